This design comes from an exercise in tuning for small area, a short achievable clock period and few clock cycles on the open sky130 flow, not from production work.
Where RTL was checked, it was by simulation tests only, not by an equivalence proof against the original.
Order is by start time. A run may have started before the one above it ended, and the first run may already hold edits.
Some runs may be left out. An edit can pass the tests and still lose a function that they never use.
The RTL of runs 3 to 5 and 7 was laid out without a check of its function.

## flow/run.sh

```bash
#!/bin/bash
# synth_recipe.tcl (not shown) runs the flow's synth.tcl, then flattens the netlist and writes it again
# the make line also repeats each setting of config.mk as NAME=value (left out here)
make -C /OpenROAD-flow-scripts/flow DESIGN_CONFIG=/design/flow/config.mk WORK_HOME=/design/flow/orfs CLKGATE_MAP_FILE= SYNTH_SCRIPT=/design/flow/synth_recipe.tcl finish
```

## flow/config.mk

```make
export PLATFORM = sky130hd
export DESIGN_NAME = stepstick_motion
export DESIGN_NICKNAME = stepstick_motion
export VERILOG_FILES = /design/flow/design.v
export SDC_FILE = /design/flow/constraint.sdc
export NUM_CORES = 4
export LEC_CHECK = 0
export CAP_MARGIN = 20
export CORE_MARGIN = 2
export CORE_UTILIZATION = 40
export PLACE_DENSITY = 0.6
export SLEW_MARGIN = 20
```

## flow/constraint.sdc

```tcl
create_clock -name core_clock -period 7.0 [get_ports {clk}]
set_input_delay 1.4000 -clock core_clock [delete_from_list [all_inputs] [get_ports {clk}]]
set_output_delay 1.4000 -clock core_clock [all_outputs]
set_load 0.01 [all_outputs]
```

## flow/design.v

```verilog
module stepstick_motion (
    input  wire        clk,
    input  wire        rst,           
    input  wire        cmd_valid,
    output wire        cmd_ready,
    input  wire [1:0]  cmd_op,
    input  wire [31:0] cmd_arg,
    output reg         rsp_valid,
    output reg  [7:0]  rsp_status,
    output reg  [47:0] rsp_data
);
    localparam [1:0] OP_INIT      = 2'd0;
    localparam [1:0] OP_MICROSTEP = 2'd1;
    localparam [1:0] OP_SPEED     = 2'd2;
    localparam [1:0] OP_ANGLE     = 2'd3;
    localparam [7:0] ST_OK          = 8'h00;
    localparam [7:0] ST_INVALID_ST  = 8'h03;
    localparam [7:0] ST_OUT_OF_RNG  = 8'h04;
    localparam [7:0] ST_INVALID_ARG = 8'h07;
    localparam [29:0] CC_DIV    = 30'd720000000;   
    localparam [29:0] CC_HALF   = 30'd360000000;
    localparam [29:0] TURN      = 30'd23592960;    
    localparam [29:0] TURN_HALF = 30'd11796480;
    localparam [2:0] S_IDLE    = 3'd0;
    localparam [2:0] S_DIV_CC  = 3'd1;   
    localparam [2:0] S_MUL_SPD = 3'd2;   
    localparam [2:0] S_DIV_MOD = 3'd3;   
    localparam [2:0] S_MUL_ANG = 3'd4;   
    localparam [2:0] S_DIV_ANG = 3'd5;   
    localparam [2:0] S_FINISH  = 3'd6;
    reg        hs;
    reg [15:0] steps;
    reg [3:0]  mstep;
    reg [34:0] cc;
    reg [2:0]  state;
    reg [1:0]  op;
    reg [31:0] arg;
    reg [6:0]  cnt;
    reg [31:0] mul_a;
    reg [34:0] mul_b;
    reg [66:0] acc;
    reg [64:0] num;
    reg [30:0] rem;
    reg [29:0] dvs;
    assign cmd_ready = (state == S_IDLE);
    function [23:0] turn_steps(input [15:0] s, input [3:0] m);
        turn_steps = {8'd0, s} << (4'd8 - m);
    endfunction
    function [64:0] cc_num(input [15:0] s, input [3:0] m);
        cc_num = ({49'd0, s} << (6'd48 - {2'd0, m})) + {35'd0, CC_HALF};
    endfunction
    wire        arg_neg = arg[31];
    wire [35:0] mul_sum  = {1'b0, acc[66:32]} + (mul_a[0] ? {1'b0, mul_b} : 36'd0);
    wire [30:0] rem_sh   = {rem[29:0], num[64]};
    wire        div_take = (rem_sh >= {1'b0, dvs});
    wire [30:0] rem_next = div_take ? (rem_sh - {1'b0, dvs}) : rem_sh;
    wire [67:0] p_round  = {1'b0, acc} + 68'h80000000;
    wire [35:0] v_mag    = p_round[67:32];
    wire        v_ovf    = arg_neg ? (v_mag > 36'h800000) : (v_mag > 36'h7FFFFF);
    wire [23:0] v_field  = arg_neg ? (~v_mag[23:0] + 24'd1) : v_mag[23:0];
    wire [23:0] t_now    = turn_steps(steps, mstep);
    always @(posedge clk) begin
        if (rst) begin
            state     <= S_IDLE;
            hs        <= 1'b0;
            rsp_valid <= 1'b0;
        end else begin
            rsp_valid <= 1'b0;
            case (state)
            S_IDLE: begin
                if (cmd_valid) begin
                    op  <= cmd_op;
                    arg <= cmd_arg;
                    cnt <= 7'd0;
                    case (cmd_op)
                    OP_INIT: begin
                        num   <= cc_num(cmd_arg[15:0], 4'd8);
                        rem   <= 31'd0;
                        dvs   <= CC_DIV;
                        state <= S_DIV_CC;
                    end
                    OP_MICROSTEP: begin
                        if (!hs) begin
                            rsp_valid  <= 1'b1;
                            rsp_status <= ST_INVALID_ST;
                            rsp_data   <= 48'd0;
                        end else if (cmd_arg[7:0] > 8'd8) begin
                            rsp_valid  <= 1'b1;
                            rsp_status <= ST_INVALID_ARG;
                            rsp_data   <= 48'd0;
                        end else begin
                            num   <= cc_num(steps, cmd_arg[3:0]);
                            rem   <= 31'd0;
                            dvs   <= CC_DIV;
                            state <= S_DIV_CC;
                        end
                    end
                    OP_SPEED: begin
                        if (!hs) begin
                            rsp_valid  <= 1'b1;
                            rsp_status <= ST_INVALID_ST;
                            rsp_data   <= 48'd0;
                        end else begin
                            mul_a <= cmd_arg[31] ? (~cmd_arg + 32'd1) : cmd_arg;
                            mul_b <= cc;
                            acc   <= 67'd0;
                            state <= S_MUL_SPD;
                        end
                    end
                    default: begin  
                        if (!hs) begin
                            rsp_valid  <= 1'b1;
                            rsp_status <= ST_INVALID_ST;
                            rsp_data   <= 48'd0;
                        end else begin
                            num   <= {33'd0, cmd_arg};
                            rem   <= 31'd0;
                            dvs   <= TURN;
                            state <= S_DIV_MOD;
                        end
                    end
                    endcase
                end
            end
            S_DIV_CC, S_DIV_MOD, S_DIV_ANG: begin
                rem <= rem_next;
                num <= {num[63:0], div_take};
                cnt <= cnt + 7'd1;
                if (cnt == 7'd64) begin
                    cnt <= 7'd0;
                    if (state == S_DIV_MOD) begin
                        mul_a <= {1'b0, rem_next};
                        mul_b <= {11'd0, t_now};
                        acc   <= 67'd0;
                        state <= S_MUL_ANG;
                    end else begin
                        state <= S_FINISH;
                    end
                end
            end
            S_MUL_SPD, S_MUL_ANG: begin
                acc   <= {mul_sum, acc[31:1]};
                mul_a <= {1'b0, mul_a[31:1]};
                cnt   <= cnt + 7'd1;
                if (cnt == 7'd31) begin
                    cnt <= 7'd0;
                    if (state == S_MUL_ANG) begin
                        num   <= {mul_sum[33:0], acc[31:1]} + {35'd0, TURN_HALF};
                        rem   <= 31'd0;
                        dvs   <= TURN;
                        state <= S_DIV_ANG;
                    end else begin
                        state <= S_FINISH;
                    end
                end
            end
            S_FINISH: begin
                state     <= S_IDLE;
                rsp_valid <= 1'b1;
                case (op)
                OP_INIT: begin
                    hs         <= 1'b1;
                    steps      <= arg[15:0];
                    mstep      <= 4'd8;
                    cc         <= num[34:0];
                    rsp_status <= ST_OK;
                    rsp_data   <= {13'd0, num[34:0]};
                end
                OP_MICROSTEP: begin
                    mstep      <= arg[3:0];
                    cc         <= num[34:0];
                    rsp_status <= ST_OK;
                    rsp_data   <= {13'd0, num[34:0]};
                end
                OP_SPEED: begin
                    if (v_ovf) begin
                        rsp_status <= ST_OUT_OF_RNG;
                        rsp_data   <= 48'd0;
                    end else begin
                        rsp_status <= ST_OK;
                        rsp_data   <= {24'd0, v_field};
                    end
                end
                default: begin  
                    rsp_status <= ST_OK;
                    rsp_data   <= (num[24:0] == {1'b0, t_now}) ? 48'd0 : {23'd0, num[24:0]};
                end
                endcase
            end
            default: state <= S_IDLE;
            endcase
        end
    end
endmodule
```

==> results of run 1 <==
## state kept, by name, summed over array words and instances (netlist names)
name / flops
state: 3
mul_b: 35
steps: 16
mstep: 4
arg: 17
mul_a: 32
dvs: 2
rem: 30
hs: 1
rsp_data: 35
op: 2
rsp_valid: 1
rsp_status: 2
cc: 35
num: 65
cnt: 7
acc: 66
## stage by stage
stage	util, %	cell area, µm²	instances	hold slack, ps
detailed placement	42.9	23700	2902	405
global placement	42.9	23600	2902	401
floorplan	-	22400	2188	400
global route	45.2	24900	2973	415
CTS	45.2	24900	2973	416
finish	45.2	24900	2973	412
## synthesized netlist by cell type, types with 29 or more instances
library cell	number	area, µm²
nor3_1	45	225
and2_1	112	701
nand3_1	53	265
nor2_1	168	631
mux2i_1	32	320
and3_1	29	181
a22oi_1	32	240
edfxtp_1	348	10500
inv_1	53	199
a221o_1	32	320
o21ai_0	118	591
a21oi_1	121	606
nand2_1	238	893
clkbuf_1	87	327
nand4_1	29	181
xnor2_1	117	1020
ha_1	53	663
xor2_1	63	552
## metal layers
metal / up-vias / wire length, µm
met5: - / 0
met4: 0 / 2460
met3: 127 / 4320
met2: 692 / 31800
met1: 8714 / 30200
li1: 8140 / -
## cell families (layout without fill, tap and decap cells)
| group | after synthesis | count (layout) |
|---|---|---|
| xor+xnor | 183 | 183 |
| other cells | 1 | 18 |
| fa+ha+maj | 54 | 54 |
| mux | 58 | 58 |
| buf+inv | 193 | 230 |
| flops | 353 | 353 |
| simple gates | 799 | 799 |
| compound gates | 530 | 530 |
## final timing paths
path | from | end | cells past startpoint
max | mul_a[0] | num[63] | 13
min | arg[13] | steps[13] | 0
max reg2reg | mul_a[0] | num[63] | 13
min reg2reg | arg[13] | steps[13] | 0
## final cells by class
type                            count  area (µm²)
Fill cell                        5274       30200
Inverter                           55         206
Sequential cell                   353       10600
Clock inverter                     21         164
Multi-Input combinational cell   1642       11000
Clock buffer                       50        1060
Timing Repair Buffer              104         996
Tap cell                          748         936
==> results.txt, run 1 <==
- Grt peak-use layer: met2
- Crit-path slowest cell: edfxtp_1
- Setup TNS: 0 ps
- Seq/Total Area, Yosys: 47.3%
- Yosys reg bits: 353
- Num CTS Buffers: 41
- Routing usage on met1: 33.0%
- Initial Util: 40.5%
- Worst Hold Class: reg -> reg
- Final Cycle Share: 72.0%
- Post-synthesis adder-cell area fraction: 3.06%
- Clock buffer depth: 3
- Worst reg2reg setup slack: 1960 ps
- Post-synth top flop: edfxtp_1
- Delay-heaviest family, CP: simple AND/OR/NAND/NOR gates
- Worst path cell trace: and2_1 > ha_1 > fa_1 > xor2_1 > nand3_1 > nor2_1 > nand3_1 > nor4_4 > nand3b_1 > nor4_4 > nand3_2 > mux2_4 > a221o_1
- Final worst path period need: 5040 ps
- Post-Place Setup Slack: 1720 ps
- Area growth syn-to-layout: 11.5%
- Max_cap viols: 0
- Clock transition at path regs: 60 ps
- Cell Rows: 86
- Routed Antenna Nets: 0
- Die Y: 240 µm
- Clock H-tree levels: 2
- Status: finished clean
- Multiplexer share of the synthesized area: 3.52%
- Total track usage: 23.6%
- Number of DRC markers in iteration 0: 1753
- Tightest Pin Transition: 1100 ps
- Fmax: 198 MHz
- Critical path arrival: 5370 ps
- Initial antenna violation count: 0
- Simple logic cell fraction of the synthesized area: 18.2%
- Largest net degree at the start of global routing: 91
- Post-CTS sizing: 0
- Final #Nets: 2288
- EDFF count, synth: 348
- Compound-cell area share of the yosys netlist: 16.4%
- Final WL: 68700 µm
- Commonest cells after routing, fill and taps aside: edfxtp_1, nand2_1, nor2_1
- Setup slack after layout: 1960 ps
- CP Capture Type: flip-flop
- Postcts setup bufs: 0
- Full die area: 57700 µm²
- I/O pin cnt: 95
- Dpl hpwl: 50600 µm
- Skew-Pair Late Insertion Delay: 580 ps
- Clock root cell: clkbuf_16
- DRC violations left: 0
- Most common cell after layout, fill and taps aside: edfxtp_1
- CP required: 7330 ps
- Post-synthesis xor/xnor area fraction: 7.28%
- Final setup viols: 0
- Share of cells above drive strength 1: 7.96%
- CP peak stage delay: 780 ps
- Clock Sinks: 353
- DR vias: 17673
- Mean Syn Cell Area: 10.3 µm²
- Clk_skew: 30.4 ps
- Fin. Hold Viols: 0
- Netlist cell types: 103
- GR Util met3: 3.09%
- Worst relative slew slack: 26.8%
- Pins Over Slew Limit: 0
- RSZ-0062 raised after global routing: false
- Worst Path Buf+Inv: 0
- Post-CTS Hold Fix Bufs: 0
- RePlAce Congestion: 0.930
- Largest family of logic cells by synthesized area: simple AND/OR/NAND/NOR gates
- DR WL/cell: 23.1 µm
- Core area: 55100 µm²
- Critical path class: reg -> reg
- Async set-or-reset flop fraction in the synthesized netlist: 0%
- Synth warn: 1
- GR Layer Usage met2: 37.5%
- # diodes: 0
- Synth Instances: 2171
- Vias in the first global route: 16499
- CP Launch Type: flip-flop
- Cell Area, Synth: 22300 µm²
- Via/cell ratio: 5.94
- Die X: 240 µm
- CTS tree: built
- First-pass GRT wire length: 103000 µm
- Overflow after GRT: 0
- # port buffers: 76
- DRT Pass-1 Iters: 9
- Crit path max fanout: 35
Testbench counts, summed over its fixed seeds: cycles 303,669.
Power of run 1 is not shown: the default activity estimate is doubtful for this run.
==> run 2: changes to the inputs <==
==> flow/design.v (replaced) <==
module stepstick_motion (
    input  wire        clk,
    input  wire        rst,           
    input  wire        cmd_valid,
    output wire        cmd_ready,
    input  wire [1:0]  cmd_op,
    input  wire [31:0] cmd_arg,
    output reg         rsp_valid,
    output wire [7:0]  rsp_status,
    output wire [47:0] rsp_data
);
    localparam [1:0] OP_INIT      = 2'd0;
    localparam [1:0] OP_MICROSTEP = 2'd1;
    localparam [1:0] OP_SPEED     = 2'd2;
    localparam [1:0] OP_ANGLE     = 2'd3;
    localparam [21:0] DV  = 22'd1406250;    
    localparam [19:0] C7  = 20'd703125;     
    localparam [1:0] S_FIRST = 2'd0;
    localparam [1:0] S_RUN   = 2'd1;
    localparam [1:0] S_FIN   = 2'd2;
    reg        hs;
    reg [15:0] steps;
    reg [3:0]  ms;
    reg [34:0] cc;
    reg        rdy;
    reg [1:0]  st;
    reg [1:0]  op;
    reg [31:0] mr;       
    reg        ob;       
    reg [35:0] acc;      
    reg [23:0] q;        
    reg        p;        
    reg [1:0]  dif;      
    reg [5:0]  cnt;
    reg [3:0]  ks;       
    reg        sv;       
    reg        s2, s01;  
    assign cmd_ready  = rdy;
    assign rsp_status = {5'd0, s2, s01, s01};
    assign rsp_data   = {13'd0, acc[34:0]};
    wire        b_one = mr[0] ^ ob;
    wire        b_two = (mr[1] & ~mr[0] & ~ob) | (~mr[1] & mr[0] & ob);
    wire        b_neg = mr[1];
    wire [37:0] pp_mag = b_one ? {3'd0, cc} : (b_two ? {2'd0, cc, 1'b0} : 38'd0);
    wire [37:0] pp     = b_neg ? ~pp_mag : pp_mag;
    wire [37:0] bsum   = {{2{acc[35]}}, acc} + pp + {37'd0, b_neg};
    wire [35:0] bnext  = bsum[37:2];
    wire        v_ovf  = ~((&bnext[35:23]) | ~(|bnext[35:23]));
    wire [5:0]  hmod = mr[31:19] % 6'd45;
    wire [24:0] a_red = {hmod, mr[18:0]};
    wire        tb    = sv & steps[ks];
    wire [26:0] asum  = {1'b0, acc[24:0], 1'b0} + (tb ? {2'd0, mr[24:0]} : 27'd0);
    wire [7:0]  atop  = asum[26:19];
    wire        ge90  = atop >= 8'd90;
    wire        ge45  = atop >= 8'd45;
    wire [7:0]  atopr = ge90 ? atop - 8'd90 : (ge45 ? atop - 8'd45 : atop);
    wire        d1    = ge90;
    wire        d0    = ge45 & ~ge90;
    wire [2:0]  dval  = {dif, 1'b0} + {2'd0, tb} - {1'b0, d1, d0};
    wire [1:0]  dnext = (dval >= 3'd2) ? 2'd2 : dval[1:0];
    wire        rnd   = acc[24:18] >= 7'd45;
    wire        fin   = (st == S_FIN);
    wire [23:0] qinc  = q + {22'd0, p, fin & rnd};
    wire        czero = (dif == {1'b0, rnd});
    reg  [3:0]  msb;
    integer i;
    always @(*) begin
        msb = 4'd0;
        for (i = 0; i < 16; i = i + 1)
            if (steps[i]) msb = i[3:0];
    end
    wire        snz = |steps;
    wire [63:0] xpat = {43'd0, C7, 1'b0};
    wire        xb   = xpat[cnt];
    wire [21:0] r2   = {acc[20:0], xb};
    wire        take = r2 >= DV;
    wire [21:0] rn   = take ? r2 - DV : r2;
    always @(posedge clk) begin
        if (rst) begin
            rdy       <= 1'b1;
            hs        <= 1'b0;
            rsp_valid <= 1'b0;
        end else begin
            rsp_valid <= 1'b0;
            if (rdy) begin
                op  <= cmd_op;
                mr  <= cmd_arg;
                ob  <= 1'b0;
                acc <= {4'd0, ~cmd_arg[31], {31{cmd_arg[31]}}};
                st  <= S_FIRST;
                if (cmd_valid) rdy <= 1'b0;
            end else begin
                case (op)
                OP_INIT, OP_MICROSTEP: begin
                    if (st == S_FIRST) begin
                        if (op == OP_MICROSTEP && !hs) begin
                            rsp_valid <= 1'b1; s2 <= 1'b0; s01 <= 1'b1; rdy <= 1'b1;
                        end else if (op == OP_MICROSTEP && mr[7:0] > 8'd8) begin
                            rsp_valid <= 1'b1; s2 <= 1'b1; s01 <= 1'b1; rdy <= 1'b1;
                        end else begin
                            if (op == OP_INIT) begin
                                hs    <= 1'b1;
                                steps <= mr[15:0];
                                ms    <= 4'd8;
                                acc   <= {16'd0, mr[15:0], 4'd0};
                                cnt   <= 6'd27;
                            end else begin
                                ms    <= mr[3:0];
                                acc   <= {16'd0, steps, 4'd0};
                                cnt   <= 6'd35 - {2'd0, mr[3:0]};
                            end
                            cc <= 35'd0;
                            st <= S_RUN;
                        end
                    end else begin
                        acc <= {14'd0, rn};
                        cc  <= {cc[33:0], take};
                        cnt <= cnt - 6'd1;
                        if (cnt == 6'd1) begin
                            acc <= {1'b0, cc[33:0], take};
                            rsp_valid <= 1'b1; s2 <= 1'b0; s01 <= 1'b0; rdy <= 1'b1;
                        end
                    end
                end
                OP_SPEED: begin
                    if (st == S_FIRST && !hs) begin
                        rsp_valid <= 1'b1; s2 <= 1'b0; s01 <= 1'b1; rdy <= 1'b1;
                    end else begin
                        acc <= bnext;
                        mr  <= {2'b00, mr[31:2]};
                        ob  <= mr[1];
                        if (st == S_FIRST) begin
                            cnt <= 6'd15;
                            st  <= S_RUN;
                        end else begin
                            cnt <= cnt - 6'd1;
                            if (cnt == 6'd1) begin
                                acc <= {12'd0, bnext[23:0]};
                                rsp_valid <= 1'b1; s2 <= v_ovf; s01 <= 1'b0; rdy <= 1'b1;
                            end
                        end
                    end
                end
                default: begin  
                    if (st == S_FIRST) begin
                        if (!hs) begin
                            rsp_valid <= 1'b1; s2 <= 1'b0; s01 <= 1'b1; rdy <= 1'b1;
                        end else begin
                            mr[24:19] <= hmod;
                            acc <= snz ? {11'd0, a_red} : 36'd0;
                            q   <= 24'd0;
                            p   <= 1'b0;
                            dif <= {1'b0, snz};
                            ks  <= msb - 4'd1;
                            sv  <= (msb != 4'd0);
                            cnt <= {2'd0, msb} + {2'd0, 4'd8 - ms};
                            st  <= ({2'd0, msb} + {2'd0, 4'd8 - ms} == 6'd0) ? S_FIN : S_RUN;
                        end
                    end else if (st == S_RUN) begin
                        acc <= {11'd0, atopr[5:0], asum[18:0]};
                        q   <= {qinc[22:0], d0};
                        p   <= d1;
                        dif <= dnext;
                        if (ks == 4'd0) sv <= 1'b0;
                        ks  <= ks - 4'd1;
                        cnt <= cnt - 6'd1;
                        if (cnt == 6'd1) st <= S_FIN;
                    end else begin
                        acc <= czero ? 36'd0 : {12'd0, qinc};
                        rsp_valid <= 1'b1; s2 <= 1'b0; s01 <= 1'b0; rdy <= 1'b1;
                    end
                end
                endcase
            end
        end
    end
endmodule
==> run 2 against run 1 <==
  * Sequential cell count decreased by 182
  * Cell count decreased by 13%
  * Worst setup slack got worse by 1800 ps
  * Sequential share of layout area decreased by 16 points
  * Register-to-register slack got worse by 1800 ps
  * Synthesized cell count decreased by 9.4%
  * Worst hold slack improved by 190 ps
  * Wire length decreased by 20%
  * Still clean on timing, DRC and antenna
==> results.txt, run 2 <==
- Total track usage: 24.4%
- Vias in the first global route: 14622
- Worst Hold Class: reg -> reg
- Synth top cells by count: nor2_1, edfxtp_1, a21oi_1
- Worst relative slew slack: 27.1%
- Final instance area: 19300 µm²
- Clock root cell: clkbuf_16
- Synth warn: 1
- Critical path class: reg -> reg
- CP Capture Type: flip-flop
- Clock transition at path regs: 70 ps
- Synth area leaders: edfxtp_1, ha_1, nor2_1
- Dpl hpwl: 39500 µm
- Largest regs: acc: 36 flops, cc: 35 flops, mr: 32 flops
- Commonest cells after routing, fill and taps aside: nor2_1, edfxtp_1, a21oi_1
- Tightest Pin Transition: 1090 ps
- Die X: 208 µm
- Critical path arrival: 7090 ps
- RePlAce Congestion: 0.921
- Crit path max fanout: 8
- Async set-or-reset flop fraction in the synthesized netlist: 0%
- Post-CTS Hold Fix Bufs: 0
- Clk_skew: 18.1 ps
- R2R cell count: 25
- Via/cell ratio: 6.08
- Status: finished clean
- Synth Instances: 1967
- Area after DPL: 18100 µm²
- Mean Syn Cell Area: 8.46 µm²
- Netlist cell types: 107
- First-pass GRT wire length: 83900 µm
- Number of DRC markers in iteration 0: 1520
- EDFF count, synth: 168
- Full die area: 43300 µm²
- Largest area contributor in the netlist: edfxtp_1
- Largest net degree at the start of global routing: 56
- RR Startpoint: mr[28]
- CP required: 7210 ps
- Largest register FFs: 36
- Synth top area share: 30.3%
- DR WL/cell: 21.2 µm
- Final Cycle Share: 98.3%
- Hold Startpoint: mr[2]
- Yosys reg bits: 171
- Top reg by flops: acc
- Seq/Total Area, Yosys: 30.7%
- Pins Over Slew Limit: 0
- Worst reg2reg setup slack: 120 ps
- Num CTS Buffers: 17
- Initial antenna violation count: 0
- Cell Rows: 74
- Most common cell after layout, fill and taps aside: nor2_1
- DR vias: 15718
- Core area: 40900 µm²
- Fmax: 145 MHz
- Skew-Pair Late Insertion Delay: 470 ps
- Most frequent cell after synthesis: nor2_1
- Final worst path period need: 6880 ps
- Post-synth top flop: edfxtp_1
- DRT Pass-1 Iters: 9
- CTS tree: built
- CP Launch Type: flip-flop
- I/O pin cnt: 95
- # port buffers: 76
- Overflow after GRT: 0
- Clock Sinks: 171
- Final #Nets: 2167
- Fin. Hold Viols: 0
- Reg2reg end: mr[22]
- Most used cell, CP: buf_4
- Setup slack after layout: 122 ps
- # diodes: 0
- # fillers: 3985
- Crit-path slowest cell: edfxtp_1
- CP peak stage delay: 460 ps
- Worst Path Buf+Inv: 3
- DRC violations left: 0
- Clock buffer depth: 2
- Initial Util: 40.7%
- Cell Area, Synth: 16600 µm²
- Share of cells above drive strength 1: 14.8%
- Area growth syn-to-layout: 15.8%
- Die Y: 208 µm
- Hold-critical path depth: 1
- Final setup viols: 0
- Routed Antenna Nets: 0
- Max_cap viols: 0
- Delay-heaviest family, CP: compound AO/OA/AOI/OAI gates
- Clock H-tree levels: 4
- Post-Place Setup Slack: -118 ps
- Final WL: 54700 µm
- WHS Endpoint: steps[2]
==> run 2: cell type report <==
type | count | area (µm²) | share of cell area [%]
Clock inverter | 12 | 165 | 0.857
Inverter | 71 | 267 | 1.38
Multi-Input combinational cell | 1573 | 10900 | 56.4
Sequential cell | 171 | 5110 | 26.5
Clock buffer | 18 | 429 | 2.23
Timing Repair Buffer | 209 | 1770 | 9.18
Tap cell | 532 | 666 | 3.45
==> run 2: metrics by stage <==
| step | util, % | setup TNS [ps] | instances | hold WS (ps) |
|---|---|---|---|---|
| after floorplan | - | 0 | 1984 | 424 |
| after global placement | 44.2 | 0 | 2523 | 575 |
| after detailed placement | 44.2 | -135 | 2523 | 582 |
| after CTS | 45.7 | 0 | 2554 | 604 |
| after global routing | 47.1 | -783 | 2586 | 627 |
| final | 47.1 | 0 | 2586 | 606 |
==> run 2: how the worst max path moves through the flow <==
| stage | from | end | slack [ps] | depth (start not counted) |
|---|---|---|---|---|
| after global routing | mr[28] | mr[22] | -130 | 26 |
| after detailed placement | ks[0] | dif[0] | -120 | 31 |
| after CTS | ks[0] | dif[0] | 2 | 31 |
| after global placement | ks[0] | dif[0] | 20 | 31 |
| after floorplan | ks[0] | dif[0] | 40 | 31 |
| final | mr[28] | mr[22] | 120 | 25 |
==> run 2: per-layer routing <==
layer	vias up	track usage [%]	wire length [µm]
li1	7423	-	-
met1	7623	32.8	23600
met2	592	41.4	26800
met3	80	3.12	3170
met4	0	6.75	1160
met5	-	0	0
==> run 2: cell families after synthesis <==
group,share of synthesized area [%]
simple gates,20.4
compound gates,24.5
buf+inv,6.83
flops,30.7
xor+xnor,6.15
fa+ha+maj,6.96
mux,4.46
other cells,0.0225
==> run 2: what timing repair did <==
| item | in CTS | in global routing |
|---|---|---|
| pin swaps | 2 | 32 |
| resized for setup | 6 | 88 |
| setup endpoints to repair | 5 | 15 |
| setup buffers | 1 | 32 |
Testbench counts for the RTL of run 2, summed over its fixed seeds: cycles 54,497.
Power of run 2 is not shown: the default activity estimate is doubtful for this run.
==> run 3: changes to the inputs <==
==> flow/design.v (replaced) <==
module stepstick_motion (
    input  wire        clk,
    input  wire        rst,           
    input  wire        cmd_valid,
    output wire        cmd_ready,
    input  wire [1:0]  cmd_op,
    input  wire [31:0] cmd_arg,
    output reg         rsp_valid,
    output wire [7:0]  rsp_status,
    output wire [47:0] rsp_data
);
    localparam [1:0] OP_INIT      = 2'd0;
    localparam [1:0] OP_MICROSTEP = 2'd1;
    localparam [1:0] OP_SPEED     = 2'd2;
    localparam [1:0] OP_ANGLE     = 2'd3;
    localparam [22:0] DV1 = 23'd1406250;    
    localparam [22:0] DV2 = 23'd2812500;
    localparam [22:0] DV3 = 23'd4218750;
    localparam [19:0] C7  = 20'd703125;     
    localparam [1:0] S_FIRST = 2'd0;
    localparam [1:0] S_RUN   = 2'd1;
    localparam [1:0] S_FIN   = 2'd2;
    reg        hs;
    reg [15:0] steps;
    reg [3:0]  ms;
    reg [34:0] cc;
    reg        rdy;
    reg [1:0]  st;
    reg [1:0]  op;
    reg [31:0] mr;       
    reg        ob;       
    reg [35:0] acc;      
    reg [23:0] q;        
    reg        p;
    reg [1:0]  dif;      
    reg [4:0]  cnt;
    reg [5:0]  ix;       
    reg [1:0]  tp;       
    reg        s2, s01;  
    assign cmd_ready  = rdy;
    assign rsp_status = {5'd0, s2, s01, s01};
    assign rsp_data   = {13'd0, acc[34:0]};
    function [38:0] bpp(input [2:0] b, input [34:0] x);
        reg one, two;
        reg [37:0] mag;
        begin
            one = b[1] ^ b[0];
            two = (b[2] & ~b[1] & ~b[0]) | (~b[2] & b[1] & b[0]);
            mag = one ? {3'd0, x} : (two ? {2'd0, x, 1'b0} : 38'd0);
            bpp = {b[2], b[2] ? ~mag : mag};
        end
    endfunction
    wire [38:0] bp0 = bpp({mr[1], mr[0], ob}, cc);
    wire [38:0] bp1 = bpp({mr[3], mr[2], mr[1]}, cc);
    wire [39:0] bsum = {{4{acc[35]}}, acc} + {{2{bp0[37]}}, bp0[37:0]}
                     + {bp1[37:0], 1'b0, bp0[38]} + {37'd0, bp1[38], 2'b00};
    wire [35:0] bnext = bsum[39:4];
    wire        v_ovf = ~((&bnext[35:23]) | ~(|bnext[35:23]));
    wire [5:0]  hmod  = mr[31:19] % 6'd45;
    wire [27:0] asum  = {1'b0, acc[24:0], 2'b00}
                      + (tp[1] ? {2'd0, mr[24:0], 1'b0} : 28'd0)
                      + (tp[0] ? {3'd0, mr[24:0]} : 28'd0);
    wire [8:0]  atop  = asum[27:19];
    reg  [2:0]  ad;
    reg  [5:0]  atopr;
    always @(*) begin
        if      (atop >= 9'd270) begin ad = 3'd6; atopr = atop - 9'd270; end
        else if (atop >= 9'd225) begin ad = 3'd5; atopr = atop - 9'd225; end
        else if (atop >= 9'd180) begin ad = 3'd4; atopr = atop - 9'd180; end
        else if (atop >= 9'd135) begin ad = 3'd3; atopr = atop - 9'd135; end
        else if (atop >= 9'd90)  begin ad = 3'd2; atopr = atop - 9'd90;  end
        else if (atop >= 9'd45)  begin ad = 3'd1; atopr = atop - 9'd45;  end
        else                     begin ad = 3'd0; atopr = atop[5:0];     end
    end
    wire [4:0]  dval  = {1'b0, dif, 2'b00} + {3'd0, tp} - {2'd0, ad};
    wire [1:0]  dnext = (dval[4] || dval >= 5'd2) ? 2'd2 : dval[1:0];
    wire        rnd   = acc[24:18] >= 7'd45;
    wire        fin   = (st == S_FIN);
    wire [23:0] qinc  = q + {21'd0, p, 1'b0, fin & rnd};
    wire        czero = (dif == {1'b0, rnd});
    reg  [3:0]  msb;
    integer i;
    always @(*) begin
        msb = 4'd0;
        for (i = 0; i < 16; i = i + 1)
            if (steps[i]) msb = i[3:0];
    end
    wire        snz  = |steps;
    wire [4:0]  zb   = 5'd8 - {1'b0, ms};
    wire [4:0]  nb   = {1'b0, msb} + 5'd1 + zb;           
    wire [5:0]  ix0  = nb[0] ? {2'd0, msb} - 6'd1 : {2'd0, msb};
    function sbit(input [15:0] s, input [5:0] k);
        sbit = k[5] ? 1'b0 : s[k[3:0]];
    endfunction
    wire [5:0]  ixn  = (st == S_FIRST) ? ix0 : ix - 6'd2;
    wire [1:0]  tpn  = {sbit(steps, ixn), sbit(steps, ixn - 6'd1)};
    wire [73:0] xpp  = {52'd0, C7, 2'b00};
    wire [1:0]  xpr  = xpp[{cnt, 1'b0} +: 2];
    wire [22:0] r4   = {acc[20:0], xpr};
    wire [23:0] t1   = {1'b0, r4} - {1'b0, DV1};
    wire [23:0] t2   = {1'b0, r4} - {1'b0, DV2};
    wire [23:0] t3   = {1'b0, r4} - {1'b0, DV3};
    wire [1:0]  dd   = !t3[23] ? 2'd3 : !t2[23] ? 2'd2 : !t1[23] ? 2'd1 : 2'd0;
    wire [20:0] rn   = !t3[23] ? t3[20:0] : !t2[23] ? t2[20:0] : !t1[23] ? t1[20:0] : r4[20:0];
    wire [3:0]  msn   = (op == OP_INIT) ? 4'd8 : mr[3:0];
    wire [15:0] sv    = (op == OP_INIT) ? mr[15:0] : steps;
    always @(posedge clk) begin
        if (rst) begin
            rdy       <= 1'b1;
            hs        <= 1'b0;
            rsp_valid <= 1'b0;
        end else begin
            rsp_valid <= 1'b0;
            if (rdy) begin
                op  <= cmd_op;
                mr  <= cmd_arg;
                ob  <= 1'b0;
                acc <= {4'd0, ~cmd_arg[31], {31{cmd_arg[31]}}};
                st  <= S_FIRST;
                if (cmd_valid) rdy <= 1'b0;
            end else begin
                case (op)
                OP_INIT, OP_MICROSTEP: begin
                    if (st == S_FIRST) begin
                        if (op == OP_MICROSTEP && !hs) begin
                            rsp_valid <= 1'b1; s2 <= 1'b0; s01 <= 1'b1; rdy <= 1'b1;
                        end else if (op == OP_MICROSTEP && mr[7:0] > 8'd8) begin
                            rsp_valid <= 1'b1; s2 <= 1'b1; s01 <= 1'b1; rdy <= 1'b1;
                        end else begin
                            if (op == OP_INIT) begin
                                hs    <= 1'b1;
                                steps <= mr[15:0];
                            end
                            ms  <= msn;
                            if (msn[0]) begin
                                acc <= {16'd0, sv, 4'd0};
                                cnt <= 5'd17 - {2'd0, msn[3:1]};
                            end else begin
                                acc <= {17'd0, sv, 3'd0};
                                cnt <= 5'd18 - {2'd0, msn[3:1]};
                            end
                            cc <= 35'd0;
                            st <= S_RUN;
                        end
                    end else begin
                        acc <= {15'd0, rn};
                        cc  <= {cc[32:0], dd};
                        cnt <= cnt - 5'd1;
                        if (cnt == 5'd1) begin
                            acc <= {1'b0, cc[32:0], dd};
                            rsp_valid <= 1'b1; s2 <= 1'b0; s01 <= 1'b0; rdy <= 1'b1;
                        end
                    end
                end
                OP_SPEED: begin
                    if (st == S_FIRST && !hs) begin
                        rsp_valid <= 1'b1; s2 <= 1'b0; s01 <= 1'b1; rdy <= 1'b1;
                    end else begin
                        acc <= bnext;
                        mr  <= {4'b0000, mr[31:4]};
                        ob  <= mr[3];
                        if (st == S_FIRST) begin
                            cnt <= 5'd7;
                            st  <= S_RUN;
                        end else begin
                            cnt <= cnt - 5'd1;
                            if (cnt == 5'd1) begin
                                acc <= {12'd0, bnext[23:0]};
                                rsp_valid <= 1'b1; s2 <= v_ovf; s01 <= 1'b0; rdy <= 1'b1;
                            end
                        end
                    end
                end
                default: begin  
                    if (st == S_FIRST) begin
                        if (!hs) begin
                            rsp_valid <= 1'b1; s2 <= 1'b0; s01 <= 1'b1; rdy <= 1'b1;
                        end else begin
                            mr[24:19] <= hmod;
                            acc <= (snz & nb[0]) ? {11'd0, hmod, mr[18:0]} : 36'd0;
                            q   <= 24'd0;
                            p   <= 1'b0;
                            dif <= {1'b0, snz & nb[0]};
                            ix  <= ixn;
                            tp  <= tpn;
                            cnt <= nb[4:1];
                            st  <= (snz && nb[4:1] != 4'd0) ? S_RUN : S_FIN;
                        end
                    end else if (st == S_RUN) begin
                        acc <= {11'd0, atopr, asum[18:0]};
                        q   <= {qinc[21:0], ad[1:0]};
                        p   <= ad[2];
                        dif <= dnext;
                        ix  <= ixn;
                        tp  <= tpn;
                        cnt <= cnt - 5'd1;
                        if (cnt == 5'd1) st <= S_FIN;
                    end else begin
                        acc <= czero ? 36'd0 : {12'd0, qinc};
                        rsp_valid <= 1'b1; s2 <= 1'b0; s01 <= 1'b0; rdy <= 1'b1;
                    end
                end
                endcase
            end
        end
    end
endmodule
==> run 3 against run 2 <==
  * Now fails the layout checks on setup timing
  * Non-clock buffer count up 196
  * Synthesized cell count grew 49%
  * Die area increased by 36%
  * Count of clock-buffer cells in the layout fell by 1
  * Maximum frequency shrank 8.9%
  * Via count grew 50%
  * Cell count grew 50%
  * Critical path depth up 12
  * Utilization increased by 1.1 points
  * Wire length is 54% higher
  * Highest routed layer is now met5
==> results.txt, run 3 <==
- Top reg by flops: acc
- Yosys reg bits: 173
- Cell Rows: 87
- Synth warn: 1
- Final #Nets: 3352
- # diodes: 0
- Post-synth top flop: edfxtp_1
- Synth top area share: 22.4%
- Skew-Pair Late Insertion Delay: 500 ps
- CP Capture Type: flip-flop
- Synth area leaders: edfxtp_1, ha_1, nor2_1
- Largest area contributor in the netlist: edfxtp_1
- Delay-heaviest family, CP: compound AO/OA/AOI/OAI gates
- Most frequent cell after synthesis: nor2_1
- Vias in the first global route: 22731
- Crit-path slowest cell: edfxtp_1
- Largest register FFs: 36
- RSZ-0062 raised after global routing: true
- Largest net degree at the start of global routing: 60
- Fmax: 132 MHz
- Area growth syn-to-layout: 19.1%
- Overflow after GRT: 0
- R2R cell count: 37
- Die Y: 243 µm
- Tightest Pin Transition: 1240 ps
- EDFF count, synth: 170
- Num CTS Buffers: 17
- CP peak stage delay: 520 ps
- Fin. Hold Viols: 0
- Commonest cells after routing, fill and taps aside: nor2_1, buf_4, nand2_1
- Synth top cells by count: nor2_1, nand2_1, a21oi_1
- CTS tree: built
- Worst Hold Class: reg -> reg
- # fillers: 5577
- Post-Place Setup Slack: -878 ps
- CP required: 7250 ps
- Blocking Checks: setup timing
- Synth Instances: 2925
- RePlAce Congestion: 0.943
- Initial antenna violation count: 1
- Register area: 5170 µm²
- DRC violations left: 0
- Dpl hpwl: 61900 µm
- Mean Syn Cell Area: 7.80 µm²
- I/O pin cnt: 95
- Clock root cell: clkbuf_16
- Worst path depth: 37
- Final worst path period need: 7550 ps
- Clock Sinks: 173
- Final WL: 84400 µm
- Crit path max fanout: 6
- DRT Pass-1 Iters: 6
- First-pass GRT wire length: 131000 µm
- Largest regs: acc: 36 flops, cc: 35 flops, mr: 32 flops
- Hold-critical path depth: 2
- Cell Area, Synth: 22800 µm²
- Most used cell, CP: o21ai_2
- Most common cell after layout, fill and taps aside: nor2_1
- Number of DRC markers in iteration 0: 2285
- Multi-input logic area: 16600 µm²
- Async set-or-reset flop fraction in the synthesized netlist: 0%
- Initial Util: 40.5%
- # port buffers: 76
- Critical path class: reg -> reg
- Max_cap viols: 0
- Netlist cell types: 113
- Clock H-tree levels: 4
- Full die area: 59000 µm²
- DR WL/cell: 21.8 µm
- Worst Path Buf+Inv: 1
- Die X: 243 µm
- Final Cycle Share: 108%
- Total track usage: 27.8%
- CP Launch Type: flip-flop
- Worst relative slew slack: 17.4%
- Setup slack after layout: -551 ps
- Status: complete, but fails checks
- Clock transition at path regs: 90 ps
- Pins Over Slew Limit: 0
- Via/cell ratio: 6.11
- Seq/Total Area, Yosys: 22.6%
- DR vias: 23651
- Core area: 56400 µm²
- Share of cells above drive strength 1: 19.0%
- Critical path arrival: 7800 ps
- Routed Antenna Nets: 0
- Final setup viols: 7
- Clk_skew: 17.4 ps
- Clock buffer depth: 2
-- run 3: area by class of cell --
class | count | area share [%]
sequential | 173 | 19.0
multi-input combinational | 2353 | 61.1
clock inverter | 14 | 0.552
tap | 756 | 3.48
timing repair buffer | 405 | 12.1
clock buffer | 17 | 1.57
inverter | 156 | 2.15
-- run 3: final timing paths --
kind,from,to,slack [ps]
worst max-delay path,mr[0],s2,-550
worst min-delay path,hs,hs,650
worst max register to register,mr[0],s2,-550
worst min register to register,hs,hs,650
-- run 3: metal layers --
metal / wire length [µm] / vias to the layer above / GRT usage (%) / share of wire, %
met1: 36500 / 11558 / 36.8 / 43
met2: 39900 / 892 / 46.1 / 47
met4: 3270 / 2 / 11.7 / 3.9
met5: 13 / - / 0 / 0.015
li1: - / 11038 / - / -
met3: 4780 / 161 / 2.90 / 5.7
-- run 3: cell families (layout without fill, tap and decap cells) --
logic type	count (synthesis)	after routing	share of synthesized area (%)
simple gates	972	972	20.0
compound gates	917	917	27.1
buf+inv	416	592	8.02
fa+ha+maj	210	210	12.4
flops	173	173	22.6
xor+xnor	159	159	6.14
mux	77	77	3.76
other cells	1	18	0.0164
-- run 3: repair_timing --
action,CTS,global route
cloned,0,0
pin swaps,59,66
setup buffers,40,29
hold buffers,0,0
setup endpoints to repair,18,23
resized for setup,54,114
-- run 3: tightest hold or removal path: cells and delay by family (launching register included) --
kind,cells,cell delay (ps)
DFF,1,410
and+or+nand+nor,1,50
AOI/OAI and AO/OA,1,150
-- run 3: metrics by stage --
step | util [%] | std cells | instance area, µm² | setup TNS, ps | hold WS, ps
final | 48.2 | 3874 | 27200 | -1520 | 649
after global routing | 48.2 | 3874 | 27200 | -5850 | 681
after CTS | 46.9 | 3848 | 26500 | -1200 | 640
after detailed placement | 45.1 | 3779 | 25400 | -5810 | 624
after global placement | 45.1 | 3779 | 25400 | -3510 | 615
after floorplan | - | 2942 | 22900 | 0 | 586
Power of run 3 is not shown: the default activity estimate is doubtful for this run.
==> run 4: changes to the inputs <==
==> flow/design.v (replaced) <==
module stepstick_motion (
    input  wire        clk,
    input  wire        rst,           
    input  wire        cmd_valid,
    output wire        cmd_ready,
    input  wire [1:0]  cmd_op,
    input  wire [31:0] cmd_arg,
    output reg         rsp_valid,
    output wire [7:0]  rsp_status,
    output wire [47:0] rsp_data
);
    localparam [1:0] OP_INIT      = 2'd0;
    localparam [1:0] OP_MICROSTEP = 2'd1;
    localparam [1:0] OP_SPEED     = 2'd2;
    localparam [1:0] OP_ANGLE     = 2'd3;
    localparam [22:0] DV1 = 23'd1406250;    
    localparam [22:0] DV2 = 23'd2812500;
    localparam [22:0] DV3 = 23'd4218750;
    localparam [19:0] C7  = 20'd703125;     
    localparam [35:0] KK  = 36'haab2aaab0;
    localparam [1:0] S_FIRST = 2'd0;
    localparam [1:0] S_RUN   = 2'd1;
    localparam [1:0] S_FIN   = 2'd2;
    reg        hs;
    reg [15:0] steps;
    reg [3:0]  ms;
    reg [34:0] cc;
    reg [3:0]  smsb;     
    reg        snz;      
    reg        rdy;
    reg [1:0]  st;
    reg [1:0]  op;
    reg [31:0] mr;       
    reg        ob;       
    reg [35:0] S;        
    reg [35:0] C;        
    reg [1:0]  cy;       
    reg [4:0]  cnt;
    reg [5:0]  ix;       
    reg [1:0]  tp;       
    reg        p;        
    reg [1:0]  dif;      
    reg [2:0]  dpv;      
    reg [1:0]  tpv;      
    reg        pend;     
    reg        s2, s01;  
    assign cmd_ready  = rdy;
    assign rsp_status = {5'd0, s2, s01, s01};
    assign rsp_data   = {13'd0, S[34:0]};
    function [37:0] bsel(input [2:0] b, input [34:0] x);
        reg one, two, neg;
        reg [35:0] mag;
        begin
            one = b[1] ^ b[0];
            two = (b[2] & ~b[1] & ~b[0]) | (~b[2] & b[1] & b[0]);
            neg = b[2];
            mag = one ? {1'b0, x} : (two ? {x, 1'b0} : 36'd0);
            bsel = {neg, ~neg, neg ? ~mag : mag};
        end
    endfunction
    wire [37:0] be0 = bsel({mr[1], mr[0], ob}, cc);
    wire [37:0] be1 = bsel({mr[3], mr[2], mr[1]}, cc);
    wire [39:0] l1a = {4'd0, S};
    wire [39:0] l1b = {4'd0, C};
    wire [39:0] l1c = {3'd0, be0[36:0]};
    wire [39:0] s1  = l1a ^ l1b ^ l1c;
    wire [39:0] c1  = (l1a & l1b) | (l1a & l1c) | (l1b & l1c);
    wire [39:0] l2b = {c1[38:0], cy[0]};
    wire [39:0] l2c = {1'b0, be1[36:0], cy[1], be0[37]};
    wire [39:0] s2v = s1 ^ l2b ^ l2c;
    wire [39:0] c2v = (s1 & l2b) | (s1 & l2c) | (l2b & l2c);
    wire [39:0] c2s = {c2v[38:0], 1'b0};
    wire [5:0]  low = {2'd0, s2v[3:0]} + {2'd0, c2s[3:0]} + {3'd0, be1[37], 2'b00};
    wire [35:0] kc  = KK | {34'd0, cy};
    wire [35:0] fs  = S ^ C ^ kc;
    wire [35:0] fc  = {((S & C) | (S & kc) | (C & kc)), 1'b0};
    wire [35:0] wv  = fs + fc;
    wire        v_ovf = |wv[35:24];
    reg  [5:0]  hr1;
    always @(*) begin
        hr1 = 6'd0;
        case (cmd_arg[31:26])
            6'd0: hr1 = 6'd0;
            6'd1: hr1 = 6'd38;
            6'd2: hr1 = 6'd31;
            6'd3: hr1 = 6'd24;
            6'd4: hr1 = 6'd17;
            6'd5: hr1 = 6'd10;
            6'd6: hr1 = 6'd3;
            6'd7: hr1 = 6'd41;
            6'd8: hr1 = 6'd34;
            6'd9: hr1 = 6'd27;
            6'd10: hr1 = 6'd20;
            6'd11: hr1 = 6'd13;
            6'd12: hr1 = 6'd6;
            6'd13: hr1 = 6'd44;
            6'd14: hr1 = 6'd37;
            6'd15: hr1 = 6'd30;
            6'd16: hr1 = 6'd23;
            6'd17: hr1 = 6'd16;
            6'd18: hr1 = 6'd9;
            6'd19: hr1 = 6'd2;
            6'd20: hr1 = 6'd40;
            6'd21: hr1 = 6'd33;
            6'd22: hr1 = 6'd26;
            6'd23: hr1 = 6'd19;
            6'd24: hr1 = 6'd12;
            6'd25: hr1 = 6'd5;
            6'd26: hr1 = 6'd43;
            6'd27: hr1 = 6'd36;
            6'd28: hr1 = 6'd29;
            6'd29: hr1 = 6'd22;
            6'd30: hr1 = 6'd15;
            6'd31: hr1 = 6'd8;
            6'd32: hr1 = 6'd1;
            6'd33: hr1 = 6'd39;
            6'd34: hr1 = 6'd32;
            6'd35: hr1 = 6'd25;
            6'd36: hr1 = 6'd18;
            6'd37: hr1 = 6'd11;
            6'd38: hr1 = 6'd4;
            6'd39: hr1 = 6'd42;
            6'd40: hr1 = 6'd35;
            6'd41: hr1 = 6'd28;
            6'd42: hr1 = 6'd21;
            6'd43: hr1 = 6'd14;
            6'd44: hr1 = 6'd7;
            6'd45: hr1 = 6'd0;
            6'd46: hr1 = 6'd38;
            6'd47: hr1 = 6'd31;
            6'd48: hr1 = 6'd24;
            6'd49: hr1 = 6'd17;
            6'd50: hr1 = 6'd10;
            6'd51: hr1 = 6'd3;
            6'd52: hr1 = 6'd41;
            6'd53: hr1 = 6'd34;
            6'd54: hr1 = 6'd27;
            6'd55: hr1 = 6'd20;
            6'd56: hr1 = 6'd13;
            6'd57: hr1 = 6'd6;
            6'd58: hr1 = 6'd44;
            6'd59: hr1 = 6'd37;
            6'd60: hr1 = 6'd30;
            6'd61: hr1 = 6'd23;
            6'd62: hr1 = 6'd16;
            6'd63: hr1 = 6'd9;
            default: hr1 = 6'd0;
        endcase
    end
    wire [6:0]  hl  = cmd_arg[25:19];
    wire [5:0]  hr2 = (hl >= 7'd90) ? hl - 7'd90 : (hl >= 7'd45) ? hl - 7'd45 : hl[5:0];
    wire [6:0]  hsum = {1'b0, mr[30:25]} + {1'b0, mr[24:19]};
    wire [5:0]  At0 = (hsum >= 7'd45) ? hsum - 7'd45 : hsum[5:0];
    wire [5:0]  At  = mr[24:19];
    wire [18:0] Al  = mr[18:0];
    wire [7:0]  A3  = {ob, mr[31:25]};
    wire [23:0] q   = {C[35:19], S[35:29]};
    wire [5:0]  Rt  = S[28:23];
    wire [3:0]  Pt  = S[22:19];
    wire [18:0] Ls  = S[18:0];
    wire [18:0] Lc  = C[18:0];
    wire [7:0]  Ut  = tp[1] ? (tp[0] ? A3 : {1'b0, At, 1'b0}) : (tp[0] ? {2'b0, At} : 8'd0);
    wire [8:0]  T9  = {1'b0, Rt, 2'b00} + {3'b0, Pt, 2'b00} + {1'b0, Ut};
    reg  [2:0]  ad;
    reg  [5:0]  atr;
    always @(*) begin
        if      (T9 >= 9'd315) begin ad = 3'd7; atr = T9 - 9'd315; end
        else if (T9 >= 9'd270) begin ad = 3'd6; atr = T9 - 9'd270; end
        else if (T9 >= 9'd225) begin ad = 3'd5; atr = T9 - 9'd225; end
        else if (T9 >= 9'd180) begin ad = 3'd4; atr = T9 - 9'd180; end
        else if (T9 >= 9'd135) begin ad = 3'd3; atr = T9 - 9'd135; end
        else if (T9 >= 9'd90)  begin ad = 3'd2; atr = T9 - 9'd90;  end
        else if (T9 >= 9'd45)  begin ad = 3'd1; atr = T9 - 9'd45;  end
        else                   begin ad = 3'd0; atr = T9[5:0];     end
    end
    wire [22:0] o1  = {2'd0, Ls, 2'b00};
    wire [22:0] o2  = {2'd0, Lc, 2'b00};
    wire [22:0] o3  = tp[1] ? {3'd0, Al, 1'b0} : 23'd0;
    wire [22:0] o4  = tp[0] ? {4'd0, Al} : 23'd0;
    wire [22:0] x1  = o1 ^ o2 ^ o3;
    wire [22:0] y1  = {((o1 & o2) | (o1 & o3) | (o2 & o3)), 1'b0};
    wire [22:0] x2  = x1 ^ y1 ^ o4;
    wire [22:0] y2  = {((x1 & y1) | (x1 & o4) | (y1 & o4)), 1'b0};
    wire [3:0]  ptn = x2[22:19] + y2[22:19];
    wire [23:0] qa  = q + {21'd0, p, 2'b00};
    wire [23:0] qn  = {qa[21:0], ad[1:0]};
    wire [4:0]  dval = {1'b0, dif, 2'b00} + {3'd0, tpv} - {2'd0, dpv};
    wire [1:0]  dupd = pend ? ((dval >= 5'd3) ? 2'd3 : dval[1:0]) : dif;
    wire [19:0] lsum = {1'b0, Ls} + {1'b0, Lc};
    wire [6:0]  vt   = {1'b0, Rt} + {3'd0, Pt};
    wire [8:0]  v2u  = {1'b0, vt, 1'b0} + {7'd0, lsum[19:18]};
    wire        rnd  = v2u >= 9'd45;
    wire [23:0] qb   = qa + 24'd1;
    wire        czero = (dupd == {1'b0, rnd});
    function sbit(input [15:0] s, input [5:0] k);
        sbit = k[5] ? 1'b0 : s[k[3:0]];
    endfunction
    wire [4:0]  nb   = {1'b0, smsb} + 5'd9 - {1'b0, ms};      
    wire [5:0]  ix0  = nb[0] ? {2'd0, smsb} - 6'd1 : {2'd0, smsb};
    wire [5:0]  ixn  = (st == S_FIRST) ? ix0 : ix - 6'd2;
    wire [1:0]  tpn  = {sbit(steps, ixn), sbit(steps, ixn - 6'd1)};
    reg  [3:0]  imsb;
    integer i;
    always @(*) begin
        imsb = 4'd0;
        for (i = 0; i < 16; i = i + 1)
            if (mr[i]) imsb = i[3:0];
    end
    wire [73:0] xpp  = {52'd0, C7, 2'b00};
    wire [1:0]  xpr  = xpp[{cnt, 1'b0} +: 2];
    wire [22:0] r4   = {S[20:0], xpr};
    wire [23:0] t1   = {1'b0, r4} - {1'b0, DV1};
    wire [23:0] t2   = {1'b0, r4} - {1'b0, DV2};
    wire [23:0] t3   = {1'b0, r4} - {1'b0, DV3};
    wire [1:0]  dd   = !t3[23] ? 2'd3 : !t2[23] ? 2'd2 : !t1[23] ? 2'd1 : 2'd0;
    wire [20:0] rn   = !t3[23] ? t3[20:0] : !t2[23] ? t2[20:0] : !t1[23] ? t1[20:0] : r4[20:0];
    wire [3:0]  msn  = (op == OP_INIT) ? 4'd8 : mr[3:0];
    wire [15:0] sv   = (op == OP_INIT) ? mr[15:0] : steps;
    always @(posedge clk) begin
        if (rst) begin
            rdy       <= 1'b1;
            hs        <= 1'b0;
            rsp_valid <= 1'b0;
        end else begin
            rsp_valid <= 1'b0;
            if (rdy) begin
                op  <= cmd_op;
                mr  <= (cmd_op == OP_ANGLE) ? {1'b0, hr1, hr2, cmd_arg[18:0]} : cmd_arg;
                ob  <= 1'b0;
                S   <= {4'd0, ~cmd_arg[31], {31{cmd_arg[31]}}};
                C   <= 36'd0;
                cy  <= 2'd0;
                st  <= S_FIRST;
                if (cmd_valid) rdy <= 1'b0;
            end else begin
                case (op)
                OP_INIT, OP_MICROSTEP: begin
                    if (st == S_FIRST) begin
                        if (op == OP_MICROSTEP && !hs) begin
                            rsp_valid <= 1'b1; s2 <= 1'b0; s01 <= 1'b1; rdy <= 1'b1;
                        end else if (op == OP_MICROSTEP && mr[7:0] > 8'd8) begin
                            rsp_valid <= 1'b1; s2 <= 1'b1; s01 <= 1'b1; rdy <= 1'b1;
                        end else begin
                            if (op == OP_INIT) begin
                                hs    <= 1'b1;
                                steps <= mr[15:0];
                                smsb  <= imsb;
                                snz   <= |mr[15:0];
                            end
                            ms  <= msn;
                            if (msn[0]) begin
                                S   <= {16'd0, sv, 4'd0};
                                cnt <= 5'd17 - {2'd0, msn[3:1]};
                            end else begin
                                S   <= {17'd0, sv, 3'd0};
                                cnt <= 5'd18 - {2'd0, msn[3:1]};
                            end
                            cc <= 35'd0;
                            st <= S_RUN;
                        end
                    end else begin
                        S   <= {15'd0, rn};
                        cc  <= {cc[32:0], dd};
                        cnt <= cnt - 5'd1;
                        if (cnt == 5'd1) begin
                            S <= {1'b0, cc[32:0], dd};
                            rsp_valid <= 1'b1; s2 <= 1'b0; s01 <= 1'b0; rdy <= 1'b1;
                        end
                    end
                end
                OP_SPEED: begin
                    if (st == S_FIRST && !hs) begin
                        rsp_valid <= 1'b1; s2 <= 1'b0; s01 <= 1'b1; rdy <= 1'b1;
                    end else if (st == S_FIN) begin
                        S <= {12'd0, ~wv[23], wv[22:0]};
                        rsp_valid <= 1'b1; s2 <= v_ovf; s01 <= 1'b0; rdy <= 1'b1;
                    end else begin
                        S   <= s2v[39:4];
                        C   <= c2s[39:4];
                        cy  <= low[5:4];
                        mr  <= {4'b0000, mr[31:4]};
                        ob  <= mr[3];
                        if (st == S_FIRST) begin
                            cnt <= 5'd7;
                            st  <= S_RUN;
                        end else begin
                            cnt <= cnt - 5'd1;
                            if (cnt == 5'd1) st <= S_FIN;
                        end
                    end
                end
                default: begin  
                    if (st == S_FIRST) begin
                        if (!hs) begin
                            rsp_valid <= 1'b1; s2 <= 1'b0; s01 <= 1'b1; rdy <= 1'b1;
                        end else begin
                            {ob, mr[31:25]} <= {2'd0, At0} + {1'b0, At0, 1'b0};
                            mr[24:19] <= At0;
                            S   <= (snz & nb[0]) ? {17'd0, Al} : 36'd0;
                            S[28:23] <= (snz & nb[0]) ? At0 : 6'd0;
                            C   <= 36'd0;
                            p   <= 1'b0;
                            dif <= {1'b0, snz & nb[0]};
                            pend <= 1'b0;
                            ix  <= ixn;
                            tp  <= tpn;
                            cnt <= nb[4:1];
                            st  <= (snz && nb[4:1] != 4'd0) ? S_RUN : S_FIN;
                        end
                    end else if (st == S_RUN) begin
                        S   <= {qn[6:0], atr, ptn, x2[18:0]};
                        C   <= {qn[23:7], y2[18:0]};
                        p   <= ad[2];
                        dif <= dupd;
                        dpv <= ad;
                        tpv <= tp;
                        pend <= 1'b1;
                        ix  <= ixn;
                        tp  <= tpn;
                        cnt <= cnt - 5'd1;
                        if (cnt == 5'd1) st <= S_FIN;
                    end else begin
                        S <= czero ? 36'd0 : {12'd0, rnd ? qb : qa};
                        rsp_valid <= 1'b1; s2 <= 1'b0; s01 <= 1'b0; rdy <= 1'b1;
                    end
                end
                endcase
            end
        end
    end
endmodule
==> run 4 against run 3 <==
  * Synthesized area grew 11%
  * Global-route usage down 0.097 points
  * Now clean on timing, DRC and antenna
  * Clock skew up 7.1 ps
  * Cell count decreased by 4.4%
  * Critical path type unchanged
  * Worst setup slack improved by 1700 ps
  * Via count shrank 3.9%
==> results.txt, run 4 <==
- Worst relative slew slack: 22.8%
- Cell Area, Synth: 25200 µm²
- CP Launch Type: flip-flop
- Share of cells above drive strength 1: 6.76%
- Skew-Pair Late Insertion Delay: 490 ps
- Most common cell after layout, fill and taps aside: a21oi_1
- Netlist cell types: 95
- Clock Sinks: 198
- Num CTS Buffers: 17
- Pins Over Slew Limit: 0
- Final Util: 43.3%
- Largest regs: C: 36 flops, S: 36 flops, cc: 35 flops
- Initial antenna violation count: 2
- Die Y: 255 µm
- Dpl hpwl: 70100 µm
- Synth top area share: 23.2%
- Synth warn: 1
- Core area: 62700 µm²
- # port buffers: 76
- Final worst path period need: 5870 ps
- Clock root cell: clkbuf_16
- Vias in the first global route: 21437
- Synth Instances: 2908
- Largest net degree at the start of global routing: 74
- Routed Antenna Nets: 0
- Status: finished clean
- RR Startpoint: S[4]
- DRT Pass-1 Iters: 6
- Worst Hold Class: reg -> reg
- CP Capture Type: flip-flop
- R2R cell count: 23
- Grt peak-use layer: met2
- RSZ-0062 raised after global routing: false
- Post-CTS sizing: 0
- Largest area contributor in the netlist: edfxtp_1
- Final WL: 91300 µm
- Die X: 255 µm
- Clock buffer depth: 2
- GR Layer Usage met2: 44.1%
- CP endpoint: S[5]
- Async set-or-reset flop fraction in the synthesized netlist: 0%
- RePlAce Congestion: 0.990
- Crit-path slowest cell: edfxtp_1
- Tightest Pin Transition: 1150 ps
- Final setup viols: 0
- Most used cell, CP: a21oi_1
- Seq/Total Area, Yosys: 23.5%
- DRC violations left: 0
- Initial Util: 40.2%
- Full die area: 65100 µm²
- Most frequent cell after synthesis: a21oi_1
- Overflow after GRT: 0
- Hold-critical path depth: 1
- Synth area leaders: edfxtp_1, fa_1, ha_1
- Fmax: 170 MHz
- First-pass GRT wire length: 135000 µm
- Fin. Hold Viols: 0
- Clk_skew: 24.6 ps
- Mean Syn Cell Area: 8.67 µm²
- # diodes: 0
- Post-CTS Hold Fix Bufs: 0
- Max_cap viols: 0
- DR WL/cell: 24.7 µm
- Final #Nets: 3186
- CP peak stage delay: 650 ps
- Total track usage: 27.7%
- I/O pin cnt: 95
- CP required: 7230 ps
- Via/cell ratio: 6.14
- Critical path arrival: 6100 ps
- CTS tree: built
- Final Cycle Share: 83.9%
- Post-synth top flop: edfxtp_1
- GR Util met3: 4.52%
- Clock H-tree levels: 4
- Cell Rows: 92
- Worst reg2reg setup slack: 1130 ps
- Synth top cells by count: a21oi_1, inv_1, edfxtp_1
- Postcts setup bufs: 0
- Routing usage on met1: 36.1%
- Commonest cells after routing, fill and taps aside: a21oi_1, inv_1, edfxtp_1
- EDFF count, synth: 195
- Crit path max fanout: 11
- Area growth syn-to-layout: 7.73%
- Critical path class: reg -> reg
- Reg2reg end: S[5]
- Yosys reg bits: 198
- CP startpoint: S[4]
- Clock transition at path regs: 100 ps
- Setup TNS: 0 ps
- Worst path cell trace: inv_1 > ha_1 > and4_1 > a21oi_1 > a21oi_1 > o31ai_1 > nand2b_1 > a21oi_1 > o21ai_0 > a211oi_1 > o21ai_0 > o211a_1 > ha_1 > nor3b_4 > xnor3_1 > nor3_1 > and3_1 > o31ai_4 > buf_4 > and2_0 > a2111oi_0 > o21ai_0 > a21oi_1
- DR vias: 22724
- Number of DRC markers in iteration 0: 2430
-- run 4: metrics by stage --
| step | hold WS [ps] | setup WS (ps) | area (µm²) | cells |
|---|---|---|---|---|
| floorplan | 421 | 2120 | 25300 | 2925 |
| global placement | 644 | 1380 | 26500 | 3670 |
| detailed placement | 660 | 1310 | 26500 | 3670 |
| CTS | 682 | 1240 | 27100 | 3702 |
| global route | 700 | 646 | 27200 | 3703 |
| finish | 696 | 1130 | 27200 | 3703 |
-- run 4: worst min path at each step --
stage               from   endpoint  slack (ps)
6_report        steps[5]   steps[5]         700
2_1_floorplan      tp[1]     tpv[1]         420
4_1_cts        steps[15]  steps[15]         680
3_5_place_dp   steps[15]  steps[15]         660
5_1_grt         steps[1]   steps[1]         700
3_3_place_gp   steps[15]  steps[15]         640
-- run 4: metal layers --
layer | share of wire, % | vias to the layer above
met4 | 5.5 | 2
li1 | - | 10266
met2 | 46 | 1108
met1 | 40 | 11123
met3 | 7.9 | 225
met5 | 0.013 | -
-- run 4: worst max-delay path, delay by kind of cell (launching register included) --
kind,cells,cell delay [ps]
buffers and inverters,2,530
flip-flops,1,650
adder cells (fa/ha/maj),2,560
AND/OR/NAND/NOR,6,1090
AO/OA/AOI/OAI,12,2390
XOR/XNOR,1,360
-- run 4: final cells by class --
cell class,count,area [µm²]
inverters,241,905
flip-flops and latches,198,5920
repair buffers,132,1200
clock inverters,15,211
well taps,846,1060
multi-input cells,2254,17500
clock buffers,17,425
fillers,6221,35600
-- run 4: kinds of logic (layout without fill, tap and decap cells) --
group	count (synthesis)	count (layout)	synth area share, %
multiplexers	103	103	4.98
adder cells (fa/ha/maj)	339	339	20.3
flip-flops	198	198	23.5
buffers and inverters	473	405	7.93
XOR/XNOR	168	168	5.98
AND/OR/NAND/NOR	791	791	15.9
AO/OA/AOI/OAI	835	835	21.4
other	1	18	0.0149
Power of run 4 is not shown: the default activity estimate is doubtful for this run.
==> run 5: changes to the inputs <==
--- a/flow/design.v
+++ b/flow/design.v
@@ -47,30 +47,39 @@
     assign cmd_ready  = rdy;
     assign rsp_status = {5'd0, s2, s01, s01};
     assign rsp_data   = {13'd0, S[34:0]};
-    function [37:0] bsel(input [2:0] b, input [34:0] x);
-        reg one, two, neg;
+    function [2:0] bdec(input [2:0] b);
+        bdec = {b[2], (b[2] & ~b[1] & ~b[0]) | (~b[2] & b[1] & b[0]), b[1] ^ b[0]};
+    endfunction
+    function [11:0] bdec4(input [8:0] b);
+        bdec4 = {bdec(b[8:6]), bdec(b[6:4]), bdec(b[4:2]), bdec(b[2:0])};
+    endfunction
+    function [37:0] bsel(input [2:0] d, input [34:0] x);
         reg [35:0] mag;
         begin
-            one = b[1] ^ b[0];
-            two = (b[2] & ~b[1] & ~b[0]) | (~b[2] & b[1] & b[0]);
-            neg = b[2];
-            mag = one ? {1'b0, x} : (two ? {x, 1'b0} : 36'd0);
-            bsel = {neg, ~neg, neg ? ~mag : mag};
+            mag = d[0] ? {1'b0, x} : (d[1] ? {x, 1'b0} : 36'd0);
+            bsel = {d[2], ~d[2], d[2] ? ~mag : mag};
         end
     endfunction
-    wire [37:0] be0 = bsel({mr[1], mr[0], ob}, cc);
-    wire [37:0] be1 = bsel({mr[3], mr[2], mr[1]}, cc);
-    wire [39:0] l1a = {4'd0, S};
-    wire [39:0] l1b = {4'd0, C};
-    wire [39:0] l1c = {3'd0, be0[36:0]};
-    wire [39:0] s1  = l1a ^ l1b ^ l1c;
-    wire [39:0] c1  = (l1a & l1b) | (l1a & l1c) | (l1b & l1c);
-    wire [39:0] l2b = {c1[38:0], cy[0]};
-    wire [39:0] l2c = {1'b0, be1[36:0], cy[1], be0[37]};
-    wire [39:0] s2v = s1 ^ l2b ^ l2c;
-    wire [39:0] c2v = (s1 & l2b) | (s1 & l2c) | (l2b & l2c);
-    wire [39:0] c2s = {c2v[38:0], 1'b0};
-    wire [5:0]  low = {2'd0, s2v[3:0]} + {2'd0, c2s[3:0]} + {3'd0, be1[37], 2'b00};
+    reg  [11:0] bd;      
+    wire [37:0] be0 = bsel(bd[2:0], cc);
+    wire [37:0] be1 = bsel(bd[5:3], cc);
+    wire [37:0] be2 = bsel(bd[8:6], cc);
+    wire [37:0] be3 = bsel(bd[11:9], cc);
+    wire [43:0] oa = {8'd0, S};
+    wire [43:0] ob_ = {8'd0, C};
+    wire [43:0] oc = {7'd0, be0[36:0]};
+    wire [43:0] od = {5'd0, be1[36:0], 1'b0, be0[37]};
+    wire [43:0] oe = {3'd0, be2[36:0], 1'b0, be1[37], cy};
+    wire [43:0] of = {1'b0, be3[36:0], 1'b0, be2[37], 4'd0};
+    wire [43:0] sa = oa ^ ob_ ^ oc;
+    wire [43:0] ca = {((oa & ob_) | (oa & oc) | (ob_ & oc)), 1'b0};
+    wire [43:0] sb = od ^ oe ^ of;
+    wire [43:0] cb = {((od & oe) | (od & of) | (oe & of)), 1'b0};
+    wire [43:0] sc = sa ^ ca ^ sb;
+    wire [43:0] ccv = {((sa & ca) | (sa & sb) | (ca & sb)), 1'b0};
+    wire [43:0] s2v = sc ^ ccv ^ cb;
+    wire [43:0] c2s = {((sc & ccv) | (sc & cb) | (ccv & cb)), 1'b0};
+    wire [9:0]  low = {2'd0, s2v[7:0]} + {2'd0, c2s[7:0]} + {3'd0, be3[37], 6'd0};
     wire [35:0] kc  = KK | {34'd0, cy};
     wire [35:0] fs  = S ^ C ^ kc;
     wire [35:0] fc  = {((S & C) | (S & kc) | (C & kc)), 1'b0};
@@ -186,10 +195,21 @@
     wire [23:0] qn  = {qa[21:0], ad[1:0]};
     wire [4:0]  dval = {1'b0, dif, 2'b00} + {3'd0, tpv} - {2'd0, dpv};
     wire [1:0]  dupd = pend ? ((dval >= 5'd3) ? 2'd3 : dval[1:0]) : dif;
-    wire [19:0] lsum = {1'b0, Ls} + {1'b0, Lc};
+    reg  [17:0] pg, pp_;
+    integer  lv, j;
+    always @(*) begin
+        pg  = Ls[17:0] & Lc[17:0];
+        pp_ = Ls[17:0] ^ Lc[17:0];
+        for (lv = 1; lv < 18; lv = lv * 2)
+            for (j = 17; j >= lv; j = j - 1) begin
+                pg[j]  = pg[j] | (pp_[j] & pg[j - lv]);
+                pp_[j] = pp_[j] & pp_[j - lv];
+            end
+    end
+    wire        c18  = pg[17];
+    wire [1:0]  u    = {(Ls[18] & Lc[18]) | ((Ls[18] ^ Lc[18]) & c18), Ls[18] ^ Lc[18] ^ c18};
     wire [6:0]  vt   = {1'b0, Rt} + {3'd0, Pt};
-    wire [8:0]  v2u  = {1'b0, vt, 1'b0} + {7'd0, lsum[19:18]};
-    wire        rnd  = v2u >= 9'd45;
+    wire        rnd  = (vt >= 7'd23) | ((u != 2'd0) & (vt >= 7'd22)) | ((u == 2'd3) & (vt >= 7'd21));
     wire [23:0] qb   = qa + 24'd1;
     wire        czero = (dupd == {1'b0, rnd});
     function sbit(input [15:0] s, input [5:0] k);
@@ -227,12 +247,15 @@
                 op  <= cmd_op;
                 mr  <= (cmd_op == OP_ANGLE) ? {1'b0, hr1, hr2, cmd_arg[18:0]} : cmd_arg;
                 ob  <= 1'b0;
+                bd  <= bdec4({cmd_arg[7:0], 1'b0});
                 S   <= {4'd0, ~cmd_arg[31], {31{cmd_arg[31]}}};
                 C   <= 36'd0;
                 cy  <= 2'd0;
                 st  <= S_FIRST;
                 if (cmd_valid) rdy <= 1'b0;
             end else begin
+                S <= s2v[43:8];
+                C <= c2s[43:8];
                 case (op)
                 OP_INIT, OP_MICROSTEP: begin
                     if (st == S_FIRST) begin
@@ -275,13 +298,13 @@
                         S <= {12'd0, ~wv[23], wv[22:0]};
                         rsp_valid <= 1'b1; s2 <= v_ovf; s01 <= 1'b0; rdy <= 1'b1;
                     end else begin
-                        S   <= s2v[39:4];
-                        C   <= c2s[39:4];
-                        cy  <= low[5:4];
-                        mr  <= {4'b0000, mr[31:4]};
-                        ob  <= mr[3];
+                        S   <= s2v[43:8];
+                        C   <= c2s[43:8];
+                        cy  <= low[9:8];
+                        mr  <= {8'd0, mr[31:8]};
+                        bd  <= bdec4(mr[15:7]);
                         if (st == S_FIRST) begin
-                            cnt <= 5'd7;
+                            cnt <= 5'd3;
                             st  <= S_RUN;
                         end else begin
                             cnt <= cnt - 5'd1;
--- a/flow/config.mk
+++ b/flow/config.mk
@@ -9,4 +9,5 @@
 export CORE_MARGIN = 2
 export CORE_UTILIZATION = 40
 export PLACE_DENSITY = 0.6
+export SETUP_SLACK_MARGIN = 2.5
 export SLEW_MARGIN = 20
==> run 5 against run 4 <==
  * Global-route usage rose by 4.0 points
  * Via count rose by 14%
  * Utilization rose by 3.5 points
  * Die area rose by 11%
  * Critical path depth rose by 1
  * Non-clock buffer count rose by 135
  * First-iteration DRC count rose by 50%
  * Synthesized area rose by 11%
  * Synthesized cell count rose by 9.0%
  * Sequential share of layout area fell by 2.7 points
  * Register-to-register slack improved by 970 ps
  * Count of clock-buffer cells in the layout rose by 13
==> results.txt, run 5 <==
- Via/cell ratio: 6.20
- Number of DRC markers in iteration 0: 3634
- Clock Sinks: 206
- Share of cells above drive strength 1: 13.8%
- Largest area contributor in the netlist: edfxtp_1
- Clock transition at path regs: 70 ps
- Final setup viols: 0
- DR vias: 25803
- Initial antenna violation count: 2
- Largest regs: C: 36 flops, S: 36 flops, cc: 35 flops
- Synth top area share: 21.8%
- Async set-or-reset flop fraction in the synthesized netlist: 0%
- Tightest Pin Transition: 1120 ps
- Final worst path period need: 4900 ps
- Clock root cell: clkbuf_16
- Critical path arrival: 5200 ps
- CP required: 7300 ps
- Cell Area, Synth: 27900 µm²
- Worst path cell trace: buf_6 > ha_4 > fa_2 > a31oi_4 > o21bai_1 > a21oi_1 > o21ai_1 > nand3_1 > a21oi_2 > nor2_2 > o221ai_4 > fa_1 > o21bai_1 > a221o_1 > nand4_1 > a211oi_2 > clkbuf_16 > nor3_4 > buf_6 > xnor2_4 > a21oi_4 > buf_4 > a221oi_2 > a311oi_1
- Full die area: 71900 µm²
- Synth warn: 1
- CP peak stage delay: 500 ps
- Largest net degree at the start of global routing: 69
- RePlAce Congestion: 1.04
- Clock buffer depth: 3
- Synth top cells by count: inv_1, nand2_1, nor2_1
- RSZ-0062 raised after global routing: true
- Seq/Total Area, Yosys: 22.0%
- Max_cap viols: 0
- Total track usage: 31.7%
- Synth area leaders: edfxtp_1, fa_1, ha_1
- Final Cycle Share: 70.0%
- Final #Nets: 3635
- CP Launch Type: flip-flop
- CP Capture Type: flip-flop
- Overflow after GRT: 0
- Setup TNS: 0 ps
- Post-synth top flop: edfxtp_1
- Die Y: 268 µm
- Critical path class: reg -> reg
- Netlist cell types: 102
- # port buffers: 76
- DRT Pass-1 Iters: 6
- Fmax: 204 MHz
- Setup slack after layout: 2100 ps
- Status: finished clean
- Dpl hpwl: 84300 µm
- Area growth syn-to-layout: 15.4%
- Skew-Pair Late Insertion Delay: 600 ps
- Die X: 268 µm
- # diodes: 0
- Cell Rows: 96
- Fin. Hold Viols: 0
- I/O pin cnt: 95
- First-pass GRT wire length: 167000 µm
- Yosys reg bits: 206
- Crit-path slowest cell: fa_1
- Pins Over Slew Limit: 0
- Worst Hold Class: reg -> reg
- Final WL: 115000 µm
- Vias in the first global route: 24260
- Synth Instances: 3170
- Worst reg2reg setup slack: 2100 ps
- Worst relative slew slack: 25.2%
- Initial Util: 40.6%
- Most frequent cell after synthesis: inv_1
- Most common cell after layout, fill and taps aside: inv_1
- Clock H-tree levels: 1
- Core area: 68800 µm²
- EDFF count, synth: 203
- Post-Place Setup Slack: 1260 ps
- Num CTS Buffers: 27
- CTS tree: built
- DR WL/cell: 27.7 µm
- Clk_skew: 25.5 ps
- Routed Antenna Nets: 0
- DRC violations left: 0
- Crit path max fanout: 6
- Mean Syn Cell Area: 8.81 µm²
- Worst hold slack: 643 ps
- Commonest cells after routing, fill and taps aside: inv_1, nand2_1, nor2_1
## run 5: worst paths after layout
path | startpoint | end | depth (start not counted)
setup reg to reg | S[2] | S[3] | 24
setup / recovery | S[2] | S[3] | 24
hold / removal | rdy | C[33] | 1
hold reg to reg | rdy | C[33] | 1
## run 5: per-stage QoR
step	utilization (%)	instance area, µm²	instances
floorplan	-	28000	3187
global placement	42.5	29300	3998
detailed placement	42.5	29300	3998
CTS	45.6	31400	4108
global route	46.8	32200	4165
finish	46.8	32200	4165
## run 5: per-layer routing
| metal | GRT usage, % | wire length, µm | up-vias |
|---|---|---|---|
| met2 | 48.3 | 50300 | 1541 |
| met5 | 0 | 26 | - |
| li1 | - | - | 11276 |
| met3 | 5.52 | 11100 | 343 |
| met1 | 42.1 | 45600 | 12639 |
| met4 | 19.5 | 8460 | 4 |
## run 5: repair_timing
action                     CTS  global route
cloned                       5             0
hold endpoints to repair     0             0
setup endpoints to repair   37            36
resized for setup          114            70
hold buffers                 0             0
pin swaps                   54            47
setup buffers               55            56
## run 5: logic make-up after synthesis
group	after synthesis	synth area share, %
DFF	206	22.0
muxes	94	3.97
xor gates and xnor gates	280	8.81
other	1	0.0134
buffers and inverters	532	8.05
AOI/OAI and AO/OA	871	20.8
and+or+nand+nor	800	13.7
adders and majority gates	386	22.6
## run 5: final cells by class
| type | count | area [µm²] |
|---|---|---|
| fillers | 6602 | 36600 |
| clock inverters | 20 | 308 |
| multi-input cells | 2450 | 20400 |
| repair buffers | 267 | 2480 |
| clock buffers | 30 | 687 |
| well taps | 931 | 1160 |
| inverters | 261 | 996 |
| flip-flops and latches | 206 | 6160 |
## run 5: critical path: cells and delay by family (launching register included)
kind,cells,cell delay (ps)
xor gates and xnor gates,1,170
DFF,1,380
adders and majority gates,3,1010
buffers and inverters,4,620
and+or+nand+nor,4,400
AOI/OAI and AO/OA,12,2020
Power of run 5 is not shown: the default activity estimate is doubtful for this run.
==> run 6: changes to the inputs <==
--- a/flow/design.v
+++ b/flow/design.v
@@ -237,11 +237,7 @@
     wire [3:0]  msn  = (op == OP_INIT) ? 4'd8 : mr[3:0];
     wire [15:0] sv   = (op == OP_INIT) ? mr[15:0] : steps;
     always @(posedge clk) begin
-        if (rst) begin
-            rdy       <= 1'b1;
-            hs        <= 1'b0;
-            rsp_valid <= 1'b0;
-        end else begin
+        begin
             rsp_valid <= 1'b0;
             if (rdy) begin
                 op  <= cmd_op;
@@ -350,5 +346,10 @@
                 endcase
             end
         end
+        if (rst) begin
+            rdy       <= 1'b1;
+            hs        <= 1'b0;
+            rsp_valid <= 1'b0;
+        end
     end
 endmodule
==> run 6 against run 5 <==
  * Worst hold slack got worse by 120 ps
  * Critical endpoint is now S[27]
  * Wire length decreased by 0.40%
  * Maximum frequency up 7.5%
  * Synthesized cell count rose by 3.2%
  * Highest routed layer is now met4
  * Count of clock-buffer cells in the layout rose by 6
  * Clock skew is 7.6 ps lower
  * Still clean
==> results.txt, run 6 <==
- Seq/Total Area, Yosys: 19.5%
- Clock root cell: clkbuf_16
- Worst relative slew slack: 21.4%
- Largest net degree at the start of global routing: 47
- Area growth syn-to-layout: 12.5%
- Final #Nets: 3669
- Crit-path slowest cell: fa_1
- Total track usage: 31.2%
- Number of DRC markers in iteration 0: 3623
- Via/cell ratio: 6.33
- CTS tree: built
- Clock transition at path regs: 60 ps
- Synth area leaders: fa_1, edfxtp_1, ha_1
- Dpl hpwl: 82500 µm
- Synth top area share: 14.3%
- CP peak stage delay: 500 ps
- Delay-heaviest family, CP: compound AO/OA/AOI/OAI gates
- Worst Hold Class: reg -> reg
- Final worst path period need: 4550 ps
- Final non-filler cell total: 4203
- Largest regs: C: 36 flops, S: 36 flops, cc: 35 flops
- Clock buffer depth: 3
- Final WL: 115000 µm
- Pins Over Slew Limit: 0
- Worst path cell trace: buf_6 > mux2_2 > a22o_1 > fa_1 > ha_2 > fa_2 > buf_4 > nor3_2 > o21ai_0 > a32o_1 > a221o_1 > a311oi_2 > xor2_1 > a221oi_1 > nor3_1
- Clock H-tree levels: 1
- Die X: 267 µm
- First-pass GRT wire length: 166000 µm
- Initial Util: 40.3%
- Critical path class: reg -> reg
- Commonest cells after routing, fill and taps aside: inv_1, nand2_1, xnor2_1
- Largest area contributor in the netlist: fa_1
- DRT Pass-1 Iters: 7
- Yosys reg bits: 206
- CP required: 7460 ps
- Post-Place Setup Slack: 1550 ps
- Worst Path Buf+Inv: 2
- Fin. Hold Viols: 0
- Critical path arrival: 5020 ps
- Tightest Pin Transition: 1170 ps
- Most frequent cell after synthesis: inv_1
- Most common cell after layout, fill and taps aside: inv_1
- Die Y: 267 µm
- Vias in the first global route: 24809
- Clk_skew: 17.9 ps
- DR vias: 26591
- Post-synth top flop: edfxtp_1
- Max_cap viols: 0
- Num CTS Buffers: 28
- Skew-Pair Late Insertion Delay: 590 ps
- Cell Area, Synth: 27700 µm²
- Overflow after GRT: 0
- Routed Antenna Nets: 0
- Share of cells above drive strength 1: 11.7%
- Netlist cell types: 98
- Setup TNS: 0 ps
- Area after DPL: 28900 µm²
- I/O pin cnt: 95
- Synth top cells by count: inv_1, nand2_1, xnor2_1
- DR WL/cell: 27.3 µm
- RePlAce Congestion: 1.02
- Full die area: 71300 µm²
- Clock Sinks: 206
- CP Capture Type: flip-flop
- Synth warn: 1
- DRC violations left: 0
- Synth Instances: 3271
- Status: finished clean
- # port buffers: 76
- EDFF count, synth: 126
- Async set-or-reset flop fraction in the synthesized netlist: 0%
- Cell Rows: 96
- Final Cycle Share: 65.1%
- Final instance area: 31100 µm²
- Mean Syn Cell Area: 8.46 µm²
- CP Launch Type: flip-flop
- Initial antenna violation count: 3
- Final setup viols: 0
- Placed Instances: 4081
- RSZ-0062 raised after global routing: true
- Crit path max fanout: 7
- Core area: 68600 µm²
- Setup slack after layout: 2450 ps
- Fmax: 220 MHz
run 6: cell types whose count changed in the layout (fill, tap and decap cells not counted), sizes merged, moves of 12 or more:
cell / delta
dfxtp: +77
edfxtp: -77
buf: -55
inv: +49
nor2: -26
nor3: +26
mux2i: -15
a21oi: +12
a22oi: -12
run 6: path summary, 6_finish.rpt:
check	from	endpoint	slack [ps]	cells past startpoint
setup reg to reg	tp[1]	S[27]	2450	15
hold / removal	ob	ob	530	2
setup / recovery	tp[1]	S[27]	2450	15
hold reg to reg	ob	ob	530	2
run 6: per-stage QoR:
step | hold WS [ps] | util (%)
after CTS | 529 | 44.1
after global routing | 556 | 45.3
final | 527 | 45.4
after floorplan | 454 | -
after detailed placement | 512 | 42.1
after global placement | 497 | 42.1
run 6: cell families (layout without fill, tap and decap cells):
| group | count (synthesis) | after routing | share of synthesized area, % |
|---|---|---|---|
| buffers and inverters | 589 | 567 | 9.12 |
| other | 1 | 22 | 0.0136 |
| muxes | 81 | 81 | 3.67 |
| AOI/OAI and AO/OA | 912 | 912 | 22.0 |
| xor gates and xnor gates | 269 | 269 | 8.52 |
| DFF | 206 | 206 | 19.5 |
| and+or+nand+nor | 827 | 829 | 14.4 |
| adders and majority gates | 386 | 386 | 22.8 |
run 6: tightest hold or removal path: cells and delay by family, from the launching register on:
family / cells / cell delay, ps
AND/OR/NAND/NOR: 1 / 110
AO/OA/AOI/OAI: 1 / 40
flip-flops: 1 / 320
run 6: layout make-up:
cell class | instances | area (µm²)
Clock buffer | 36 | 782
Inverter | 304 | 1150
Sequential cell | 206 | 5420
Multi-Input combinational cell | 2495 | 20400
Timing Repair Buffer | 212 | 2020
Tap cell | 931 | 1160
Clock inverter | 15 | 134
Fill cell | 6674 | 37500
Antenna cell | 4 | 10.0
run 6: routing by layer:
layer	up-vias	global-route usage [%]	part of all wire (%)	routed length [µm]
li1	11483	-	-	-
met3	384	7.45	12	13400
met2	1747	46.9	43	49300
met4	0	17.7	6.9	7950
met5	-	0	0	0
met1	12977	41.1	38	44200
run 6: what timing repair did:
item	CTS	global route
resized for setup	58	104
setup buffers	26	34
pin swaps	20	60
setup endpoints to repair	35	33
hold buffers	0	0
cloned	2	5
Testbench counts for the RTL of run 6, summed over its fixed seeds: cycles 26,747.
Power of run 6 is not shown: the default activity estimate is doubtful for this run.
==> run 7: changes to the inputs <==
--- a/flow/design.v
+++ b/flow/design.v
@@ -13,10 +13,9 @@
     localparam [1:0] OP_MICROSTEP = 2'd1;
     localparam [1:0] OP_SPEED     = 2'd2;
     localparam [1:0] OP_ANGLE     = 2'd3;
-    localparam [22:0] DV1 = 23'd1406250;    
-    localparam [22:0] DV2 = 23'd2812500;
-    localparam [22:0] DV3 = 23'd4218750;
-    localparam [19:0] C7  = 20'd703125;     
+    localparam [22:0] GV1 = 23'd703125;     
+    localparam [22:0] GV2 = 23'd1406250;
+    localparam [22:0] GV3 = 23'd2109375;
     localparam [35:0] KK  = 36'haab2aaab0;
     localparam [1:0] S_FIRST = 2'd0;
     localparam [1:0] S_RUN   = 2'd1;
@@ -25,6 +24,7 @@
     reg [15:0] steps;
     reg [3:0]  ms;
     reg [34:0] cc;
+    reg [35:0] G;        
     reg [3:0]  smsb;     
     reg        snz;      
     reg        rdy;
@@ -80,7 +80,7 @@
     wire [43:0] s2v = sc ^ ccv ^ cb;
     wire [43:0] c2s = {((sc & ccv) | (sc & cb) | (ccv & cb)), 1'b0};
     wire [9:0]  low = {2'd0, s2v[7:0]} + {2'd0, c2s[7:0]} + {3'd0, be3[37], 6'd0};
-    wire [35:0] kc  = KK | {34'd0, cy};
+    wire [35:0] kc  = (op == OP_SPEED) ? (KK | {34'd0, cy}) : 36'd1;
     wire [35:0] fs  = S ^ C ^ kc;
     wire [35:0] fc  = {((S & C) | (S & kc) | (C & kc)), 1'b0};
     wire [35:0] wv  = fs + fc;
@@ -226,16 +226,13 @@
         for (i = 0; i < 16; i = i + 1)
             if (mr[i]) imsb = i[3:0];
     end
-    wire [73:0] xpp  = {52'd0, C7, 2'b00};
-    wire [1:0]  xpr  = xpp[{cnt, 1'b0} +: 2];
-    wire [22:0] r4   = {S[20:0], xpr};
-    wire [23:0] t1   = {1'b0, r4} - {1'b0, DV1};
-    wire [23:0] t2   = {1'b0, r4} - {1'b0, DV2};
-    wire [23:0] t3   = {1'b0, r4} - {1'b0, DV3};
-    wire [1:0]  dd   = !t3[23] ? 2'd3 : !t2[23] ? 2'd2 : !t1[23] ? 2'd1 : 2'd0;
-    wire [20:0] rn   = !t3[23] ? t3[20:0] : !t2[23] ? t2[20:0] : !t1[23] ? t1[20:0] : r4[20:0];
-    wire [3:0]  msn  = (op == OP_INIT) ? 4'd8 : mr[3:0];
-    wire [15:0] sv   = (op == OP_INIT) ? mr[15:0] : steps;
+    wire [21:0] r4   = {S[19:0], 2'b00};
+    wire [22:0] t1   = {1'b0, r4} - GV1;
+    wire [22:0] t2   = {1'b0, r4} - GV2;
+    wire [22:0] t3   = {1'b0, r4} - GV3;
+    wire [1:0]  dd   = !t3[22] ? 2'd3 : !t2[22] ? 2'd2 : !t1[22] ? 2'd1 : 2'd0;
+    wire [19:0] rn   = !t3[22] ? t3[19:0] : !t2[22] ? t2[19:0] : !t1[22] ? t1[19:0] : r4[19:0];
+    wire [35:0] gn   = {G[33:0], dd};
     always @(posedge clk) begin
         begin
             rsp_valid <= 1'b0;
@@ -254,37 +251,40 @@
                 C <= c2s[43:8];
                 case (op)
                 OP_INIT, OP_MICROSTEP: begin
+                    C <= 36'd0;
                     if (st == S_FIRST) begin
                         if (op == OP_MICROSTEP && !hs) begin
                             rsp_valid <= 1'b1; s2 <= 1'b0; s01 <= 1'b1; rdy <= 1'b1;
                         end else if (op == OP_MICROSTEP && mr[7:0] > 8'd8) begin
                             rsp_valid <= 1'b1; s2 <= 1'b1; s01 <= 1'b1; rdy <= 1'b1;
+                        end else if (op == OP_INIT) begin
+                            hs    <= 1'b1;
+                            steps <= mr[15:0];
+                            smsb  <= imsb;
+                            snz   <= |mr[15:0];
+                            ms    <= 4'd8;
+                            S     <= {13'd0, mr[15:0], 3'd0};
+                            cnt   <= 5'd18;
+                            st    <= S_RUN;
                         end else begin
-                            if (op == OP_INIT) begin
-                                hs    <= 1'b1;
-                                steps <= mr[15:0];
-                                smsb  <= imsb;
-                                snz   <= |mr[15:0];
-                            end
-                            ms  <= msn;
-                            if (msn[0]) begin
-                                S   <= {16'd0, sv, 4'd0};
-                                cnt <= 5'd17 - {2'd0, msn[3:1]};
-                            end else begin
-                                S   <= {17'd0, sv, 3'd0};
-                                cnt <= 5'd18 - {2'd0, msn[3:1]};
-                            end
-                            cc <= 35'd0;
-                            st <= S_RUN;
+                            ms    <= mr[3:0];
+                            S     <= G;
+                            cnt   <= {1'b0, mr[3:0]};
+                            st    <= (mr[3:0] == 4'd0) ? S_FIN : S_RUN;
                         end
-                    end else begin
-                        S   <= {15'd0, rn};
-                        cc  <= {cc[32:0], dd};
+                    end else if (st == S_RUN) begin
                         cnt <= cnt - 5'd1;
-                        if (cnt == 5'd1) begin
-                            S <= {1'b0, cc[32:0], dd};
-                            rsp_valid <= 1'b1; s2 <= 1'b0; s01 <= 1'b0; rdy <= 1'b1;
+                        if (cnt == 5'd1) st <= S_FIN;
+                        if (op == OP_INIT) begin
+                            G <= gn;
+                            S <= (cnt == 5'd1) ? {8'd0, gn[35:8]} : {16'd0, rn};
+                        end else begin
+                            S <= {1'b0, S[35:1]};
                         end
+                    end else begin
+                        cc <= wv[35:1];
+                        S  <= {1'b0, wv[35:1]};
+                        rsp_valid <= 1'b1; s2 <= 1'b0; s01 <= 1'b0; rdy <= 1'b1;
                     end
                 end
                 OP_SPEED: begin
==> run 7 against run 6 <==
  * Still clean
  * Utilization up 0.86 points
  * Maximum frequency down 6.5%
  * Synthesized area up 4.7%
  * Synthesized cell count up 3.3%
  * Highest routed layer is now met5
==> results.txt, run 7 <==
- RePlAce Congestion: 1.04
- CP Capture Type: flip-flop
- DR vias: 27671
- Critical path arrival: 5380 ps
- Worst path cell trace: ha_4 > fa_2 > o21bai_1 > a21o_1 > a21o_1 > a21o_1 > a21o_1 > a21oi_2 > o21ai_1 > o221a_2 > fa_1 > a21bo_2 > a2bb2oi_4 > o211ai_1 > a31oi_4 > buf_4 > nor3_4 > buf_6 > mux2i_1 > xor2_1 > a21boi_1 > o22ai_1
- RR Startpoint: C[2]
- Largest area contributor in the netlist: edfxtp_1
- Synth Instances: 3379
- DR WL/cell: 28.5 µm
- DRC violations left: 0
- EDFF count, synth: 162
- Die Y: 273 µm
- Clock root cell: clkbuf_16
- Fin. Hold Viols: 0
- Tightest Pin Transition: 1200 ps
- CP peak stage delay: 570 ps
- Reg2reg end: S[5]
- Full die area: 74600 µm²
- Clock buffer depth: 3
- CP Launch Type: flip-flop
- Skew-Pair Late Insertion Delay: 650 ps
- Vias in the first global route: 26231
- Final WL: 124000 µm
- Worst relative slew slack: 19.0%
- Clock Sinks: 242
- Seq/Total Area, Yosys: 22.3%
- Hold Startpoint: G[4]
- Largest regs: C: 36 flops, G: 36 flops, S: 36 flops
- Final Cycle Share: 69.6%
- Most frequent cell after synthesis: inv_1
- Delay-heaviest family, CP: compound AO/OA/AOI/OAI gates
- Final Util: 46.2%
- Largest net degree at the start of global routing: 61
- Worst Hold Class: reg -> reg
- Setup TNS: 0 ps
- Worst reg2reg setup slack: 2130 ps
- Crit-path slowest cell: fa_1
- Final setup viols: 0
- Commonest cells after routing, fill and taps aside: inv_1, nand2_1, a21oi_1
- Cell Rows: 98
- Post-CTS Hold Fix Bufs: 0
- Die X: 273 µm
- Final #Nets: 3798
- Max_cap viols: 0
- RSZ-0062 raised after global routing: true
- Share of cells above drive strength 1: 12.3%
- Clk_skew: 47.0 ps
- Synth top cells by count: inv_1, nand2_1, a21oi_1
- Cell Area, Synth: 29000 µm²
- Clock H-tree levels: 1
- Synth top area share: 16.8%
- Synth warn: 1
- Critical path class: reg -> reg
- CTS tree: built
- Crit path max fanout: 6
- Initial Util: 40.5%
- Mean Syn Cell Area: 8.57 µm²
- Fmax: 205 MHz
- Synth area leaders: edfxtp_1, fa_1, ha_1
- Dpl hpwl: 93500 µm
- I/O pin cnt: 95
- Hold-critical path depth: 0
- Most common cell after layout, fill and taps aside: inv_1
- Status: finished clean
- Num CTS Buffers: 30
- Overflow after GRT: 0
- Netlist cell types: 100
- Area growth syn-to-layout: 14.2%
- Async set-or-reset flop fraction in the synthesized netlist: 0%
- Via/cell ratio: 6.35
- Most used cell, CP: a21o_1
- Total track usage: 32.4%
- Final worst path period need: 4870 ps
- WHS Endpoint: G[6]
- Routed Antenna Nets: 0
- Worst Path Buf+Inv: 2
- DRT Pass-1 Iters: 9
- Post-synth top flop: edfxtp_1
- Initial antenna violation count: 6
- CP required: 7510 ps
- First-pass GRT wire length: 180000 µm
- Pins Over Slew Limit: 0
- # port buffers: 76
- Yosys reg bits: 242
- Clock transition at path regs: 60 ps
- R2R cell count: 22
- Number of DRC markers in iteration 0: 3744
- Core area: 71600 µm²
[run 7: changes by cell type after synthesis, moves of 23 or more]
cell and change:
and2_1 -27, clkbuf_2 +23, edfxtp_1 +36, inv_1 +50, nand2_1 +71, nor2_1 -24
nor3_1 -26
[run 7: stage by stage]
step           hold slack (ps)  cell area, µm²  cells  setup slack, ps
3_5_place_dp               448           30500   4236             1470
5_1_grt                    464           33100   4360             2050
3_3_place_gp               442           30500   4235             1480
2_1_floorplan              421           29100   3396             2480
6_report                   466           33100   4361             2130
4_1_cts                    463           32500   4338             2200
[run 7: per-layer routing]
metal / up-vias / part of all wire [%] / GRT usage [%]
li1: 11887 / - / -
met1: 13406 / 40 / 44.1
met2: 1966 / 41 / 46.3
met3: 402 / 14 / 10.4
met4: 10 / 5.7 / 15.2
met5: - / 0.052 / 0
[run 7: worst register-to-register path: stages (launching register included)]
cell       delay (ps)
dfxtp_4           360
ha_4              160
fa_2              310
o21bai_1          150
a21o_1            150
a21o_1            180
a21o_1            160
a21o_1            170
a21oi_2           130
o21ai_1            70
o221a_2           300
fa_1              570
a21bo_2           180
a2bb2oi_4          80
o211ai_1          250
a31oi_4           180
buf_4             190
nor3_4            220
buf_6             150
mux2i_1           230
xor2_1            260
a21boi_1          140
o22ai_1           170
[run 7: kinds of logic after synthesis]
family	count (synthesis)	share of synthesized area [%]
flops	242	22.3
mux	69	2.87
compound gates	958	22.3
other cells	1	0.0129
buf+inv	641	9.34
simple gates	812	13.1
fa+ha+maj	377	21.6
xor+xnor	279	8.44
[run 7: layout make-up]
| type | instances | area [µm²] |
|---|---|---|
| Antenna cell | 1 | 2.50 |
| Clock buffer | 32 | 758 |
| Inverter | 356 | 1360 |
| Sequential cell | 242 | 6490 |
| Multi-Input combinational cell | 2514 | 20700 |
| Fill cell | 7020 | 38500 |
| Clock inverter | 24 | 337 |
| Timing Repair Buffer | 242 | 2270 |
| Tap cell | 950 | 1190 |
[run 7: what timing repair did]
| action | in CTS | in global routing |
|---|---|---|
| gates resized for setup | 116 | 89 |
| pin swaps | 48 | 49 |
| setup buffers | 45 | 20 |
| endpoints found under the setup margin | 50 | 43 |
| gates cloned | 1 | 2 |
[run 7: worst max-delay path by stage]
| stage | from | endpoint | cells after the start |
|---|---|---|---|
| 4_1_cts | S[2] | S[14] | 22 |
| 3_5_place_dp | S[3] | S[14] | 20 |
| 5_1_grt | S[2] | S[5] | 22 |
| 3_3_place_gp | S[3] | S[14] | 20 |
| 2_1_floorplan | S[2] | S[11] | 21 |
| 6_report | C[2] | S[5] | 22 |
Power of run 7 is not shown: the default activity estimate is doubtful for this run.
==> run 8: changes to the inputs <==
--- a/flow/design.v
+++ b/flow/design.v
@@ -13,9 +13,10 @@
     localparam [1:0] OP_MICROSTEP = 2'd1;
     localparam [1:0] OP_SPEED     = 2'd2;
     localparam [1:0] OP_ANGLE     = 2'd3;
-    localparam [22:0] GV1 = 23'd703125;     
-    localparam [22:0] GV2 = 23'd1406250;
-    localparam [22:0] GV3 = 23'd2109375;
+    localparam [22:0] DV1 = 23'd1406250;    
+    localparam [22:0] DV2 = 23'd2812500;
+    localparam [22:0] DV3 = 23'd4218750;
+    localparam [19:0] C7  = 20'd703125;     
     localparam [35:0] KK  = 36'haab2aaab0;
     localparam [1:0] S_FIRST = 2'd0;
     localparam [1:0] S_RUN   = 2'd1;
@@ -24,7 +25,6 @@
     reg [15:0] steps;
     reg [3:0]  ms;
     reg [34:0] cc;
-    reg [35:0] G;        
     reg [3:0]  smsb;     
     reg        snz;      
     reg        rdy;
@@ -38,9 +38,9 @@
     reg [4:0]  cnt;
     reg [5:0]  ix;       
     reg [1:0]  tp;       
-    reg        p;        
+    reg [1:0]  p;        
     reg [1:0]  dif;      
-    reg [2:0]  dpv;      
+    reg [3:0]  dpv;      
     reg [1:0]  tpv;      
     reg        pend;     
     reg        s2, s01;  
@@ -80,7 +80,7 @@
     wire [43:0] s2v = sc ^ ccv ^ cb;
     wire [43:0] c2s = {((sc & ccv) | (sc & cb) | (ccv & cb)), 1'b0};
     wire [9:0]  low = {2'd0, s2v[7:0]} + {2'd0, c2s[7:0]} + {3'd0, be3[37], 6'd0};
-    wire [35:0] kc  = (op == OP_SPEED) ? (KK | {34'd0, cy}) : 36'd1;
+    wire [35:0] kc  = KK | {34'd0, cy};
     wire [35:0] fs  = S ^ C ^ kc;
     wire [35:0] fc  = {((S & C) | (S & kc) | (C & kc)), 1'b0};
     wire [35:0] wv  = fs + fc;
@@ -169,19 +169,146 @@
     wire [18:0] Ls  = S[18:0];
     wire [18:0] Lc  = C[18:0];
     wire [7:0]  Ut  = tp[1] ? (tp[0] ? A3 : {1'b0, At, 1'b0}) : (tp[0] ? {2'b0, At} : 8'd0);
-    wire [8:0]  T9  = {1'b0, Rt, 2'b00} + {3'b0, Pt, 2'b00} + {1'b0, Ut};
-    reg  [2:0]  ad;
-    reg  [5:0]  atr;
-    always @(*) begin
-        if      (T9 >= 9'd315) begin ad = 3'd7; atr = T9 - 9'd315; end
-        else if (T9 >= 9'd270) begin ad = 3'd6; atr = T9 - 9'd270; end
-        else if (T9 >= 9'd225) begin ad = 3'd5; atr = T9 - 9'd225; end
-        else if (T9 >= 9'd180) begin ad = 3'd4; atr = T9 - 9'd180; end
-        else if (T9 >= 9'd135) begin ad = 3'd3; atr = T9 - 9'd135; end
-        else if (T9 >= 9'd90)  begin ad = 3'd2; atr = T9 - 9'd90;  end
-        else if (T9 >= 9'd45)  begin ad = 3'd1; atr = T9 - 9'd45;  end
-        else                   begin ad = 3'd0; atr = T9[5:0];     end
-    end
+    function [9:0] lut4(input [6:0] x);
+        begin
+            lut4 = 10'd0;
+            case (x)
+                7'd0: lut4 = 10'd0;
+                7'd1: lut4 = 10'd4;
+                7'd2: lut4 = 10'd8;
+                7'd3: lut4 = 10'd12;
+                7'd4: lut4 = 10'd16;
+                7'd5: lut4 = 10'd20;
+                7'd6: lut4 = 10'd24;
+                7'd7: lut4 = 10'd28;
+                7'd8: lut4 = 10'd32;
+                7'd9: lut4 = 10'd36;
+                7'd10: lut4 = 10'd40;
+                7'd11: lut4 = 10'd44;
+                7'd12: lut4 = 10'd67;
+                7'd13: lut4 = 10'd71;
+                7'd14: lut4 = 10'd75;
+                7'd15: lut4 = 10'd79;
+                7'd16: lut4 = 10'd83;
+                7'd17: lut4 = 10'd87;
+                7'd18: lut4 = 10'd91;
+                7'd19: lut4 = 10'd95;
+                7'd20: lut4 = 10'd99;
+                7'd21: lut4 = 10'd103;
+                7'd22: lut4 = 10'd107;
+                7'd23: lut4 = 10'd130;
+                7'd24: lut4 = 10'd134;
+                7'd25: lut4 = 10'd138;
+                7'd26: lut4 = 10'd142;
+                7'd27: lut4 = 10'd146;
+                7'd28: lut4 = 10'd150;
+                7'd29: lut4 = 10'd154;
+                7'd30: lut4 = 10'd158;
+                7'd31: lut4 = 10'd162;
+                7'd32: lut4 = 10'd166;
+                7'd33: lut4 = 10'd170;
+                7'd34: lut4 = 10'd193;
+                7'd35: lut4 = 10'd197;
+                7'd36: lut4 = 10'd201;
+                7'd37: lut4 = 10'd205;
+                7'd38: lut4 = 10'd209;
+                7'd39: lut4 = 10'd213;
+                7'd40: lut4 = 10'd217;
+                7'd41: lut4 = 10'd221;
+                7'd42: lut4 = 10'd225;
+                7'd43: lut4 = 10'd229;
+                7'd44: lut4 = 10'd233;
+                7'd45: lut4 = 10'd256;
+                7'd46: lut4 = 10'd260;
+                7'd47: lut4 = 10'd264;
+                7'd48: lut4 = 10'd268;
+                7'd49: lut4 = 10'd272;
+                7'd50: lut4 = 10'd276;
+                7'd51: lut4 = 10'd280;
+                7'd52: lut4 = 10'd284;
+                7'd53: lut4 = 10'd288;
+                7'd54: lut4 = 10'd292;
+                7'd55: lut4 = 10'd296;
+                7'd56: lut4 = 10'd300;
+                7'd57: lut4 = 10'd323;
+                7'd58: lut4 = 10'd327;
+                7'd59: lut4 = 10'd331;
+                7'd60: lut4 = 10'd335;
+                7'd61: lut4 = 10'd339;
+                7'd62: lut4 = 10'd343;
+                7'd63: lut4 = 10'd347;
+                7'd64: lut4 = 10'd351;
+                7'd65: lut4 = 10'd355;
+                7'd66: lut4 = 10'd359;
+                7'd67: lut4 = 10'd363;
+                7'd68: lut4 = 10'd386;
+                7'd69: lut4 = 10'd390;
+                7'd70: lut4 = 10'd394;
+                7'd71: lut4 = 10'd398;
+                7'd72: lut4 = 10'd402;
+                7'd73: lut4 = 10'd406;
+                7'd74: lut4 = 10'd410;
+                7'd75: lut4 = 10'd414;
+                7'd76: lut4 = 10'd418;
+                7'd77: lut4 = 10'd422;
+                7'd78: lut4 = 10'd426;
+                7'd79: lut4 = 10'd449;
+                7'd80: lut4 = 10'd453;
+                7'd81: lut4 = 10'd457;
+                7'd82: lut4 = 10'd461;
+                7'd83: lut4 = 10'd465;
+                7'd84: lut4 = 10'd469;
+                7'd85: lut4 = 10'd473;
+                7'd86: lut4 = 10'd477;
+                7'd87: lut4 = 10'd481;
+                7'd88: lut4 = 10'd485;
+                7'd89: lut4 = 10'd489;
+                7'd90: lut4 = 10'd512;
+                7'd91: lut4 = 10'd516;
+                7'd92: lut4 = 10'd520;
+                7'd93: lut4 = 10'd524;
+                7'd94: lut4 = 10'd528;
+                7'd95: lut4 = 10'd532;
+                7'd96: lut4 = 10'd536;
+                7'd97: lut4 = 10'd540;
+                7'd98: lut4 = 10'd544;
+                7'd99: lut4 = 10'd548;
+                7'd100: lut4 = 10'd552;
+                7'd101: lut4 = 10'd556;
+                7'd102: lut4 = 10'd579;
+                7'd103: lut4 = 10'd583;
+                7'd104: lut4 = 10'd587;
+                7'd105: lut4 = 10'd591;
+                7'd106: lut4 = 10'd595;
+                7'd107: lut4 = 10'd599;
+                7'd108: lut4 = 10'd603;
+                7'd109: lut4 = 10'd607;
+                7'd110: lut4 = 10'd611;
+                7'd111: lut4 = 10'd615;
+                7'd112: lut4 = 10'd619;
+                7'd113: lut4 = 10'd642;
+                7'd114: lut4 = 10'd646;
+                7'd115: lut4 = 10'd650;
+                7'd116: lut4 = 10'd654;
+                7'd117: lut4 = 10'd658;
+                7'd118: lut4 = 10'd662;
+                7'd119: lut4 = 10'd666;
+                7'd120: lut4 = 10'd670;
+                7'd121: lut4 = 10'd674;
+                7'd122: lut4 = 10'd678;
+                7'd123: lut4 = 10'd682;
+                7'd124: lut4 = 10'd705;
+                7'd125: lut4 = 10'd709;
+                7'd126: lut4 = 10'd713;
+                7'd127: lut4 = 10'd717;
+                default: ;
+            endcase
+        end
+    endfunction
+    wire [6:0]  tx  = {1'b0, Rt} + {3'b0, Pt} + {1'b0, Ut[7:2]};
+    wire [9:0]  fd  = lut4(tx);
+    wire [3:0]  ad  = fd[9:6];
+    wire [5:0]  atr = fd[5:0] + {4'd0, Ut[1:0]};
     wire [22:0] o1  = {2'd0, Ls, 2'b00};
     wire [22:0] o2  = {2'd0, Lc, 2'b00};
     wire [22:0] o3  = tp[1] ? {3'd0, Al, 1'b0} : 23'd0;
@@ -191,9 +318,9 @@
     wire [22:0] x2  = x1 ^ y1 ^ o4;
     wire [22:0] y2  = {((x1 & y1) | (x1 & o4) | (y1 & o4)), 1'b0};
     wire [3:0]  ptn = x2[22:19] + y2[22:19];
-    wire [23:0] qa  = q + {21'd0, p, 2'b00};
+    wire [23:0] qa  = q + {20'd0, p, 2'b00};
     wire [23:0] qn  = {qa[21:0], ad[1:0]};
-    wire [4:0]  dval = {1'b0, dif, 2'b00} + {3'd0, tpv} - {2'd0, dpv};
+    wire [4:0]  dval = {1'b0, dif, 2'b00} + {3'd0, tpv} - {1'b0, dpv};
     wire [1:0]  dupd = pend ? ((dval >= 5'd3) ? 2'd3 : dval[1:0]) : dif;
     reg  [17:0] pg, pp_;
     integer  lv, j;
@@ -226,13 +353,16 @@
         for (i = 0; i < 16; i = i + 1)
             if (mr[i]) imsb = i[3:0];
     end
-    wire [21:0] r4   = {S[19:0], 2'b00};
-    wire [22:0] t1   = {1'b0, r4} - GV1;
-    wire [22:0] t2   = {1'b0, r4} - GV2;
-    wire [22:0] t3   = {1'b0, r4} - GV3;
-    wire [1:0]  dd   = !t3[22] ? 2'd3 : !t2[22] ? 2'd2 : !t1[22] ? 2'd1 : 2'd0;
-    wire [19:0] rn   = !t3[22] ? t3[19:0] : !t2[22] ? t2[19:0] : !t1[22] ? t1[19:0] : r4[19:0];
-    wire [35:0] gn   = {G[33:0], dd};
+    wire [73:0] xpp  = {52'd0, C7, 2'b00};
+    wire [1:0]  xpr  = xpp[{cnt, 1'b0} +: 2];
+    wire [22:0] r4   = {S[20:0], xpr};
+    wire [23:0] t1   = {1'b0, r4} - {1'b0, DV1};
+    wire [23:0] t2   = {1'b0, r4} - {1'b0, DV2};
+    wire [23:0] t3   = {1'b0, r4} - {1'b0, DV3};
+    wire [1:0]  dd   = !t3[23] ? 2'd3 : !t2[23] ? 2'd2 : !t1[23] ? 2'd1 : 2'd0;
+    wire [20:0] rn   = !t3[23] ? t3[20:0] : !t2[23] ? t2[20:0] : !t1[23] ? t1[20:0] : r4[20:0];
+    wire [3:0]  msn  = (op == OP_INIT) ? 4'd8 : mr[3:0];
+    wire [15:0] sv   = (op == OP_INIT) ? mr[15:0] : steps;
     always @(posedge clk) begin
         begin
             rsp_valid <= 1'b0;
@@ -251,40 +381,37 @@
                 C <= c2s[43:8];
                 case (op)
                 OP_INIT, OP_MICROSTEP: begin
-                    C <= 36'd0;
                     if (st == S_FIRST) begin
                         if (op == OP_MICROSTEP && !hs) begin
                             rsp_valid <= 1'b1; s2 <= 1'b0; s01 <= 1'b1; rdy <= 1'b1;
                         end else if (op == OP_MICROSTEP && mr[7:0] > 8'd8) begin
                             rsp_valid <= 1'b1; s2 <= 1'b1; s01 <= 1'b1; rdy <= 1'b1;
-                        end else if (op == OP_INIT) begin
-                            hs    <= 1'b1;
-                            steps <= mr[15:0];
-                            smsb  <= imsb;
-                            snz   <= |mr[15:0];
-                            ms    <= 4'd8;
-                            S     <= {13'd0, mr[15:0], 3'd0};
-                            cnt   <= 5'd18;
-                            st    <= S_RUN;
                         end else begin
-                            ms    <= mr[3:0];
-                            S     <= G;
-                            cnt   <= {1'b0, mr[3:0]};
-                            st    <= (mr[3:0] == 4'd0) ? S_FIN : S_RUN;
+                            if (op == OP_INIT) begin
+                                hs    <= 1'b1;
+                                steps <= mr[15:0];
+                                smsb  <= imsb;
+                                snz   <= |mr[15:0];
+                            end
+                            ms  <= msn;
+                            if (msn[0]) begin
+                                S   <= {16'd0, sv, 4'd0};
+                                cnt <= 5'd17 - {2'd0, msn[3:1]};
+                            end else begin
+                                S   <= {17'd0, sv, 3'd0};
+                                cnt <= 5'd18 - {2'd0, msn[3:1]};
+                            end
+                            cc <= 35'd0;
+                            st <= S_RUN;
                         end
-                    end else if (st == S_RUN) begin
+                    end else begin
+                        S   <= {15'd0, rn};
+                        cc  <= {cc[32:0], dd};
                         cnt <= cnt - 5'd1;
-                        if (cnt == 5'd1) st <= S_FIN;
-                        if (op == OP_INIT) begin
-                            G <= gn;
-                            S <= (cnt == 5'd1) ? {8'd0, gn[35:8]} : {16'd0, rn};
-                        end else begin
-                            S <= {1'b0, S[35:1]};
+                        if (cnt == 5'd1) begin
+                            S <= {1'b0, cc[32:0], dd};
+                            rsp_valid <= 1'b1; s2 <= 1'b0; s01 <= 1'b0; rdy <= 1'b1;
                         end
-                    end else begin
-                        cc <= wv[35:1];
-                        S  <= {1'b0, wv[35:1]};
-                        rsp_valid <= 1'b1; s2 <= 1'b0; s01 <= 1'b0; rdy <= 1'b1;
                     end
                 end
                 OP_SPEED: begin
@@ -318,7 +445,7 @@
                             S   <= (snz & nb[0]) ? {17'd0, Al} : 36'd0;
                             S[28:23] <= (snz & nb[0]) ? At0 : 6'd0;
                             C   <= 36'd0;
-                            p   <= 1'b0;
+                            p   <= 2'd0;
                             dif <= {1'b0, snz & nb[0]};
                             pend <= 1'b0;
                             ix  <= ixn;
@@ -329,7 +456,7 @@
                     end else if (st == S_RUN) begin
                         S   <= {qn[6:0], atr, ptn, x2[18:0]};
                         C   <= {qn[23:7], y2[18:0]};
-                        p   <= ad[2];
+                        p   <= ad[3:2];
                         dif <= dupd;
                         dpv <= ad;
                         tpv <= tp;
==> run 8 against run 7 <==
  * Worst setup slack worse by 50 ps
  * Synthesized cell count is 5.6% lower
  * Cell count is 6.3% lower
  * Synthesized area is 6.1% lower
  * Clock skew is 19 ps lower
  * Global-route usage is 3.2 points lower
  * Sequential cell count is 34 lower
  * First-iteration DRC count is 17% lower
  * Utilization is 0.16 points lower
  * Via count is 9.9% lower
==> results.txt, run 8 <==
- Tightest Pin Transition: 1200 ps
- Post-synthesis adder-cell area fraction: 22.9%
- Clk_skew: 28.2 ps
- Grt peak-use layer: met2
- Pins Over Slew Limit: 0
- Routed Antenna Nets: 0
- # fillers: 6570
- Skew-Pair Late Insertion Delay: 590 ps
- CTS tree: built
- Async set-or-reset flop fraction in the synthesized netlist: 0%
- Worst Hold Class: reg -> reg
- Synth top area share: 14.4%
- Initial antenna violation count: 2
- Die Y: 265 µm
- Post-synthesis xor/xnor area fraction: 9.38%
- RePlAce Congestion: 1.03
- DRC violations left: 0
- DR vias: 24925
- GR Util met3: 5.16%
- Netlist cell types: 111
- Synth top cells by count: inv_1, nand2_1, xnor2_1
- Clock transition at path regs: 60 ps
- Number of DRC markers in iteration 0: 3118
- Synth area leaders: fa_1, edfxtp_1, ha_1
- EDFF count, synth: 128
- Final WL: 106000 µm
- Status: finished clean
- Overflow after GRT: 0
- Via/cell ratio: 6.10
- Post-synth top flop: edfxtp_1
- Seq/Total Area, Yosys: 20.0%
- Synth warn: 1
- Cell Rows: 95
- Num CTS Buffers: 28
- Worst reg2reg setup slack: 2080 ps
- Largest area contributor in the netlist: fa_1
- Delay-heaviest family, CP: adder cells
- Reg2reg end: S[13]
- Worst Path Buf+Inv: 1
- Core area: 67300 µm²
- Post-CTS Hold Fix Bufs: 0
- Fin. Hold Viols: 0
- Commonest cells after routing, fill and taps aside: inv_1, nand2_1, a21oi_1
- DRT Pass-1 Iters: 10
- Yosys reg bits: 208
- GR Layer Usage met2: 44.9%
- # port buffers: 76
- Crit-path slowest cell: a2111oi_0
- Full die area: 70100 µm²
- Register area: 5490 µm²
- Total track usage: 29.3%
- Clock buffer depth: 3
- Worst relative slew slack: 20.3%
- Worst path cell trace: nor2b_2 > buf_4 > a22oi_1 > xnor2_1 > fa_1 > fa_1 > fa_1 > a21oi_1 > a21oi_1 > o2bb2ai_1 > a21oi_1 > a2111oi_0 > o31ai_1
- Vias in the first global route: 23730
- Final Cycle Share: 70.3%
- Compound-cell area share of the yosys netlist: 21.4%
- Most frequent cell after synthesis: inv_1
- RSZ-0062 raised after global routing: true
- WHS Endpoint: ob
- Max_cap viols: 0
- R2R cell count: 13
- Mean Syn Cell Area: 8.52 µm²
- Synth Instances: 3191
- CP required: 7440 ps
- Critical path class: reg -> reg
- CP Capture Type: flip-flop
- Setup TNS: 0 ps
- Clock Sinks: 208
- Multi-input logic area: 20100 µm²
- Clock H-tree levels: 1
- Critical path arrival: 5360 ps
- CP Launch Type: flip-flop
- Fmax: 203 MHz
- Initial Util: 40.4%
- Clock root cell: clkbuf_16
- Crit path max fanout: 19
- Die X: 265 µm
- Largest net degree at the start of global routing: 46
- CP peak stage delay: 850 ps
- Largest regs: C: 36 flops, S: 36 flops, cc: 35 flops
- First-pass GRT wire length: 155000 µm
- Most common cell after layout, fill and taps aside: inv_1
- Final #Nets: 3607
- Area growth syn-to-layout: 13.9%
- Final worst path period need: 4920 ps
- Cell Area, Synth: 27200 µm²
- Final setup viols: 0
- DR WL/cell: 25.8 µm
- Simple logic cell fraction of the synthesized area: 13.5%
- I/O pin cnt: 95
- Share of cells above drive strength 1: 13.2%
- Hold Startpoint: ob
- RR Startpoint: bd[10]
- Multiplexer share of the synthesized area: 3.67%
- Routing usage on met1: 38.4%
- Largest family of logic cells by synthesized area: adder cells
- Dpl hpwl: 80100 µm
- Hold-critical path depth: 2
[run 8: cell count changes after synthesis, moves of 22 or more]
cell      before  now
and2_1        42   65
o21ai_0      200  178
nand2_1      310  268
edfxtp_1     162  128
clkbuf_2      25    2
a31oi_1       49   26
inv_1        349  298
[run 8: how the worst max path moves through the flow]
| stage | start | end | slack (ps) | cells past startpoint |
|---|---|---|---|---|
| global route | S[2] | S[17] | 1870 | 25 |
| floorplan | S[2] | S[21] | 2490 | 23 |
| finish | bd[10] | S[13] | 2080 | 13 |
| CTS | S[2] | S[21] | 2100 | 25 |
| global placement | S[1] | S[21] | 1490 | 23 |
| detailed placement | S[1] | S[17] | 1430 | 23 |
[run 8: stage by stage]
stage | setup slack [ps] | cells | area [µm²] | utilization, % | hold slack (ps)
final | 2080 | 4086 | 31000 | 46.1 | 509
after global routing | 1870 | 4085 | 31000 | 46.0 | 563
after CTS | 2100 | 4027 | 30100 | 44.7 | 511
after detailed placement | 1430 | 3939 | 28400 | 42.1 | 500
after global placement | 1490 | 3939 | 28400 | 42.1 | 483
after floorplan | 2490 | 3208 | 27300 | - | 464
[run 8: per-layer routing]
layer | up-vias | share of wire, %
met4 | 0 | 7.6
met5 | - | 0
li1 | 11104 | -
met3 | 364 | 9.0
met2 | 1364 | 43
met1 | 12093 | 40
[run 8: layout make-up]
type / count / share of cell area [%]
Multi-Input combinational cell: 2413 / 65.0
Sequential cell: 208 / 17.7
Timing Repair Buffer: 233 / 6.90
Inverter: 306 / 3.74
Tap cell: 873 / 3.53
Clock buffer: 33 / 2.52
Clock inverter: 19 / 0.553
Antenna cell: 1 / 0.00808
[run 8: worst reg2reg max path: stages (launching register included)]
cell	delay [ps]
edfxtp_1	780
nor2b_2	280
buf_4	280
a22oi_1	130
xnor2_1	210
fa_1	470
fa_1	470
fa_1	720
a21oi_1	110
a21oi_1	140
o2bb2ai_1	140
a21oi_1	110
a2111oi_0	850
o31ai_1	110
[run 8: logic make-up (layout without fill, tap and decap cells)]
| logic type | Yosys count | count (layout) |
|---|---|---|
| multiplexers | 79 | 79 |
| adder cells (fa/ha/maj) | 382 | 382 |
| other | 1 | 19 |
| XOR/XNOR | 285 | 285 |
| AND/OR/NAND/NOR | 772 | 773 |
| AO/OA/AOI/OAI | 876 | 876 |
| buffers and inverters | 588 | 591 |
| flip-flops | 208 | 208 |
[run 8: repair_timing]
| action | CTS | global route |
|---|---|---|
| cloned | 0 | 4 |
| gates resized for setup | 97 | 87 |
| setup buffers | 36 | 54 |
| pin swaps | 34 | 35 |
| setup endpoints to repair | 38 | 37 |
Testbench counts for the RTL of run 8, summed over its fixed seeds: cycles 26,747.
Power of run 8 is not shown: default switching activity piles up to over one toggle a cycle in this logic, so the estimate is an artifact.
==> run 9: changes to the inputs <==
--- a/flow/design.v
+++ b/flow/design.v
@@ -34,7 +34,8 @@
     reg        ob;       
     reg [35:0] S;        
     reg [35:0] C;        
-    reg [1:0]  cy;       
+    reg [7:0]  lS, lC;   
+    reg        ln;       
     reg [4:0]  cnt;
     reg [5:0]  ix;       
     reg [1:0]  tp;       
@@ -69,22 +70,25 @@
     wire [43:0] ob_ = {8'd0, C};
     wire [43:0] oc = {7'd0, be0[36:0]};
     wire [43:0] od = {5'd0, be1[36:0], 1'b0, be0[37]};
-    wire [43:0] oe = {3'd0, be2[36:0], 1'b0, be1[37], cy};
+    wire [9:0]  low = {2'd0, lS} + {2'd0, lC} + {3'd0, ln, 6'd0};
+    wire        cya = low[9] | low[8];
+    wire        cyb = low[9];
+    wire [43:0] oe = {3'd0, be2[36:0], 1'b0, be1[37], 2'b00};
     wire [43:0] of = {1'b0, be3[36:0], 1'b0, be2[37], 4'd0};
     wire [43:0] sa = oa ^ ob_ ^ oc;
     wire [43:0] ca = {((oa & ob_) | (oa & oc) | (ob_ & oc)), 1'b0};
     wire [43:0] sb = od ^ oe ^ of;
-    wire [43:0] cb = {((od & oe) | (od & of) | (oe & of)), 1'b0};
+    wire [43:0] cb = {((od & oe) | (od & of) | (oe & of)), cyb};
     wire [43:0] sc = sa ^ ca ^ sb;
-    wire [43:0] ccv = {((sa & ca) | (sa & sb) | (ca & sb)), 1'b0};
+    wire [43:0] ccv = {((sa & ca) | (sa & sb) | (ca & sb)), cya};
     wire [43:0] s2v = sc ^ ccv ^ cb;
     wire [43:0] c2s = {((sc & ccv) | (sc & cb) | (ccv & cb)), 1'b0};
-    wire [9:0]  low = {2'd0, s2v[7:0]} + {2'd0, c2s[7:0]} + {3'd0, be3[37], 6'd0};
-    wire [35:0] kc  = KK | {34'd0, cy};
-    wire [35:0] fs  = S ^ C ^ kc;
-    wire [35:0] fc  = {((S & C) | (S & kc) | (C & kc)), 1'b0};
-    wire [35:0] wv  = fs + fc;
-    wire        v_ovf = |wv[35:24];
+    wire [35:0] fs  = S ^ C ^ KK;
+    wire [35:0] fc  = {((S & C) | (S & KK) | (C & KK)), cyb};
+    wire [24:0] wlo = {1'b0, fs[23:0]} + {1'b0, fc[23:0]} + {24'd0, cya};
+    wire [11:0] fsh = fs[35:24];
+    wire [11:0] fch = fc[35:24];
+    wire        v_ovf = ((fsh ^ fch) != {fsh[10:0] | fch[10:0], wlo[24]});
     reg  [5:0]  hr1;
     always @(*) begin
         hr1 = 6'd0;
@@ -322,23 +326,19 @@
     wire [23:0] qn  = {qa[21:0], ad[1:0]};
     wire [4:0]  dval = {1'b0, dif, 2'b00} + {3'd0, tpv} - {1'b0, dpv};
     wire [1:0]  dupd = pend ? ((dval >= 5'd3) ? 2'd3 : dval[1:0]) : dif;
-    reg  [17:0] pg, pp_;
-    integer  lv, j;
-    always @(*) begin
-        pg  = Ls[17:0] & Lc[17:0];
-        pp_ = Ls[17:0] ^ Lc[17:0];
-        for (lv = 1; lv < 18; lv = lv * 2)
-            for (j = 17; j >= lv; j = j - 1) begin
-                pg[j]  = pg[j] | (pp_[j] & pg[j - lv]);
-                pp_[j] = pp_[j] & pp_[j - lv];
-            end
-    end
-    wire        c18  = pg[17];
+    wire [6:0]  ub0 = {1'b0, Ls[5:0]}   + {1'b0, Lc[5:0]};
+    wire [6:0]  ub1 = {1'b0, Ls[11:6]}  + {1'b0, Lc[11:6]};
+    wire [6:0]  ub1c = {1'b0, Ls[11:6]} + {1'b0, Lc[11:6]} + 7'd1;
+    wire [6:0]  ub2 = {1'b0, Ls[17:12]} + {1'b0, Lc[17:12]};
+    wire [6:0]  ub2c = {1'b0, Ls[17:12]} + {1'b0, Lc[17:12]} + 7'd1;
+    wire        c12 = ub0[6] ? ub1c[6] : ub1[6];
+    wire        c18 = c12 ? ub2c[6] : ub2[6];
     wire [1:0]  u    = {(Ls[18] & Lc[18]) | ((Ls[18] ^ Lc[18]) & c18), Ls[18] ^ Lc[18] ^ c18};
     wire [6:0]  vt   = {1'b0, Rt} + {3'd0, Pt};
     wire        rnd  = (vt >= 7'd23) | ((u != 2'd0) & (vt >= 7'd22)) | ((u == 2'd3) & (vt >= 7'd21));
     wire [23:0] qb   = qa + 24'd1;
-    wire        czero = (dupd == {1'b0, rnd});
+    wire [23:0] cr0  = (dupd == 2'd0) ? 24'd0 : qa;
+    wire [23:0] cr1  = (dupd == 2'd1) ? 24'd0 : qb;
     function sbit(input [15:0] s, input [5:0] k);
         sbit = k[5] ? 1'b0 : s[k[3:0]];
     endfunction
@@ -373,7 +373,9 @@
                 bd  <= bdec4({cmd_arg[7:0], 1'b0});
                 S   <= {4'd0, ~cmd_arg[31], {31{cmd_arg[31]}}};
                 C   <= 36'd0;
-                cy  <= 2'd0;
+                lS  <= 8'd0;
+                lC  <= 8'd0;
+                ln  <= 1'b0;
                 st  <= S_FIRST;
                 if (cmd_valid) rdy <= 1'b0;
             end else begin
@@ -418,12 +420,14 @@
                     if (st == S_FIRST && !hs) begin
                         rsp_valid <= 1'b1; s2 <= 1'b0; s01 <= 1'b1; rdy <= 1'b1;
                     end else if (st == S_FIN) begin
-                        S <= {12'd0, ~wv[23], wv[22:0]};
+                        S <= {12'd0, ~wlo[23], wlo[22:0]};
                         rsp_valid <= 1'b1; s2 <= v_ovf; s01 <= 1'b0; rdy <= 1'b1;
                     end else begin
                         S   <= s2v[43:8];
                         C   <= c2s[43:8];
-                        cy  <= low[9:8];
+                        lS  <= s2v[7:0];
+                        lC  <= c2s[7:0];
+                        ln  <= be3[37];
                         mr  <= {8'd0, mr[31:8]};
                         bd  <= bdec4(mr[15:7]);
                         if (st == S_FIRST) begin
@@ -466,7 +470,7 @@
                         cnt <= cnt - 5'd1;
                         if (cnt == 5'd1) st <= S_FIN;
                     end else begin
-                        S <= czero ? 36'd0 : {12'd0, rnd ? qb : qa};
+                        S <= {12'd0, rnd ? cr1 : cr0};
                         rsp_valid <= 1'b1; s2 <= 1'b0; s01 <= 1'b0; rdy <= 1'b1;
                     end
                 end
==> run 9 against run 8 <==
  * First-iteration DRC count shrank 7.0%
  * Synthesized area increased by 2.1%
  * Worst setup slack gained 82 ps
  * Critical endpoint is now S[9]
  * Wire length up 5.3%
  * Design area increased by 1.6%
  * Sequential cell count up 13
  * Register-to-register slack improved by 80 ps
  * Via count rose by 1.7%
==> results.txt, run 9 <==
- CP required: 7570 ps
- DRT Pass-1 Iters: 9
- Fin. Hold Viols: 0
- Final #Nets: 3654
- Tightest Pin Transition: 1130 ps
- Overflow after GRT: 0
- Clock Sinks: 221
- Worst relative slew slack: 24.9%
- Final Cycle Share: 69.1%
- Full die area: 71600 µm²
- Final worst path period need: 4840 ps
- Post-CTS Hold Fix Bufs: 0
- Routed Antenna Nets: 0
- Critical path class: reg -> reg
- Cell Area, Synth: 27800 µm²
- Post-synth top flop: edfxtp_1
- Most frequent cell after synthesis: inv_1
- Met2 WL: 48300 µm
- Final setup viols: 0
- Met1 WL: 44200 µm
- Crit path max fanout: 5
- Share of cells above drive strength 1: 13.2%
- Crit-path slowest cell: fa_2
- CP Launch Type: flip-flop
- Die X: 268 µm
- Mean Syn Cell Area: 8.55 µm²
- Clock transition at path regs: 70 ps
- Commonest cells after routing, fill and taps aside: inv_1, nand2_1, a21oi_1
- CP Capture Type: flip-flop
- Setup TNS: 0 ps
- Skew-Pair Late Insertion Delay: 640 ps
- Yosys reg bits: 221
- Initial antenna violation count: 4
- Most used cell, CP: buf_6
- Worst hold slack: 458 ps
- Max_cap viols: 0
- Netlist cell types: 99
- CP peak stage delay: 550 ps
- Final WL: 111000 µm
- Clk_skew: 20.8 ps
- Pins Over Slew Limit: 0
- Clock H-tree levels: 1
- Synth top cells by count: inv_1, nand2_1, a21oi_1
- First-pass GRT wire length: 162000 µm
- EDFF count, synth: 128
- Synth area leaders: fa_1, edfxtp_1, ha_1
- Number of DRC markers in iteration 0: 2899
- Cell Rows: 96
- Async set-or-reset flop fraction in the synthesized netlist: 0%
- Synth warn: 1
- Clock buffer depth: 3
- DRC violations left: 0
- DR vias: 25361
- Vias in the first global route: 24006
- Largest net degree at the start of global routing: 55
- Worst Hold Class: reg -> reg
- Status: finished clean
- Initial Util: 40.4%
- Via/cell ratio: 6.05
- Area growth syn-to-layout: 13.3%
- Total track usage: 30.6%
- Fmax: 207 MHz
- Largest area contributor in the netlist: fa_1
- Max layer used: met5
- Die Y: 268 µm
- Largest regs: C: 36 flops, S: 36 flops, cc: 35 flops
- DR WL/cell: 26.5 µm
- Most common cell after layout, fill and taps aside: inv_1
- RSZ-0062 raised after global routing: true
- Dpl hpwl: 82900 µm
- Clock root cell: clkbuf_16
- Synth top area share: 14.0%
- Metal3 WL: 10700 µm
- CTS tree: built
- Core area: 68700 µm²
- I/O pin cnt: 95
- Synth Instances: 3249
- RePlAce Congestion: 1.02
- # port buffers: 76
- Seq/Total Area, Yosys: 20.5%
- Num CTS Buffers: 31
- Critical path arrival: 5410 ps
[run 9: cell count changes after synthesis, sizes merged, moves of 9 or more]
| cell | previous run | this run |
|---|---|---|
| a221oi | 27 | 17 |
| dfxtp | 80 | 93 |
| a21oi | 208 | 241 |
| mux2i | 24 | 53 |
| a211oi | 32 | 43 |
| nor2 | 181 | 169 |
| xor2 | 74 | 112 |
| o31ai | 14 | 23 |
| nand2 | 268 | 256 |
| xnor2 | 210 | 173 |
[run 9: cells by family (layout without fill, tap and decap cells)]
logic type      after synthesis  after routing  share of synthesized area [%]
mux                         103            103                           4.22
compound gates              914            914                           21.6
other cells                   1             21                         0.0135
flops                       221            221                           20.5
simple gates                746            746                           13.0
xor+xnor                    286            286                           9.07
buf+inv                     592            582                           8.96
fa+ha+maj                   386            386                           22.6
[run 9: worst paths after layout]
path,from,to,slack (ps),cells after the start
setup / recovery,S[2],S[9],2160,25
hold / removal,lC[2],lC[2],460,2
setup reg to reg,S[2],S[9],2160,25
hold reg to reg,lC[2],lC[2],460,2
[run 9: cell type report]
cell class | instances | area (µm²)
fill | 6797 | 37200
antenna | 3 | 7.51
clock buffer | 33 | 783
multi-input combinational | 2453 | 20500
clock inverter | 25 | 191
timing repair buffer | 222 | 1970
sequential | 221 | 5750
tap | 931 | 1160
inverter | 302 | 1140
[run 9: timing repair]
item                       CTS  global route
pin swaps                   47            60
gates resized for setup    128            89
gates cloned                 1             0
setup buffers               28            29
setup endpoints to repair   35            38
[run 9: stage by stage]
step	setup slack (ps)	cells	area (µm²)	util, %
global route	1990	4187	31500	45.8
floorplan	2500	3266	27900	-
CTS	2200	4158	30900	44.9
global placement	1010	4071	29200	42.5
detailed placement	873	4071	29200	42.5
finish	2160	4190	31500	45.8
[run 9: metal layers]
metal	vias to the layer above	track usage, %
met5	-	0
met4	2	17.9
met3	322	6.19
met2	1429	47.0
met1	12268	40.0
li1	11340	-
[run 9: critical path: cells and delay by family, from the launching register on]
kind | cells | cell delay [ps]
flip-flops | 1 | 320
XOR/XNOR | 1 | 220
AND/OR/NAND/NOR | 4 | 600
AO/OA/AOI/OAI | 12 | 2090
adder cells (fa/ha/maj) | 3 | 1030
buffers and inverters | 5 | 520
Testbench counts for the RTL of run 9, summed over its fixed seeds: cycles 26,747.
Power of run 9 is not shown: the default activity estimate is doubtful for this run.
==> run 10: changes to the inputs <==
--- a/flow/design.v
+++ b/flow/design.v
@@ -21,6 +21,7 @@
     localparam [1:0] S_FIRST = 2'd0;
     localparam [1:0] S_RUN   = 2'd1;
     localparam [1:0] S_FIN   = 2'd2;
+    localparam [1:0] S_FIN2  = 2'd3;
     reg        hs;
     reg [15:0] steps;
     reg [3:0]  ms;
@@ -39,6 +40,13 @@
     reg [4:0]  cnt;
     reg [5:0]  ix;       
     reg [1:0]  tp;       
+    reg [1:0]  tq;       
+    reg [1:0]  h_tp, h_tq;
+    reg [5:0]  h_ix;
+    reg [3:0]  h_cnt;
+    reg        h_odd;
+    reg [5:0]  pu;       
+    reg [1:0]  ulr;      
     reg [1:0]  p;        
     reg [1:0]  dif;      
     reg [3:0]  dpv;      
@@ -169,10 +177,12 @@
     wire [7:0]  A3  = {ob, mr[31:25]};
     wire [23:0] q   = {C[35:19], S[35:29]};
     wire [5:0]  Rt  = S[28:23];
-    wire [3:0]  Pt  = S[22:19];
+    wire [5:0]  Pt  = pu;        
     wire [18:0] Ls  = S[18:0];
     wire [18:0] Lc  = C[18:0];
-    wire [7:0]  Ut  = tp[1] ? (tp[0] ? A3 : {1'b0, At, 1'b0}) : (tp[0] ? {2'b0, At} : 8'd0);
+    wire [7:0]  A30 = {2'd0, At0} + {1'b0, At0, 1'b0};
+    wire [7:0]  Ut0 = h_tp[1] ? (h_tp[0] ? A30 : {1'b0, At0, 1'b0}) : (h_tp[0] ? {2'b0, At0} : 8'd0);
+    wire [7:0]  Utn = tq[1] ? (tq[0] ? A3 : {1'b0, At, 1'b0}) : (tq[0] ? {2'b0, At} : 8'd0);
     function [9:0] lut4(input [6:0] x);
         begin
             lut4 = 10'd0;
@@ -309,10 +319,10 @@
             endcase
         end
     endfunction
-    wire [6:0]  tx  = {1'b0, Rt} + {3'b0, Pt} + {1'b0, Ut[7:2]};
+    wire [6:0]  tx  = {1'b0, Rt} + {1'b0, pu};
     wire [9:0]  fd  = lut4(tx);
     wire [3:0]  ad  = fd[9:6];
-    wire [5:0]  atr = fd[5:0] + {4'd0, Ut[1:0]};
+    wire [5:0]  atr = fd[5:0];
     wire [22:0] o1  = {2'd0, Ls, 2'b00};
     wire [22:0] o2  = {2'd0, Lc, 2'b00};
     wire [22:0] o3  = tp[1] ? {3'd0, Al, 1'b0} : 23'd0;
@@ -321,7 +331,7 @@
     wire [22:0] y1  = {((o1 & o2) | (o1 & o3) | (o2 & o3)), 1'b0};
     wire [22:0] x2  = x1 ^ y1 ^ o4;
     wire [22:0] y2  = {((x1 & y1) | (x1 & o4) | (y1 & o4)), 1'b0};
-    wire [3:0]  ptn = x2[22:19] + y2[22:19];
+    wire [5:0]  ptn = {2'd0, x2[22:19]} + {2'd0, y2[22:19]} + {4'd0, ulr} + {1'b0, Utn[7:2]};
     wire [23:0] qa  = q + {20'd0, p, 2'b00};
     wire [23:0] qn  = {qa[21:0], ad[1:0]};
     wire [4:0]  dval = {1'b0, dif, 2'b00} + {3'd0, tpv} - {1'b0, dpv};
@@ -334,18 +344,28 @@
     wire        c12 = ub0[6] ? ub1c[6] : ub1[6];
     wire        c18 = c12 ? ub2c[6] : ub2[6];
     wire [1:0]  u    = {(Ls[18] & Lc[18]) | ((Ls[18] ^ Lc[18]) & c18), Ls[18] ^ Lc[18] ^ c18};
-    wire [6:0]  vt   = {1'b0, Rt} + {3'd0, Pt};
-    wire        rnd  = (vt >= 7'd23) | ((u != 2'd0) & (vt >= 7'd22)) | ((u == 2'd3) & (vt >= 7'd21));
-    wire [23:0] qb   = qa + 24'd1;
-    wire [23:0] cr0  = (dupd == 2'd0) ? 24'd0 : qa;
-    wire [23:0] cr1  = (dupd == 2'd1) ? 24'd0 : qb;
+    wire [6:0]  vt   = {1'b0, Rt} + {1'b0, pu};
+    wire [1:0]  f2d  = S[34:33];
+    wire [23:0] f2q  = S[32:9];
+    wire [6:0]  f2v  = S[8:2];
+    wire [1:0]  f2u  = S[1:0];
+    wire        rnd  = (f2v >= 7'd23) | ((f2u != 2'd0) & (f2v >= 7'd22)) | ((f2u == 2'd3) & (f2v >= 7'd21));
+    wire [23:0] qb   = f2q + 24'd1;
+    wire [23:0] cr0  = (f2d == 2'd0) ? 24'd0 : f2q;
+    wire [23:0] cr1  = (f2d == 2'd1) ? 24'd0 : qb;
     function sbit(input [15:0] s, input [5:0] k);
         sbit = k[5] ? 1'b0 : s[k[3:0]];
     endfunction
     wire [4:0]  nb   = {1'b0, smsb} + 5'd9 - {1'b0, ms};      
     wire [5:0]  ix0  = nb[0] ? {2'd0, smsb} - 6'd1 : {2'd0, smsb};
-    wire [5:0]  ixn  = (st == S_FIRST) ? ix0 : ix - 6'd2;
-    wire [1:0]  tpn  = {sbit(steps, ixn), sbit(steps, ixn - 6'd1)};
+    always @(posedge clk) begin
+        h_tp  <= {sbit(steps, ix0), sbit(steps, ix0 - 6'd1)};
+        h_tq  <= {sbit(steps, ix0 - 6'd2), sbit(steps, ix0 - 6'd3)};
+        h_ix  <= ix0 - 6'd4;
+        h_cnt <= nb[4:1];
+        h_odd <= nb[0];
+    end
+    wire [1:0]  tqn  = {sbit(steps, ix), sbit(steps, ix - 6'd1)};
     reg  [3:0]  imsb;
     integer i;
     always @(*) begin
@@ -444,31 +464,40 @@
                         if (!hs) begin
                             rsp_valid <= 1'b1; s2 <= 1'b0; s01 <= 1'b1; rdy <= 1'b1;
                         end else begin
-                            {ob, mr[31:25]} <= {2'd0, At0} + {1'b0, At0, 1'b0};
+                            {ob, mr[31:25]} <= A30;
+                            pu  <= {1'b0, Ut0[7:2]};
+                            ulr <= Ut0[1:0];
                             mr[24:19] <= At0;
-                            S   <= (snz & nb[0]) ? {17'd0, Al} : 36'd0;
-                            S[28:23] <= (snz & nb[0]) ? At0 : 6'd0;
+                            S   <= (snz & h_odd) ? {17'd0, Al} : 36'd0;
+                            S[28:23] <= (snz & h_odd) ? At0 : 6'd0;
                             C   <= 36'd0;
                             p   <= 2'd0;
-                            dif <= {1'b0, snz & nb[0]};
+                            dif <= {1'b0, snz & h_odd};
                             pend <= 1'b0;
-                            ix  <= ixn;
-                            tp  <= tpn;
-                            cnt <= nb[4:1];
-                            st  <= (snz && nb[4:1] != 4'd0) ? S_RUN : S_FIN;
+                            ix  <= h_ix;
+                            tp  <= h_tp;
+                            tq  <= h_tq;
+                            cnt <= h_cnt;
+                            st  <= (snz && h_cnt != 4'd0) ? S_RUN : S_FIN;
                         end
                     end else if (st == S_RUN) begin
-                        S   <= {qn[6:0], atr, ptn, x2[18:0]};
+                        S   <= {qn[6:0], atr, 4'd0, x2[18:0]};
+                        pu  <= ptn;
+                        ulr <= Utn[1:0];
                         C   <= {qn[23:7], y2[18:0]};
                         p   <= ad[3:2];
                         dif <= dupd;
                         dpv <= ad;
                         tpv <= tp;
                         pend <= 1'b1;
-                        ix  <= ixn;
-                        tp  <= tpn;
+                        ix  <= ix - 6'd2;
+                        tp  <= tq;
+                        tq  <= tqn;
                         cnt <= cnt - 5'd1;
                         if (cnt == 5'd1) st <= S_FIN;
+                    end else if (st == S_FIN) begin
+                        S  <= {1'b0, dupd, qa, vt, u};
+                        st <= S_FIN2;
                     end else begin
                         S <= {12'd0, rnd ? cr1 : cr0};
                         rsp_valid <= 1'b1; s2 <= 1'b0; s01 <= 1'b0; rdy <= 1'b1;
--- a/flow/config.mk
+++ b/flow/config.mk
@@ -9,5 +9,5 @@
 export CORE_MARGIN = 2
 export CORE_UTILIZATION = 40
 export PLACE_DENSITY = 0.6
-export SETUP_SLACK_MARGIN = 2.5
+export SETUP_SLACK_MARGIN = 3.0
 export SLEW_MARGIN = 20
==> run 10 against run 9 <==
  * Utilization up 0.56 points
  * Still clean on timing, DRC and antenna
  * Global-route usage increased by 0.90 points
  * Worst setup slack better by 600 ps
==> results.txt, run 10 <==
- Final setup viols: 0
- CTS tree: built
- Die Y: 275 µm
- Area growth syn-to-layout: 15.1%
- Worst relative slew slack: 17.2%
- Multiplexer share of the synthesized area: 4.97%
- Overflow after GRT: 0
- R2R cell count: 12
- Synth top cells by count: inv_1, nand2_1, o21ai_0
- Via/cell ratio: 6.34
- Most frequent cell after synthesis: inv_1
- Synth Instances: 3427
- Yosys reg bits: 246
- Simple logic cell fraction of the synthesized area: 13.0%
- DRC violations left: 0
- Clock H-tree levels: 1
- Clock Sinks: 246
- Dpl hpwl: 89600 µm
- Total track usage: 31.5%
- Full die area: 75500 µm²
- Clock buffer depth: 3
- Post-synthesis adder-cell area fraction: 21.8%
- Status: finished clean
- CP Launch Type: flip-flop
- # port buffers: 76
- Clock root cell: clkbuf_16
- First-pass GRT wire length: 177000 µm
- Compound-cell area share of the yosys netlist: 21.9%
- Num CTS Buffers: 31
- Critical path arrival: 4680 ps
- Worst Hold Class: reg -> reg
- Largest area contributor in the netlist: edfxtp_1
- Cell Area, Synth: 29300 µm²
- Largest family of logic cells by synthesized area: compound AO/OA/AOI/OAI gates
- Cell Rows: 99
- Final #Nets: 3879
- Largest net degree at the start of global routing: 47
- Final WL: 124000 µm
- Pins Over Slew Limit: 0
- Fin. Hold Viols: 0
- Initial Util: 40.3%
- Mean Syn Cell Area: 8.56 µm²
- I/O pin cnt: 95
- Initial antenna violation count: 6
- Critical path class: reg -> reg
- Most common cell after layout, fill and taps aside: inv_1
- DRT Pass-1 Iters: 8
- Synth top area share: 14.1%
- Final worst path period need: 4240 ps
- Crit path max fanout: 12
- EDFF count, synth: 138
- Clk_skew: 30.1 ps
- CP required: 7440 ps
- Setup TNS: 0 ps
- Core area: 72800 µm²
- Die X: 275 µm
- Max_cap viols: 0
- Post-synthesis xor/xnor area fraction: 8.20%
- Largest regs: C: 36 flops, S: 36 flops, cc: 35 flops
- Post-synth top flop: edfxtp_1
- Tightest Pin Transition: 1240 ps
- Vias in the first global route: 25863
- Skew-Pair Late Insertion Delay: 610 ps
- Synth warn: 1
- Routed Antenna Nets: 0
- Seq/Total Area, Yosys: 21.5%
- Share of cells above drive strength 1: 14.7%
- Commonest cells after routing, fill and taps aside: inv_1, nand2_1, o21ai_0
- Clock transition at path regs: 60 ps
- Hold-critical path depth: 2
- Synth area leaders: edfxtp_1, fa_1, ha_1
- DR vias: 28103
- RePlAce Congestion: 1.05
- Netlist cell types: 93
- Post-CTS Hold Fix Bufs: 0
- Number of DRC markers in iteration 0: 4049
- Final Cycle Share: 60.5%
- CP Capture Type: flip-flop
- DR WL/cell: 28.0 µm
- RSZ-0062 raised after global routing: true
- Fmax: 236 MHz
- Async set-or-reset flop fraction in the synthesized netlist: 0%
## run 10: per-stage QoR
stage                     cells  util (%)  instance area, µm²  worst slack [ps]  hold slack (ps)
after detailed placement   4257      42.1               30700              2010              459
after global routing       4430      46.4               33800              2630              500
after global placement     4257      42.1               30700              1940              447
final                      4431      46.4               33800              2760              468
after CTS                  4349      44.7               32600              2940              475
after floorplan            3444         -               29400              3020              424
## run 10: worst max-delay path, stage by stage, from the launching register on
cell	delay, ps
dfxtp_1	890
ha_1	350
inv_1	70
fa_1	560
a21o_1	220
a211oi_1	420
nor2_1	90
a211oi_1	520
o21ai_4	200
a211oi_2	290
a21oi_2	100
xnor2_1	130
a211oi_1	240
## run 10: routing by layer
| layer | global-route usage [%] | up-vias | share of wire, % |
|---|---|---|---|
| met5 | 0 | - | 0.031 |
| met1 | 43.6 | 13751 | 40 |
| met2 | 45.3 | 1874 | 42 |
| met4 | 15.5 | 6 | 6.0 |
| met3 | 8.47 | 387 | 12 |
| li1 | - | 12085 | - |
## run 10: area by class of cell
type,count,area [µm²]
tap,959,1200
multi-input combinational,2595,21400
clock buffer,44,921
timing repair buffer,267,2530
fill,7052,39100
sequential,246,6360
clock inverter,13,198
inverter,306,1170
antenna,1,2.50
## run 10: cell families after synthesis
logic type | Yosys count
compound gates | 972
mux | 116
buf+inv | 605
other cells | 1
flops | 246
fa+ha+maj | 395
xor+xnor | 273
simple gates | 819
## run 10: repair_timing
item | 4_1_cts | 5_1_grt
resized for setup | 110 | 136
endpoints found under the setup margin | 43 | 41
pin swaps | 45 | 98
gates cloned | 3 | 7
setup buffers | 32 | 74
## run 10: worst paths after layout
| check | from | slack [ps] | to |
|---|---|---|---|
| min reg2reg | lS[7] | 470 | lS[7] |
| max reg2reg | S[12] | 2760 | s2 |
| max | S[12] | 2760 | s2 |
| min | lS[7] | 470 | lS[7] |
Testbench counts for the RTL of run 10, summed over its fixed seeds: cycles 28,168.
Power of run 10 is not shown: the default activity estimate is doubtful for this run.
==> run 11: changes to the inputs <==
--- a/flow/config.mk
+++ b/flow/config.mk
@@ -9,5 +9,5 @@
 export CORE_MARGIN = 2
 export CORE_UTILIZATION = 40
 export PLACE_DENSITY = 0.6
-export SETUP_SLACK_MARGIN = 3.0
+export SETUP_SLACK_MARGIN = 2.5
 export SLEW_MARGIN = 20
==> run 11 against run 10 <==
  * Highest routed layer unchanged
  * Critical endpoint is now pu[3]
  * Still clean
  * Worst hold slack better by 7.0 ps
  * Global-route usage shrank 0.34 points
  * Utilization decreased by 2.2 points
  * Non-clock buffer count fell by 85
  * Via count shrank 2.6%
==> results.txt, run 11 <==
- Core area: 72800 µm²
- RePlAce Congestion: 1.06
- Post-Place Setup Slack: 1890 ps
- Synth area leaders: edfxtp_1, fa_1, ha_1
- Most frequent cell after synthesis: inv_1
- Clock transition at path regs: 60 ps
- CTS tree: built
- DR WL/cell: 27.8 µm
- CP Launch Type: flip-flop
- First-pass GRT wire length: 175000 µm
- Reg2reg end: pu[3]
- Initial Util: 40.3%
- Post-CTS Hold Fix Bufs: 0
- Setup slack after layout: 2600 ps
- RSZ-0062 raised after global routing: true
- DRC violations left: 0
- Clock root cell: clkbuf_16
- Hold Startpoint: lS[7]
- Final setup viols: 0
- Crit path max fanout: 4
- Largest net degree at the start of global routing: 60
- Placed Instances: 4253
- Initial antenna violation count: 4
- Vias in the first global route: 25548
- Fmax: 227 MHz
- Clock buffer depth: 3
- Status: finished clean
- Final Cycle Share: 62.9%
- Async set-or-reset flop fraction in the synthesized netlist: 0%
- Worst reg2reg setup slack: 2600 ps
- # diodes: 0
- Mean Syn Cell Area: 8.56 µm²
- Largest regs: C: 36 flops, S: 36 flops, cc: 35 flops
- I/O pin cnt: 95
- Max_cap viols: 0
- # fillers: 7274
- Seq/Total Area, Yosys: 21.5%
- Synth Instances: 3427
- Die X: 275 µm
- EDFF count, synth: 138
- Routed Antenna Nets: 0
- Final WL: 121000 µm
- Number of DRC markers in iteration 0: 3360
- Setup TNS: 0 ps
- Commonest cells after routing, fill and taps aside: inv_1, nand2_1, o21ai_0
- Final non-filler cell total: 4344
- Worst Hold Class: reg -> reg
- Total track usage: 31.2%
- Fin. Hold Viols: 0
- Clk_skew: 30.2 ps
- R2R cell count: 17
- Yosys reg bits: 246
- Clock Sinks: 246
- Worst relative slew slack: 18.2%
- Critical path arrival: 4750 ps
- Post-synth top flop: edfxtp_1
- Cell Area, Synth: 29300 µm²
- Die Y: 275 µm
- Share of cells above drive strength 1: 9.34%
- WHS Endpoint: lS[7]
- Tightest Pin Transition: 1210 ps
- RR Startpoint: mr[25]
- DR vias: 27364
- Final #Nets: 3792
- Overflow after GRT: 0
- DRT Pass-1 Iters: 6
- Num CTS Buffers: 31
- CP Capture Type: flip-flop
- Hold-critical path depth: 2
- Final worst path period need: 4400 ps
- Worst hold slack: 475 ps
- # port buffers: 76
- CP required: 7340 ps
- Netlist cell types: 93
- Dpl hpwl: 90200 µm
- Pins Over Slew Limit: 0
- Synth top cells by count: inv_1, nand2_1, o21ai_0
- Skew-Pair Late Insertion Delay: 630 ps
- Area growth syn-to-layout: 9.72%
- Largest area contributor in the netlist: edfxtp_1
- Cell Rows: 99
- Synth top area share: 14.1%
- Via/cell ratio: 6.30
- Critical path class: reg -> reg
- Clock H-tree levels: 1
- Full die area: 75500 µm²
- Most common cell after layout, fill and taps aside: inv_1
- Synth warn: 1
==> run 11: cell families (layout without fill, tap and decap cells) <==
| group | Yosys count | after routing | synth area share [%] |
|---|---|---|---|
| simple gates | 819 | 819 | 13.0 |
| other cells | 1 | 18 | 0.0128 |
| buf+inv | 605 | 546 | 8.57 |
| fa+ha+maj | 395 | 395 | 21.8 |
| mux | 116 | 116 | 4.97 |
| compound gates | 972 | 972 | 21.9 |
| xor+xnor | 273 | 273 | 8.20 |
| flops | 246 | 246 | 21.5 |
==> run 11: area by class of cell <==
type	instances	area [µm²]	area share, %
multi-input cells	2593	20900	64.8
flip-flops and latches	246	6330	19.7
repair buffers	182	1600	4.97
well taps	959	1200	3.73
inverters	306	1150	3.58
clock buffers	44	855	2.65
clock inverters	14	186	0.579
==> run 11: per-stage QoR <==
step | area (µm²) | utilization (%)
2_1_floorplan | 29400 | -
3_3_place_gp | 30600 | 42.0
3_5_place_dp | 30600 | 42.0
4_1_cts | 31800 | 43.6
5_1_grt | 32200 | 44.2
6_report | 32200 | 44.2
==> run 11: worst max path at each step <==
stage	slack (ps)	endpoint	from
2_1_floorplan	2600	cc[0]	mr[4]
3_3_place_gp	1890	S[0]	S[9]
3_5_place_dp	1890	S[0]	S[9]
4_1_cts	2500	S[5]	bd[2]
5_1_grt	2360	pu[3]	mr[25]
6_report	2600	pu[3]	mr[25]
==> run 11: routing by layer <==
metal	part of all wire, %	global-route usage (%)	wire length [µm]	vias to the layer above
li1	-	-	-	11898
met1	41	43.5	49400	13407
met2	42	45.6	50400	1721
met3	12	7.92	14300	332
met4	5.3	13.2	6380	6
met5	0.056	0.376	68	-
==> run 11: what timing repair did <==
item | 4_1_cts | 5_1_grt
pin swaps | 2 | 18
setup endpoints to repair | 24 | 28
gates resized for setup | 27 | 47
setup buffers | 4 | 29
==> run 11: critical path, cell delays in order, from the launching register on <==
cell      delay, ps
edfxtp_1        430
ha_1            270
fa_1            550
inv_1            80
ha_1            180
o31ai_1         220
nor3_1           70
o21ai_1         240
nand2_2         140
mux2_4          360
ha_1            230
fa_1            470
a21o_1          180
a21oi_2         170
xor2_1          210
nand2_1          90
o211ai_1        130
a22oi_1         120
Power of run 11 is not shown: the default activity estimate is doubtful for this run.
==> run 12: changes to the inputs <==
==> flow/design.v: back to that of run 6 <==
--- a/flow/config.mk
+++ b/flow/config.mk
@@ -9,5 +9,5 @@
 export CORE_MARGIN = 2
 export CORE_UTILIZATION = 40
 export PLACE_DENSITY = 0.6
-export SETUP_SLACK_MARGIN = 2.5
+export SETUP_SLACK_MARGIN = 3.0
 export SLEW_MARGIN = 20
==> run 12 against run 11 <==
  * Still clean
  * Register-to-register slack lost 60 ps
  * Synthesized cell count decreased by 4.6%
  * Sequential share of layout area shrank 3.0 points
  * Global-route usage grew 1.9 points
  * Die area is 5.6% lower
  * Utilization grew 3.3 points
  * Worst hold slack better by 45 ps
  * Count of clock-buffer cells in the layout down 11
  * Sequential cell count down 40
  * First-iteration DRC count shrank 1.6%
  * Design area rose by 1.2%
  * Worst setup slack lost 59 ps
  * Critical endpoint is now S[18]
==> results.txt, run 12 <==
- Synth top area share: 14.3%
- Multi-input logic area: 21100 µm²
- Worst Hold Class: reg -> reg
- Largest area contributor in the netlist: fa_1
- Tightest Pin Transition: 1160 ps
- Clock H-tree levels: 1
- Largest family of logic cells by synthesized area: adder cells
- Skew-Pair Late Insertion Delay: 590 ps
- Reg2reg end: S[18]
- Clock root cell: clkbuf_16
- Cell Rows: 96
- Worst reg2reg setup slack: 2540 ps
- Largest net degree at the start of global routing: 54
- Final WL: 121000 µm
- Grt peak-use layer: met2
- RSZ-0062 raised after global routing: true
- Largest regs: C: 36 flops, S: 36 flops, cc: 35 flops
- Number of DRC markers in iteration 0: 3307
- Routing usage on met1: 43.6%
- Commonest cells after routing, fill and taps aside: inv_1, nand2_1, xnor2_1
- Clock transition at path regs: 60 ps
- Area growth syn-to-layout: 17.8%
- Multiplexer share of the synthesized area: 3.67%
- # fillers: 6590
- RR Startpoint: S[31]
- Dpl hpwl: 85000 µm
- Mean Syn Cell Area: 8.46 µm²
- Initial antenna violation count: 2
- Final worst path period need: 4460 ps
- CP endpoint: S[18]
- CP required: 7470 ps
- Post-synth top flop: edfxtp_1
- R2R cell count: 10
- Yosys reg bits: 206
- Async set-or-reset flop fraction in the synthesized netlist: 0%
- Pins Over Slew Limit: 0
- RePlAce Congestion: 1.01
- Max_cap viols: 0
- Most frequent cell after synthesis: inv_1
- Status: finished clean
- Total track usage: 33.1%
- CP Launch Type: flip-flop
- Critical path arrival: 4930 ps
- Worst relative slew slack: 22.3%
- Vias in the first global route: 25570
- Critical path class: reg -> reg
- Post-synthesis adder-cell area fraction: 22.8%
- Full die area: 71300 µm²
- I/O pin cnt: 95
- Setup slack after layout: 2540 ps
- Overflow after GRT: 0
- Clock Sinks: 206
- Final setup viols: 0
- EDFF count, synth: 126
- Synth Instances: 3271
- DRC violations left: 0
- CTS tree: built
- First-pass GRT wire length: 174000 µm
- Via/cell ratio: 6.33
- Fin. Hold Viols: 0
- Post-synthesis xor/xnor area fraction: 8.52%
- Synth warn: 1
- Setup TNS: 0 ps
- Synth area leaders: fa_1, edfxtp_1, ha_1
- Crit path max fanout: 15
- Fmax: 224 MHz
- Most common cell after layout, fill and taps aside: inv_1
- Core area: 68600 µm²
- Cell Area, Synth: 27700 µm²
- DRT Pass-1 Iters: 8
- # port buffers: 76
- Final Cycle Share: 63.8%
- Netlist cell types: 98
- Simple logic cell fraction of the synthesized area: 14.4%
- Final #Nets: 3742
- Share of cells above drive strength 1: 16.8%
- Die Y: 267 µm
- DR vias: 27068
- Initial Util: 40.3%
- GR Util met3: 7.91%
- Clk_skew: 27.3 ps
- Compound-cell area share of the yosys netlist: 22.0%
- Clock buffer depth: 3
- DR WL/cell: 28.2 µm
- CP Capture Type: flip-flop
- Post-Place Setup Slack: 1590 ps
- Seq/Total Area, Yosys: 19.5%
- Synth top cells by count: inv_1, nand2_1, xnor2_1
- CP startpoint: S[31]
- Register area: 5440 µm²
- GR Layer Usage met2: 48.9%
- Routed Antenna Nets: 0
- Die X: 267 µm
- Num CTS Buffers: 28
run 12: worst min-delay path by stage:
stage          startpoint  end  slack, ps  cells after the start
2_1_floorplan          ob   ob        480                      2
3_5_place_dp           ob   ob        510                      2
3_3_place_gp           ob   ob        510                      2
4_1_cts                ob   ob        520                      2
6_report               ob   ob        520                      2
5_1_grt                ob   ob        570                      2
run 12: logic make-up after synthesis:
| family | count (synthesis) |
|---|---|
| buffers and inverters | 589 |
| other | 1 |
| adder cells (fa/ha/maj) | 386 |
| AO/OA/AOI/OAI | 912 |
| XOR/XNOR | 269 |
| multiplexers | 81 |
| flip-flops | 206 |
| AND/OR/NAND/NOR | 827 |
run 12: area by class of cell:
type / count / share of cell area (%)
Antenna cell: 2 / 0.0154
Sequential cell: 206 / 16.7
Tap cell: 931 / 3.57
Timing Repair Buffer: 283 / 8.38
Multi-Input combinational cell: 2497 / 64.9
Clock inverter: 19 / 0.603
Inverter: 304 / 3.57
Clock buffer: 33 / 2.30
run 12: timing repair:
| action | CTS | global route |
|---|---|---|
| gates resized for setup | 178 | 131 |
| hold buffers | 0 | 0 |
| setup endpoints to repair | 67 | 41 |
| hold endpoints to repair | 0 | 0 |
| pin swaps | 69 | 88 |
| cloned | 8 | 1 |
| setup buffers | 86 | 49 |
run 12: per-layer routing:
| metal | up-vias | share of wire (%) |
|---|---|---|
| met2 | 1776 | 42 |
| li1 | 11635 | - |
| met3 | 418 | 11 |
| met5 | - | 0 |
| met4 | 0 | 7.6 |
| met1 | 13239 | 39 |
run 12: critical path, stage by stage (launching register included):
cell and delay, ps:
dfxtp_1 410, ha_1 340, ha_1 430, a21oi_1 570, o311ai_0 360, a2111oi_4 680
nand4b_2 480, or4_4 620, a31o_2 210, o211a_1 130, o31a_1 110
run 12: metrics by stage:
step / hold WS, ps / util, % / area, µm² / std cells
finish: 520 / 47.5 / 32600 / 4275
global route: 573 / 47.5 / 32600 / 4273
CTS: 523 / 46.0 / 31600 / 4223
detailed placement: 510 / 42.2 / 28900 / 4077
global placement: 513 / 42.2 / 28900 / 4077
floorplan: 478 / - / 27900 / 3288
Testbench counts for the RTL of run 12, summed over its fixed seeds: cycles 26,747.
Power of run 12 is not shown: the default activity estimate is doubtful for this run.
==> run 13: changes to the inputs <==
--- a/flow/config.mk
+++ b/flow/config.mk
@@ -7,7 +7,7 @@
 export LEC_CHECK = 0
 export CAP_MARGIN = 20
 export CORE_MARGIN = 2
-export CORE_UTILIZATION = 40
-export PLACE_DENSITY = 0.6
-export SETUP_SLACK_MARGIN = 3.0
+export CORE_UTILIZATION = 50
+export PLACE_DENSITY = 0.7
+export SETUP_SLACK_MARGIN = 2.5
 export SLEW_MARGIN = 20
==> run 13 against run 12 <==
  * Sequential share of layout area rose by 0.90 points
  * Design area fell by 5.2%
  * Register-to-register slack got worse by 30 ps
  * Critical path depth rose by 6
==> results.txt, run 13 <==
- Worst path cell trace: buf_4 > mux2_2 > a22o_1 > fa_1 > ha_1 > a211oi_4 > or2_4 > buf_4 > o311a_1 > buf_4 > nor3_2 > a221o_1 > a311oi_2 > xor2_1 > a221oi_2 > nor3_1
- Largest area contributor in the netlist: fa_1
- Vias in the first global route: 25840
- Cell Rows: 86
- Area growth syn-to-layout: 11.7%
- Final setup viols: 0
- First-pass GRT wire length: 172000 µm
- RePlAce Congestion: 1.09
- CP Launch Type: flip-flop
- Met2 WL: 50400 µm
- # port buffers: 76
- Share of cells above drive strength 1: 12.4%
- RR Startpoint: tp[1]
- EDFF count, synth: 126
- RSZ-0062 raised after global routing: true
- Num CTS Buffers: 27
- Number of DRC markers in iteration 0: 3514
- Critical path class: reg -> reg
- Reg2reg end: S[27]
- Clock buffer depth: 3
- Mean Syn Cell Area: 8.46 µm²
- Netlist cell types: 98
- Final WL: 120000 µm
- Max_cap viols: 0
- CTS tree: built
- Post-synth top flop: edfxtp_1
- Register area: 5430 µm²
- Crit path max fanout: 6
- Hold-critical path depth: 2
- Critical path arrival: 4970 ps
- Worst Hold Class: reg -> reg
- Total track usage: 40.9%
- WHS Endpoint: ob
- Post-CTS Hold Fix Bufs: 0
- Hold Startpoint: ob
- Setup TNS: 0 ps
- Async set-or-reset flop fraction in the synthesized netlist: 0%
- Clk_skew: 18.0 ps
- Seq/Total Area, Yosys: 19.5%
- Synth top area share: 14.3%
- Pins Over Slew Limit: 0
- Clock H-tree levels: 1
- DRC violations left: 0
- I/O pin cnt: 95
- Met1 WL: 44500 µm
- Initial antenna violation count: 1
- Dpl hpwl: 86900 µm
- Yosys reg bits: 206
- Overflow after GRT: 0
- Final worst path period need: 4490 ps
- Synth Instances: 3271
- Largest regs: C: 36 flops, S: 36 flops, cc: 35 flops
- Synth warn: 1
- Full die area: 57200 µm²
- Most common cell after layout, fill and taps aside: inv_1
- Fmax: 223 MHz
- Clock Sinks: 206
- Max layer used: met4
- Via/cell ratio: 6.85
- # fillers: 5102
- Synth area leaders: fa_1, edfxtp_1, ha_1
- Commonest cells after routing, fill and taps aside: inv_1, nand2_1, xnor2_1
- Core area: 54900 µm²
- CP required: 7470 ps
- Die X: 239 µm
- Metal3 WL: 15800 µm
- Most used cell, CP: buf_4
- Worst reg2reg setup slack: 2510 ps
- Worst relative slew slack: 26.0%
- DR WL/cell: 30.3 µm
- DR vias: 27206
- Final #Nets: 3669
- Clock transition at path regs: 60 ps
- Routed Antenna Nets: 0
- Initial Util: 50.4%
- Status: finished clean
- CP peak stage delay: 500 ps
- Crit-path slowest cell: fa_1
- CP Capture Type: flip-flop
- Clock root cell: clkbuf_16
- Final Cycle Share: 64.2%
- Largest net degree at the start of global routing: 79
- Cell Area, Synth: 27700 µm²
- Fin. Hold Viols: 0
- Tightest Pin Transition: 1110 ps
- DRT Pass-1 Iters: 6
- Most frequent cell after synthesis: inv_1
- Skew-Pair Late Insertion Delay: 600 ps
- Synth top cells by count: inv_1, nand2_1, xnor2_1
- R2R cell count: 16
- Die Y: 239 µm
- Multi-input logic area: 20600 µm²
-- run 13: area by class of cell --
type                    instances  share of cell area [%]
multi-input cells            2497                    66.7
repair buffers                211                    6.45
well taps                     704                    2.85
clock inverters                16                   0.377
diodes                          1                 0.00810
inverters                     304                    3.72
clock buffers                  34                    2.34
flip-flops and latches        206                    17.6
-- run 13: worst max-delay path by stage --
| stage | to | start | slack [ps] |
|---|---|---|---|
| after floorplan | cy[0] | bd[5] | 2500 |
| after global placement | S[4] | S[2] | 1610 |
| after detailed placement | S[4] | S[1] | 1470 |
| after CTS | tp[0] | st[1] | 2450 |
| after global routing | S[26] | tp[1] | 2380 |
| final | S[27] | tp[1] | 2510 |
-- run 13: kinds of logic (layout without fill, tap and decap cells) --
group	Yosys count	in the layout	synth area share [%]
adder cells (fa/ha/maj)	386	386	22.8
AO/OA/AOI/OAI	912	912	22.0
other	1	19	0.0136
AND/OR/NAND/NOR	827	831	14.4
XOR/XNOR	269	269	8.52
multiplexers	81	81	3.67
buffers and inverters	589	565	9.12
flip-flops	206	206	19.5
-- run 13: worst max-delay path: cells and delay by family, from the launching register on --
family	cells	cell delay, ps
simple gates	3	360
flops	1	460
buf+inv	3	410
compound gates	6	1810
xor+xnor	1	150
fa+ha+maj	2	850
mux	1	320
-- run 13: stage by stage --
step	instance area, µm²	std cells	setup slack (ps)	hold WS [ps]	util (%)
after floorplan	27700	3288	2500	454	-
after global placement	28500	3841	1610	497	51.9
after detailed placement	28500	3842	1470	506	51.9
after CTS	29900	3921	2450	520	54.5
after global routing	30900	3972	2380	561	56.3
final	30900	3973	2510	519	56.3
-- run 13: routing by layer --
layer | GRT usage, % | vias up
li1 | - | 11477
met1 | 53.4 | 13209
met2 | 60.1 | 2044
met3 | 11.5 | 476
met4 | 25.0 | 0
met5 | 0 | -
-- run 13: repair_timing --
| action | in CTS | in global routing |
|---|---|---|
| resized for setup | 77 | 115 |
| pin swaps | 19 | 51 |
| endpoints found under the hold margin | 0 | 0 |
| setup buffers | 26 | 45 |
| gates cloned | 3 | 5 |
| endpoints found under the setup margin | 36 | 36 |
Power of run 13 is not shown: the default activity estimate is doubtful for this run.
==> run 14: changes to the inputs <==
--- a/flow/config.mk
+++ b/flow/config.mk
@@ -7,7 +7,7 @@
 export LEC_CHECK = 0
 export CAP_MARGIN = 20
 export CORE_MARGIN = 2
-export CORE_UTILIZATION = 50
-export PLACE_DENSITY = 0.7
+export CORE_UTILIZATION = 60
+export PLACE_DENSITY = 0.75
 export SETUP_SLACK_MARGIN = 2.5
 export SLEW_MARGIN = 20
==> run 14 against run 13 <==
  * Die area decreased by 16%
  * Sequential share of layout area increased by 0.19 points
  * Worst setup slack lost 90 ps
  * Wire length is 2.6% lower
  * Register-to-register slack got worse by 90 ps
  * Worst hold slack improved by 9.6 ps
  * Synthesized area stayed put
  * Critical path type unchanged
  * Largest cell class unchanged
==> results.txt, run 14 <==
- Largest net degree at the start of global routing: 62
- Metal3 WL: 17300 µm
- Synth area leaders: fa_1, edfxtp_1, ha_1
- Share of cells above drive strength 1: 11.9%
- Final worst path period need: 4580 ps
- Core area: 45500 µm²
- CTS tree: built
- Final setup viols: 0
- Pins Over Slew Limit: 0
- Synth Instances: 3271
- Post-synth top flop: edfxtp_1
- First-pass GRT wire length: 169000 µm
- DRT Pass-1 Iters: 7
- CP Launch Type: flip-flop
- Cell Area, Synth: 27700 µm²
- Post-CTS Hold Fix Bufs: 0
- Worst path cell trace: buf_4 > mux2_2 > a22o_1 > fa_2 > ha_4 > fa_2 > buf_6 > a21oi_2 > o21a_1 > or2_4 > a32o_2 > a221o_1 > a311oi_2 > xor2_1 > a221oi_2 > nor3_1
- Cell Rows: 78
- Synth warn: 1
- I/O pin cnt: 95
- # fillers: 3698
- Tightest Pin Transition: 1140 ps
- Num CTS Buffers: 26
- Largest regs: C: 36 flops, S: 36 flops, cc: 35 flops
- Post-Place Setup Slack: 1580 ps
- Total track usage: 47.4%
- Clock buffer depth: 3
- Most common cell after layout, fill and taps aside: inv_1
- Worst Hold Class: reg -> reg
- Register area: 5420 µm²
- Dpl hpwl: 86100 µm
- Status: finished clean
- Most frequent cell after synthesis: inv_1
- Fin. Hold Viols: 0
- Yosys reg bits: 206
- Max layer used: met5
- Full die area: 47800 µm²
- RSZ-0062 raised after global routing: true
- Final #Nets: 3660
- Commonest cells after routing, fill and taps aside: inv_1, nand2_1, xnor2_1
- Critical path arrival: 5080 ps
- Async set-or-reset flop fraction in the synthesized netlist: 0%
- Clock Sinks: 206
- Crit-path slowest cell: fa_2
- Met1 WL: 40300 µm
- Setup slack after layout: 2420 ps
- # port buffers: 76
- CP required: 7490 ps
- Initial Util: 60.8%
- Clk_skew: 28.6 ps
- Via/cell ratio: 7.14
- Critical path class: reg -> reg
- Routed Antenna Nets: 0
- Vias in the first global route: 26470
- Skew-Pair Late Insertion Delay: 590 ps
- Number of DRC markers in iteration 0: 4438
- Most used cell, CP: fa_2
- Clock root cell: clkbuf_16
- Fmax: 218 MHz
- DR WL/cell: 30.3 µm
- Largest area contributor in the netlist: fa_1
- Worst Path Buf+Inv: 2
- Max_cap viols: 0
- Crit path max fanout: 7
- Die X: 219 µm
- Setup TNS: 0 ps
- Die Y: 219 µm
- Worst relative slew slack: 23.9%
- EDFF count, synth: 126
- Synth top area share: 14.3%
- Clock transition at path regs: 60 ps
- CP Capture Type: flip-flop
- DRC violations left: 0
- Multi-input logic area: 20500 µm²
- Final Cycle Share: 65.5%
- Mean Syn Cell Area: 8.46 µm²
- Overflow after GRT: 0
- Seq/Total Area, Yosys: 19.5%
- Synth top cells by count: inv_1, nand2_1, xnor2_1
- Initial antenna violation count: 3
- Final WL: 117000 µm
- Delay-heaviest family, CP: compound AO/OA/AOI/OAI gates
- Worst reg2reg setup slack: 2420 ps
- Clock H-tree levels: 1
- RePlAce Congestion: 1.10
- CP peak stage delay: 650 ps
- Met2 WL: 48700 µm
- DR vias: 27569
- Area growth syn-to-layout: 10.2%
- Netlist cell types: 98
- Worst hold slack: 529 ps
-- run 14: kinds of logic (layout without fill, tap and decap cells) --
group | after synthesis | after routing | share of synthesized area [%]
fa+ha+maj | 386 | 386 | 22.8
compound gates | 912 | 912 | 22.0
buf+inv | 589 | 557 | 9.12
xor+xnor | 269 | 269 | 8.52
flops | 206 | 206 | 19.5
simple gates | 827 | 829 | 14.4
other cells | 1 | 19 | 0.0136
mux | 81 | 81 | 3.67
-- run 14: tightest hold or removal path: stages, from the launching register on --
cell,delay (ps)
dfxtp_1,320
a31oi_1,40
nor3_1,120
-- run 14: layout make-up --
class | instances | share of cell area, %
antenna | 1 | 0.00821
clock buffer | 36 | 2.43
clock inverter | 12 | 0.242
inverter | 304 | 3.77
multi-input combinational | 2495 | 67.2
sequential | 206 | 17.8
tap | 600 | 2.46
timing repair buffer | 205 | 6.14
-- run 14: path summary, 6_finish.rpt --
path | startpoint | end | cells after the start
max | tp[1] | S[27] | 16
max reg2reg | tp[1] | S[27] | 16
min | ob | ob | 2
min reg2reg | ob | ob | 2
-- run 14: timing repair --
action / in CTS / in global routing
gates cloned: 0 / 4
gates resized for setup: 58 / 115
setup buffers: 19 / 50
endpoints found under the setup margin: 37 / 36
pin swaps: 23 / 44
-- run 14: stage by stage --
stage | utilization (%) | std cells | cell area [µm²]
detailed placement | 62.3 | 3736 | 28300
CTS | 64.9 | 3803 | 29500
floorplan | - | 3288 | 27700
global placement | 62.3 | 3735 | 28300
global route | 67.0 | 3858 | 30500
finish | 67.0 | 3859 | 30500
-- run 14: metal layers --
metal	up-vias	GRT usage, %
li1	11465	-
met1	13074	59.1
met2	2405	69.5
met3	623	15.4
met4	2	33.2
met5	-	0
Power of run 14 is not shown: the default activity estimate is doubtful for this run.
==> run 15: changes to the inputs <==
--- a/flow/config.mk
+++ b/flow/config.mk
@@ -7,7 +7,8 @@
 export LEC_CHECK = 0
 export CAP_MARGIN = 20
 export CORE_MARGIN = 2
-export CORE_UTILIZATION = 60
-export PLACE_DENSITY = 0.75
+export CORE_UTILIZATION = 50
+export PLACE_DENSITY = 0.7
 export SETUP_SLACK_MARGIN = 2.5
 export SLEW_MARGIN = 20
+export TNS_END_PERCENT = 5
==> run 15 against run 14 <==
  * Cell count up 2.6%
  * Maximum frequency is 0.87% higher
  * Count of clock-buffer cells in the layout down 2
  * Design area increased by 0.57%
  * Clock skew decreased by 16 ps
  * Highest routed layer unchanged
  * Sequential cell count unchanged
  * Worst hold slack better by 17 ps
  * Synthesized cell count is the same
  * Non-clock buffer count decreased by 7
  * Via count down 2.3%
  * Die area increased by 20%
  * First-iteration DRC count fell by 27%
==> results.txt, run 15 <==
- Clock H-tree levels: 1
- Routed Antenna Nets: 0
- Synth Instances: 3271
- Synth area leaders: fa_1, edfxtp_1, ha_1
- Crit path max fanout: 6
- Final worst path period need: 4540 ps
- Pins Over Slew Limit: 0
- Total track usage: 40.4%
- Yosys reg bits: 206
- Setup TNS: 0 ps
- Clock Sinks: 206
- Final Cycle Share: 64.9%
- Synth top area share: 14.3%
- Max_cap viols: 0
- DR WL/cell: 30.2 µm
- Tightest Pin Transition: 1300 ps
- Post-Place Setup Slack: 1530 ps
- Initial Util: 50.4%
- Final #Nets: 3654
- I/O pin cnt: 95
- Seq/Total Area, Yosys: 19.5%
- Core area: 54900 µm²
- RSZ-0062 raised after global routing: true
- Commonest cells after routing, fill and taps aside: inv_1, nand2_1, xnor2_1
- CP peak stage delay: 550 ps
- Clk_skew: 12.3 ps
- Fmax: 220 MHz
- Clock transition at path regs: 60 ps
- DR vias: 26925
- Netlist cell types: 98
- Synth warn: 1
- Synth top cells by count: inv_1, nand2_1, xnor2_1
- Post-synth top flop: edfxtp_1
- EDFF count, synth: 126
- Vias in the first global route: 25778
- CTS tree: built
- Clock buffer depth: 3
- Die X: 239 µm
- Skew-Pair Late Insertion Delay: 610 ps
- Cell Rows: 86
- Most frequent cell after synthesis: inv_1
- Worst relative slew slack: 12.5%
- Worst Hold Class: reg -> reg
- First-pass GRT wire length: 171000 µm
- Num CTS Buffers: 28
- Critical path arrival: 5010 ps
- Overflow after GRT: 0
- Full die area: 57200 µm²
- Most common cell after layout, fill and taps aside: inv_1
- # port buffers: 76
- Largest regs: C: 36 flops, S: 36 flops, cc: 35 flops
- RePlAce Congestion: 1.07
- DRT Pass-1 Iters: 6
- DRC violations left: 0
- Worst path cell trace: mux2_2 > a22o_1 > fa_1 > ha_4 > fa_2 > nand2_2 > nor2_1 > o311a_1 > or2_4 > o41a_1 > mux2_4 > a211oi_4 > mux2i_1 > nand3_1
- Crit-path slowest cell: fa_2
- Via/cell ratio: 6.80
- Number of DRC markers in iteration 0: 3240
- Cell Area, Synth: 27700 µm²
- Die Y: 239 µm
- Mean Syn Cell Area: 8.46 µm²
- Initial antenna violation count: 6
- CP Launch Type: flip-flop
- CP required: 7470 ps
- Share of cells above drive strength 1: 11.3%
- Setup slack after layout: 2460 ps
- Status: finished clean
- CP Capture Type: flip-flop
- Fin. Hold Viols: 0
- Final setup viols: 0
- Largest area contributor in the netlist: fa_1
- Area growth syn-to-layout: 10.9%
- Clock root cell: clkbuf_16
- Final WL: 119000 µm
- Largest net degree at the start of global routing: 62
- Critical path class: reg -> reg
- Async set-or-reset flop fraction in the synthesized netlist: 0%
- Dpl hpwl: 87200 µm
==> run 15: cell counts after synthesis <==
Identical to the previous run, type by type.
==> run 15: repair_timing <==
| item | CTS | global route |
|---|---|---|
| hold buffers | 0 | 0 |
| setup buffers | 13 | 49 |
| resized for setup | 48 | 92 |
| setup endpoints to repair | 34 | 39 |
| pin swaps | 17 | 40 |
| gates cloned | 0 | 3 |
==> run 15: worst paths after layout <==
kind,end,cells past startpoint,from,slack (ps)
hold / removal,ob,2,ob,550
hold reg to reg,ob,2,ob,550
setup / recovery,S[28],14,tp[1],2460
setup reg to reg,S[28],14,tp[1],2460
==> run 15: area by class of cell <==
| type | count | area, µm² |
|---|---|---|
| inverter | 304 | 1140 |
| sequential | 206 | 5420 |
| fill | 5015 | 24200 |
| tap | 704 | 881 |
| multi-input combinational | 2494 | 20400 |
| antenna | 1 | 2.50 |
| clock buffer | 34 | 763 |
| timing repair buffer | 198 | 1780 |
| clock inverter | 18 | 280 |
==> run 15: cell families after synthesis <==
logic type | synth area share (%)
AOI/OAI and AO/OA | 22.0
and+or+nand+nor | 14.4
buffers and inverters | 9.12
adders and majority gates | 22.8
xor gates and xnor gates | 8.52
DFF | 19.5
muxes | 3.67
other | 0.0136
==> run 15: critical path, delay by kind of cell, from the launching register on <==
family	cells	cell delay (ps)
flops	1	490
mux	3	880
compound gates	4	1210
fa+ha+maj	3	1290
simple gates	4	540
==> run 15: routing by layer <==
layer  track usage, %  vias to the layer above  wire [µm]
li1                 -                    11452          -
met1             52.3                    13098      45200
met2             60.9                     1896      51000
met3             10.5                      471      14300
met4             23.8                        8       8780
met5                0                        -         53
==> run 15: metrics by stage <==
stage	cells	area (µm²)	util [%]	hold WS (ps)
final	3959	30700	55.9	546
after global routing	3958	30700	55.9	583
after CTS	3905	29800	54.3	530
after detailed placement	3840	28500	51.9	521
after global placement	3840	28500	51.9	503
after floorplan	3288	27700	-	454
Power of run 15 is not shown: the default activity estimate is doubtful for this run.
==> run 16: changes to the inputs <==
--- a/flow/design.v
+++ b/flow/design.v
@@ -38,6 +38,7 @@
     reg [4:0]  cnt;
     reg [5:0]  ix;       
     reg [1:0]  tp;       
+    reg [7:0]  Ut;       
     reg        p;        
     reg [1:0]  dif;      
     reg [2:0]  dpv;      
@@ -168,7 +169,10 @@
     wire [3:0]  Pt  = S[22:19];
     wire [18:0] Ls  = S[18:0];
     wire [18:0] Lc  = C[18:0];
-    wire [7:0]  Ut  = tp[1] ? (tp[0] ? A3 : {1'b0, At, 1'b0}) : (tp[0] ? {2'b0, At} : 8'd0);
+    wire [7:0]  A30 = {2'd0, At0} + {1'b0, At0, 1'b0};
+    wire [5:0]  Atx = (st == S_FIRST) ? At0 : At;
+    wire [7:0]  A3x = (st == S_FIRST) ? A30 : A3;
+    wire [7:0]  Utn = tpn[1] ? (tpn[0] ? A3x : {1'b0, Atx, 1'b0}) : (tpn[0] ? {2'b0, Atx} : 8'd0);
     wire [8:0]  T9  = {1'b0, Rt, 2'b00} + {3'b0, Pt, 2'b00} + {1'b0, Ut};
     reg  [2:0]  ad;
     reg  [5:0]  atr;
@@ -313,7 +317,7 @@
                         if (!hs) begin
                             rsp_valid <= 1'b1; s2 <= 1'b0; s01 <= 1'b1; rdy <= 1'b1;
                         end else begin
-                            {ob, mr[31:25]} <= {2'd0, At0} + {1'b0, At0, 1'b0};
+                            {ob, mr[31:25]} <= A30;
                             mr[24:19] <= At0;
                             S   <= (snz & nb[0]) ? {17'd0, Al} : 36'd0;
                             S[28:23] <= (snz & nb[0]) ? At0 : 6'd0;
@@ -323,6 +327,7 @@
                             pend <= 1'b0;
                             ix  <= ixn;
                             tp  <= tpn;
+                            Ut  <= Utn;
                             cnt <= nb[4:1];
                             st  <= (snz && nb[4:1] != 4'd0) ? S_RUN : S_FIN;
                         end
@@ -336,6 +341,7 @@
                         pend <= 1'b1;
                         ix  <= ixn;
                         tp  <= tpn;
+                        Ut  <= Utn;
                         cnt <= cnt - 5'd1;
                         if (cnt == 5'd1) st <= S_FIN;
                     end else begin
==> run 16 against run 15 <==
  * Count of clock-buffer cells in the layout increased by 1
  * Wire length decreased by 1.9%
  * Synthesized area about the same
==> results.txt, run 16 <==
- RePlAce Congestion: 1.07
- Synth top area share: 14.6%
- Initial antenna violation count: 3
- Setup slack after layout: 2400 ps
- Skew-Pair Late Insertion Delay: 610 ps
- Pins Over Slew Limit: 0
- DRT Pass-1 Iters: 6
- Largest family of logic cells by synthesized area: adder cells
- Core area: 54900 µm²
- Crit path max fanout: 8
- Die X: 239 µm
- Synth Instances: 3209
- First-pass GRT wire length: 170000 µm
- Post-CTS Hold Fix Bufs: 0
- Compound-cell area share of the yosys netlist: 21.3%
- Cell Area, Synth: 27600 µm²
- Clock Sinks: 214
- Tightest Pin Transition: 1230 ps
- DRC violations left: 0
- Post-Place Setup Slack: 1210 ps
- Largest area contributor in the netlist: edfxtp_1
- Post-synth top flop: edfxtp_1
- I/O pin cnt: 95
- Netlist cell types: 85
- Critical path class: reg -> reg
- Most used cell, CP: a21oi_2
- Final setup viols: 0
- Clock H-tree levels: 1
- Overflow after GRT: 0
- Worst relative slew slack: 16.9%
- Routed Antenna Nets: 0
- Initial Util: 50.4%
- Multiplexer share of the synthesized area: 4.32%
- Full die area: 57200 µm²
- Synth warn: 1
- Yosys reg bits: 214
- Simple logic cell fraction of the synthesized area: 13.6%
- Post-synthesis xor/xnor area fraction: 8.94%
- Post-synthesis adder-cell area fraction: 22.8%
- Fin. Hold Viols: 0
- Final #Nets: 3608
- Worst path cell trace: buf_8 > ha_4 > fa_2 > a31oi_1 > o21bai_1 > a21oi_2 > o21ai_2 > a31oi_1 > o21ai_1 > nand3_1 > a21oi_2 > nor2_4 > fa_2 > a21oi_2 > o21ai_2 > o211ai_1 > nand4_1 > buf_6 > or2_4 > nor3b_2 > o22ai_2 > xnor2_2 > o211ai_1
- CP Capture Type: flip-flop
- # port buffers: 76
- Synth top cells by count: inv_1, nand2_1, o21ai_0
- Vias in the first global route: 25444
- CP Launch Type: flip-flop
- Crit-path slowest cell: fa_2
- Final worst path period need: 4600 ps
- Mean Syn Cell Area: 8.61 µm²
- Register area: 5650 µm²
- Clock buffer depth: 3
- CP required: 7410 ps
- Cell Rows: 86
- Largest net degree at the start of global routing: 59
- Num CTS Buffers: 29
- Most common cell after layout, fill and taps aside: inv_1
- Critical path arrival: 5010 ps
- Number of DRC markers in iteration 0: 2996
- Synth area leaders: edfxtp_1, fa_1, ha_1
- Dpl hpwl: 90100 µm
- Share of cells above drive strength 1: 10.7%
- CTS tree: built
- Most frequent cell after synthesis: inv_1
- Commonest cells after routing, fill and taps aside: inv_1, nand2_1, o21ai_0
- Largest regs: C: 36 flops, S: 36 flops, cc: 35 flops
- Fmax: 217 MHz
- Async set-or-reset flop fraction in the synthesized netlist: 0%
- RSZ-0062 raised after global routing: true
- Final Cycle Share: 65.7%
- Final WL: 117000 µm
- Multi-input logic area: 20000 µm²
- Seq/Total Area, Yosys: 20.4%
- CP peak stage delay: 450 ps
- Setup TNS: 0 ps
- Max_cap viols: 0
- Status: finished clean
- DR vias: 26193
- Via/cell ratio: 6.69
- # fillers: 5005
- Clock root cell: clkbuf_16
- Total track usage: 40.5%
- EDFF count, synth: 134
- Area growth syn-to-layout: 10.9%
- Worst Hold Class: reg -> reg
- Clock transition at path regs: 70 ps
- DR WL/cell: 29.9 µm
- Clk_skew: 19.1 ps
- Die Y: 239 µm
[run 16: changes by cell type after synthesis, sizes merged, moves of 11 or more]
cell    delta
a211oi    +11
buf       -11
mux2i     +27
nand2     -16
nand2b    +16
nand3     -13
nor2      -35
nor3      -21
xor2      +18
[run 16: worst max-delay path, delay by kind of cell (launching register included)]
kind	cells	cell delay, ps
AO/OA/AOI/OAI	12	1580
AND/OR/NAND/NOR	5	960
adder cells (fa/ha/maj)	3	930
flip-flops	1	330
XOR/XNOR	1	320
buffers and inverters	2	290
[run 16: cells by family (layout without fill, tap and decap cells)]
group	after synthesis	count (layout)
AOI/OAI and AO/OA	894	894
and+or+nand+nor	758	758
buffers and inverters	572	555
adders and majority gates	386	386
xor gates and xnor gates	282	282
DFF	214	214
muxes	102	102
other	1	20
[run 16: routing by layer]
layer  track usage (%)  vias up  part of all wire, %
met5                 0        -                    0
met4              27.0        0                  7.9
met3              9.18      408                   10
met2              62.1     1710                   44
met1              51.1    12826                   38
li1                  -    11249                    -
[run 16: final timing paths]
kind | depth (start not counted) | endpoint | slack (ps) | from
setup / recovery | 23 | S[5] | 2400 | S[2]
hold / removal | 2 | ob | 520 | ob
setup reg to reg | 23 | S[5] | 2400 | S[2]
hold reg to reg | 2 | ob | 520 | ob
[run 16: timing repair]
action,4_1_cts,5_1_grt
cloned,4,1
setup endpoints to repair,42,37
pin swaps,19,39
resized for setup,65,41
setup buffers,26,22
[run 16: metrics by stage]
| stage | hold WS (ps) | utilization [%] | std cells | area [µm²] |
|---|---|---|---|---|
| detailed placement | 518 | 52.3 | 3806 | 28700 |
| global route | 552 | 55.8 | 3913 | 30600 |
| floorplan | 424 | - | 3226 | 27700 |
| global placement | 511 | 52.3 | 3806 | 28700 |
| CTS | 525 | 55.2 | 3890 | 30300 |
| finish | 525 | 55.8 | 3915 | 30600 |
[run 16: area by class of cell]
type,count,area share [%]
clock buffers,35,2.64
inverters,298,3.67
multi-input cells,2440,65.4
clock inverters,19,0.719
diodes,2,0.0163
repair buffers,203,6.26
flip-flops and latches,214,18.4
well taps,704,2.87
Testbench counts for the RTL of run 16, summed over its fixed seeds: cycles 26,747.
Power of run 16 is not shown: the default activity estimate is doubtful for this run.
==> run 17: changes to the inputs <==
--- a/flow/design.v
+++ b/flow/design.v
@@ -34,7 +34,8 @@
     reg        ob;       
     reg [35:0] S;        
     reg [35:0] C;        
-    reg [1:0]  cy;       
+    reg [7:0]  lS, lC;   
+    reg        ln;       
     reg [4:0]  cnt;
     reg [5:0]  ix;       
     reg [1:0]  tp;       
@@ -66,26 +67,29 @@
     wire [37:0] be1 = bsel(bd[5:3], cc);
     wire [37:0] be2 = bsel(bd[8:6], cc);
     wire [37:0] be3 = bsel(bd[11:9], cc);
+    wire [9:0]  low = {2'd0, lS} + {2'd0, lC} + {3'd0, ln, 6'd0};
+    wire        cya = low[9] | low[8];      
+    wire        cyb = low[9];
     wire [43:0] oa = {8'd0, S};
     wire [43:0] ob_ = {8'd0, C};
     wire [43:0] oc = {7'd0, be0[36:0]};
     wire [43:0] od = {5'd0, be1[36:0], 1'b0, be0[37]};
-    wire [43:0] oe = {3'd0, be2[36:0], 1'b0, be1[37], cy};
+    wire [43:0] oe = {3'd0, be2[36:0], 1'b0, be1[37], 2'b00};
     wire [43:0] of = {1'b0, be3[36:0], 1'b0, be2[37], 4'd0};
     wire [43:0] sa = oa ^ ob_ ^ oc;
     wire [43:0] ca = {((oa & ob_) | (oa & oc) | (ob_ & oc)), 1'b0};
     wire [43:0] sb = od ^ oe ^ of;
-    wire [43:0] cb = {((od & oe) | (od & of) | (oe & of)), 1'b0};
+    wire [43:0] cb = {((od & oe) | (od & of) | (oe & of)), cyb};
     wire [43:0] sc = sa ^ ca ^ sb;
-    wire [43:0] ccv = {((sa & ca) | (sa & sb) | (ca & sb)), 1'b0};
+    wire [43:0] ccv = {((sa & ca) | (sa & sb) | (ca & sb)), cya};
     wire [43:0] s2v = sc ^ ccv ^ cb;
     wire [43:0] c2s = {((sc & ccv) | (sc & cb) | (ccv & cb)), 1'b0};
-    wire [9:0]  low = {2'd0, s2v[7:0]} + {2'd0, c2s[7:0]} + {3'd0, be3[37], 6'd0};
-    wire [35:0] kc  = KK | {34'd0, cy};
-    wire [35:0] fs  = S ^ C ^ kc;
-    wire [35:0] fc  = {((S & C) | (S & kc) | (C & kc)), 1'b0};
-    wire [35:0] wv  = fs + fc;
-    wire        v_ovf = |wv[35:24];
+    wire [35:0] fs  = S ^ C ^ KK;
+    wire [35:0] fc  = {((S & C) | (S & KK) | (C & KK)), cyb};
+    wire [24:0] wlo = {1'b0, fs[23:0]} + {1'b0, fc[23:0]} + {24'd0, cya};
+    wire [11:0] fsh = fs[35:24];
+    wire [11:0] fch = fc[35:24];
+    wire        v_ovf = ((fsh ^ fch) != {fsh[10:0] | fch[10:0], wlo[24]});
     reg  [5:0]  hr1;
     always @(*) begin
         hr1 = 6'd0;
@@ -250,7 +254,9 @@
                 bd  <= bdec4({cmd_arg[7:0], 1'b0});
                 S   <= {4'd0, ~cmd_arg[31], {31{cmd_arg[31]}}};
                 C   <= 36'd0;
-                cy  <= 2'd0;
+                lS  <= 8'd0;
+                lC  <= 8'd0;
+                ln  <= 1'b0;
                 st  <= S_FIRST;
                 if (cmd_valid) rdy <= 1'b0;
             end else begin
@@ -295,12 +301,14 @@
                     if (st == S_FIRST && !hs) begin
                         rsp_valid <= 1'b1; s2 <= 1'b0; s01 <= 1'b1; rdy <= 1'b1;
                     end else if (st == S_FIN) begin
-                        S <= {12'd0, ~wv[23], wv[22:0]};
+                        S <= {12'd0, ~wlo[23], wlo[22:0]};
                         rsp_valid <= 1'b1; s2 <= v_ovf; s01 <= 1'b0; rdy <= 1'b1;
                     end else begin
                         S   <= s2v[43:8];
                         C   <= c2s[43:8];
-                        cy  <= low[9:8];
+                        lS  <= s2v[7:0];
+                        lC  <= c2s[7:0];
+                        ln  <= be3[37];
                         mr  <= {8'd0, mr[31:8]};
                         bd  <= bdec4(mr[15:7]);
                         if (st == S_FIRST) begin
--- a/flow/config.mk
+++ b/flow/config.mk
@@ -5,10 +5,10 @@
 export SDC_FILE = /design/flow/constraint.sdc
 export NUM_CORES = 4
 export LEC_CHECK = 0
+export ABC_AREA = 1
 export CAP_MARGIN = 20
 export CORE_MARGIN = 2
 export CORE_UTILIZATION = 50
 export PLACE_DENSITY = 0.7
-export SETUP_SLACK_MARGIN = 2.5
+export SETUP_SLACK_MARGIN = 3.0
 export SLEW_MARGIN = 20
-export TNS_END_PERCENT = 5
==> run 17 against run 16 <==
  * Still clean
  * Sequential cell count rose by 13
  * Cell count grew 20%
  * Synthesized area increased by 2.7%
  * Worst setup slack better by 350 ps
  * Global-route usage is 3.8 points lower
  * Utilization increased by 0.90 points
  * Clock skew up 15 ps
  * Non-clock buffer count shrank 30
  * Synthesized cell count grew 22%
  * Register-to-register slack better by 350 ps
  * Die area increased by 2.7%
  * First-iteration DRC count rose by 34%
  * Critical path type unchanged
  * Highest routed layer unchanged
==> results.txt, run 17 <==
- Status: finished clean
- Number of DRC markers in iteration 0: 4015
- Final WL: 111000 µm
- Synth top area share: 14.2%
- Post-synthesis xor/xnor area fraction: 6.87%
- Clock H-tree levels: 1
- Cell Area, Synth: 28400 µm²
- Num CTS Buffers: 30
- Initial Util: 50.4%
- Simple logic cell fraction of the synthesized area: 20.8%
- Crit path max fanout: 8
- DR vias: 28757
- # fillers: 5368
- Area growth syn-to-layout: 12.5%
- DR WL/cell: 23.5 µm
- RSZ-0062 raised after global routing: true
- Critical path arrival: 4790 ps
- Routed Antenna Nets: 0
- Largest regs: C: 36 flops, S: 36 flops, cc: 35 flops
- Synth top cells by count: nand2_1, inv_1, o21ai_0
- Hold-critical path depth: 2
- WHS Endpoint: lS[1]
- Share of cells above drive strength 1: 9.12%
- Final worst path period need: 4250 ps
- Full die area: 58700 µm²
- Vias in the first global route: 26892
- Multi-input logic area: 20000 µm²
- Most frequent cell after synthesis: nand2_1
- Async set-or-reset flop fraction in the synthesized netlist: 0%
- Dpl hpwl: 82400 µm
- Register area: 5920 µm²
- Multiplexer share of the synthesized area: 0.110%
- Clk_skew: 33.9 ps
- Clock Sinks: 227
- Synth area leaders: edfxtp_1, fa_1, nand2_1
- DRC violations left: 0
- Clock root cell: clkbuf_16
- Clock buffer depth: 3
- Worst hold slack: 470 ps
- Die Y: 242 µm
- RePlAce Congestion: 1.06
- Via/cell ratio: 6.10
- Pins Over Slew Limit: 0
- Yosys reg bits: 227
- Compound-cell area share of the yosys netlist: 17.3%
- Synth Instances: 3919
- DRT Pass-1 Iters: 7
- Reg2reg end: S[0]
- CTS tree: built
- CP Launch Type: flip-flop
- Skew-Pair Late Insertion Delay: 610 ps
- R2R cell count: 23
- Total track usage: 36.7%
- Post-synthesis adder-cell area fraction: 22.3%
- Tightest Pin Transition: 1070 ps
- # port buffers: 76
- CP required: 7540 ps
- Final Cycle Share: 60.8%
- Largest area contributor in the netlist: edfxtp_1
- Worst relative slew slack: 28.5%
- Die X: 242 µm
- Netlist cell types: 70
- CP Capture Type: flip-flop
- Most common cell after layout, fill and taps aside: nand2_1
- Largest net degree at the start of global routing: 60
- Initial antenna violation count: 0
- Synth warn: 1
- Post-CTS Hold Fix Bufs: 0
- Hold Startpoint: lS[1]
- Overflow after GRT: 0
- Cell Rows: 87
- Clock transition at path regs: 70 ps
- Commonest cells after routing, fill and taps aside: nand2_1, inv_1, nor2_1
- First-pass GRT wire length: 165000 µm
- Setup TNS: 0 ps
- Mean Syn Cell Area: 7.24 µm²
- Seq/Total Area, Yosys: 20.7%
- Final #Nets: 4360
- EDFF count, synth: 134
- Max_cap viols: 0
- Largest family of logic cells by synthesized area: adder cells
- Critical path class: reg -> reg
- Fmax: 235 MHz
- # diodes: 0
- Post-synth top flop: edfxtp_1
- Worst Hold Class: reg -> reg
- Worst reg2reg setup slack: 2750 ps
- Final setup viols: 0
- I/O pin cnt: 95
- Fin. Hold Viols: 0
- Core area: 56300 µm²
- RR Startpoint: S[6]
==> run 17: cell count changes after synthesis, moves of 118 or more <==
cell / before / now
a22oi_1: 128 / 5
xnor2_1: 202 / 14
o22ai_1: 26 / 159
nand3_1: 50 / 193
nand2_1: 223 / 802
nor2_1: 170 / 288
xor2_1: 80 / 205
inv_1: 292 / 557
==> run 17: logic make-up after synthesis <==
kind of cell,count (synthesis)
adder cells (fa/ha/maj),388
AO/OA/AOI/OAI,842
XOR/XNOR,221
other,1
buffers and inverters,823
AND/OR/NAND/NOR,1414
multiplexers,3
flip-flops,227
==> run 17: worst max path at each step <==
stage	to	depth (start not counted)	from
2_1_floorplan	S[9]	27	S[0]
3_3_place_gp	S[21]	31	S[2]
3_5_place_dp	S[21]	31	S[2]
4_1_cts	S[20]	28	S[0]
5_1_grt	S[22]	29	S[0]
6_report	S[0]	23	S[6]
==> run 17: stage by stage <==
step | util [%] | cells | cell area, µm² | worst slack (ps)
2_1_floorplan | - | 3936 | 28500 | 3180
3_3_place_gp | 52.4 | 4611 | 29500 | 2070
3_5_place_dp | 52.4 | 4611 | 29500 | 2060
4_1_cts | 55.6 | 4688 | 31300 | 2670
5_1_grt | 56.7 | 4715 | 31900 | 2550
6_report | 56.7 | 4715 | 31900 | 2750
==> run 17: cell type report <==
type                            instances  share of cell area [%]
Inverter                              617                    7.35
Clock inverter                         23                    1.08
Timing Repair Buffer                  173                    5.05
Clock buffer                           33                    2.45
Tap cell                              756                    2.96
Multi-Input combinational cell       2886                    62.6
Sequential cell                       227                    18.5
==> run 17: critical path: stages, from the launching register on <==
cell	delay, ps
dfxtp_1	730
ha_1	300
inv_1	60
fa_1	370
o21ai_2	120
a31oi_2	150
nor2_1	150
o211ai_1	100
o211ai_1	110
fa_1	480
nor3_2	170
o21ai_1	70
nand2_1	60
nand2_1	60
nand2_2	130
nand2_8	110
buf_6	160
buf_12	140
xor2_4	160
o21ai_2	140
nand2_1	70
a21oi_1	170
o21ai_1	90
nand2_1	80
==> run 17: repair_timing <==
item,in CTS,in global routing
resized for setup,146,114
setup endpoints to repair,58,39
setup buffers,21,26
pin swaps,59,59
==> run 17: layer usage <==
layer  track usage [%]  vias up  share of wire (%)
li1                  -    12901                  -
met1              49.0    13449                 38
met2              55.0     2047                 42
met3              11.5      360                 14
met4              15.3        0                5.4
met5                 0        -                  0
Testbench counts for the RTL of run 17, summed over its fixed seeds: cycles 26,747.
Power of run 17 is not shown: the default activity estimate is doubtful for this run.
==> run 18: changes to the inputs <==
--- a/flow/config.mk
+++ b/flow/config.mk
@@ -6,9 +6,9 @@
 export NUM_CORES = 4
 export LEC_CHECK = 0
 export ABC_AREA = 1
-export CAP_MARGIN = 20
+export CAP_MARGIN = 30
 export CORE_MARGIN = 2
 export CORE_UTILIZATION = 50
 export PLACE_DENSITY = 0.7
-export SETUP_SLACK_MARGIN = 3.0
-export SLEW_MARGIN = 20
+export SETUP_SLACK_MARGIN = 2.5
+export SLEW_MARGIN = 30
==> run 18 against run 17 <==
  * Die area unchanged
  * Highest routed layer is now met5
  * First-iteration DRC count up 4.9%
  * Wire length down 1.5%
  * Critical endpoint is now S[25]
  * Still clean on timing, DRC and antenna
==> results.txt, run 18 <==
- Status: finished clean
- Initial antenna violation count: 1
- CP startpoint: bd[3]
- First-pass GRT wire length: 163000 µm
- Area growth syn-to-layout: 9.05%
- Routed Antenna Nets: 0
- DRT Pass-1 Iters: 6
- Full die area: 58700 µm²
- Multiplexer share of the synthesized area: 0.110%
- Synth area leaders: edfxtp_1, fa_1, nand2_1
- Clock transition at path regs: 60 ps
- Synth top area share: 14.2%
- Skew-Pair Late Insertion Delay: 600 ps
- Synth Instances: 3919
- CTS tree: built
- I/O pin cnt: 95
- Worst relative slew slack: 29.8%
- Seq/Total Area, Yosys: 20.7%
- R2R cell count: 14
- Post-CTS Hold Fix Bufs: 0
- Post-synthesis xor/xnor area fraction: 6.87%
- Final non-filler cell total: 4680
- Mean Syn Cell Area: 7.24 µm²
- Post-synth top flop: edfxtp_1
- Final worst path period need: 4360 ps
- Largest regs: C: 36 flops, S: 36 flops, cc: 35 flops
- Share of cells above drive strength 1: 6.22%
- # port buffers: 76
- Compound-cell area share of the yosys netlist: 17.3%
- Largest area contributor in the netlist: edfxtp_1
- Clock root cell: clkbuf_16
- Initial Util: 50.4%
- RSZ-0062 raised after global routing: true
- Worst Hold Class: reg -> reg
- Crit-path slowest cell: fa_1
- Setup TNS: 0 ps
- Num CTS Buffers: 29
- Reg2reg end: S[25]
- Hold-critical path depth: 2
- Number of DRC markers in iteration 0: 4213
- Via/cell ratio: 6.09
- Commonest cells after routing, fill and taps aside: nand2_1, inv_1, o21ai_0
- Crit path max fanout: 35
- CP endpoint: S[25]
- Simple logic cell fraction of the synthesized area: 20.8%
- Dpl hpwl: 82300 µm
- Die Y: 242 µm
- Yosys reg bits: 227
- CP peak stage delay: 630 ps
- Total track usage: 36.1%
- Synth warn: 1
- Cell Rows: 87
- Clock H-tree levels: 1
- Tightest Pin Transition: 1050 ps
- CP Launch Type: flip-flop
- Largest family of logic cells by synthesized area: adder cells
- CP required: 7490 ps
- Cell Area, Synth: 28400 µm²
- Final setup viols: 0
- Async set-or-reset flop fraction in the synthesized netlist: 0%
- DR WL/cell: 23.4 µm
- Placed Instances: 4612
- EDFF count, synth: 134
- Core area: 56300 µm²
- RePlAce Congestion: 1.06
- CP Capture Type: flip-flop
- Critical path class: reg -> reg
- RR Startpoint: bd[3]
- Synth top cells by count: nand2_1, inv_1, o21ai_0
- Pins Over Slew Limit: 0
- Final Cycle Share: 62.3%
- Clk_skew: 15.8 ps
- Netlist cell types: 70
- Post-synthesis adder-cell area fraction: 22.3%
- Fmax: 229 MHz
- Worst reg2reg setup slack: 2640 ps
- Fin. Hold Viols: 0
- DRC violations left: 0
- DR vias: 28501
- Final #Nets: 4328
- Clock Sinks: 227
- Final WL: 109000 µm
- Clock buffer depth: 3
- Vias in the first global route: 26331
- Most common cell after layout, fill and taps aside: nand2_1
- Max_cap viols: 0
- Largest net degree at the start of global routing: 60
- # diodes: 0
- Worst path cell trace: clkinv_1 > buf_4 > nand2_4 > buf_4 > o22ai_1 > xor2_1 > fa_1 > fa_1 > fa_1 > o21ai_0 > a311oi_1 > o21ai_0 > inv_1 > nand2_1
- Overflow after GRT: 0
- Die X: 242 µm
- Most used cell, CP: fa_1
- Critical path arrival: 4850 ps
- Most frequent cell after synthesis: nand2_1
==> run 18: cell counts after synthesis <==
No cell type changed its count.
==> run 18: cells by family (layout without fill, tap and decap cells) <==
family                   after synthesis  in the layout
flip-flops                           227            227
other                                  1             18
buffers and inverters                823            811
XOR/XNOR                             221            221
AND/OR/NAND/NOR                     1414           1414
multiplexers                           3              3
adder cells (fa/ha/maj)              388            388
AO/OA/AOI/OAI                        842            842
==> run 18: worst min path at each step <==
| stage | endpoint | slack [ps] | startpoint |
|---|---|---|---|
| 4_1_cts | ob | 470 | ob |
| 3_3_place_gp | ob | 450 | ob |
| 2_1_floorplan | tpv[0] | 420 | tp[0] |
| 5_1_grt | ob | 500 | ob |
| 6_report | ob | 470 | ob |
| 3_5_place_dp | ob | 460 | ob |
==> run 18: timing repair <==
action | in CTS | in global routing
pin swaps | 4 | 17
setup endpoints to repair | 35 | 36
setup buffers | 4 | 12
resized for setup | 23 | 69
==> run 18: per-layer routing <==
layer / routed length (µm) / vias to the layer above / part of all wire, % / track usage, %
li1: - / 12839 / - / -
met1: 42200 / 13258 / 39 / 48.5
met2: 46000 / 2042 / 42 / 53.6
met3: 15500 / 360 / 14 / 11.0
met4: 5670 / 2 / 5.2 / 15.9
met5: 12 / - / 0.011 / 0
==> run 18: metrics by stage <==
step	util (%)	hold slack (ps)	setup WS, ps	area, µm²
global placement	52.4	447	2070	29500
detailed placement	52.5	458	2070	29500
CTS	54.5	469	2480	30700
floorplan	-	424	3180	28500
global route	55.0	496	2450	31000
finish	55.0	468	2640	31000
==> run 18: layout make-up <==
class | count | area, µm²
fill | 5425 | 25300
multi-input combinational | 2886 | 19400
sequential | 227 | 5910
inverter | 617 | 2340
timing repair buffer | 142 | 1280
tap | 756 | 946
clock buffer | 30 | 729
clock inverter | 22 | 299
==> run 18: critical path: cells and delay by family, from the launching register on <==
kind                       cells  cell delay [ps]
AOI/OAI and AO/OA              4              680
buffers and inverters          4              960
DFF                            1              390
xor gates and xnor gates       1              240
adders and majority gates      3             1550
and+or+nand+nor                2              400
Power of run 18 is not shown: the default activity estimate is doubtful for this run.
==> run 19: changes to the inputs <==
--- a/flow/design.v
+++ b/flow/design.v
@@ -172,7 +172,6 @@
     wire [5:0]  Rt  = S[28:23];
     wire [3:0]  Pt  = S[22:19];
     wire [18:0] Ls  = S[18:0];
-    wire [18:0] Lc  = C[18:0];
     wire [7:0]  A30 = {2'd0, At0} + {1'b0, At0, 1'b0};
     wire [5:0]  Atx = (st == S_FIRST) ? At0 : At;
     wire [7:0]  A3x = (st == S_FIRST) ? A30 : A3;
@@ -190,32 +189,14 @@
         else if (T9 >= 9'd45)  begin ad = 3'd1; atr = T9 - 9'd45;  end
         else                   begin ad = 3'd0; atr = T9[5:0];     end
     end
-    wire [22:0] o1  = {2'd0, Ls, 2'b00};
-    wire [22:0] o2  = {2'd0, Lc, 2'b00};
-    wire [22:0] o3  = tp[1] ? {3'd0, Al, 1'b0} : 23'd0;
-    wire [22:0] o4  = tp[0] ? {4'd0, Al} : 23'd0;
-    wire [22:0] x1  = o1 ^ o2 ^ o3;
-    wire [22:0] y1  = {((o1 & o2) | (o1 & o3) | (o2 & o3)), 1'b0};
-    wire [22:0] x2  = x1 ^ y1 ^ o4;
-    wire [22:0] y2  = {((x1 & y1) | (x1 & o4) | (y1 & o4)), 1'b0};
-    wire [3:0]  ptn = x2[22:19] + y2[22:19];
+    wire [21:0] lsum = {1'b0, Ls, 2'b00} + (tp[1] ? {2'd0, Al, 1'b0} : 22'd0)
+                     + (tp[0] ? {3'd0, Al} : 22'd0);
+    wire [3:0]  ptn = {1'b0, lsum[21:19]};
     wire [23:0] qa  = q + {21'd0, p, 2'b00};
     wire [23:0] qn  = {qa[21:0], ad[1:0]};
     wire [4:0]  dval = {1'b0, dif, 2'b00} + {3'd0, tpv} - {2'd0, dpv};
     wire [1:0]  dupd = pend ? ((dval >= 5'd3) ? 2'd3 : dval[1:0]) : dif;
-    reg  [17:0] pg, pp_;
-    integer  lv, j;
-    always @(*) begin
-        pg  = Ls[17:0] & Lc[17:0];
-        pp_ = Ls[17:0] ^ Lc[17:0];
-        for (lv = 1; lv < 18; lv = lv * 2)
-            for (j = 17; j >= lv; j = j - 1) begin
-                pg[j]  = pg[j] | (pp_[j] & pg[j - lv]);
-                pp_[j] = pp_[j] & pp_[j - lv];
-            end
-    end
-    wire        c18  = pg[17];
-    wire [1:0]  u    = {(Ls[18] & Lc[18]) | ((Ls[18] ^ Lc[18]) & c18), Ls[18] ^ Lc[18] ^ c18};
+    wire [1:0]  u    = {1'b0, Ls[18]};
     wire [6:0]  vt   = {1'b0, Rt} + {3'd0, Pt};
     wire        rnd  = (vt >= 7'd23) | ((u != 2'd0) & (vt >= 7'd22)) | ((u == 2'd3) & (vt >= 7'd21));
     wire [23:0] qb   = qa + 24'd1;
@@ -340,8 +321,8 @@
                             st  <= (snz && nb[4:1] != 4'd0) ? S_RUN : S_FIN;
                         end
                     end else if (st == S_RUN) begin
-                        S   <= {qn[6:0], atr, ptn, x2[18:0]};
-                        C   <= {qn[23:7], y2[18:0]};
+                        S   <= {qn[6:0], atr, ptn, lsum[18:0]};
+                        C   <= {qn[23:7], 19'd0};
                         p   <= ad[2];
                         dif <= dupd;
                         dpv <= ad;
==> run 19 against run 18 <==
  * Cell count grew 2.1%
  * Die area grew 1.3%
  * Utilization shrank 0.41 points
  * Sequential share of layout area shrank 0.057 points
  * Wire length grew 3.1%
  * Sequential cell count is the same
  * First-iteration DRC count shrank 17%
==> results.txt, run 19 <==
- Status: finished clean
- Synth area leaders: edfxtp_1, fa_1, nand2_1
- Setup TNS: 0 ps
- Clk_skew: 32.5 ps
- Seq/Total Area, Yosys: 20.5%
- Number of DRC markers in iteration 0: 3507
- Area growth syn-to-layout: 7.47%
- Clock root cell: clkbuf_16
- Synth top cells by count: nand2_1, inv_1, nor2_1
- Full die area: 59500 µm²
- Clock transition at path regs: 70 ps
- GR Layer Usage met2: 54.8%
- Initial antenna violation count: 1
- Dpl hpwl: 86000 µm
- Most common cell after layout, fill and taps aside: nand2_1
- Post-Place Setup Slack: 2540 ps
- # diodes: 0
- Most used cell, CP: fa_1
- Routing usage on met1: 48.7%
- Initial Util: 50.8%
- Core area: 56600 µm²
- Cell Area, Synth: 28800 µm²
- Fin. Hold Viols: 0
- RSZ-0062 raised after global routing: true
- Final worst path period need: 4370 ps
- Post-synth top flop: edfxtp_1
- Cell Rows: 87
- Share of cells above drive strength 1: 5.10%
- CP peak stage delay: 620 ps
- CTS tree: built
- Largest net degree at the start of global routing: 57
- Num CTS Buffers: 29
- Pins Over Slew Limit: 0
- Final #Nets: 4409
- GR Util met3: 9.45%
- RePlAce Congestion: 1.03
- Max_cap viols: 0
- Synth warn: 1
- Final setup viols: 0
- Crit path max fanout: 35
- Netlist cell types: 71
- Final WL: 113000 µm
- Final Util: 54.6%
- Mean Syn Cell Area: 7.12 µm²
- Post-CTS Hold Fix Bufs: 0
- Final Cycle Share: 62.4%
- Worst Path Buf+Inv: 4
- Total track usage: 37.2%
- Die Y: 244 µm
- Critical path arrival: 4840 ps
- Skew-Pair Late Insertion Delay: 620 ps
- Routed Antenna Nets: 0
- CP Launch Type: flip-flop
- Grt peak-use layer: met2
- CP required: 7470 ps
- Worst path cell trace: clkinv_1 > buf_6 > nand2_2 > buf_4 > o22ai_1 > xor2_1 > fa_1 > fa_1 > inv_1 > fa_1 > a22oi_1 > o211ai_1 > nand2_1 > nand3_1 > nor2_1 > nor2_1
- Largest regs: C: 36 flops, S: 36 flops, cc: 35 flops
- EDFF count, synth: 134
- CP Capture Type: flip-flop
- Setup slack after layout: 2630 ps
- First-pass GRT wire length: 169000 µm
- DR vias: 28862
- Vias in the first global route: 27173
- Via/cell ratio: 6.04
- # port buffers: 76
- Most frequent cell after synthesis: nand2_1
- Worst relative slew slack: 35.2%
- Worst Hold Class: reg -> reg
- Crit-path slowest cell: fa_1
- Largest area contributor in the netlist: edfxtp_1
- Synth top area share: 14.0%
- # fillers: 5577
- Async set-or-reset flop fraction in the synthesized netlist: 0%
- Clock H-tree levels: 1
- Clock buffer depth: 3
- Fmax: 229 MHz
- Yosys reg bits: 227
- Critical path class: reg -> reg
- Worst hold slack: 475 ps
- Tightest Pin Transition: 963 ps
- Synth Instances: 4037
- Die X: 244 µm
- Overflow after GRT: 0
- DR WL/cell: 23.6 µm
- I/O pin cnt: 95
- DRC violations left: 0
- Delay-heaviest family, CP: adder cells
- DRT Pass-1 Iters: 6
- Clock Sinks: 227
- Commonest cells after routing, fill and taps aside: nand2_1, inv_1, nor2_1
run 19: cell types whose count changed after synthesis, sizes merged, moves of 15 or more:
cell	delta
fa	-27
o221ai	-15
o211ai	+21
inv	+54
nor2	+31
a21oi	+16
run 19: what timing repair did:
item,in CTS,in global routing
pin swaps,0,5
setup endpoints to repair,1,15
setup buffers,0,3
gates resized for setup,1,20
run 19: final cells by class:
| cell class | count | area, µm² | area share [%] |
|---|---|---|---|
| clock inverters | 17 | 176 | 0.571 |
| repair buffers | 128 | 1190 | 3.84 |
| clock buffers | 36 | 762 | 2.47 |
| flip-flops and latches | 227 | 5890 | 19.0 |
| well taps | 756 | 946 | 3.06 |
| inverters | 669 | 2520 | 8.17 |
| multi-input cells | 2944 | 19400 | 62.9 |
run 19: worst paths after layout:
path	startpoint	to	slack [ps]	depth (start not counted)
hold / removal	lC[2]	lC[2]	480	2
setup / recovery	bd[9]	S[11]	2630	16
hold reg to reg	lC[2]	lC[2]	480	2
setup reg to reg	bd[9]	S[11]	2630	16
run 19: cell families after synthesis:
family                     share of synthesized area, %
and+or+nand+nor                                    21.1
buffers and inverters                              12.6
AOI/OAI and AO/OA                                  17.9
adders and majority gates                          20.6
xor gates and xnor gates                           7.26
DFF                                                20.5
other                                            0.0130
muxes                                            0.0348
run 19: through the flow:
stage,std cells,cell area [µm²]
finish,4777,30900
floorplan,4054,28800
detailed placement,4720,29800
CTS,4773,30800
global route,4777,30900
global placement,4718,29800
run 19: worst register-to-register path, stage by stage (launching register included):
cell and delay, ps:
edfxtp_1 430, clkinv_1 80, buf_6 340, nand2_2 300, buf_4 340, o22ai_1 200
xor2_1 200, fa_1 460, fa_1 490, inv_1 70, fa_1 630, a22oi_1 110
o211ai_1 110, nand2_1 80, nand3_1 90, nor2_1 50, nor2_1 260
run 19: routing by layer:
metal,share of wire [%],up-vias
li1,-,13173
met1,39,13434
met2,42,1817
met3,12,436
met4,7.6,2
met5,0.012,-
Testbench counts for the RTL of run 19, summed over its fixed seeds: cycles 26,747.
Power of run 19 is not shown: the default activity estimate is doubtful for this run.
==> run 20: changes to the inputs <==
--- a/flow/config.mk
+++ b/flow/config.mk
@@ -10,5 +10,5 @@
 export CORE_MARGIN = 2
 export CORE_UTILIZATION = 50
 export PLACE_DENSITY = 0.7
-export SETUP_SLACK_MARGIN = 2.5
+export SETUP_SLACK_MARGIN = 3.0
 export SLEW_MARGIN = 30
==> run 20 against run 19 <==
  * Critical path depth grew 8
  * Sequential cell count is the same
  * Synthesized cell count is the same
  * Worst setup slack gained 420 ps
  * Global-route usage grew 0.16 points
  * Non-clock buffer count grew 54
  * Register-to-register slack gained 420 ps
  * Highest routed layer is now met4
==> results.txt, run 20 <==
- Most common cell after layout, fill and taps aside: nand2_1
- DR vias: 29433
- CTS tree: built
- RR Startpoint: lS[4]
- Seq/Total Area, Yosys: 20.5%
- Worst path cell trace: ha_4 > ha_4 > nand2_2 > nor2_2 > a211oi_2 > o21bai_1 > a21oi_1 > nor2_1 > or3_4 > fa_2 > inv_2 > fa_2 > inv_2 > a21oi_4 > o21ai_2 > nand2_1 > nand3_2 > a21oi_2 > xor2_1 > nand2_1 > a21oi_1 > nand3_1 > nand2_1 > inv_1
- Most used cell, CP: nand2_1
- Area growth syn-to-layout: 11.6%
- Overflow after GRT: 0
- Worst Hold Class: reg -> reg
- Skew-Pair Late Insertion Delay: 620 ps
- Setup slack after layout: 3050 ps
- WHS Endpoint: lC[2]
- RSZ-0062 raised after global routing: true
- DRT Pass-1 Iters: 7
- Largest net degree at the start of global routing: 57
- Initial Util: 50.8%
- Tightest Pin Transition: 1070 ps
- Final worst path period need: 3950 ps
- Final #Nets: 4463
- Cell Area, Synth: 28800 µm²
- Routed Antenna Nets: 0
- Num CTS Buffers: 29
- Via/cell ratio: 6.09
- CP required: 7510 ps
- Crit-path slowest cell: fa_2
- Number of DRC markers in iteration 0: 3670
- Cell Rows: 87
- Grt peak-use layer: met2
- Vias in the first global route: 27393
- Worst reg2reg setup slack: 3050 ps
- Worst hold slack: 476 ps
- Full die area: 59500 µm²
- Synth area leaders: edfxtp_1, fa_1, nand2_1
- Worst Path Buf+Inv: 3
- Crit path max fanout: 3
- Share of cells above drive strength 1: 9.03%
- # diodes: 0
- # port buffers: 76
- Synth top area share: 14.0%
- Post-Place Setup Slack: 2540 ps
- I/O pin cnt: 95
- Dpl hpwl: 86000 µm
- Die X: 244 µm
- Final Cycle Share: 56.5%
- Setup TNS: 0 ps
- Final WL: 117000 µm
- Fin. Hold Viols: 0
- Initial antenna violation count: 0
- EDFF count, synth: 134
- RePlAce Congestion: 1.03
- Largest regs: C: 36 flops, S: 36 flops, cc: 35 flops
- Clock buffer depth: 3
- DRC violations left: 0
- Post-synth top flop: edfxtp_1
- Commonest cells after routing, fill and taps aside: nand2_1, inv_1, nor2_1
- Final instance area: 32100 µm²
- Clock Sinks: 227
- GR Util met3: 9.77%
- Synth warn: 1
- First-pass GRT wire length: 170000 µm
- Most frequent cell after synthesis: nand2_1
- Total track usage: 37.3%
- R2R cell count: 24
- Clock transition at path regs: 60 ps
- Core area: 56600 µm²
- CP Launch Type: flip-flop
- Critical path class: reg -> reg
- Clock H-tree levels: 1
- Delay-heaviest family, CP: adder cells
- Worst relative slew slack: 28.6%
- Pins Over Slew Limit: 0
- Max_cap viols: 0
- Reg2reg end: S[16]
- Area after DPL: 29800 µm²
- CP Capture Type: flip-flop
- GR Layer Usage met2: 55.0%
- Netlist cell types: 71
- Async set-or-reset flop fraction in the synthesized netlist: 0%
- DR WL/cell: 24.3 µm
- Final setup viols: 0
- Die Y: 244 µm
- Hold-critical path depth: 2
- Fmax: 253 MHz
- Yosys reg bits: 227
- Mean Syn Cell Area: 7.12 µm²
- Status: finished clean
- Routing usage on met1: 48.5%
- Largest area contributor in the netlist: edfxtp_1
- Clk_skew: 31.2 ps
- Clock root cell: clkbuf_16
- CP peak stage delay: 460 ps
- Synth top cells by count: nand2_1, inv_1, nor2_1
- Synth Instances: 4037
- Hold Startpoint: lC[2]
- Critical path arrival: 4460 ps
## run 20: cell type report
cell class	count	area (µm²)
fillers	5442	24500
multi-input cells	2944	19900
flip-flops and latches	227	5910
inverters	669	2560
repair buffers	182	1870
well taps	756	946
clock buffers	36	762
clock inverters	17	176
## run 20: metal layers
metal / vias to the layer above / wire length (µm)
li1: 13262 / -
met1: 13730 / 44400
met2: 1978 / 48800
met3: 463 / 14900
met4: 0 / 9270
met5: - / 0
## run 20: per-stage QoR
step / cells / util, %
6_report: 4831 / 56.7
5_1_grt: 4831 / 56.7
4_1_cts: 4778 / 54.8
3_3_place_gp: 4718 / 52.7
3_5_place_dp: 4720 / 52.7
2_1_floorplan: 4054 / -
## run 20: how the worst max path moves through the flow
| stage | from | endpoint | slack [ps] | cells after the start |
|---|---|---|---|---|
| 6_report | lS[4] | S[16] | 3050 | 24 |
| 3_5_place_dp | bd[9] | S[11] | 2540 | 16 |
| 4_1_cts | lS[4] | S[11] | 2920 | 22 |
| 5_1_grt | lS[4] | S[16] | 2840 | 24 |
| 2_1_floorplan | bd[2] | S[2] | 3260 | 11 |
| 3_3_place_gp | bd[9] | S[11] | 2560 | 16 |
## run 20: kinds of logic (layout without fill, tap and decap cells)
| group | count (synthesis) | after routing | synth area share, % |
|---|---|---|---|
| AOI/OAI and AO/OA | 877 | 877 | 17.9 |
| xor gates and xnor gates | 236 | 236 | 7.26 |
| adders and majority gates | 373 | 373 | 20.6 |
| buffers and inverters | 883 | 904 | 12.6 |
| DFF | 227 | 227 | 20.5 |
| muxes | 1 | 1 | 0.0348 |
| other | 1 | 18 | 0.0130 |
| and+or+nand+nor | 1439 | 1439 | 21.1 |
## run 20: timing repair
item	CTS	global route
hold endpoints to repair	0	0
setup endpoints to repair	66	62
setup buffers	5	46
resized for setup	55	140
pin swaps	10	37
hold buffers	0	0
cloned	0	7
## run 20: worst min-delay path, delay by kind of cell, from the launching register on
family,cells,cell delay [ps]
flip-flops,1,310
AO/OA/AOI/OAI,1,70
buffers and inverters,1,40
Power of run 20 is not shown: the default activity estimate is doubtful for this run.
==> run 21: changes to the inputs <==
==> flow/design.v: back to that of run 17 <==
--- a/flow/config.mk
+++ b/flow/config.mk
@@ -10,5 +10,5 @@
 export CORE_MARGIN = 2
 export CORE_UTILIZATION = 50
 export PLACE_DENSITY = 0.7
-export SETUP_SLACK_MARGIN = 3.0
+export SETUP_SLACK_MARGIN = 3.5
 export SLEW_MARGIN = 30
==> run 21 against run 20 <==
  * Utilization grew 1.6 points
  * Design area grew 2.2%
  * Non-clock buffer count grew 51
  * Cell count shrank 1.2%
  * Maximum frequency shrank 8.8%
  * Sequential share of layout area shrank 0.36 points
  * Worst setup slack lost 380 ps
  * Via count grew 0.69%
  * Worst hold slack is essentially flat
==> results.txt, run 21 <==
- Status: finished clean
- Dpl hpwl: 84300 µm
- Commonest cells after routing, fill and taps aside: nand2_1, inv_1, nor2_1
- Synth area leaders: edfxtp_1, fa_1, nand2_1
- Worst relative slew slack: 26.3%
- Final Util: 58.3%
- Full die area: 58700 µm²
- CP Launch Type: flip-flop
- Post-Place Setup Slack: 2290 ps
- Vias in the first global route: 28002
- Number of DRC markers in iteration 0: 4427
- Mean Syn Cell Area: 7.24 µm²
- Fin. Hold Viols: 0
- Seq/Total Area, Yosys: 20.7%
- Most frequent cell after synthesis: nand2_1
- Largest area contributor in the netlist: edfxtp_1
- Critical path arrival: 4810 ps
- EDFF count, synth: 134
- I/O pin cnt: 95
- DR vias: 29635
- Clock buffer depth: 3
- Worst Hold Class: reg -> reg
- Most used cell, CP: nand2_1
- Skew-Pair Late Insertion Delay: 600 ps
- Synth warn: 1
- Worst reg2reg setup slack: 2670 ps
- DRC violations left: 0
- Initial Util: 50.4%
- Final WL: 117000 µm
- Area growth syn-to-layout: 15.6%
- Final #Nets: 4420
- Setup slack after layout: 2670 ps
- DR WL/cell: 24.6 µm
- Final Cycle Share: 61.9%
- Clock Sinks: 227
- CTS tree: built
- Clock root cell: clkbuf_16
- Share of cells above drive strength 1: 12.3%
- Largest regs: C: 36 flops, S: 36 flops, cc: 35 flops
- Placed Instances: 4611
- Async set-or-reset flop fraction in the synthesized netlist: 0%
- Final non-filler cell total: 4774
- Crit path max fanout: 8
- RSZ-0062 raised after global routing: true
- Num CTS Buffers: 29
- Die X: 242 µm
- Initial antenna violation count: 1
- # port buffers: 76
- Synth top cells by count: nand2_1, inv_1, o21ai_0
- Clock H-tree levels: 1
- Multi-input logic area: 20300 µm²
- Core area: 56300 µm²
- Cell Area, Synth: 28400 µm²
- Fmax: 231 MHz
- Critical path class: reg -> reg
- Post-synth top flop: edfxtp_1
- First-pass GRT wire length: 174000 µm
- Synth Instances: 3919
- RePlAce Congestion: 1.00
- Register area: 5920 µm²
- Via/cell ratio: 6.21
- Netlist cell types: 70
- Max_cap viols: 0
- Routed Antenna Nets: 0
- Final worst path period need: 4330 ps
- Clk_skew: 13.8 ps
- Crit-path slowest cell: fa_1
- DRT Pass-1 Iters: 8
- Total track usage: 38.8%
- Largest net degree at the start of global routing: 61
- Die Y: 242 µm
- Clock transition at path regs: 60 ps
- Most common cell after layout, fill and taps aside: nand2_1
- Setup TNS: 0 ps
- Cell Rows: 87
- CP required: 7480 ps
- Overflow after GRT: 0
- CP peak stage delay: 550 ps
- CP Capture Type: flip-flop
- Tightest Pin Transition: 1100 ps
- Pins Over Slew Limit: 0
- Synth top area share: 14.2%
- Yosys reg bits: 227
- # fillers: 5158
- Final setup viols: 0
## run 21: changes by cell type in the layout (fill, tap and decap cells not counted), moves of 17 or more
| cell | before | now |
|---|---|---|
| nand2_1 | 783 | 753 |
| o21ai_0 | 276 | 255 |
| fa_1 | 163 | 187 |
| nand2_2 | 18 | 39 |
| a21oi_1 | 209 | 182 |
| inv_1 | 587 | 538 |
| o211ai_1 | 43 | 23 |
| nor2_1 | 294 | 271 |
| buf_4 | 77 | 111 |
| xor2_1 | 211 | 194 |
## run 21: repair_timing
item                                    in CTS  in global routing
gates cloned                                 8                  0
gates resized for setup                    222                133
pin swaps                                   74                 77
endpoints found under the setup margin      95                 79
setup buffers                               66                 35
hold buffers                                 0                  0
## run 21: kinds of logic after synthesis
logic type | count (synthesis) | synth area share [%]
XOR/XNOR | 221 | 6.87
AND/OR/NAND/NOR | 1414 | 20.8
flip-flops | 227 | 20.7
multiplexers | 3 | 0.110
adder cells (fa/ha/maj) | 388 | 22.3
buffers and inverters | 823 | 11.9
other | 1 | 0.0132
AO/OA/AOI/OAI | 842 | 17.3
## run 21: layout make-up
| class | instances | area share [%] |
|---|---|---|
| Multi-Input combinational cell | 2886 | 61.8 |
| Sequential cell | 227 | 18.0 |
| Inverter | 617 | 7.25 |
| Timing Repair Buffer | 233 | 7.22 |
| Tap cell | 756 | 2.88 |
| Clock buffer | 32 | 2.24 |
| Clock inverter | 20 | 0.556 |
| Timing Repair inverter | 1 | 0.0229 |
| Antenna cell | 2 | 0.0152 |
## run 21: final timing paths
path,startpoint,end,cells after the start
max,S[0],S[19],27
min,lC[3],lC[3],2
max reg2reg,S[0],S[19],27
min reg2reg,lC[3],lC[3],2
## run 21: worst max-delay path, delay by kind of cell, from the launching register on
| family | cells | cell delay, ps |
|---|---|---|
| AOI/OAI and AO/OA | 8 | 1200 |
| adders and majority gates | 3 | 1040 |
| buffers and inverters | 2 | 250 |
| DFF | 1 | 360 |
| and+or+nand+nor | 14 | 1350 |
## run 21: routing by layer
layer | track usage, % | vias up | share of wire (%)
li1 | - | 13039 | -
met1 | 50.5 | 13746 | 37
met2 | 56.5 | 2288 | 41
met3 | 13.7 | 560 | 15
met4 | 20.5 | 2 | 6.9
met5 | 0 | - | 0.014
## run 21: through the flow
step / hold WS (ps) / cell area [µm²]
after floorplan: 424 / 28600
after global placement: 465 / 29700
after detailed placement: 471 / 29700
after CTS: 478 / 32100
after global routing: 497 / 32800
final: 476 / 32800
Testbench counts for the RTL of run 21, summed over its fixed seeds: cycles 26,747.
Power of run 21 is not shown: the default activity estimate is doubtful for this run.
==> run 22: changes to the inputs <==
==> flow/design.v: back to that of run 19 <==
==> run 22 against run 21 <==
  * Die area rose by 1.3%
  * Cell count rose by 3.3%
  * First-iteration DRC count rose by 3.8%
==> results.txt, run 22 <==
- Clock buffer depth: 3
- Worst relative slew slack: 31.1%
- Seq/Total Area, Yosys: 20.5%
- Die X: 244 µm
- # port buffers: 76
- EDFF count, synth: 134
- Fin. Hold Viols: 0
- CP Capture Type: flip-flop
- DRT Pass-1 Iters: 7
- DR vias: 30703
- CP required: 7330 ps
- Largest area contributor in the netlist: edfxtp_1
- Worst Path Buf+Inv: 2
- CTS tree: built
- Routed Antenna Nets: 0
- Synth warn: 1
- Via/cell ratio: 6.23
- Largest net degree at the start of global routing: 55
- Setup TNS: 0 ps
- Delay-heaviest family, CP: adder cells
- Cell Area, Synth: 28800 µm²
- Synth Instances: 4037
- Async set-or-reset flop fraction in the synthesized netlist: 0%
- First-pass GRT wire length: 175000 µm
- Final setup viols: 0
- Die Y: 244 µm
- DRC violations left: 0
- Clock Sinks: 227
- Crit-path slowest cell: fa_2
- Dpl hpwl: 83700 µm
- Clock root cell: clkbuf_16
- Initial Util: 50.8%
- CP Launch Type: flip-flop
- Most common cell after layout, fill and taps aside: nand2_1
- Worst hold slack: 474 ps
- Commonest cells after routing, fill and taps aside: nand2_1, inv_1, nor2_1
- Mean Syn Cell Area: 7.12 µm²
- Final Cycle Share: 57.3%
- Overflow after GRT: 0
- RSZ-0062 raised after global routing: true
- Skew-Pair Late Insertion Delay: 580 ps
- Critical path arrival: 4340 ps
- Critical path class: reg -> reg
- Cell Rows: 87
- Num CTS Buffers: 29
- Post-synth top flop: edfxtp_1
- Register area: 5940 µm²
- # fillers: 4940
- Fmax: 249 MHz
- Post-CTS Hold Fix Bufs: 0
- Most frequent cell after synthesis: nand2_1
- Pins Over Slew Limit: 0
- Status: finished clean
- Max_cap viols: 0
- Number of DRC markers in iteration 0: 4596
- Synth top area share: 14.0%
- Synth area leaders: edfxtp_1, fa_1, nand2_1
- CP peak stage delay: 400 ps
- Most used cell, CP: nor2_1
- RePlAce Congestion: 1.10
- Worst Hold Class: reg -> reg
- Share of cells above drive strength 1: 17.3%
- I/O pin cnt: 95
- Yosys reg bits: 227
- Clock transition at path regs: 60 ps
- Full die area: 59500 µm²
- Worst path cell trace: ha_2 > fa_2 > a21oi_2 > o21ai_2 > xnor2_2 > nand2_1 > nand2_2 > nand3_4 > buf_6 > o21ai_4 > ha_2 > a31oi_2 > nor2_1 > nor2_1 > inv_1 > a21oi_2 > xor2_1 > nor2_1 > nor2_1 > nor2_1
- Final WL: 120000 µm
- Final worst path period need: 4010 ps
- Largest regs: C: 36 flops, S: 36 flops, cc: 35 flops
- DR WL/cell: 24.4 µm
- Area growth syn-to-layout: 20.6%
- Synth top cells by count: nand2_1, inv_1, nor2_1
- Tightest Pin Transition: 1020 ps
- Crit path max fanout: 6
- Clock H-tree levels: 1
- Multi-input logic area: 21200 µm²
- Core area: 56600 µm²
- Vias in the first global route: 28287
- Initial antenna violation count: 4
- Clk_skew: 17.4 ps
- # diodes: 0
- Total track usage: 38.6%
- Netlist cell types: 71
- Final #Nets: 4564
==> run 22: worst min-delay path, cell delays in order (launching register included) <==
cell and delay (ps):
dfxtp_1 310, inv_1 50, o21ai_1 60
==> run 22: through the flow <==
step	util (%)	instances	setup slack (ps)	instance area (µm²)
2_1_floorplan	-	4054	3480	28900
3_3_place_gp	52.8	4722	2500	29900
3_5_place_dp	52.8	4722	2600	29900
4_1_cts	58.4	4865	3080	33100
5_1_grt	61.3	4932	2840	34700
6_report	61.3	4932	2990	34700
==> run 22: kinds of logic after synthesis <==
| group | synth area share, % |
|---|---|
| AND/OR/NAND/NOR | 21.1 |
| buffers and inverters | 12.6 |
| AO/OA/AOI/OAI | 17.9 |
| adder cells (fa/ha/maj) | 20.6 |
| XOR/XNOR | 7.26 |
| flip-flops | 20.5 |
| other | 0.0130 |
| multiplexers | 0.0348 |
==> run 22: timing repair <==
item / 4_1_cts / 5_1_grt
pin swaps: 106 / 148
gates resized for setup: 310 / 266
gates cloned: 14 / 2
setup buffers: 76 / 65
setup endpoints to repair: 129 / 87
==> run 22: routing by layer <==
metal	vias up	part of all wire, %	wire [µm]	GRT usage [%]
li1	13486	-	-	-
met1	14224	36	43900	50.0
met2	2379	41	48900	54.9
met3	606	15	17900	12.7
met4	8	8.1	9740	25.0
met5	-	0.040	48	0
==> run 22: worst paths after layout <==
check | startpoint | to | slack [ps] | depth (start not counted)
worst max register to register | mr[19] | Ut[6] | 2990 | 20
worst min-delay path | lS[5] | lS[5] | 470 | 2
worst min register to register | lS[5] | lS[5] | 470 | 2
worst max-delay path | mr[19] | Ut[6] | 2990 | 20
==> run 22: area by class of cell <==
cell class / instances / area share [%]
sequential: 227 / 17.1
multi-input combinational: 2946 / 61.2
clock buffer: 35 / 2.21
tap: 756 / 2.73
inverter: 669 / 7.51
clock inverter: 18 / 0.642
timing repair buffer: 281 / 8.55
Testbench counts for the RTL of run 22, summed over its fixed seeds: cycles 26,747.
Power of run 22 is not shown: the default activity estimate is doubtful for this run.

## static timing again, ports no longer ideal
How much do the figures lean on ideal ports? The routed layouts below were timed once more, with nothing changed but the port constraints. Step 1 (the two cells are an assumption about what drives the block):
set clk [get_ports {clk}]
set_driving_cell -lib_cell sky130_fd_sc_hd__clkbuf_16 $clk
set_driving_cell -lib_cell sky130_fd_sc_hd__buf_2 [delete_from_list [all_inputs] $clk]
Step 2 moves the port delays by t, midway between the first and last clock arrival at a register: inputs arrive t later, outputs are due t later. That takes back most of the time a late clock gives input paths. a / b / c = ideal ports / drivers / drivers and shift; a / b = the first two.
run | shift t [ns] | setup slack, ns | worst slew at a driven data input, ns
run 1 | 0.622 | 1.960 / 1.960 / 1.722 | 0.04
run 2 | 0.513 | 0.122 / 0.122 / 0.122 | 0.04
run 3 | 0.544 | -0.551 / -0.551 / -0.551 | 0.05
run 4 | 0.542 | 1.130 / 1.130 / 1.130 | 0.04
run 5 | 0.643 | 2.103 / 2.103 / 2.103 | 0.04
run 6 | 0.653 | 2.446 / 2.446 / 2.446 | 0.04
run 7 | 0.690 | 2.131 / 2.131 / 2.131 | 0.04
run 8 | 0.649 | 2.080 / 2.080 / 2.080 | 0.04
run 9 | 0.688 | 2.162 / 2.162 / 2.162 | 0.07
run 10 | 0.665 | 2.762 / 2.762 / 2.616 | 0.07
run 11 | 0.673 | 2.597 / 2.597 / 2.276 | 0.06
run 12 | 0.640 | 2.537 / 2.537 / 2.537 | 0.05
run 13 | 0.653 | 2.506 / 2.506 / 2.506 | 0.07
run 14 | 0.643 | 2.416 / 2.416 / 2.416 | 0.05
run 15 | 0.671 | 2.456 / 2.456 / 2.456 | 0.08
run 16 | 0.661 | 2.398 / 2.398 / 2.257 | 0.08
run 17 | 0.657 | 2.745 / 2.745 / 2.745 | 0.05
run 18 | 0.644 | 2.642 / 2.642 / 2.642 | 0.05
run 19 | 0.661 | 2.629 / 2.629 / 2.562 | 0.07
run 20 | 0.663 | 3.048 / 3.048 / 2.610 | 0.08
run 21 | 0.647 | 2.669 / 2.669 / 2.669 | 0.05
run 22 | 0.636 | 2.989 / 2.989 / 2.989 | 0.06
For run 20, which loses most, drivers alone change the setup slack by 0.000 ns; drivers and shift together by -0.438 ns.
